What follows belongs to an exercise in optimizing a design on an open flow for a short achievable clock period and few clock cycles per item; a production flow would make more cautious choices.
RTL that was checked went through simulation tests only; none was proved equivalent to the original.
The runs stand in the order in which they began. Some may have run side by side, so a run need not build on the results above it, and the first need not be the original design.
Some runs may be left out. An edit can pass the tests and still lose a function that they never use.
Function not checked in runs 4 and 5: the RTL went through the layout flow alone.
The clock cells of runs 4 to 7 come from the design's own scripts or RTL, not from TritonCTS.
The clock input has no modelled driver; a real chip could not lean on it and would need a root buffer or a full tree.
Power and IR drop assume default switching activity.

<file path="design/flow/run.sh">
#!/bin/bash
# synth_recipe.tcl (not shown) runs the flow's synth.tcl, then flattens the netlist and writes it again
# the make line also repeats each setting of config.mk as NAME=value (left out here)
make -C /OpenROAD-flow-scripts/flow DESIGN_CONFIG=/design/flow/config.mk WORK_HOME=/design/flow/orfs CLKGATE_MAP_FILE= SYNTH_SCRIPT=/design/flow/synth_recipe.tcl finish
</file>
<file path="design/flow/config.mk">
export PLATFORM = sky130hd
export DESIGN_NAME = flashcart
export DESIGN_NICKNAME = flashcart
export VERILOG_FILES = /design/flow/design.v
export SDC_FILE = /design/flow/constraint.sdc
export NUM_CORES = 4
export LEC_CHECK = 0
export CAP_MARGIN = 20
export CORE_MARGIN = 2
export CORE_UTILIZATION = 40
export SLEW_MARGIN = 20
</file>
<file path="design/flow/constraint.sdc">
create_clock -name core_clock -period 5.0 [get_ports {clk}]
set_input_delay 1.0000 -clock core_clock [delete_from_list [all_inputs] [get_ports {clk}]]
set_output_delay 1.0000 -clock core_clock [all_outputs]
set_load 0.01 [all_outputs]
</file>
<file path="design/flow/design.v">
module flashcart (
    input  wire        clk,
    input  wire        rst,           
    input  wire        req_valid,
    output wire        req_ready,
    input  wire        req_ev,        
    input  wire [2:0]  req_code,      
    input  wire [1:0]  req_win,       
    input  wire        req_we,        
    input  wire [12:0] req_off,
    input  wire [7:0]  req_data,
    input  wire        cfg_fj,        
    input  wire        cfg_bj,
    input  wire        cfg_cp,
    output reg         rsp_valid,
    output reg  [7:0]  rsp_data,
    output reg         rsp_ok,        
    output reg         rsp_fwd,       
    output reg         rsp_map,       
    output reg  [1:0]  rsp_ge,
    output reg  [3:0]  rsp_bank,
    output reg  [3:0]  rsp_flags,     
    output reg         rsp_bsel,      
    output reg         rsp_cpchg,     
    output reg         fl_en,
    output reg         fl_we,
    output reg  [16:0] fl_addr,
    output reg  [7:0]  fl_wdata,
    input  wire [7:0]  fl_rdata,
    output reg         ram_en,
    output reg         ram_we,
    output reg  [14:0] ram_addr,
    output reg  [7:0]  ram_wdata,
    input  wire [7:0]  ram_rdata
);
    localparam [1:0] W_IO1 = 2'd0, W_IO2 = 2'd1, W_ROMH = 2'd3;
    localparam [2:0] EV_ATTACH = 3'd0, EV_RESET = 3'd1, EV_FREEZE = 3'd2,
                     EV_FREEZE_BUTTON = 3'd3, EV_FREEZE_ALLOWED = 3'd4,
                     EV_DETACH = 3'd5;
    localparam [1:0] L_DETACHED = 2'd0, L_NORMAL = 2'd1, L_FROZEN = 2'd2;
    localparam [3:0] F_READ = 4'd0, F_UNLOCK1 = 4'd1, F_UNLOCK2 = 4'd2,
                     F_AUTOSELECT = 4'd3, F_PROGRAM = 4'd4,
                     F_PROGRAM_ERROR = 4'd5, F_ERASE_SETUP = 4'd6,
                     F_ERASE_UNLOCK1 = 4'd7, F_ERASE_UNLOCK2 = 4'd8;
    localparam [3:0] FL_WRITE = 4'b0001, FL_READONLY = 4'b0010,
                     FL_RELEASE = 4'b0100, FL_EXPORT = 4'b1000;
    localparam [2:0] S_IDLE = 3'd0, S_EXEC = 3'd1, S_RDWAIT = 3'd2,
                     S_PGM = 3'd3, S_ERASE = 3'd4;
    reg        fj, bj, cp_dev;
    reg [1:0]  life;
    reg        active;
    reg [3:0]  bank;
    reg        allow_bank, no_freeze, reu_mapping;
    reg        write_once_locked, clockport_enabled, export_ram;
    reg [1:0]  ge;
    reg [3:0]  fstate;
    reg [7:0]  fpd;
    reg        ftoggle;
    reg [2:0]  st;
    reg        q_ev, q_we, q_fj, q_bj, q_cp;
    reg [2:0]  q_code;
    reg [1:0]  q_win;
    reg [12:0] q_off;
    reg [7:0]  q_data;
    reg        rd_ram;         
    reg        rd_ok;          
    reg [16:0] pg_addr;        
    reg [16:0] er_addr;        
    reg [16:0] er_last;        
    assign req_ready = (st == S_IDLE);
    wire        attached = (life != L_DETACHED);
    wire [16:0] pbo      = bj ? 17'h00000 : 17'h10000;
    wire [1:0]  dflt_ge  = fj ? 2'b10 : 2'b00;
    wire [7:0]  status = {bank[2], reu_mapping, bank[3], bank[1:0], 1'b0,
                          allow_bank, fj};
    wire [2:0]  v_bank = {q_data[7], q_data[4], q_data[3]};
    wire [1:0]  ctrl_ge = (fj && q_data[0]) ? 2'b00 : q_data[1:0];
    wire [7:0]  o8 = q_off[7:0];
    wire [12:0] io_page_off = (q_win == W_IO1) ? (13'h1E00 + {5'd0, o8})
                                               : (13'h1F00 + {5'd0, o8});
    wire [12:0] bank_off = (q_win[1]) ? q_off : io_page_off;
    wire [16:0] fl_a     = pbo + {bank, 13'd0} + {4'd0, bank_off};
    wire [14:0] ram_a_rom = {bank[1:0], 13'd0} + {2'd0, q_off};
    wire [14:0] ram_a_io  = {2'd0, io_page_off} +
                            (allow_bank ? {bank[1:0], 13'd0} : 15'd0);
    wire [14:0] ram_a     = q_win[1] ? ram_a_rom : ram_a_io;
    wire is_reg     = (q_win == W_IO1) && (o8 == 8'h00 || o8 == 8'h01);
    wire engaged    = (q_win == W_IO1) && attached && clockport_enabled &&
                      cp_dev && (o8 >= 8'h02) && (o8 <= 8'h0F);
    wire serviced   = ((q_win == W_IO1) && attached && active && reu_mapping) ||
                      ((q_win == W_IO2) && attached && active && !reu_mapping);
    wire is_rom     = q_win[1] && attached;
    wire mem_access = !is_reg && !engaged && (serviced || is_rom);
    wire mem_read   = mem_access && !q_we;
    wire mem_write  = mem_access && q_we && (q_win != W_ROMH);
    wire ram_write   = mem_write && export_ram;
    wire flash_store = mem_write && !export_ram && fj;
    wire [14:0] am  = fl_a[14:0];
    wire        u1  = (am == 15'h5555);
    wire        u2  = (am == 15'h2AAA);
    wire        dAA = (q_data == 8'hAA);
    wire        d55 = (q_data == 8'h55);
    wire        dF0 = (q_data == 8'hF0);
    reg  [3:0]  f_next;         
    reg         f_chip_erase;
    reg         f_sector_erase;
    always @(*) begin
        f_next         = fstate;
        f_chip_erase   = 1'b0;
        f_sector_erase = 1'b0;
        case (fstate)
            F_READ:
                if (u1 && dAA)            f_next = F_UNLOCK1;
                else                      f_next = F_READ;
            F_UNLOCK1:
                if (u2 && d55)            f_next = F_UNLOCK2;
                else                      f_next = F_READ;
            F_UNLOCK2:
                if (u1 && q_data == 8'h90)      f_next = F_AUTOSELECT;
                else if (u1 && q_data == 8'hA0) f_next = F_PROGRAM;
                else if (u1 && q_data == 8'h80) f_next = F_ERASE_SETUP;
                else                            f_next = F_READ;
            F_AUTOSELECT:
                if (u1 && dAA)            f_next = F_UNLOCK1;
                else if (dF0)             f_next = F_READ;
                else                      f_next = F_AUTOSELECT;
            F_PROGRAM_ERROR:
                if (dF0)                  f_next = F_READ;
                else                      f_next = F_PROGRAM_ERROR;
            F_ERASE_SETUP:
                if (u1 && dAA)            f_next = F_ERASE_UNLOCK1;
                else                      f_next = F_READ;
            F_ERASE_UNLOCK1:
                if (u2 && d55)            f_next = F_ERASE_UNLOCK2;
                else                      f_next = F_READ;
            F_ERASE_UNLOCK2: begin
                f_next = F_READ;
                if (u1 && q_data == 8'h10)  f_chip_erase   = 1'b1;
                else if (q_data == 8'h30)   f_sector_erase = 1'b1;
            end
            default:                      f_next = F_READ;
        endcase
    end
    wire        rd_ident  = (fstate == F_AUTOSELECT) && (fl_a[7:0] <= 8'h02);
    wire [7:0]  ident     = (fl_a[7:0] == 8'h00) ? 8'h01 :
                            (fl_a[7:0] == 8'h01) ? 8'h20 : 8'h00;
    wire        rd_status = (fstate == F_PROGRAM_ERROR);
    wire [7:0]  fstatus   = {~fpd[7], ftoggle, 1'b1, 5'd0};
    always @(*) begin
        fl_en     = 1'b0;
        fl_we     = 1'b0;
        fl_addr   = fl_a;
        fl_wdata  = 8'hFF;
        ram_en    = 1'b0;
        ram_we    = 1'b0;
        ram_addr  = ram_a;
        ram_wdata = q_data;
        case (st)
            S_EXEC: if (!q_ev) begin
                if (mem_read) begin
                    if (export_ram)
                        ram_en = 1'b1;
                    else if (!rd_ident && !rd_status)
                        fl_en = 1'b1;
                end
                if (ram_write) begin
                    ram_en = 1'b1;
                    ram_we = 1'b1;
                end
                if (flash_store && fstate == F_PROGRAM)
                    fl_en = 1'b1;
            end
            S_PGM: begin
                fl_en    = 1'b1;
                fl_we    = 1'b1;
                fl_addr  = pg_addr;
                fl_wdata = fl_rdata & q_data;
            end
            S_ERASE: begin
                fl_en    = 1'b1;
                fl_we    = 1'b1;
                fl_addr  = er_addr;
                fl_wdata = 8'hFF;
            end
            default: ;
        endcase
    end
    always @(posedge clk) begin
        if (rst) begin
            st                <= S_IDLE;
            rsp_valid         <= 1'b0;
            life              <= L_DETACHED;
            fj                <= 1'b0;
            bj                <= 1'b0;
            cp_dev            <= 1'b0;
            active            <= 1'b0;
            bank              <= 4'd0;
            allow_bank        <= 1'b0;
            no_freeze         <= 1'b0;
            reu_mapping       <= 1'b0;
            write_once_locked <= 1'b0;
            clockport_enabled <= 1'b0;
            export_ram        <= 1'b0;
            ge                <= 2'b00;
            fstate            <= F_READ;
            fpd               <= 8'd0;
            ftoggle           <= 1'b0;
        end else begin
            rsp_valid <= 1'b0;
            case (st)
            S_IDLE: if (req_valid) begin
                q_ev   <= req_ev;
                q_code <= req_code;
                q_win  <= req_win;
                q_we   <= req_we;
                q_off  <= req_off;
                q_data <= req_data;
                q_fj   <= cfg_fj;
                q_bj   <= cfg_bj;
                q_cp   <= cfg_cp;
                st     <= S_EXEC;
            end
            S_EXEC: begin
                rsp_data  <= 8'h00;
                rsp_ok    <= 1'b0;
                rsp_fwd   <= 1'b0;
                rsp_map   <= 1'b0;
                rsp_ge    <= 2'b00;
                rsp_bank  <= 4'd0;
                rsp_flags <= 4'd0;
                rsp_bsel  <= 1'b0;
                rsp_cpchg <= 1'b0;
                if (q_ev) begin
                    case (q_code)
                    EV_ATTACH: if (!attached) begin
                        fj                <= q_fj;
                        bj                <= q_bj;
                        cp_dev            <= q_cp;
                        active            <= 1'b1;
                        clockport_enabled <= 1'b0;
                        write_once_locked <= 1'b0;
                        no_freeze         <= 1'b0;
                        reu_mapping       <= 1'b0;
                        allow_bank        <= 1'b0;
                        bank              <= 4'd0;
                        rsp_map           <= 1'b1;
                        rsp_ge            <= q_fj ? 2'b10 : 2'b00;
                        rsp_bank          <= 4'd0;
                        rsp_flags         <= FL_READONLY;
                        ge                <= q_fj ? 2'b10 : 2'b00;
                        export_ram        <= 1'b0;
                        fstate            <= F_READ;
                        ftoggle           <= 1'b0;
                        fpd               <= 8'd0;
                        life              <= L_NORMAL;
                    end
                    EV_RESET: if (attached) begin
                        active            <= 1'b1;
                        write_once_locked <= 1'b0;
                        rsp_map           <= 1'b1;
                        rsp_ge            <= dflt_ge;
                        rsp_bank          <= bank;
                        rsp_flags         <= FL_READONLY;
                        ge                <= dflt_ge;
                        export_ram        <= 1'b0;
                        fstate            <= F_READ;
                        ftoggle           <= 1'b0;
                        fpd               <= 8'd0;
                        life              <= L_NORMAL;
                    end
                    EV_FREEZE, EV_FREEZE_BUTTON:
                        if (attached && !fj &&
                            (q_code == EV_FREEZE || !no_freeze)) begin
                            active     <= 1'b1;
                            rsp_map    <= 1'b1;
                            rsp_ge     <= 2'b11;
                            rsp_bank   <= 4'd0;
                            rsp_flags  <= FL_READONLY | FL_EXPORT;
                            ge         <= 2'b11;
                            export_ram <= 1'b1;
                            life       <= L_FROZEN;
                        end
                    EV_FREEZE_ALLOWED:
                        rsp_data <= {7'd0, !attached || !no_freeze};
                    EV_DETACH:
                        life <= L_DETACHED;
                    default: ;
                    endcase
                    begin rsp_valid <= 1'b1; st <= S_IDLE; end
                end else if (is_reg) begin
                    if (attached && active) begin
                        if (!q_we) begin
                            rsp_data <= status;
                            rsp_ok   <= 1'b1;
                        end else if (o8 == 8'h00) begin
                            bank       <= {1'b0, v_bank};
                            rsp_map    <= 1'b1;
                            rsp_ge     <= ctrl_ge;
                            rsp_bank   <= {1'b0, v_bank};
                            rsp_flags  <= FL_WRITE |
                                          (q_data[6] ? FL_RELEASE : 4'd0) |
                                          (q_data[5] ? FL_EXPORT  : 4'd0);
                            ge         <= ctrl_ge;
                            export_ram <= q_data[5];
                            if (q_data[6] && life == L_FROZEN)
                                life <= L_NORMAL;
                            if (q_data[2])
                                active <= 1'b0;
                        end else if (fj) begin
                            bank        <= {bj & ~q_data[5], v_bank};
                            allow_bank  <= q_data[1];
                            no_freeze   <= q_data[2];
                            reu_mapping <= 1'b0;
                            rsp_bsel    <= 1'b1;
                            rsp_bank    <= {bj & ~q_data[5], v_bank};
                        end else if (!write_once_locked) begin
                            bank              <= {1'b0, v_bank};
                            allow_bank        <= q_data[1];
                            no_freeze         <= q_data[2];
                            reu_mapping       <= q_data[6];
                            clockport_enabled <= q_data[0];
                            rsp_cpchg         <= (clockport_enabled != q_data[0]);
                            write_once_locked <= 1'b1;
                        end
                    end
                    begin rsp_valid <= 1'b1; st <= S_IDLE; end
                end else if (engaged) begin
                    rsp_fwd <= 1'b1;
                    begin rsp_valid <= 1'b1; st <= S_IDLE; end
                end else if (mem_read) begin
                    rd_ok  <= !q_win[1];
                    rd_ram <= export_ram;
                    if (export_ram) begin
                        st <= S_RDWAIT;
                    end else if (rd_ident) begin
                        rsp_data <= ident;
                        rsp_ok   <= !q_win[1];
                        begin rsp_valid <= 1'b1; st <= S_IDLE; end
                    end else if (rd_status) begin
                        rsp_data <= fstatus;
                        rsp_ok   <= !q_win[1];
                        ftoggle  <= ~ftoggle;
                        begin rsp_valid <= 1'b1; st <= S_IDLE; end
                    end else begin
                        st <= S_RDWAIT;
                    end
                end else if (flash_store) begin
                    if (fstate == F_PROGRAM) begin
                        pg_addr <= fl_a;
                        st      <= S_PGM;
                    end else if (f_chip_erase) begin
                        er_addr <= 17'h00000;
                        er_last <= 17'h1FFFF;
                        st      <= S_ERASE;
                    end else if (f_sector_erase) begin
                        er_addr <= fl_a & 17'h1C000;
                        er_last <= (fl_a & 17'h1C000) + 17'h03FFF;
                        st      <= S_ERASE;
                    end else begin
                        fstate <= f_next;
                        begin rsp_valid <= 1'b1; st <= S_IDLE; end
                    end
                end else begin
                    begin rsp_valid <= 1'b1; st <= S_IDLE; end
                end
            end
            S_RDWAIT: begin
                rsp_data <= rd_ram ? ram_rdata : fl_rdata;
                rsp_ok   <= rd_ok;
                begin rsp_valid <= 1'b1; st <= S_IDLE; end
            end
            S_PGM: begin
                if ((fl_rdata & q_data) == q_data) begin
                    fstate <= F_READ;
                end else begin
                    fpd     <= q_data;
                    ftoggle <= 1'b0;
                    fstate  <= F_PROGRAM_ERROR;
                end
                begin rsp_valid <= 1'b1; st <= S_IDLE; end
            end
            S_ERASE: begin
                if (er_addr == er_last) begin
                    fstate <= F_READ;
                    begin rsp_valid <= 1'b1; st <= S_IDLE; end
                end else begin
                    er_addr <= er_addr + 17'd1;
                end
            end
            default: st <= S_IDLE;
            endcase
        end
    end
endmodule
</file>
==> impl_metrics.env, run 1 <==
export IMPL_outcome="finished clean"
export IMPL_clkLatencyLatePin_ps=420
export IMPL_diodes=0
export IMPL_fin_setup_tns_ps=0
export IMPL_clkTransAtPathRegs_ps=60
export IMPL_finish_utilization=0.534
export IMPL_start_kind="register"
export IMPL_die_y_um=130
export IMPL_ant_nets=0
export IMPL_die_area_sq_mm=0.0170
export IMPL_synth_edff_count=93
export IMPL_fp_row_count=46
export IMPL_hold_viol_final=0
export IMPL_clock_path_buffers=2
export IMPL_syn_inst=626
export IMPL_avgSynthCellArea_sq_um=10.2
export IMPL_start_util=0.406
export IMPL_synth_top_area_frac=0.438
export IMPL_io_pins=127
export IMPL_die_x_um=130
export IMPL_slowest_stage="edfxtp_1"
export IMPL_arrival_ps=3310
export IMPL_cpPeakStageDelay_ps=740
export IMPL_grt_max_degree=32
export IMPL_drive_above_1_share=0.0949
export IMPL_hold_class="reg -> reg"
export IMPL_grt_pass1_vias=5375
export IMPL_rsz0062_at_grt="false"
export IMPL_cap_violations=0
export IMPL_via_per_inst=5.74
export IMPL_area_delta_synth_final_pct=31.4
export IMPL_power_mw=2.60
export IMPL_drtIter0Drc=557
export IMPL_antenna_found_initial=0
export IMPL_slew_violations=0
export IMPL_ctsResizeCount=0
export IMPL_synth_seq_cells=119
export IMPL_overflow=0
export IMPL_ys_types=77
export IMPL_finalCritPeriodShare=0.863
export IMPL_cts_tree="built"
export IMPL_fin_nets=786
export IMPL_wl_um=20000
export IMPL_drt_pass1_iter_count=7
export IMPL_postCtsHoldBufs=0
export IMPL_critical_path_max_fanout=14
export IMPL_synth_top_area_cell="edfxtp_1"
export IMPL_period_needed_ps=4310
export IMPL_dpl_hpwl_um=14900
export IMPL_htreeDepth=4
export IMPL_worst_pin_slew_ps=959
export IMPL_ys_warnings_count=1
export IMPL_cts_root_buf="clkbuf_16"
export IMPL_cp_cell_sequence="or2_2 > a211oi_4 > nor4_1 > a22oi_1 > o21ai_0 > clkdlybuf4s50_1"
export IMPL_setup_violations=0
export IMPL_routedWlPerCell_um=20.7
export IMPL_synth_ff_type="edfxtp_1"
export IMPL_grt_use_total=0.240
export IMPL_maxSlewHeadroom=0.361
export IMPL_reg_largest_list="er_addr (17), pg_addr (17), q_off (13)"
export IMPL_worst_clock_skew_ps=8.52
export IMPL_seq_area_frac_synth=0.519
export IMPL_clock_sinks=119
export IMPL_final_cell_mix="clkdlybuf4s50_1 (126), edfxtp_1 (93), nand2_1 (91)"
export IMPL_worstPathRequired_ps=4000
export IMPL_syn_cell_area_sq_mm=0.00638
export IMPL_place_congestion=0.912
export IMPL_fmax_ghz=0.232
export IMPL_leakagePower_nw=2.91
export IMPL_vias=5538
export IMPL_crit_type="reg -> out"
export IMPL_core_area_sq_mm=0.0157
export IMPL_synth_area_top_cells="edfxtp_1 (44%), dfxtp_1 (8.2%), nand2_1 (5.4%), nor2_1 (2.8%), mux2i_1 (2.5%)"
export IMPL_power_density_mw_per_mm2=310
export IMPL_grt_pass1_wl_um=30300
export IMPL_layout_commonest_cell="clkdlybuf4s50_1"
export IMPL_post_cts_buffers=0
export IMPL_drc=0
export IMPL_numCtsBuffers=17
export IMPL_postSynth_asyncResetShare=0
export IMPL_synth_fp_nets=677
export IMPL_critPathCaptureType="output pin"
export IMPL_io_buffers=126
export IMPL_vdd_drop_max_mv=0.212
Yosys cell counts, types with 3 or more instances:
library cell	count
a21bo_2	4
a21oi_1	27
a221o_1	3
a22o_1	4
a22oi_1	17
a31oi_1	4
and2_1	3
and3_1	7
and4_1	4
buf_4	16
clkbuf_1	23
dfxtp_1	26
edfxtp_1	93
inv_1	17
mux2i_1	16
nand2_1	91
nand2b_1	10
nand3_1	16
nand4_1	7
nand4b_1	7
nor2_1	48
nor2b_1	9
nor3_1	20
nor3b_1	5
nor4_1	11
nor4b_1	5
o211ai_1	3
o21a_1	6
o21ai_0	20
o22ai_1	9
o311ai_0	3
o32ai_1	4
or2_2	9
or3_1	6
xnor2_1	8
xor2_1	11
power by group:
| group | internal (mW) | total [mW] | switching, mW |
|---|---|---|---|
| Sequential | 1.08 | 1.11 | 0.0307 |
| Combinational | 0.0850 | 0.163 | 0.0778 |
| Clock | 0.881 | 1.33 | 0.446 |
| Total | 2.05 | 2.60 | 0.555 |
path summary, 6_finish.rpt:
kind | startpoint | end | slack [ps] | cells past startpoint
hold reg to reg | fpd[7]$_SDFFE_PP0P_ | fpd[7]$_SDFFE_PP0P_ | 460 | 2
hold / removal | fpd[7]$_SDFFE_PP0P_ | fpd[7]$_SDFFE_PP0P_ | 460 | 2
setup reg to reg | q_win[1]$_DFFE_PP_ | er_last[16]$_SDFFCE_PP1P_ | 2090 | 6
setup / recovery | q_win[1]$_DFFE_PP_ | fl_en | 690 | 6
worst max-delay path, delay by kind of cell (launching register included):
kind                   cells  cell delay [ps]
AOI/OAI and AO/OA          3              560
buffers and inverters      1              610
DFF                        1              740
and+or+nand+nor            2              970
cell type report:
| class | instances | area, sq um |
|---|---|---|
| clock buffer | 19 | 433 |
| clock inverter | 13 | 203 |
| fill | 1394 | 7330 |
| inverter | 17 | 63.8 |
| multi-input combinational | 446 | 2780 |
| sequential | 119 | 3310 |
| tap | 216 | 270 |
| timing repair buffer | 134 | 1320 |
through the flow:
stage / cell area (sq um) / std cells / setup WS [ps] / hold slack [ps]
5_1_grt: 8380 / 964 / 568 / 476
2_1_floorplan: 6380 / 626 / 1920 / 406
4_1_cts: 8380 / 964 / 711 / 458
6_report: 8380 / 964 / 687 / 458
3_5_place_dp: 7750 / 932 / 1230 / 449
3_3_place_gp: 7750 / 932 / 1280 / 446
cells by family after synthesis:
| group | Yosys count | synth area share |
|---|---|---|
| simple gates | 280 | 0.235 |
| compound gates | 130 | 0.146 |
| buf+inv | 61 | 0.0469 |
| mux | 16 | 0.0251 |
| xor+xnor | 19 | 0.0261 |
| flops | 119 | 0.519 |
| fa+ha+maj | 1 | 0.00196 |
metal layers:
layer  track usage  part of all wire
met1         0.340              0.46
met2         0.356              0.44
met3        0.0586             0.081
met4        0.0917             0.021
met5             0                 0
Testbench counts, summed over its fixed seeds: cycles 54,173, items 20,047.
==> inputs of run 2 (changes only) <==
==> design/flow/design.v (replaced) <==
module flashcart (
    input  wire        clk,
    input  wire        rst,           
    input  wire        req_valid,
    output wire        req_ready,
    input  wire        req_ev,        
    input  wire [2:0]  req_code,      
    input  wire [1:0]  req_win,       
    input  wire        req_we,        
    input  wire [12:0] req_off,
    input  wire [7:0]  req_data,
    input  wire        cfg_fj,        
    input  wire        cfg_bj,
    input  wire        cfg_cp,
    output reg         rsp_valid,
    output reg  [7:0]  rsp_data,
    output reg         rsp_ok,        
    output reg         rsp_fwd,       
    output reg         rsp_map,       
    output reg  [1:0]  rsp_ge,
    output reg  [3:0]  rsp_bank,
    output reg  [3:0]  rsp_flags,     
    output reg         rsp_bsel,      
    output reg         rsp_cpchg,     
    output reg         fl_en,
    output reg         fl_we,
    output reg  [16:0] fl_addr,
    output reg  [7:0]  fl_wdata,
    input  wire [7:0]  fl_rdata,
    output reg         ram_en,
    output reg         ram_we,
    output reg  [14:0] ram_addr,
    output reg  [7:0]  ram_wdata,
    input  wire [7:0]  ram_rdata
);
    localparam [3:0] F_READ = 4'd0, F_UNLOCK1 = 4'd1, F_UNLOCK2 = 4'd2,
                     F_AUTOSELECT = 4'd3, F_PROGRAM = 4'd4,
                     F_PROGRAM_ERROR = 4'd5, F_ERASE_SETUP = 4'd6,
                     F_ERASE_UNLOCK1 = 4'd7, F_ERASE_UNLOCK2 = 4'd8;
    reg        ready_r;
    assign req_ready = ready_r;
    reg        a_v;
    reg        a_ev, a_we;
    reg [2:0]  a_code;
    reg [1:0]  a_win;
    reg [7:0]  a_data;
    reg        a_fj, a_bj, a_cp;
    reg [12:0] a_off13;       
    reg        a_reg;         
    reg        a_o2f;         
    reg        a_u1, a_u2;    
    reg        a_le2;         
    reg [7:0]  a_ident;
    reg        a_dAA, a_d55, a_d90, a_dA0, a_d80, a_dF0, a_d10, a_d30;
    reg        att, fj, bj, cp_dev;
    reg        active;
    reg [3:0]  bank;
    reg [3:0]  fbank;         
    reg        allow_bank, no_freeze, reu_mapping;
    reg        write_once_locked, clockport_enabled, export_ram;
    reg [3:0]  fstate;
    reg [7:0]  fpd;
    reg        ftoggle;
    reg        pg1, pg2;      
    reg [16:0] pg_addr;
    reg [7:0]  pg_d;
    reg        ers;           
    reg [16:0] er_addr;
    reg        er_chip;
    reg        r1_v, r1_srcf, r1_srcr, r1_ok, r1_fwd, r1_map, r1_bsel, r1_cpchg;
    reg [7:0]  r1_d;
    reg [1:0]  r1_ge;
    reg [3:0]  r1_bank, r1_flags;
    reg        r2_v, r2_srcf, r2_srcr, r2_ok, r2_fwd, r2_map, r2_bsel, r2_cpchg;
    reg [7:0]  r2_d;
    reg [1:0]  r2_ge;
    reg [3:0]  r2_bank, r2_flags;
    wire go = a_v && !pg1 && !pg2 && !ers;
    wire w_io1 = (a_win == 2'd0);
    wire w_io2 = (a_win == 2'd1);
    wire w_rom = a_win[1];
    wire bus = go && !a_ev;
    wire evg = go && a_ev;
    wire is_reg   = w_io1 && a_reg;
    wire engaged  = w_io1 && att && clockport_enabled && cp_dev && a_o2f;
    wire serviced = att && active && ((w_io1 && reu_mapping) || (w_io2 && !reu_mapping));
    wire mem_acc  = !is_reg && !engaged && (serviced || (w_rom && att));
    wire mem_rd   = mem_acc && !a_we;
    wire mem_wr   = mem_acc && a_we && (a_win != 2'd3);
    wire ram_wr   = bus && mem_wr && export_ram;
    wire fstore   = bus && mem_wr && !export_ram && fj;
    wire reg_ok   = is_reg && att && active;
    wire wr_ctrl  = bus && reg_ok && a_we && !a_off13[0];
    wire wr_r1f   = bus && reg_ok && a_we && a_off13[0] && fj;
    wire wr_r1n   = bus && reg_ok && a_we && a_off13[0] && !fj && !write_once_locked;
    wire ev_attach = evg && (a_code == 3'd0) && !att;
    wire ev_reset  = evg && (a_code == 3'd1) && att;
    wire ev_freeze = evg && att && !fj &&
                     ((a_code == 3'd2) || ((a_code == 3'd3) && !no_freeze));
    wire ev_fa     = evg && (a_code == 3'd4);
    wire ev_detach = evg && (a_code == 3'd5);
    wire [2:0] v_bank = {a_data[7], a_data[4], a_data[3]};
    wire [1:0] ctrl_ge = (fj && a_data[0]) ? 2'b00 : a_data[1:0];
    wire [3:0] r1f_bank = {bj & ~a_data[5], v_bank};
    wire u1 = a_u1 && (bank[1:0] == 2'b10);
    wire u2 = a_u2 && (bank[1:0] == 2'b01);
    reg  [3:0] f_next;
    reg        f_chip, f_sect;
    always @(*) begin
        f_next = F_READ;
        f_chip = 1'b0;
        f_sect = 1'b0;
        case (fstate)
            F_READ:          f_next = (u1 && a_dAA) ? F_UNLOCK1 : F_READ;
            F_UNLOCK1:       f_next = (u2 && a_d55) ? F_UNLOCK2 : F_READ;
            F_UNLOCK2:       f_next = (u1 && a_d90) ? F_AUTOSELECT :
                                      (u1 && a_dA0) ? F_PROGRAM :
                                      (u1 && a_d80) ? F_ERASE_SETUP : F_READ;
            F_AUTOSELECT:    f_next = (u1 && a_dAA) ? F_UNLOCK1 :
                                      a_dF0 ? F_READ : F_AUTOSELECT;
            F_PROGRAM_ERROR: f_next = a_dF0 ? F_READ : F_PROGRAM_ERROR;
            F_ERASE_SETUP:   f_next = (u1 && a_dAA) ? F_ERASE_UNLOCK1 : F_READ;
            F_ERASE_UNLOCK1: f_next = (u2 && a_d55) ? F_ERASE_UNLOCK2 : F_READ;
            F_ERASE_UNLOCK2: begin
                f_next = F_READ;
                f_chip = u1 && a_d10;
                f_sect = !(u1 && a_d10) && a_d30;
            end
            default:         f_next = F_READ;
        endcase
    end
    wire pgm_start = fstore && (fstate == F_PROGRAM);
    wire er_start  = fstore && (f_chip || f_sect);
    wire fl_rd     = bus && mem_rd && !export_ram;
    wire rd_ident  = (fstate == F_AUTOSELECT) && a_le2;
    wire rd_status = (fstate == F_PROGRAM_ERROR);
    wire [7:0] status = {bank[2], reu_mapping, bank[3], bank[1:0], 1'b0,
                         allow_bank, fj};
    wire [16:0] fl_a = {fbank, a_off13};
    wire er_last = (er_addr[13:0] == 14'h3FFF) && (!er_chip || er_addr[16:14] == 3'b111);
    always @(posedge clk) begin
        if (ready_r) begin
            a_ev    <= req_ev;
            a_we    <= req_we;
            a_code  <= req_code;
            a_win   <= req_win;
            a_data  <= req_data;
            a_fj    <= cfg_fj;
            a_bj    <= cfg_bj;
            a_cp    <= cfg_cp;
            a_off13 <= req_win[1] ? req_off : {4'hF, req_win[0], req_off[7:0]};
            a_reg   <= (req_off[7:1] == 7'd0);
            a_o2f   <= (req_off[7:4] == 4'd0) && (req_off[3:1] != 3'd0);
            a_u1    <= req_win[1] && (req_off == 13'h1555);
            a_u2    <= req_win[1] && (req_off == 13'h0AAA);
            a_le2   <= (req_off[7:2] == 6'd0) && !(req_off[1] && req_off[0]);
            a_ident <= (req_off[1:0] == 2'd0) ? 8'h01 :
                       (req_off[1:0] == 2'd1) ? 8'h20 : 8'h00;
            a_dAA   <= (req_data == 8'hAA);
            a_d55   <= (req_data == 8'h55);
            a_d90   <= (req_data == 8'h90);
            a_dA0   <= (req_data == 8'hA0);
            a_d80   <= (req_data == 8'h80);
            a_dF0   <= (req_data == 8'hF0);
            a_d10   <= (req_data == 8'h10);
            a_d30   <= (req_data == 8'h30);
        end
        fl_we     <= 1'b0;
        fl_addr   <= fl_a;
        fl_wdata  <= 8'hFF;
        ram_addr  <= {(w_rom || allow_bank) ? bank[1:0] : 2'b00, a_off13};
        ram_wdata <= a_data;
        r1_v     <= 1'b0;
        r1_srcf  <= 1'b0;
        r1_srcr  <= 1'b0;
        r1_ok    <= 1'b0;
        r1_fwd   <= 1'b0;
        r1_map   <= 1'b0;
        r1_bsel  <= 1'b0;
        r1_cpchg <= 1'b0;
        r1_d     <= 8'h00;
        r1_ge    <= 2'b00;
        r1_bank  <= 4'd0;
        r1_flags <= 4'd0;
        r2_v     <= r1_v;
        r2_srcf  <= r1_srcf;
        r2_srcr  <= r1_srcr;
        r2_ok    <= r1_ok;
        r2_fwd   <= r1_fwd;
        r2_map   <= r1_map;
        r2_bsel  <= r1_bsel;
        r2_cpchg <= r1_cpchg;
        r2_d     <= r1_d;
        r2_ge    <= r1_ge;
        r2_bank  <= r1_bank;
        r2_flags <= r1_flags;
        rsp_valid <= r2_v;
        rsp_data  <= r2_srcf ? fl_rdata : r2_srcr ? ram_rdata : r2_d;
        rsp_ok    <= r2_ok;
        rsp_fwd   <= r2_fwd;
        rsp_map   <= r2_map;
        rsp_ge    <= r2_ge;
        rsp_bank  <= r2_bank;
        rsp_flags <= r2_flags;
        rsp_bsel  <= r2_bsel;
        rsp_cpchg <= r2_cpchg;
        if (rst) begin
            ready_r           <= 1'b1;
            a_v               <= 1'b0;
            fl_en             <= 1'b0;
            fl_we             <= 1'b0;
            ram_en            <= 1'b0;
            ram_we            <= 1'b0;
            r1_v              <= 1'b0;
            r2_v              <= 1'b0;
            rsp_valid         <= 1'b0;
            pg1               <= 1'b0;
            pg2               <= 1'b0;
            ers               <= 1'b0;
            att               <= 1'b0;
            fj                <= 1'b0;
            bj                <= 1'b0;
            cp_dev            <= 1'b0;
            active            <= 1'b0;
            bank              <= 4'd0;
            fbank             <= 4'd8;
            allow_bank        <= 1'b0;
            no_freeze         <= 1'b0;
            reu_mapping       <= 1'b0;
            write_once_locked <= 1'b0;
            clockport_enabled <= 1'b0;
            export_ram        <= 1'b0;
            fstate            <= F_READ;
            fpd               <= 8'd0;
            ftoggle           <= 1'b0;
        end else begin
            if (ready_r)
                a_v <= req_valid;
            else if (go)
                a_v <= 1'b0;
            fl_en  <= go && !a_ev;
            ram_en <= go && !a_ev;
            ram_we <= ram_wr;
            if (pg1) begin
                pg1  <= 1'b0;
                pg2  <= 1'b1;
                fl_en <= 1'b0;
                r1_v <= 1'b1;
            end
            if (pg2) begin
                pg2      <= 1'b0;
                fl_en    <= 1'b1;
                fl_we    <= 1'b1;
                fl_addr  <= pg_addr;
                fl_wdata <= fl_rdata & pg_d;
                if ((fl_rdata & pg_d) == pg_d) begin
                    fstate <= F_READ;
                end else begin
                    fpd     <= pg_d;
                    ftoggle <= 1'b0;
                    fstate  <= F_PROGRAM_ERROR;
                end
            end
            if (ers) begin
                fl_en    <= 1'b1;
                fl_we    <= 1'b1;
                fl_addr  <= er_addr;
                fl_wdata <= 8'hFF;
                er_addr  <= er_addr + 17'd1;
                if (er_last) begin
                    ers  <= 1'b0;
                    r1_v <= 1'b1;
                end
            end
            ready_r <= !(pgm_start || pg1 || er_start || (ers && !er_last));
            if (evg) begin
                r1_v <= 1'b1;
                if (ev_attach) begin
                    fj                <= a_fj;
                    bj                <= a_bj;
                    cp_dev            <= a_cp;
                    active            <= 1'b1;
                    clockport_enabled <= 1'b0;
                    write_once_locked <= 1'b0;
                    no_freeze         <= 1'b0;
                    reu_mapping       <= 1'b0;
                    allow_bank        <= 1'b0;
                    bank              <= 4'd0;
                    fbank             <= {~a_bj, 3'd0};
                    export_ram        <= 1'b0;
                    fstate            <= F_READ;
                    ftoggle           <= 1'b0;
                    fpd               <= 8'd0;
                    att               <= 1'b1;
                    r1_map            <= 1'b1;
                    r1_ge             <= a_fj ? 2'b10 : 2'b00;
                    r1_bank           <= 4'd0;
                    r1_flags          <= 4'b0010;
                end
                if (ev_reset) begin
                    active            <= 1'b1;
                    write_once_locked <= 1'b0;
                    export_ram        <= 1'b0;
                    fstate            <= F_READ;
                    ftoggle           <= 1'b0;
                    fpd               <= 8'd0;
                    r1_map            <= 1'b1;
                    r1_ge             <= fj ? 2'b10 : 2'b00;
                    r1_bank           <= bank;
                    r1_flags          <= 4'b0010;
                end
                if (ev_freeze) begin
                    active     <= 1'b1;
                    export_ram <= 1'b1;
                    r1_map     <= 1'b1;
                    r1_ge      <= 2'b11;
                    r1_bank    <= 4'd0;
                    r1_flags   <= 4'b1010;
                end
                if (ev_fa)
                    r1_d <= {7'd0, !att || !no_freeze};
                if (ev_detach)
                    att <= 1'b0;
            end
            if (bus) begin
                if (!pgm_start && !er_start)
                    r1_v <= 1'b1;
                if (is_reg) begin
                    if (reg_ok && !a_we) begin
                        r1_d  <= status;
                        r1_ok <= 1'b1;
                    end
                end else if (engaged) begin
                    r1_fwd <= 1'b1;
                end else if (mem_rd) begin
                    r1_ok <= !w_rom;
                    if (export_ram) begin
                        r1_srcr <= 1'b1;
                    end else if (rd_ident) begin
                        r1_d <= a_ident;
                    end else if (rd_status) begin
                        r1_d    <= {~fpd[7], ftoggle, 1'b1, 5'd0};
                        ftoggle <= ~ftoggle;
                    end else begin
                        r1_srcf <= 1'b1;
                    end
                end
                if (wr_ctrl) begin
                    bank       <= {1'b0, v_bank};
                    fbank      <= {~bj, v_bank};
                    export_ram <= a_data[5];
                    if (a_data[2])
                        active <= 1'b0;
                    r1_map     <= 1'b1;
                    r1_ge      <= ctrl_ge;
                    r1_bank    <= {1'b0, v_bank};
                    r1_flags   <= {a_data[5], a_data[6], 2'b01};
                end
                if (wr_r1f) begin
                    bank        <= r1f_bank;
                    fbank       <= {r1f_bank[3] ^ ~bj, v_bank};
                    allow_bank  <= a_data[1];
                    no_freeze   <= a_data[2];
                    reu_mapping <= 1'b0;
                    r1_bsel     <= 1'b1;
                    r1_bank     <= r1f_bank;
                end
                if (wr_r1n) begin
                    bank              <= {1'b0, v_bank};
                    fbank             <= {~bj, v_bank};
                    allow_bank        <= a_data[1];
                    no_freeze         <= a_data[2];
                    reu_mapping       <= a_data[6];
                    clockport_enabled <= a_data[0];
                    write_once_locked <= 1'b1;
                    r1_cpchg          <= (clockport_enabled != a_data[0]);
                end
                if (fstore) begin
                    if (pgm_start) begin
                        pg1     <= 1'b1;
                        pg_addr <= fl_a;
                        pg_d    <= a_data;
                    end else if (er_start) begin
                        ers     <= 1'b1;
                        er_chip <= f_chip;
                        er_addr <= f_chip ? 17'd0 : {fl_a[16:14], 14'd0};
                        fstate  <= F_READ;
                    end else begin
                        fstate <= f_next;
                    end
                end
            end
        end
    end
endmodule
==> run 2 against run 1 <==
Effect of this change:
- non-clock buffer count decreased by 2
- first-iteration DRC count is 4.7% lower
- register-to-register slack got worse by 430 ps
==> impl_metrics.env, run 2 <==
export IMPL_outcome="finished clean"
export IMPL_htreeDepth=1
export IMPL_finalCritPeriodShare=0.667
export IMPL_crit_type="reg -> reg"
export IMPL_rsz0062_at_grt="false"
export IMPL_worst_pin_slew_ps=1050
export IMPL_slew_violations=0
export IMPL_grt_use_total=0.181
export IMPL_cts_tree="built"
export IMPL_routedWlPerCell_um=17.9
export IMPL_postCtsHoldBufs=0
export IMPL_hold_viol_final=0
export IMPL_cpPeakStageDelay_ps=700
export IMPL_maxSlewHeadroom=0.297
export IMPL_hold_class="reg -> reg"
export IMPL_avgSynthCellArea_sq_um=11.7
export IMPL_ant_nets=0
export IMPL_critical_path_max_fanout=22
export IMPL_clock_sinks=245
export IMPL_cap_violations=0
export IMPL_synth_seq_cells=245
export IMPL_synth_edff_count=89
export IMPL_start_util=0.411
export IMPL_critPathCaptureType="register"
export IMPL_place_congestion=0.879
export IMPL_synth_common_cells="dfxtp_1 (156), edfxtp_1 (89), nand2_1 (76)"
export IMPL_die_area_sq_mm=0.0229
export IMPL_synth_ff_type="dfxtp_1"
export IMPL_period_needed_ps=3340
export IMPL_grt_max_degree=50
export IMPL_ys_types=63
export IMPL_synth_top_area_cell="dfxtp_1"
export IMPL_numCtsBuffers=25
export IMPL_core_area_sq_mm=0.0212
export IMPL_syn_inst=742
export IMPL_fin_setup_tns_ps=0
export IMPL_grt_pass1_vias=5668
export IMPL_fmax_ghz=0.300
export IMPL_clock_path_buffers=3
export IMPL_syn_cell_area_sq_mm=0.00869
export IMPL_die_y_um=151
export IMPL_via_per_inst=5.20
export IMPL_leakagePower_nw=3.95
export IMPL_dpl_hpwl_um=14800
export IMPL_wl_met3_um=1260
export IMPL_ctsResizeCount=0
export IMPL_power_mw=4.04
export IMPL_io_pins=127
export IMPL_fin_nets=923
export IMPL_drt_pass1_iter_count=5
export IMPL_clkLatencyLatePin_ps=520
export IMPL_diodes=0
export IMPL_synth_fp_nets=793
export IMPL_grt_pass1_wl_um=32100
export IMPL_start_kind="register"
export IMPL_drtIter0Drc=531
export IMPL_wl_um=20900
export IMPL_wl_met2_um=9130
export IMPL_worst_clock_skew_ps=9.03
export IMPL_vias=6063
export IMPL_arrival_ps=3530
export IMPL_power_density_mw_per_mm2=368
export IMPL_top_layer="met4"
export IMPL_slowest_stage="or4b_4"
export IMPL_overflow=0
export IMPL_layout_commonest_cell="dfxtp_1"
export IMPL_antenna_found_initial=0
export IMPL_die_x_um=151
export IMPL_wl_met1_um=10100
export IMPL_reg_largest_list="er_addr (17), fl_addr (17), pg_addr (17)"
export IMPL_drive_above_1_share=0.0652
export IMPL_seq_area_frac_synth=0.667
export IMPL_area_delta_synth_final_pct=26.4
export IMPL_vdd_drop_max_mv=0.173
export IMPL_ys_warnings_count=1
export IMPL_io_buffers=126
export IMPL_cts_root_buf="clkbuf_16"
export IMPL_cp_cell_sequence="or4b_4 > or3_1 > nor3_2 > buf_4"
export IMPL_fp_row_count=53
export IMPL_worstPathRequired_ps=5200
export IMPL_post_cts_buffers=0
export IMPL_clkTransAtPathRegs_ps=60
export IMPL_setup_violations=0
export IMPL_postSynth_asyncResetShare=0
export IMPL_drc=0
export IMPL_final_cell_mix="dfxtp_1 (155), clkdlybuf4s50_1 (125), edfxtp_1 (89)"
export IMPL_synth_most_common_cell="dfxtp_1"
export IMPL_synth_area_top_cells="dfxtp_1 (36%), edfxtp_1 (31%), nand2_1 (3.3%), nor2_1 (1.9%), a21oi_1 (1.9%)"
export IMPL_synth_top_area_frac=0.359
-- run 2: layout make-up --
| cell class | count | area, sq um |
|---|---|---|
| Timing Repair Buffer | 132 | 1300 |
| Fill cell | 1857 | 10200 |
| Tap cell | 275 | 344 |
| Clock buffer | 37 | 722 |
| Clock inverter | 8 | 46.3 |
| Multi-Input combinational cell | 447 | 2700 |
| Inverter | 21 | 78.8 |
| Sequential cell | 245 | 5800 |
-- run 2: where the power goes --
group | switching, mW | leakage [nW] | internal [mW]
registers | 0.0450 | 2.18 | 2.11
logic | 0.0681 | 1.39 | 0.0881
clock network | 0.734 | 0.382 | 1.00
total | 0.847 | 3.95 | 3.19
-- run 2: logic make-up after synthesis --
| kind of cell | Yosys count | synth area share |
|---|---|---|
| compound gates | 133 | 0.0984 |
| xor+xnor | 18 | 0.0181 |
| fa+ha+maj | 1 | 0.00144 |
| buf+inv | 50 | 0.0237 |
| flops | 245 | 0.667 |
| mux | 16 | 0.0186 |
| simple gates | 279 | 0.173 |
-- run 2: final timing paths --
path / startpoint / end / slack, ps / cells past startpoint
min reg2reg: r2_map$_DFF_P_ / rsp_map$_DFF_P_ / 320 / 0
max: pg2$_SDFF_PP0_ / pg_addr[4]$_DFFE_PP_ / 1660 / 4
min: r2_map$_DFF_P_ / rsp_map$_DFF_P_ / 320 / 0
max reg2reg: pg2$_SDFF_PP0_ / pg_addr[4]$_DFFE_PP_ / 1660 / 4
-- run 2: worst max-delay path: cells and delay by family, from the launching register on --
kind,cells,cell delay [ps]
buffers and inverters,1,390
DFF,1,590
and+or+nand+nor,3,2010
-- run 2: per-stage QoR --
| step | cells | hold WS, ps | cell area [sq um] | utilization | setup WS [ps] |
|---|---|---|---|---|---|
| floorplan | 742 | 310 | 8690 | - | 1130 |
| global placement | 1120 | 311 | 10200 | 0.483 | 1760 |
| detailed placement | 1120 | 312 | 10200 | 0.483 | 1710 |
| CTS | 1165 | 323 | 11000 | 0.520 | 1700 |
| global route | 1165 | 323 | 11000 | 0.520 | 1500 |
| finish | 1165 | 320 | 11000 | 0.520 | 1660 |
-- run 2: metal layers --
metal,global-route usage,vias up
met5,0,-
met4,0.0481,0
met3,0.0241,33
met2,0.274,203
met1,0.274,2878
li1,-,2949
Testbench counts for the RTL of run 2, summed over its fixed seeds: cycles 20,313, items 20,047.
==> inputs of run 3 (changes only) <==
==> design/flow/design.v (replaced) <==
module flashcart (
    input  wire        clk,
    input  wire        rst,           
    input  wire        req_valid,
    output wire        req_ready,
    input  wire        req_ev,        
    input  wire [2:0]  req_code,      
    input  wire [1:0]  req_win,       
    input  wire        req_we,        
    input  wire [12:0] req_off,
    input  wire [7:0]  req_data,
    input  wire        cfg_fj,        
    input  wire        cfg_bj,
    input  wire        cfg_cp,
    output reg         rsp_valid,
    output reg  [7:0]  rsp_data,
    output reg         rsp_ok,        
    output reg         rsp_fwd,       
    output reg         rsp_map,       
    output reg  [1:0]  rsp_ge,
    output reg  [3:0]  rsp_bank,
    output reg  [3:0]  rsp_flags,     
    output reg         rsp_bsel,      
    output reg         rsp_cpchg,     
    output reg         fl_en,
    output reg         fl_we,
    output reg  [16:0] fl_addr,
    output reg  [7:0]  fl_wdata,
    input  wire [7:0]  fl_rdata,
    output reg         ram_en,
    output reg         ram_we,
    output reg  [14:0] ram_addr,
    output reg  [7:0]  ram_wdata,
    input  wire [7:0]  ram_rdata
);
    localparam RD = 0, U1 = 1, U2 = 2, AS = 3, PG = 4, PE = 5, ES = 6,
               EU1 = 7, EU2 = 8;
    reg        ready_r;
    assign req_ready = ready_r;
    reg        a_v;
    reg        a_we;
    reg [7:0]  a_data;
    reg        a_fj, a_bj, a_cp;
    reg [12:0] a_off13;       
    reg        a_rom;         
    reg        a_roml;        
    reg        a_io2;         
    reg        a_io1o;        
    reg        a_io1cp;       
    reg        a_regrd;       
    reg        a_r0w, a_r1w;  
    reg        a_attach, a_reset, a_frz, a_fb, a_fa, a_det;
    reg        a_u1AA, a_u1d90, a_u1dA0, a_u1d80, a_u1d10, a_u2d55, a_u1;
    reg        a_dF0, a_d30;
    reg        a_le2;         
    reg [7:0]  a_ident;
    reg        att, fj, bj, cp_dev;
    reg        active;
    reg [3:0]  bank;
    reg        allow_bank, no_freeze, reu_mapping;
    reg        write_once_locked, clockport_enabled, export_ram;
    reg [8:0]  fst;
    reg [7:0]  fpd;
    reg        ftoggle;
    reg [3:0]  fbank;         
    reg        bk_u1, bk_u2;  
    reg        s_reg;         
    reg        s_io1, s_io2;  
    reg        eng_en;        
    reg        ff;            
    reg        r1w_ok;        
    reg        stl;           
    reg        pg1, pg2;      
    reg [16:0] pg_addr;
    reg [7:0]  pg_d;
    reg        ers;           
    reg [16:0] er_addr;
    reg        er_chip;
    wire g = a_v && !stl;
    wire eng    = a_io1cp && eng_en;
    wire m_io1  = a_io1o && !eng && s_io1;
    wire m_sel  = m_io1 || (a_io2 && s_io2);
    wire macc   = g && (m_sel || (a_rom && att));
    wire mrd    = macc && !a_we;
    wire mwr    = g && a_we && (m_sel || (a_roml && att));
    wire ram_wr = mwr && export_ram;
    wire fstore = mwr && ff;
    wire regrd  = g && a_regrd && s_reg;
    wire r0w    = g && a_r0w && s_reg;
    wire r1wf   = g && a_r1w && s_reg && fj;
    wire r1wn   = g && a_r1w && s_reg && !fj && !write_once_locked;
    wire bw     = g && s_reg && (a_r0w || (a_r1w && r1w_ok));
    wire r1w    = g && s_reg && a_r1w && r1w_ok;
    wire ev_attach = g && a_attach && !att;
    wire ev_reset  = g && a_reset && att;
    wire ev_freeze = g && att && !fj && (a_frz || (a_fb && !no_freeze));
    wire ev_fa     = g && a_fa;
    wire ev_detach = g && a_det;
    wire ev_init   = ev_attach || ev_reset;
    wire u1AA  = a_u1AA && bk_u1;
    wire u2d55 = a_u2d55 && bk_u2;
    wire [8:0] f_next;
    assign f_next[U1]  = (fst[RD] || fst[AS]) && u1AA;
    assign f_next[U2]  = fst[U1] && u2d55;
    assign f_next[AS]  = (fst[U2] && a_u1d90 && bk_u1) ||
                         (fst[AS] && !u1AA && !a_dF0);
    assign f_next[PG]  = fst[U2] && a_u1dA0 && bk_u1;
    assign f_next[PE]  = fst[PE] && !a_dF0;
    assign f_next[ES]  = fst[U2] && a_u1d80 && bk_u1;
    assign f_next[EU1] = fst[ES] && u1AA;
    assign f_next[EU2] = fst[EU1] && u2d55;
    assign f_next[RD]  = ~|f_next[EU2:U1];
    wire f_chip    = a_u1d10 && bk_u1;
    wire pgm_start = fstore && fst[PG];
    wire er_start  = fstore && fst[EU2] && (f_chip || a_d30);
    wire pg_ok   = (fl_rdata & pg_d) == pg_d;
    wire er_last = (er_addr[13:0] == 14'h3FFF) &&
                   (!er_chip || er_addr[16:14] == 3'b111);
    wire [2:0] v_bank = {a_data[7], a_data[4], a_data[3]};
    wire n_att = ev_attach ? 1'b1 : ev_detach ? 1'b0 : att;
    wire n_fj  = ev_attach ? a_fj : fj;
    wire n_bj  = ev_attach ? a_bj : bj;
    wire n_cp  = ev_attach ? a_cp : cp_dev;
    wire n_active = (ev_init || ev_freeze) ? 1'b1 :
                    (r0w && a_data[2]) ? 1'b0 : active;
    wire [3:0] n_bank = ev_attach ? 4'd0 :
                        bw ? {r1wf && bj && !a_data[5], v_bank} : bank;
    wire n_ab  = ev_attach ? 1'b0 : r1w ? a_data[1] : allow_bank;
    wire n_nf  = ev_attach ? 1'b0 : r1w ? a_data[2] : no_freeze;
    wire n_reu = ev_attach ? 1'b0 : r1wf ? 1'b0 : r1wn ? a_data[6] : reu_mapping;
    wire n_wol = ev_init ? 1'b0 : r1wn ? 1'b1 : write_once_locked;
    wire n_cpe = ev_attach ? 1'b0 : r1wn ? a_data[0] : clockport_enabled;
    wire n_xr  = ev_init ? 1'b0 : ev_freeze ? 1'b1 : r0w ? a_data[5] : export_ram;
    wire [8:0] n_fst = ev_init ? 9'd1 :
                       pg2 ? (pg_ok ? 9'd1 : (9'd1 << PE)) :
                       (fstore && !fst[PG]) ? f_next :
                       fst;
    wire n_stl = pgm_start || pg1 || er_start || (ers && !er_last);
    reg        c_v, c_attach, c_reset, c_freeze, c_fa, c_r0w, c_r1wf, c_r1wn;
    reg        c_regrd, c_fwd, c_mrd, c_xr, c_ident, c_status, c_rom;
    reg [3:0]  c_bank;
    reg [7:0]  c_statusb, c_data, c_ident_d;
    reg        c_fj, c_bj, c_cpe, c_nf, c_att, c_fpd7, c_ftog, c_afj;
    reg        r2_v, r2_srcf, r2_srcr, r2_ok, r2_fwd, r2_map, r2_bsel, r2_cpchg;
    reg [7:0]  r2_d;
    reg [1:0]  r2_ge;
    reg [3:0]  r2_bank, r2_flags;
    wire [2:0] c_vb = {c_data[7], c_data[4], c_data[3]};
    wire       c_fl = c_mrd && !c_xr;
    always @(posedge clk) begin
        if (ready_r) begin
            a_we     <= req_we;
            a_data   <= req_data;
            a_fj     <= cfg_fj;
            a_bj     <= cfg_bj;
            a_cp     <= cfg_cp;
            a_off13  <= req_win[1] ? req_off : {4'hF, req_win[0], req_off[7:0]};
            a_rom    <= !req_ev && req_win[1];
            a_roml   <= !req_ev && (req_win == 2'd2);
            a_io2    <= !req_ev && (req_win == 2'd1);
            a_io1o   <= !req_ev && (req_win == 2'd0) && (req_off[7:1] != 7'd0);
            a_io1cp  <= !req_ev && (req_win == 2'd0) && (req_off[7:4] == 4'd0) &&
                        (req_off[3:1] != 3'd0);
            a_regrd  <= !req_ev && (req_win == 2'd0) && (req_off[7:1] == 7'd0) && !req_we;
            a_r0w    <= !req_ev && (req_win == 2'd0) && (req_off[7:0] == 8'd0) && req_we;
            a_r1w    <= !req_ev && (req_win == 2'd0) && (req_off[7:0] == 8'd1) && req_we;
            a_attach <= req_ev && (req_code == 3'd0);
            a_reset  <= req_ev && (req_code == 3'd1);
            a_frz    <= req_ev && (req_code == 3'd2);
            a_fb     <= req_ev && (req_code == 3'd3);
            a_fa     <= req_ev && (req_code == 3'd4);
            a_det    <= req_ev && (req_code == 3'd5);
            a_u1     <= req_win[1] && (req_off == 13'h1555);
            a_u1AA   <= req_win[1] && (req_off == 13'h1555) && (req_data == 8'hAA);
            a_u1d90  <= req_win[1] && (req_off == 13'h1555) && (req_data == 8'h90);
            a_u1dA0  <= req_win[1] && (req_off == 13'h1555) && (req_data == 8'hA0);
            a_u1d80  <= req_win[1] && (req_off == 13'h1555) && (req_data == 8'h80);
            a_u1d10  <= req_win[1] && (req_off == 13'h1555) && (req_data == 8'h10);
            a_u2d55  <= req_win[1] && (req_off == 13'h0AAA) && (req_data == 8'h55);
            a_dF0    <= (req_data == 8'hF0);
            a_d30    <= (req_data == 8'h30);
            a_le2    <= (req_off[7:2] == 6'd0) && !(req_off[1] && req_off[0]);
            a_ident  <= (req_off[1:0] == 2'd0) ? 8'h01 :
                        (req_off[1:0] == 2'd1) ? 8'h20 : 8'h00;
        end
        att               <= n_att;
        fj                <= n_fj;
        bj                <= n_bj;
        cp_dev            <= n_cp;
        active            <= n_active;
        bank              <= n_bank;
        allow_bank        <= n_ab;
        no_freeze         <= n_nf;
        reu_mapping       <= n_reu;
        write_once_locked <= n_wol;
        clockport_enabled <= n_cpe;
        export_ram        <= n_xr;
        fst               <= n_fst;
        fbank             <= {n_bank[3] ^ ~n_bj, n_bank[2:0]};
        bk_u1             <= (n_bank[1:0] == 2'b10);
        bk_u2             <= (n_bank[1:0] == 2'b01);
        s_reg             <= n_att && n_active;
        s_io1             <= n_att && n_active && n_reu;
        s_io2             <= n_att && n_active && !n_reu;
        eng_en            <= n_att && n_cpe && n_cp;
        ff                <= n_fj && !n_xr;
        r1w_ok            <= n_fj || !n_wol;
        if (ev_init) begin
            ftoggle <= 1'b0;
            fpd     <= 8'd0;
        end else if (pg2 && !pg_ok) begin
            ftoggle <= 1'b0;
            fpd     <= pg_d;
        end else if (mrd && !export_ram && fst[PE]) begin
            ftoggle <= ~ftoggle;
        end
        stl     <= n_stl;
        ready_r <= !n_stl;
        pg1     <= pgm_start;
        pg2     <= pg1;
        pg_addr <= fl_addr;
        pg_d    <= ram_wdata;
        if (ers) begin
            er_addr <= er_addr + 17'd1;
        end else begin
            er_addr <= {f_chip ? 3'd0 : fbank[3:1], 14'd0};
            er_chip <= f_chip;
        end
        ers <= er_start || (ers && !er_last);
        if (ready_r)
            a_v <= req_valid;
        else if (g)
            a_v <= 1'b0;
        fl_en     <= g || pg2 || ers;
        fl_we     <= pg2 || ers;
        fl_addr   <= pg2 ? pg_addr : ers ? er_addr : {fbank, a_off13};
        fl_wdata  <= pg2 ? (fl_rdata & pg_d) : 8'hFF;
        ram_en    <= g;
        ram_we    <= ram_wr;
        ram_addr  <= {(a_rom || allow_bank) ? bank[1:0] : 2'b00, a_off13};
        ram_wdata <= a_data;
        c_v       <= (g && !pgm_start && !er_start) || pg1 || (ers && er_last);
        c_attach  <= ev_attach;
        c_reset   <= ev_reset;
        c_freeze  <= ev_freeze;
        c_fa      <= ev_fa;
        c_r0w     <= r0w;
        c_r1wf    <= r1wf;
        c_r1wn    <= r1wn;
        c_regrd   <= regrd;
        c_fwd     <= g && eng;
        c_mrd     <= mrd;
        c_xr      <= export_ram;
        c_ident   <= fst[AS] && a_le2;
        c_status  <= fst[PE];
        c_rom     <= a_rom;
        c_bank    <= bank;
        c_statusb <= {bank[2], reu_mapping, bank[3], bank[1:0], 1'b0, allow_bank, fj};
        c_data    <= a_data;
        c_ident_d <= a_ident;
        c_fj      <= fj;
        c_bj      <= bj;
        c_cpe     <= clockport_enabled;
        c_nf      <= no_freeze;
        c_att     <= att;
        c_fpd7    <= fpd[7];
        c_ftog    <= ftoggle;
        c_afj     <= a_fj;
        r2_v     <= c_v;
        r2_map   <= c_attach || c_reset || c_freeze || c_r0w;
        r2_ge    <= c_attach ? (c_afj ? 2'b10 : 2'b00) :
                    c_reset  ? (c_fj ? 2'b10 : 2'b00) :
                    c_freeze ? 2'b11 :
                    ((c_fj && c_data[0]) ? 2'b00 : c_data[1:0]);
        r2_bank  <= (c_attach || c_freeze) ? 4'd0 :
                    c_reset ? c_bank :
                    {c_r1wf && c_bj && !c_data[5], c_vb};
        r2_flags <= (c_attach || c_reset) ? 4'b0010 :
                    c_freeze ? 4'b1010 :
                    {c_data[5], c_data[6], 2'b01};
        r2_bsel  <= c_r1wf;
        r2_cpchg <= c_r1wn && (c_cpe != c_data[0]);
        r2_fwd   <= c_fwd;
        r2_ok    <= c_regrd || (c_mrd && !c_rom);
        r2_d     <= c_fa ? {7'd0, !c_att || !c_nf} :
                    c_regrd ? c_statusb :
                    (c_fl && c_ident) ? c_ident_d :
                    (c_fl && c_status) ? {~c_fpd7, c_ftog, 1'b1, 5'd0} :
                    8'h00;
        r2_srcf  <= c_fl && !c_ident && !c_status;
        r2_srcr  <= c_mrd && c_xr;
        rsp_valid <= r2_v;
        rsp_data  <= r2_srcf ? fl_rdata : r2_srcr ? ram_rdata : r2_d;
        rsp_ok    <= r2_ok;
        rsp_fwd   <= r2_fwd;
        rsp_map   <= r2_map;
        rsp_ge    <= r2_ge;
        rsp_bank  <= r2_bank;
        rsp_flags <= r2_flags;
        rsp_bsel  <= r2_bsel;
        rsp_cpchg <= r2_cpchg;
        if (rst) begin
            ready_r           <= 1'b1;
            a_v               <= 1'b0;
            stl               <= 1'b0;
            pg1               <= 1'b0;
            pg2               <= 1'b0;
            ers               <= 1'b0;
            fl_en             <= 1'b0;
            fl_we             <= 1'b0;
            ram_en            <= 1'b0;
            ram_we            <= 1'b0;
            c_v               <= 1'b0;
            r2_v              <= 1'b0;
            rsp_valid         <= 1'b0;
            att               <= 1'b0;
            fj                <= 1'b0;
            bj                <= 1'b0;
            cp_dev            <= 1'b0;
            active            <= 1'b0;
            bank              <= 4'd0;
            allow_bank        <= 1'b0;
            no_freeze         <= 1'b0;
            reu_mapping       <= 1'b0;
            write_once_locked <= 1'b0;
            clockport_enabled <= 1'b0;
            export_ram        <= 1'b0;
            fst               <= 9'd1;
            fpd               <= 8'd0;
            ftoggle           <= 1'b0;
            fbank             <= 4'd8;
            bk_u1             <= 1'b0;
            bk_u2             <= 1'b0;
            s_reg             <= 1'b0;
            s_io1             <= 1'b0;
            s_io2             <= 1'b0;
            eng_en            <= 1'b0;
            ff                <= 1'b0;
            r1w_ok            <= 1'b1;
        end
    end
endmodule
--- a/design/flow/config.mk
+++ b/design/flow/config.mk
@@ -5,7 +5,9 @@
 export SDC_FILE = /design/flow/constraint.sdc
 export NUM_CORES = 4
 export LEC_CHECK = 0
+export ABC_CLOCK_PERIOD_IN_PS = 1000
 export CAP_MARGIN = 20
 export CORE_MARGIN = 2
 export CORE_UTILIZATION = 40
+export SETUP_SLACK_MARGIN = 3.6
 export SLEW_MARGIN = 20
==> run 3 against run 2 <==
Effect of this change:
- total power grew 11%
- routed wire length increased by 5.7%
- register-to-register slack better by 1600 ps
- worst hold slack better by 3.0 ps
- synthesized cell count decreased by 0.94%
- critical endpoint is now ram_wdata[3]
==> impl_metrics.env, run 3 <==
export IMPL_yosys_area_share_simple=0.161
export IMPL_worst_clock_skew_ps=12.3
export IMPL_wl_um=22100
export IMPL_cts_tree="built"
export IMPL_power_density_mw_per_mm2=365
export IMPL_drive_above_1_share=0.415
export IMPL_reg_largest_list="er_addr (17), fl_addr (17), pg_addr (17)"
export IMPL_slowest_stage="dfxtp_4"
export IMPL_antenna_found_initial=0
export IMPL_setup_violations=0
export IMPL_fillers=1722
export IMPL_drtIter0Drc=407
export IMPL_htreeDepth=1
export IMPL_die_x_um=150
export IMPL_io_buffers=126
export IMPL_io_pins=127
export IMPL_die_y_um=150
export IMPL_ys_warnings_count=1
export IMPL_synth_top_area_frac=0.507
export IMPL_synth_most_common_cell="dfxtp_1"
export IMPL_crit_type="reg -> out"
export IMPL_synth_edff_count=51
export IMPL_grt_use_total=0.190
export IMPL_start_kind="register"
export IMPL_path_delay_family="flip-flops"
export IMPL_numCtsBuffers=28
export IMPL_drt_pass1_iter_count=5
export IMPL_crit_start="c_data[3]$_DFF_P_"
export IMPL_postCtsHoldBufs=0
export IMPL_diodes=0
export IMPL_synth_common_cells="dfxtp_1 (215), nand2_1 (86), nor2_1 (55)"
export IMPL_clkLatencyLatePin_ps=530
export IMPL_cp_buffers_inverters=1
export IMPL_layout_commonest_cell="dfxtp_1"
export IMPL_drc=0
export IMPL_die_area_sq_mm=0.0224
export IMPL_cp_cell_sequence="buf_6"
export IMPL_fin_area_sq_mm=0.0123
export IMPL_holdCritStartpoint="r2_flags[2]$_SDFF_PP0_"
export IMPL_dpl_hpwl_um=14400
export IMPL_vdd_drop_max_mv=0.206
export IMPL_ant_nets=0
export IMPL_hold_class="reg -> reg"
export IMPL_reg2reg_slack_ps=3270
export IMPL_fmax_ghz=0.501
export IMPL_r2r_end="fst[5]$_SDFFE_PP0P_"
export IMPL_place_inst=1118
export IMPL_grt_max_degree=53
export IMPL_whs_path_depth=0
export IMPL_synth_fp_nets=786
export IMPL_worst_pin_slew_ps=645
export IMPL_worstPathRequired_ps=4000
export IMPL_vias=6214
export IMPL_synth_area_top_cells="dfxtp_1 (51%), edfxtp_1 (18%), mux2i_1 (4.0%), nand2_1 (3.8%), nor2_1 (2.4%)"
export IMPL_muxShareOfSynthArea=0.0414
export IMPL_fin_setup_tns_ps=0
export IMPL_clock_sinks=266
export IMPL_synth_compound_area_frac=0.0705
export IMPL_cap_violations=0
export IMPL_synth_fa_ha_area_frac=0.00147
export IMPL_avgSynthCellArea_sq_um=11.6
export IMPL_critPathCaptureType="output pin"
export IMPL_maxSlewHeadroom=0.566
export IMPL_critical_path_depth=1
export IMPL_slew_violations=0
export IMPL_synth_seq_cells=266
export IMPL_power_mw=4.49
export IMPL_clock_path_buffers=3
export IMPL_seq_area_frac_synth=0.687
export IMPL_start_util=0.405
export IMPL_period_needed_ps=2000
export IMPL_rsz0062_at_grt="true"
export IMPL_fin_nets=998
export IMPL_synth_ff_type="dfxtp_1"
export IMPL_cp_endpoint="ram_wdata[3]"
export IMPL_r2r_cells=5
export IMPL_finalCritPeriodShare=0.399
export IMPL_core_area_sq_mm=0.0210
export IMPL_overflow=0
export IMPL_postSynth_asyncResetShare=0
export IMPL_place_congestion=0.886
export IMPL_synth_comb_area_leader="simple AND/OR/NAND/NOR gates"
export IMPL_dpl_cell_area_sq_mm=0.0103
export IMPL_fp_row_count=53
export IMPL_final_cell_mix="dfxtp_1 (161), nand2_1 (72), buf_6 (69)"
export IMPL_area_delta_synth_final_pct=44.8
export IMPL_syn_inst=735
export IMPL_syn_cell_area_sq_mm=0.00850
export IMPL_cts_root_buf="clkbuf_16"
export IMPL_synth_top_area_cell="dfxtp_1"
export IMPL_clkTransAtPathRegs_ps=60
export IMPL_arrival_ps=1000
export IMPL_r2r_start="a_io1cp$_DFFE_PP_"
export IMPL_pre_cts_slack_ps=2080
export IMPL_outcome="finished clean"
export IMPL_timing_final_ws_setup_ps=3000
export IMPL_leakagePower_nw=4.81
export IMPL_cpPeakStageDelay_ps=360
export IMPL_grt_pass1_wl_um=33100
export IMPL_fin_cells=1242
export IMPL_hold_viol_final=0
export IMPL_grt_pass1_vias=6049
export IMPL_critical_path_max_fanout=2
export IMPL_via_per_inst=5.00
export IMPL_routedWlPerCell_um=17.8
export IMPL_ys_types=59
export IMPL_synth_xor_xnor_area_share=0.0186
-- run 3: cell types whose count changed after synthesis, sizes merged, moves of 8 or more --
cell / before / now
nand2: 77 / 86
nor2b: 24 / 16
a22oi: 17 / 2
edfxtp: 89 / 51
mux2i: 15 / 34
nor2: 45 / 55
dfxtp: 156 / 215
a22o: 12 / 2
-- run 3: per-layer routing --
layer,vias up,share of wire,global-route usage
met2,206,0.47,0.312
met5,-,0,0
met3,45,0.059,0.0280
li1,2978,-,-
met1,2985,0.45,0.261
met4,0,0.024,0.0580
-- run 3: power by group --
part | internal, mW | switching (mW) | leakage (nW)
registers | 2.23 | 0.0322 | 2.35
logic | 0.107 | 0.0927 | 2.00
clock network | 1.21 | 0.811 | 0.463
total | 3.55 | 0.936 | 4.81
-- run 3: worst min-delay path by stage --
stage / endpoint / slack, ps
3_5_place_dp: rsp_bank[1]$_DFF_P_ / 310
4_1_cts: rsp_flags[2]$_DFF_P_ / 320
6_report: rsp_flags[2]$_DFF_P_ / 320
3_3_place_gp: rsp_cpchg$_DFF_P_ / 310
2_1_floorplan: r2_fwd$_DFF_P_ / 310
5_1_grt: rsp_bank[2]$_DFF_P_ / 330
-- run 3: what timing repair did --
| item | CTS | global route |
|---|---|---|
| endpoints found under the setup margin | 159 | 131 |
| pin swaps | 45 | 57 |
| resized for setup | 576 | 126 |
| cloned | 1 | 0 |
| setup buffers | 53 | 20 |
-- run 3: area by class of cell --
type,instances,area [sq um],area share
Sequential cell,266,5930,0.482
Multi-Input combinational cell,426,3220,0.262
Timing Repair Buffer,204,1800,0.146
Clock buffer,40,838,0.0681
Tap cell,275,344,0.0280
Inverter,21,90.1,0.00732
Clock inverter,10,81.3,0.00661
-- run 3: cell families (layout without fill, tap and decap cells) --
kind of cell	Yosys count	in the layout
mux	35	35
compound gates	98	98
buf+inv	43	275
flops	266	266
simple gates	274	274
xor+xnor	18	18
fa+ha+maj	1	1
-- run 3: through the flow --
stage                util  hold WS [ps]
global route        0.587           330
global placement    0.491           311
finish              0.587           323
detailed placement  0.491           312
CTS                 0.561           323
floorplan               -           310
Testbench counts for the RTL of run 3, summed over its fixed seeds: cycles 20,313, items 20,047.
==> inputs of run 4 (changes only) <==
--- a/design/flow/design.v
+++ b/design/flow/design.v
@@ -37,6 +37,12 @@
                EU1 = 7, EU2 = 8;
     reg        ready_r;
     assign req_ready = ready_r;
+    reg        q_v, q_ev, q_we;
+    reg [2:0]  q_code;
+    reg [1:0]  q_win;
+    reg [12:0] q_off;
+    reg [7:0]  q_data;
+    reg        q_fj, q_bj, q_cp;
     reg        a_v;
     reg        a_we;
     reg [7:0]  a_data;
@@ -50,7 +56,7 @@
     reg        a_regrd;       
     reg        a_r0w, a_r1w;  
     reg        a_attach, a_reset, a_frz, a_fb, a_fa, a_det;
-    reg        a_u1AA, a_u1d90, a_u1dA0, a_u1d80, a_u1d10, a_u2d55, a_u1;
+    reg        a_u1AA, a_u1d90, a_u1dA0, a_u1d80, a_u1d10, a_u2d55;
     reg        a_dF0, a_d30;
     reg        a_le2;         
     reg [7:0]  a_ident;
@@ -149,39 +155,49 @@
     wire       c_fl = c_mrd && !c_xr;
     always @(posedge clk) begin
         if (ready_r) begin
-            a_we     <= req_we;
-            a_data   <= req_data;
-            a_fj     <= cfg_fj;
-            a_bj     <= cfg_bj;
-            a_cp     <= cfg_cp;
-            a_off13  <= req_win[1] ? req_off : {4'hF, req_win[0], req_off[7:0]};
-            a_rom    <= !req_ev && req_win[1];
-            a_roml   <= !req_ev && (req_win == 2'd2);
-            a_io2    <= !req_ev && (req_win == 2'd1);
-            a_io1o   <= !req_ev && (req_win == 2'd0) && (req_off[7:1] != 7'd0);
-            a_io1cp  <= !req_ev && (req_win == 2'd0) && (req_off[7:4] == 4'd0) &&
-                        (req_off[3:1] != 3'd0);
-            a_regrd  <= !req_ev && (req_win == 2'd0) && (req_off[7:1] == 7'd0) && !req_we;
-            a_r0w    <= !req_ev && (req_win == 2'd0) && (req_off[7:0] == 8'd0) && req_we;
-            a_r1w    <= !req_ev && (req_win == 2'd0) && (req_off[7:0] == 8'd1) && req_we;
-            a_attach <= req_ev && (req_code == 3'd0);
-            a_reset  <= req_ev && (req_code == 3'd1);
-            a_frz    <= req_ev && (req_code == 3'd2);
-            a_fb     <= req_ev && (req_code == 3'd3);
-            a_fa     <= req_ev && (req_code == 3'd4);
-            a_det    <= req_ev && (req_code == 3'd5);
-            a_u1     <= req_win[1] && (req_off == 13'h1555);
-            a_u1AA   <= req_win[1] && (req_off == 13'h1555) && (req_data == 8'hAA);
-            a_u1d90  <= req_win[1] && (req_off == 13'h1555) && (req_data == 8'h90);
-            a_u1dA0  <= req_win[1] && (req_off == 13'h1555) && (req_data == 8'hA0);
-            a_u1d80  <= req_win[1] && (req_off == 13'h1555) && (req_data == 8'h80);
-            a_u1d10  <= req_win[1] && (req_off == 13'h1555) && (req_data == 8'h10);
-            a_u2d55  <= req_win[1] && (req_off == 13'h0AAA) && (req_data == 8'h55);
-            a_dF0    <= (req_data == 8'hF0);
-            a_d30    <= (req_data == 8'h30);
-            a_le2    <= (req_off[7:2] == 6'd0) && !(req_off[1] && req_off[0]);
-            a_ident  <= (req_off[1:0] == 2'd0) ? 8'h01 :
-                        (req_off[1:0] == 2'd1) ? 8'h20 : 8'h00;
+            q_ev   <= req_ev;
+            q_we   <= req_we;
+            q_code <= req_code;
+            q_win  <= req_win;
+            q_off  <= req_off;
+            q_data <= req_data;
+            q_fj   <= cfg_fj;
+            q_bj   <= cfg_bj;
+            q_cp   <= cfg_cp;
+        end
+        if (!stl) begin
+            a_we     <= q_we;
+            a_data   <= q_data;
+            a_fj     <= q_fj;
+            a_bj     <= q_bj;
+            a_cp     <= q_cp;
+            a_off13  <= q_win[1] ? q_off : {4'hF, q_win[0], q_off[7:0]};
+            a_rom    <= !q_ev && q_win[1];
+            a_roml   <= !q_ev && (q_win == 2'd2);
+            a_io2    <= !q_ev && (q_win == 2'd1);
+            a_io1o   <= !q_ev && (q_win == 2'd0) && (q_off[7:1] != 7'd0);
+            a_io1cp  <= !q_ev && (q_win == 2'd0) && (q_off[7:4] == 4'd0) &&
+                        (q_off[3:1] != 3'd0);
+            a_regrd  <= !q_ev && (q_win == 2'd0) && (q_off[7:1] == 7'd0) && !q_we;
+            a_r0w    <= !q_ev && (q_win == 2'd0) && (q_off[7:0] == 8'd0) && q_we;
+            a_r1w    <= !q_ev && (q_win == 2'd0) && (q_off[7:0] == 8'd1) && q_we;
+            a_attach <= q_ev && (q_code == 3'd0);
+            a_reset  <= q_ev && (q_code == 3'd1);
+            a_frz    <= q_ev && (q_code == 3'd2);
+            a_fb     <= q_ev && (q_code == 3'd3);
+            a_fa     <= q_ev && (q_code == 3'd4);
+            a_det    <= q_ev && (q_code == 3'd5);
+            a_u1AA   <= q_win[1] && (q_off == 13'h1555) && (q_data == 8'hAA);
+            a_u1d90  <= q_win[1] && (q_off == 13'h1555) && (q_data == 8'h90);
+            a_u1dA0  <= q_win[1] && (q_off == 13'h1555) && (q_data == 8'hA0);
+            a_u1d80  <= q_win[1] && (q_off == 13'h1555) && (q_data == 8'h80);
+            a_u1d10  <= q_win[1] && (q_off == 13'h1555) && (q_data == 8'h10);
+            a_u2d55  <= q_win[1] && (q_off == 13'h0AAA) && (q_data == 8'h55);
+            a_dF0    <= (q_data == 8'hF0);
+            a_d30    <= (q_data == 8'h30);
+            a_le2    <= (q_off[7:2] == 6'd0) && !(q_off[1] && q_off[0]);
+            a_ident  <= (q_off[1:0] == 2'd0) ? 8'h01 :
+                        (q_off[1:0] == 2'd1) ? 8'h20 : 8'h00;
         end
         att               <= n_att;
         fj                <= n_fj;
@@ -228,9 +244,9 @@
         end
         ers <= er_start || (ers && !er_last);
         if (ready_r)
-            a_v <= req_valid;
-        else if (g)
-            a_v <= 1'b0;
+            q_v <= req_valid;
+        if (!stl)
+            a_v <= q_v;
         fl_en     <= g || pg2 || ers;
         fl_we     <= pg2 || ers;
         fl_addr   <= pg2 ? pg_addr : ers ? er_addr : {fbank, a_off13};
@@ -301,6 +317,7 @@
         rsp_cpchg <= r2_cpchg;
         if (rst) begin
             ready_r           <= 1'b1;
+            q_v               <= 1'b0;
             a_v               <= 1'b0;
             stl               <= 1'b0;
             pg1               <= 1'b0;
==> design/flow/flow/run.sh (new file) <==
#!/bin/bash
# The standard layout, except that the clock tree is built by flow/cts_pre.tcl
# (a two-level tree of clkbuf_16) instead of TritonCTS's three-level one.
set -euo pipefail
here=$(pwd)
export PRE_CTS_TCL=$here/flow/cts_pre.tcl
bash standard.sh finish > $here/flow_standard.log 2>&1
==> design/flow/flow/cts_pre.tcl (new file) <==
# Sourced by ORFS's cts.tcl before clock_tree_synthesis (PRE_CTS_TCL): build a
# shallow clock tree by hand (the clock port drives 4 root buffers, each root
# drives 4 leaf buffers, each leaf a compact cluster of registers), and make
# the clock_tree_synthesis call that follows only switch to propagated clocks.
source [file join [file dirname [info script]] mantree.tcl]
mt_build clk 4 4 sky130_fd_sc_hd__clkbuf_16
rename clock_tree_synthesis orfs_clock_tree_synthesis
proc clock_tree_synthesis {args} {
  set_propagated_clock [all_clocks]
}
==> design/flow/flow/mantree.tcl (new file) <==
# Manual clock tree: the clock port drives N1 root buffers (one per region of
# the registers); with N2 > 1 each root buffer drives N2 leaf buffers, each
# feeding a compact cluster of registers.
proc mt_bisect {items n} {
  # items: list of {x y name}; split into n groups (n a power of 2) by
  # alternately halving along the longer spread
  if {$n <= 1 || [llength $items] <= 1} { return [list $items] }
  set xs [lmap i $items {lindex $i 0}]
  set ys [lmap i $items {lindex $i 1}]
  set dx [expr {[tcl::mathfunc::max {*}$xs] - [tcl::mathfunc::min {*}$xs]}]
  set dy [expr {[tcl::mathfunc::max {*}$ys] - [tcl::mathfunc::min {*}$ys]}]
  set k [expr {$dx >= $dy ? 0 : 1}]
  set s [lsort -real -index $k $items]
  set h [expr {[llength $s] / 2}]
  set a [lrange $s 0 [expr {$h - 1}]]
  set b [lrange $s $h end]
  return [concat [mt_bisect $a [expr {$n / 2}]] [mt_bisect $b [expr {$n / 2}]]]
}
proc mt_centroid {items} {
  set sx 0; set sy 0
  foreach i $items { set sx [expr {$sx + [lindex $i 0]}]; set sy [expr {$sy + [lindex $i 1]}] }
  set n [llength $items]
  return [list [expr {int($sx / $n)}] [expr {int($sy / $n)}]]
}
proc mt_place {name xy} {
  set inst [[ord::get_db_block] findInst $name]
  $inst setLocation [lindex $xy 0] [lindex $xy 1]
  $inst setPlacementStatus PLACED
}
proc mt_buf {name master innet} {
  # a buffer driven by innet, driving a new net; returns that net
  set block [ord::get_db_block]
  set inst [odb::dbInst_create $block $master $name]
  set net [odb::dbNet_create $block ${name}_net]
  $net setSigType CLOCK
  [$inst findITerm A] connect $innet
  [$inst findITerm X] connect $net
  return $net
}
proc mt_move {items net} {
  foreach i $items {
    set it [lindex $i 2]
    $it disconnect
    $it connect $net
  }
}
proc mt_build {clkport n1 n2 bufcell} {
  set block [ord::get_db_block]
  set master [[ord::get_db] findMaster $bufcell]
  set clknet [$block findNet $clkport]
  set items {}
  foreach it [$clknet getITerms] {
    set inst [$it getInst]
    set loc [$inst getLocation]
    lappend items [list [lindex $loc 0] [lindex $loc 1] $it]
  }
  set r 0
  foreach grp [mt_bisect $items $n1] {
    set rb "ctsroot_$r"
    set rnet [mt_buf $rb $master $clknet]
    mt_place $rb [mt_centroid $grp]
    if {$n2 <= 1} {
      mt_move $grp $rnet
    } else {
      set l 0
      foreach sub [mt_bisect $grp $n2] {
        set lb "ctsleaf_${r}_$l"
        set lnet [mt_buf $lb $master $rnet]
        mt_place $lb [mt_centroid $sub]
        mt_move $sub $lnet
        incr l
      }
    }
    incr r
  }
}
==> design/flow/standard.sh (new file) <==
#!/bin/bash
# synth_recipe.tcl (not shown) runs the flow's synth.tcl, then flattens the netlist and writes it again
# the make line also repeats each setting of config.mk as NAME=value (left out here)
make -C /OpenROAD-flow-scripts/flow DESIGN_CONFIG=/design/flow/config.mk WORK_HOME=/design/flow/orfs CLKGATE_MAP_FILE= SYNTH_SCRIPT=/design/flow/synth_recipe.tcl "${@:-finish}"
removed: design/flow/run.sh
==> run 4 against run 3 <==
Effect of this change:
- design area increased by 7.4%
- critical endpoint is now a_u1d80$_DFFE_PN_
- utilization decreased by 2.1 points
- register-to-register slack got worse by 370 ps
- critical path depth increased by 4
- worst hold slack improved by 4.8 ps
- synthesized cell count increased by 4.4%
- clock power decreased by 31%
- fmax decreased by 4.7%
- setup slack got worse by 99 ps
- total power decreased by 7.0%
==> impl_metrics.env, run 4 <==
export IMPL_holdCritStartpoint="r2_cpchg$_DFF_P_"
export IMPL_hold_class="reg -> reg"
export IMPL_fmax_ghz=0.477
export IMPL_clkLatencyLatePin_ps=300
export IMPL_power_switching_uw=816
export IMPL_synth_ff_type="dfxtp_1"
export IMPL_cap_violations=0
export IMPL_fin_setup_tns_ps=0
export IMPL_worst_clock_skew_ps=10.8
export IMPL_synth_edff_count=82
export IMPL_io_buffers=126
export IMPL_ant_nets=0
export IMPL_crit_start="q_off[1]$_DFFE_PP_"
export IMPL_via_per_inst=4.85
export IMPL_maxSlewHeadroom=0.627
export IMPL_critical_path_max_fanout=3
export IMPL_syn_inst=767
export IMPL_outcome="finished clean"
export IMPL_wl_um=22700
export IMPL_synth_seq_cells=298
export IMPL_vias=6368
export IMPL_synth_top_area_cell="dfxtp_1"
export IMPL_antenna_found_initial=0
export IMPL_grt_use_total=0.172
export IMPL_area_delta_synth_final_pct=39.7
export IMPL_drt_pass1_iter_count=4
export IMPL_clkTransAtPathRegs_ps=80
export IMPL_fin_cells=1312
export IMPL_die_y_um=158
export IMPL_leakagePower_nw=5.12
export IMPL_vdd_drop_max_mv=0.198
export IMPL_fin_nets=1046
export IMPL_pwr_share_comb=0.043
export IMPL_synth_top_area_frac=0.457
export IMPL_crit_type="reg -> reg"
export IMPL_place_inst=1193
export IMPL_fp_row_count=56
export IMPL_seq_area_frac_synth=0.718
export IMPL_postSynth_asyncResetShare=0
export IMPL_synth_area_top_cells="dfxtp_1 (46%), edfxtp_1 (26%), mux2i_1 (3.9%), nand2_1 (3.2%), nor2_1 (2.5%)"
export IMPL_dpl_hpwl_um=14400
export IMPL_setup_violations=0
export IMPL_power_mw=4.17
export IMPL_r2r_cells=5
export IMPL_critPathCaptureType="register"
export IMPL_postCtsHoldBufs=0
export IMPL_die_x_um=158
export IMPL_routedWlPerCell_um=17.3
export IMPL_fin_area_sq_mm=0.0132
export IMPL_finish_utilization=0.566
export IMPL_drtIter0Drc=469
export IMPL_drc=0
export IMPL_core_area_sq_mm=0.0233
export IMPL_worst_pin_slew_ps=559
export IMPL_worstPathRequired_ps=5130
export IMPL_timing_final_ws_setup_ps=2900
export IMPL_period_needed_ps=2100
export IMPL_r2r_end="a_u1d80$_DFFE_PN_"
export IMPL_start_util=0.405
export IMPL_clkPwrFrac=0.338
export IMPL_synth_fp_nets=818
export IMPL_rsz0062_at_grt="true"
export IMPL_whs_endpoint="rsp_cpchg$_DFF_P_"
export IMPL_dpl_cell_area_sq_mm=0.0113
export IMPL_place_congestion=0.835
export IMPL_drive_above_1_share=0.383
export IMPL_diodes=0
export IMPL_slew_violations=0
export IMPL_overflow=0
export IMPL_reg_largest_list="er_addr (17), fl_addr (17), pg_addr (17)"
export IMPL_final_cell_mix="dfxtp_1 (155), edfxtp_1 (82), buf_6 (77)"
export IMPL_internal_power_mw=3.36
export IMPL_ys_types=55
export IMPL_die_area_sq_mm=0.0249
export IMPL_grt_max_degree=45
export IMPL_syn_cell_area_sq_mm=0.00946
export IMPL_switching_share=0.196
export IMPL_ys_warnings_count=1
export IMPL_power_density_mw_per_mm2=316
export IMPL_synth_most_common_cell="dfxtp_1"
export IMPL_grt_pass1_vias=6080
export IMPL_start_kind="register"
export IMPL_hold_viol_final=0
export IMPL_whs_path_depth=0
export IMPL_io_pins=127
export IMPL_synth_common_cells="dfxtp_1 (216), edfxtp_1 (82), nand2_1 (80)"
export IMPL_finalCritPeriodShare=0.419
export IMPL_holdWs_ps=328
export IMPL_seqPwrFrac=0.619
export IMPL_layout_commonest_cell="dfxtp_1"
export IMPL_pre_cts_slack_ps=2440
export IMPL_reg2reg_slack_ps=2900
export IMPL_avgSynthCellArea_sq_um=12.3
export IMPL_r2r_start="q_off[1]$_DFFE_PP_"
export IMPL_grt_pass1_wl_um=33600
export IMPL_arrival_ps=2230
[run 4: changes by cell type in the layout (fill, tap and decap cells not counted), moves of 9 or more]
cell	before	now
edfxtp_1	51	82
buf_2	42	32
clkdlybuf4s50_1	13	31
clkbuf_16	30	20
dfxtp_2	43	52
nor2_1	40	54
[run 4: how the worst max path moves through the flow]
stage,to,slack [ps]
6_report,a_u1d80$_DFFE_PN_,2900
5_1_grt,a_u1d80$_DFFE_PN_,2840
4_1_cts,a_u1d80$_DFFE_PN_,2920
3_5_place_dp,req_ready,2440
3_3_place_gp,req_ready,2460
2_1_floorplan,a_u1d80$_DFFE_PN_,3010
[run 4: cell type report]
class,instances,area (sq um)
fill,1911,10100
sequential,298,6890
multi-input combinational,427,3220
timing repair buffer,225,2100
buffer,20,500
tap,319,399
inverter,20,91.3
timing repair inverter,3,22.5
[run 4: worst max-delay path: stages (launching register included)]
cell and delay (ps):
edfxtp_1 440, nor4_4 310, nand4b_1 120, or4_4 430, or3_4 370, nor4b_4 250
[run 4: timing repair]
item,4_1_cts,5_1_grt
gates resized for setup,501,112
setup endpoints to repair,214,188
setup buffers,70,24
pin swaps,50,48
cloned,3,2
[run 4: logic make-up (layout without fill, tap and decap cells)]
kind of cell	Yosys count	after routing	share of synthesized area
adders and majority gates	1	1	0.00132
DFF	298	298	0.718
AOI/OAI and AO/OA	91	91	0.0583
buffers and inverters	42	268	0.0169
and+or+nand+nor	280	280	0.150
muxes	38	38	0.0403
xor gates and xnor gates	17	17	0.0157
[run 4: power by group through the flow]
stage          sequential (mW)  combinational (mW)  clock [mW]
6_report                  2.58               0.181        1.41
3_5_place_dp              2.64               0.137           0
3_3_place_gp              2.64               0.138           0
4_1_cts                   2.58               0.168        1.45
2_1_floorplan             2.63              0.0468           0
5_1_grt                   2.59               0.194        1.53
[run 4: layer usage]
metal | track usage | wire [um]
met5 | 0 | 0
met1 | 0.237 | 10000
met3 | 0.0222 | 1360
met4 | 0.0459 | 789
met2 | 0.288 | 10500
==> inputs of run 5 (changes only) <==
--- a/design/flow/config.mk
+++ b/design/flow/config.mk
@@ -5,7 +5,7 @@
 export SDC_FILE = /design/flow/constraint.sdc
 export NUM_CORES = 4
 export LEC_CHECK = 0
-export ABC_CLOCK_PERIOD_IN_PS = 1000
+export ABC_CLOCK_PERIOD_IN_PS = 100
 export CAP_MARGIN = 20
 export CORE_MARGIN = 2
 export CORE_UTILIZATION = 40
==> run 5 against run 4 <==
Effect of this change:
- routed wire length unchanged
- critical endpoint unchanged
- largest power group unchanged
- via count is the same
- fmax unchanged
- clock skew is the same
==> impl_metrics.env, run 5 <==
export IMPL_slew_violations=0
export IMPL_start_util=0.405
export IMPL_drtIter0Drc=469
export IMPL_final_cell_mix="dfxtp_1 (155), edfxtp_1 (82), buf_6 (77)"
export IMPL_diodes=0
export IMPL_maxSlewHeadroom=0.627
export IMPL_start_kind="register"
export IMPL_area_delta_synth_final_pct=39.7
export IMPL_seqPwrFrac=0.619
export IMPL_avgSynthCellArea_sq_um=12.3
export IMPL_wl_um=22700
export IMPL_syn_inst=767
export IMPL_finish_utilization=0.566
export IMPL_reg2reg_slack_ps=2900
export IMPL_synth_common_cells="dfxtp_1 (216), edfxtp_1 (82), nand2_1 (80)"
export IMPL_grt_max_degree=45
export IMPL_place_congestion=0.835
export IMPL_clkTransAtPathRegs_ps=80
export IMPL_r2r_cells=5
export IMPL_critical_path_max_fanout=3
export IMPL_whs_endpoint="rsp_cpchg$_DFF_P_"
export IMPL_core_area_sq_mm=0.0233
export IMPL_fmax_ghz=0.477
export IMPL_fin_setup_tns_ps=0
export IMPL_leakagePower_nw=5.12
export IMPL_via_per_inst=4.85
export IMPL_clkLatencyLatePin_ps=300
export IMPL_hold_class="reg -> reg"
export IMPL_io_buffers=126
export IMPL_worst_pin_slew_ps=559
export IMPL_power_density_mw_per_mm2=316
export IMPL_syn_cell_area_sq_mm=0.00946
export IMPL_power_switching_uw=816
export IMPL_r2r_end="a_u1d80$_DFFE_PN_"
export IMPL_overflow=0
export IMPL_synth_seq_cells=298
export IMPL_internal_power_mw=3.36
export IMPL_synth_top_area_frac=0.457
export IMPL_fin_nets=1046
export IMPL_crit_type="reg -> reg"
export IMPL_critPathCaptureType="register"
export IMPL_synth_ff_type="dfxtp_1"
export IMPL_synth_top_area_cell="dfxtp_1"
export IMPL_cap_violations=0
export IMPL_clkPwrFrac=0.338
export IMPL_drt_pass1_iter_count=4
export IMPL_vias=6368
export IMPL_whs_path_depth=0
export IMPL_hold_viol_final=0
export IMPL_die_y_um=158
export IMPL_ys_types=55
export IMPL_arrival_ps=2230
export IMPL_seq_area_frac_synth=0.718
export IMPL_die_area_sq_mm=0.0249
export IMPL_setup_violations=0
export IMPL_layout_commonest_cell="dfxtp_1"
export IMPL_die_x_um=158
export IMPL_crit_start="q_off[1]$_DFFE_PP_"
export IMPL_postSynth_asyncResetShare=0
export IMPL_worstPathRequired_ps=5130
export IMPL_r2r_start="q_off[1]$_DFFE_PP_"
export IMPL_drive_above_1_share=0.383
export IMPL_pwr_share_comb=0.043
export IMPL_vdd_drop_max_mv=0.198
export IMPL_reg_largest_list="er_addr (17), fl_addr (17), pg_addr (17)"
export IMPL_finalCritPeriodShare=0.419
export IMPL_antenna_found_initial=0
export IMPL_dpl_hpwl_um=14400
export IMPL_switching_share=0.196
export IMPL_ys_warnings_count=1
export IMPL_grt_pass1_wl_um=33600
export IMPL_routedWlPerCell_um=17.3
export IMPL_synth_area_top_cells="dfxtp_1 (46%), edfxtp_1 (26%), mux2i_1 (3.9%), nand2_1 (3.2%), nor2_1 (2.5%)"
export IMPL_synth_most_common_cell="dfxtp_1"
export IMPL_ant_nets=0
export IMPL_grt_use_total=0.172
export IMPL_grt_pass1_vias=6080
export IMPL_io_pins=127
export IMPL_drc=0
export IMPL_fp_row_count=56
export IMPL_synth_edff_count=82
export IMPL_holdCritStartpoint="r2_cpchg$_DFF_P_"
export IMPL_outcome="finished clean"
export IMPL_synth_fp_nets=818
export IMPL_period_needed_ps=2100
export IMPL_worst_clock_skew_ps=10.8
export IMPL_rsz0062_at_grt="true"
run 5: cell counts in the layout (fill, tap and decap cells not counted):
Identical to the previous run, type by type.
run 5: power by group through the flow:
stage	registers (mW)	clock network [mW]	logic, mW
2_1_floorplan	2.63	0	0.0468
3_3_place_gp	2.64	0	0.138
3_5_place_dp	2.64	0	0.137
4_1_cts	2.58	1.45	0.168
5_1_grt	2.59	1.53	0.194
6_report	2.58	1.41	0.181
run 5: worst max-delay path by stage:
stage,endpoint,slack [ps]
after floorplan,a_u1d80$_DFFE_PN_,3010
after global placement,req_ready,2460
after detailed placement,req_ready,2440
after CTS,a_u1d80$_DFFE_PN_,2920
after global routing,a_u1d80$_DFFE_PN_,2840
final,a_u1d80$_DFFE_PN_,2900
run 5: what timing repair did:
action / in CTS / in global routing
setup endpoints to repair: 214 / 188
resized for setup: 501 / 112
hold buffers: 0 / 0
setup buffers: 70 / 24
pin swaps: 50 / 48
gates cloned: 3 / 2
run 5: critical path: stages (launching register included):
cell	delay, ps
edfxtp_1	440
nor4_4	310
nand4b_1	120
or4_4	430
or3_4	370
nor4b_4	250
run 5: through the flow:
step	cells	power (mW)	cell area (sq um)	setup WS [ps]	hold slack [ps]
after global placement	1193	2.78	11300	2460	311
final	1312	4.17	13200	2900	328
after CTS	1286	4.20	12600	2920	329
after detailed placement	1193	2.78	11300	2440	312
after floorplan	767	2.67	9780	3010	310
after global routing	1312	4.31	13200	2840	333
run 5: kinds of logic after synthesis:
| family | after synthesis | share of synthesized area |
|---|---|---|
| DFF | 298 | 0.718 |
| and+or+nand+nor | 280 | 0.150 |
| AOI/OAI and AO/OA | 91 | 0.0583 |
| buffers and inverters | 42 | 0.0169 |
| muxes | 38 | 0.0403 |
| xor gates and xnor gates | 17 | 0.0157 |
| adders and majority gates | 1 | 0.00132 |
run 5: layout make-up:
cell class | instances | area [sq um]
plain buffers | 20 | 500
fillers | 1911 | 10100
inverters | 20 | 91.3
multi-input cells | 427 | 3220
flip-flops and latches | 298 | 6890
well taps | 319 | 399
repair buffers | 225 | 2100
repair inverters | 3 | 22.5
run 5: routing by layer:
metal  wire length, um  track usage
met1             10000        0.237
met2             10500        0.288
met3              1360       0.0222
met4               789       0.0459
met5                 0            0
==> inputs of run 6 (changes only) <==
--- a/design/flow/design.v
+++ b/design/flow/design.v
@@ -35,7 +35,7 @@
 );
     localparam RD = 0, U1 = 1, U2 = 2, AS = 3, PG = 4, PE = 5, ES = 6,
                EU1 = 7, EU2 = 8;
-    reg        ready_r;
+    reg        ready_r;       
     assign req_ready = ready_r;
     reg        q_v, q_ev, q_we;
     reg [2:0]  q_code;
@@ -43,23 +43,23 @@
     reg [12:0] q_off;
     reg [7:0]  q_data;
     reg        q_fj, q_bj, q_cp;
+    reg        q_o1555, q_o0AAA;      
+    reg        q_dAA, q_d55, q_d90, q_dA0, q_d80, q_d10, q_d30, q_dF0;
     reg        a_v;
-    reg        a_we;
-    reg [7:0]  a_data;
-    reg        a_fj, a_bj, a_cp;
-    reg [12:0] a_off13;       
-    reg        a_rom;         
-    reg        a_roml;        
-    reg        a_io2;         
-    reg        a_io1o;        
-    reg        a_io1cp;       
-    reg        a_regrd;       
-    reg        a_r0w, a_r1w;  
     reg        a_attach, a_reset, a_frz, a_fb, a_fa, a_det;
+    reg        a_regrd, a_r0w, a_r1w, a_r0w_off;
+    reg        a_io1_rd, a_io1_wr;        
+    reg        a_io1cp_rd, a_io1cp_wr;    
+    reg        a_io2_rd, a_io2_wr;
+    reg        a_rom_rd, a_roml_wr;
     reg        a_u1AA, a_u1d90, a_u1dA0, a_u1d80, a_u1d10, a_u2d55;
     reg        a_dF0, a_d30;
-    reg        a_le2;         
+    reg        a_le2;
+    reg        a_rom;
     reg [7:0]  a_ident;
+    reg [7:0]  a_data;
+    reg [12:0] a_off13;       
+    reg        a_fj, a_bj, a_cp;
     reg        att, fj, bj, cp_dev;
     reg        active;
     reg [3:0]  bank;
@@ -72,36 +72,39 @@
     reg        bk_u1, bk_u2;  
     reg        s_reg;         
     reg        s_io1, s_io2;  
+    reg        s_io1cp;       
     reg        eng_en;        
-    reg        ff;            
+    reg        frz_ok;        
+    reg        fb_ok;         
     reg        r1w_ok;        
-    reg        stl;           
     reg        pg1, pg2;      
     reg [16:0] pg_addr;
     reg [7:0]  pg_d;
     reg        ers;           
     reg [16:0] er_addr;
     reg        er_chip;
-    wire g = a_v && !stl;
-    wire eng    = a_io1cp && eng_en;
-    wire m_io1  = a_io1o && !eng && s_io1;
-    wire m_sel  = m_io1 || (a_io2 && s_io2);
-    wire macc   = g && (m_sel || (a_rom && att));
-    wire mrd    = macc && !a_we;
-    wire mwr    = g && a_we && (m_sel || (a_roml && att));
-    wire ram_wr = mwr && export_ram;
-    wire fstore = mwr && ff;
-    wire regrd  = g && a_regrd && s_reg;
-    wire r0w    = g && a_r0w && s_reg;
-    wire r1wf   = g && a_r1w && s_reg && fj;
-    wire r1wn   = g && a_r1w && s_reg && !fj && !write_once_locked;
-    wire bw     = g && s_reg && (a_r0w || (a_r1w && r1w_ok));
-    wire r1w    = g && s_reg && a_r1w && r1w_ok;
-    wire ev_attach = g && a_attach && !att;
-    wire ev_reset  = g && a_reset && att;
-    wire ev_freeze = g && att && !fj && (a_frz || (a_fb && !no_freeze));
-    wire ev_fa     = g && a_fa;
-    wire ev_detach = g && a_det;
+    wire q_memwr = q_v && !q_ev && q_we &&
+                   (q_win != 2'd3) && !(q_win == 2'd0 && q_off[7:1] == 7'd0);
+    wire cand = q_memwr &&
+                (fst[PG] || fst[EU2] ||
+                 (fst[U2] && a_u1dA0 && bk_u1) ||
+                 (fst[EU1] && a_u2d55 && bk_u2));
+    wire eng    = (a_io1cp_rd || a_io1cp_wr) && eng_en;
+    wire memrd  = (a_io1_rd && s_io1) || (a_io1cp_rd && s_io1cp) ||
+                  (a_io2_rd && s_io2) || (a_rom_rd && att);
+    wire memwr  = (a_io1_wr && s_io1) || (a_io1cp_wr && s_io1cp) ||
+                  (a_io2_wr && s_io2) || (a_roml_wr && att);
+    wire ram_wr = memwr && export_ram;
+    wire fstore = memwr && fj && !export_ram;
+    wire regrd  = a_regrd && s_reg;
+    wire r0w    = a_r0w && s_reg;
+    wire r1wf   = a_r1w && s_reg && fj;
+    wire r1wn   = a_r1w && s_reg && !fj && !write_once_locked;
+    wire r1w    = a_r1w && s_reg && r1w_ok;
+    wire bw     = s_reg && (a_r0w || (a_r1w && r1w_ok));
+    wire ev_attach = a_attach && !att;
+    wire ev_reset  = a_reset && att;
+    wire ev_freeze = (a_frz && frz_ok) || (a_fb && fb_ok);
     wire ev_init   = ev_attach || ev_reset;
     wire u1AA  = a_u1AA && bk_u1;
     wire u2d55 = a_u2d55 && bk_u2;
@@ -123,7 +126,7 @@
     wire er_last = (er_addr[13:0] == 14'h3FFF) &&
                    (!er_chip || er_addr[16:14] == 3'b111);
     wire [2:0] v_bank = {a_data[7], a_data[4], a_data[3]};
-    wire n_att = ev_attach ? 1'b1 : ev_detach ? 1'b0 : att;
+    wire n_att = ev_attach ? 1'b1 : a_det ? 1'b0 : att;
     wire n_fj  = ev_attach ? a_fj : fj;
     wire n_bj  = ev_attach ? a_bj : bj;
     wire n_cp  = ev_attach ? a_cp : cp_dev;
@@ -139,9 +142,8 @@
     wire n_xr  = ev_init ? 1'b0 : ev_freeze ? 1'b1 : r0w ? a_data[5] : export_ram;
     wire [8:0] n_fst = ev_init ? 9'd1 :
                        pg2 ? (pg_ok ? 9'd1 : (9'd1 << PE)) :
-                       (fstore && !fst[PG]) ? f_next :
+                       fstore ? f_next :
                        fst;
-    wire n_stl = pgm_start || pg1 || er_start || (ers && !er_last);
     reg        c_v, c_attach, c_reset, c_freeze, c_fa, c_r0w, c_r1wf, c_r1wn;
     reg        c_regrd, c_fwd, c_mrd, c_xr, c_ident, c_status, c_rom;
     reg [3:0]  c_bank;
@@ -155,49 +157,68 @@
     wire       c_fl = c_mrd && !c_xr;
     always @(posedge clk) begin
         if (ready_r) begin
-            q_ev   <= req_ev;
-            q_we   <= req_we;
-            q_code <= req_code;
-            q_win  <= req_win;
-            q_off  <= req_off;
-            q_data <= req_data;
-            q_fj   <= cfg_fj;
-            q_bj   <= cfg_bj;
-            q_cp   <= cfg_cp;
+            q_v     <= req_valid;
+            q_ev    <= req_ev;
+            q_we    <= req_we;
+            q_code  <= req_code;
+            q_win   <= req_win;
+            q_off   <= req_off;
+            q_data  <= req_data;
+            q_fj    <= cfg_fj;
+            q_bj    <= cfg_bj;
+            q_cp    <= cfg_cp;
+            q_o1555 <= (req_off == 13'h1555);
+            q_o0AAA <= (req_off == 13'h0AAA);
+            q_dAA   <= (req_data == 8'hAA);
+            q_d55   <= (req_data == 8'h55);
+            q_d90   <= (req_data == 8'h90);
+            q_dA0   <= (req_data == 8'hA0);
+            q_d80   <= (req_data == 8'h80);
+            q_d10   <= (req_data == 8'h10);
+            q_d30   <= (req_data == 8'h30);
+            q_dF0   <= (req_data == 8'hF0);
         end
-        if (!stl) begin
-            a_we     <= q_we;
-            a_data   <= q_data;
-            a_fj     <= q_fj;
-            a_bj     <= q_bj;
-            a_cp     <= q_cp;
-            a_off13  <= q_win[1] ? q_off : {4'hF, q_win[0], q_off[7:0]};
-            a_rom    <= !q_ev && q_win[1];
-            a_roml   <= !q_ev && (q_win == 2'd2);
-            a_io2    <= !q_ev && (q_win == 2'd1);
-            a_io1o   <= !q_ev && (q_win == 2'd0) && (q_off[7:1] != 7'd0);
-            a_io1cp  <= !q_ev && (q_win == 2'd0) && (q_off[7:4] == 4'd0) &&
-                        (q_off[3:1] != 3'd0);
-            a_regrd  <= !q_ev && (q_win == 2'd0) && (q_off[7:1] == 7'd0) && !q_we;
-            a_r0w    <= !q_ev && (q_win == 2'd0) && (q_off[7:0] == 8'd0) && q_we;
-            a_r1w    <= !q_ev && (q_win == 2'd0) && (q_off[7:0] == 8'd1) && q_we;
-            a_attach <= q_ev && (q_code == 3'd0);
-            a_reset  <= q_ev && (q_code == 3'd1);
-            a_frz    <= q_ev && (q_code == 3'd2);
-            a_fb     <= q_ev && (q_code == 3'd3);
-            a_fa     <= q_ev && (q_code == 3'd4);
-            a_det    <= q_ev && (q_code == 3'd5);
-            a_u1AA   <= q_win[1] && (q_off == 13'h1555) && (q_data == 8'hAA);
-            a_u1d90  <= q_win[1] && (q_off == 13'h1555) && (q_data == 8'h90);
-            a_u1dA0  <= q_win[1] && (q_off == 13'h1555) && (q_data == 8'hA0);
-            a_u1d80  <= q_win[1] && (q_off == 13'h1555) && (q_data == 8'h80);
-            a_u1d10  <= q_win[1] && (q_off == 13'h1555) && (q_data == 8'h10);
-            a_u2d55  <= q_win[1] && (q_off == 13'h0AAA) && (q_data == 8'h55);
-            a_dF0    <= (q_data == 8'hF0);
-            a_d30    <= (q_data == 8'h30);
-            a_le2    <= (q_off[7:2] == 6'd0) && !(q_off[1] && q_off[0]);
-            a_ident  <= (q_off[1:0] == 2'd0) ? 8'h01 :
-                        (q_off[1:0] == 2'd1) ? 8'h20 : 8'h00;
+        begin : decode
+            reg bus, io1, reg01, cp2f;
+            bus   = ready_r && q_v && !q_ev;
+            io1   = (q_win == 2'd0);
+            reg01 = (q_off[7:1] == 7'd0);
+            cp2f  = (q_off[7:4] == 4'd0) && !reg01;
+            a_v        <= ready_r && q_v;
+            a_attach   <= ready_r && q_v && q_ev && (q_code == 3'd0);
+            a_reset    <= ready_r && q_v && q_ev && (q_code == 3'd1);
+            a_frz      <= ready_r && q_v && q_ev && (q_code == 3'd2);
+            a_fb       <= ready_r && q_v && q_ev && (q_code == 3'd3);
+            a_fa       <= ready_r && q_v && q_ev && (q_code == 3'd4);
+            a_det      <= ready_r && q_v && q_ev && (q_code == 3'd5);
+            a_regrd    <= bus && io1 && reg01 && !q_we;
+            a_r0w      <= bus && io1 && reg01 && q_we && !q_off[0];
+            a_r1w      <= bus && io1 && reg01 && q_we && q_off[0];
+            a_io1_rd   <= bus && io1 && !reg01 && !cp2f && !q_we;
+            a_io1_wr   <= bus && io1 && !reg01 && !cp2f && q_we;
+            a_io1cp_rd <= bus && io1 && cp2f && !q_we;
+            a_io1cp_wr <= bus && io1 && cp2f && q_we;
+            a_io2_rd   <= bus && (q_win == 2'd1) && !q_we;
+            a_io2_wr   <= bus && (q_win == 2'd1) && q_we;
+            a_rom_rd   <= bus && q_win[1] && !q_we;
+            a_roml_wr  <= bus && (q_win == 2'd2) && q_we;
+            a_u1AA     <= q_win[1] && q_o1555 && q_dAA;
+            a_u1d90    <= q_win[1] && q_o1555 && q_d90;
+            a_u1dA0    <= q_win[1] && q_o1555 && q_dA0;
+            a_u1d80    <= q_win[1] && q_o1555 && q_d80;
+            a_u1d10    <= q_win[1] && q_o1555 && q_d10;
+            a_u2d55    <= q_win[1] && q_o0AAA && q_d55;
+            a_dF0      <= q_dF0;
+            a_d30      <= q_d30;
+            a_le2      <= (q_off[7:2] == 6'd0) && !(q_off[1] && q_off[0]);
+            a_rom      <= q_win[1];
+            a_ident    <= (q_off[1:0] == 2'd0) ? 8'h01 :
+                          (q_off[1:0] == 2'd1) ? 8'h20 : 8'h00;
+            a_data     <= q_data;
+            a_off13    <= q_win[1] ? q_off : {4'hF, q_win[0], q_off[7:0]};
+            a_fj       <= q_fj;
+            a_bj       <= q_bj;
+            a_cp       <= q_cp;
         end
         att               <= n_att;
         fj                <= n_fj;
@@ -218,8 +239,10 @@
         s_reg             <= n_att && n_active;
         s_io1             <= n_att && n_active && n_reu;
         s_io2             <= n_att && n_active && !n_reu;
+        s_io1cp           <= n_att && n_active && n_reu && !(n_cpe && n_cp);
         eng_en            <= n_att && n_cpe && n_cp;
-        ff                <= n_fj && !n_xr;
+        frz_ok            <= n_att && !n_fj;
+        fb_ok             <= n_att && !n_fj && !n_nf;
         r1w_ok            <= n_fj || !n_wol;
         if (ev_init) begin
             ftoggle <= 1'b0;
@@ -227,11 +250,10 @@
         end else if (pg2 && !pg_ok) begin
             ftoggle <= 1'b0;
             fpd     <= pg_d;
-        end else if (mrd && !export_ram && fst[PE]) begin
+        end else if (memrd && !export_ram && fst[PE]) begin
             ftoggle <= ~ftoggle;
         end
-        stl     <= n_stl;
-        ready_r <= !n_stl;
+        ready_r <= !((ready_r && cand) || pgm_start || er_start || (ers && !er_last));
         pg1     <= pgm_start;
         pg2     <= pg1;
         pg_addr <= fl_addr;
@@ -243,29 +265,25 @@
             er_chip <= f_chip;
         end
         ers <= er_start || (ers && !er_last);
-        if (ready_r)
-            q_v <= req_valid;
-        if (!stl)
-            a_v <= q_v;
-        fl_en     <= g || pg2 || ers;
+        fl_en     <= a_v || pg2 || ers;
         fl_we     <= pg2 || ers;
         fl_addr   <= pg2 ? pg_addr : ers ? er_addr : {fbank, a_off13};
         fl_wdata  <= pg2 ? (fl_rdata & pg_d) : 8'hFF;
-        ram_en    <= g;
+        ram_en    <= a_v;
         ram_we    <= ram_wr;
         ram_addr  <= {(a_rom || allow_bank) ? bank[1:0] : 2'b00, a_off13};
         ram_wdata <= a_data;
-        c_v       <= (g && !pgm_start && !er_start) || pg1 || (ers && er_last);
+        c_v       <= (a_v && !pgm_start && !er_start) || pg1 || (ers && er_last);
         c_attach  <= ev_attach;
         c_reset   <= ev_reset;
         c_freeze  <= ev_freeze;
-        c_fa      <= ev_fa;
+        c_fa      <= a_fa;
         c_r0w     <= r0w;
         c_r1wf    <= r1wf;
         c_r1wn    <= r1wn;
         c_regrd   <= regrd;
-        c_fwd     <= g && eng;
-        c_mrd     <= mrd;
+        c_fwd     <= eng;
+        c_mrd     <= memrd;
         c_xr      <= export_ram;
         c_ident   <= fst[AS] && a_le2;
         c_status  <= fst[PE];
@@ -319,7 +337,23 @@
             ready_r           <= 1'b1;
             q_v               <= 1'b0;
             a_v               <= 1'b0;
-            stl               <= 1'b0;
+            a_attach          <= 1'b0;
+            a_reset           <= 1'b0;
+            a_frz             <= 1'b0;
+            a_fb              <= 1'b0;
+            a_fa              <= 1'b0;
+            a_det             <= 1'b0;
+            a_regrd           <= 1'b0;
+            a_r0w             <= 1'b0;
+            a_r1w             <= 1'b0;
+            a_io1_rd          <= 1'b0;
+            a_io1_wr          <= 1'b0;
+            a_io1cp_rd        <= 1'b0;
+            a_io1cp_wr        <= 1'b0;
+            a_io2_rd          <= 1'b0;
+            a_io2_wr          <= 1'b0;
+            a_rom_rd          <= 1'b0;
+            a_roml_wr         <= 1'b0;
             pg1               <= 1'b0;
             pg2               <= 1'b0;
             ers               <= 1'b0;
@@ -351,8 +385,10 @@
             s_reg             <= 1'b0;
             s_io1             <= 1'b0;
             s_io2             <= 1'b0;
+            s_io1cp           <= 1'b0;
             eng_en            <= 1'b0;
-            ff                <= 1'b0;
+            frz_ok            <= 1'b0;
+            fb_ok             <= 1'b0;
             r1w_ok            <= 1'b1;
         end
     end
--- a/design/flow/config.mk
+++ b/design/flow/config.mk
@@ -5,7 +5,7 @@
 export SDC_FILE = /design/flow/constraint.sdc
 export NUM_CORES = 4
 export LEC_CHECK = 0
-export ABC_CLOCK_PERIOD_IN_PS = 100
+export ABC_CLOCK_PERIOD_IN_PS = 1000
 export CAP_MARGIN = 20
 export CORE_MARGIN = 2
 export CORE_UTILIZATION = 40
==> run 6 against run 5 <==
Effect of this change:
- first-iteration DRC count down 15%
- routed wire length down 8.6%
- via count decreased by 5.7%
- critical path type is now reg -> out
- clock skew increased by 5.7 ps
- still clean
- cell count down 1.8%
- register-to-register slack better by 410 ps
- critical path depth shrank 4
- synthesized cell count rose by 2.7%
- critical endpoint is now req_ready
==> impl_metrics.env, run 6 <==
export IMPL_synth_comb_area_leader="simple AND/OR/NAND/NOR gates"
export IMPL_ant_nets=0
export IMPL_layout_commonest_cell="dfxtp_1"
export IMPL_ff_latch_area_sq_mm=0.00678
export IMPL_core_area_sq_mm=0.0233
export IMPL_crit_type="reg -> out"
export IMPL_fmax_ghz=0.561
export IMPL_vdd_drop_max_mv=0.171
export IMPL_clkTransAtPathRegs_ps=80
export IMPL_synth_ff_type="dfxtp_1"
export IMPL_worstPathRequired_ps=4000
export IMPL_finalCritPeriodShare=0.357
export IMPL_synth_most_common_cell="dfxtp_1"
export IMPL_cp_cell_sequence="buf_6"
export IMPL_synth_top_area_frac=0.576
export IMPL_postSynth_asyncResetShare=0
export IMPL_grt_pass1_vias=5755
export IMPL_routedWlPerCell_um=16.1
export IMPL_power_mw=4.25
export IMPL_critPathCaptureType="output pin"
export IMPL_place_congestion=0.817
export IMPL_setup_violations=0
export IMPL_grt_max_degree=26
export IMPL_ys_types=57
export IMPL_start_util=0.404
export IMPL_r2r_end="ready_r$_SDFF_PP1_"
export IMPL_fillers=1992
export IMPL_synth_area_top_cells="dfxtp_1 (58%), edfxtp_1 (13%), mux2i_1 (3.8%), nand2_1 (3.7%), nor2_1 (2.1%)"
export IMPL_drive_above_1_share=0.367
export IMPL_r2r_cells=5
export IMPL_reg_largest_list="er_addr (17), fl_addr (17), pg_addr (17)"
export IMPL_drt_pass1_iter_count=4
export IMPL_whs_endpoint="rsp_bank[3]$_DFF_P_"
export IMPL_slowest_stage="dfxtp_4"
export IMPL_holdWs_ps=327
export IMPL_drtIter0Drc=398
export IMPL_grt_use_total=0.160
export IMPL_pre_cts_slack_ps=1880
export IMPL_muxShareOfSynthArea=0.0396
export IMPL_dpl_hpwl_um=13900
export IMPL_r2r_start="q_off[4]$_DFFE_PP_"
export IMPL_synth_compound_area_frac=0.0621
export IMPL_yosys_area_share_simple=0.154
export IMPL_antenna_found_initial=0
export IMPL_cp_buffers_inverters=1
export IMPL_multi_input_area_sq_mm=0.00323
export IMPL_io_buffers=126
export IMPL_reg2reg_slack_ps=3310
export IMPL_fin_nets=1023
export IMPL_synth_seq_cells=312
export IMPL_drc=0
export IMPL_io_pins=127
export IMPL_die_area_sq_mm=0.0247
export IMPL_final_cell_mix="dfxtp_1 (203), nand2_1 (84), buf_6 (69)"
export IMPL_synth_fp_nets=839
export IMPL_overflow=0
export IMPL_synth_edff_count=42
export IMPL_ys_warnings_count=1
export IMPL_worst_clock_skew_ps=16.5
export IMPL_synth_fa_ha_area_frac=0.00133
export IMPL_outcome="finished clean"
export IMPL_clkLatencyLatePin_ps=310
export IMPL_die_x_um=157
export IMPL_holdCritStartpoint="r2_bank[3]$_SDFF_PP0_"
export IMPL_synth_xor_xnor_area_share=0.0140
export IMPL_power_density_mw_per_mm2=334
export IMPL_worst_pin_slew_ps=610
export IMPL_via_per_inst=4.66
export IMPL_hold_class="reg -> reg"
export IMPL_avgSynthCellArea_sq_um=11.9
export IMPL_wl_um=20700
export IMPL_period_needed_ps=1780
export IMPL_fp_row_count=56
export IMPL_seq_area_frac_synth=0.710
export IMPL_synth_common_cells="dfxtp_1 (270), nand2_1 (92), nor2_1 (52)"
export IMPL_syn_inst=788
export IMPL_path_delay_family="flip-flops"
export IMPL_finish_utilization=0.546
export IMPL_fin_setup_tns_ps=0
export IMPL_timing_final_ws_setup_ps=3220
export IMPL_rsz0062_at_grt="true"
export IMPL_slew_violations=0
export IMPL_cpPeakStageDelay_ps=370
export IMPL_vias=6006
export IMPL_synth_top_area_cell="dfxtp_1"
export IMPL_grt_pass1_wl_um=31500
export IMPL_leakagePower_nw=4.98
export IMPL_area_delta_synth_final_pct=35.4
export IMPL_arrival_ps=780
export IMPL_start_kind="register"
export IMPL_whs_path_depth=0
export IMPL_diodes=0
export IMPL_die_y_um=157
export IMPL_syn_cell_area_sq_mm=0.00939
export IMPL_cap_violations=0
export IMPL_critical_path_max_fanout=2
export IMPL_hold_viol_final=0
export IMPL_maxSlewHeadroom=0.589
[run 6: worst max path at each step]
stage	from	endpoint	slack, ps	depth (start not counted)
2_1_floorplan	rst	ready_r$_SDFF_PP1_	3050	5
3_3_place_gp	rst	a_r0w$_SDFF_PP0_	1890	6
3_5_place_dp	rst	a_r1w$_SDFF_PP0_	1880	6
4_1_cts	ready_r$_SDFF_PP1_	req_ready	3210	1
5_1_grt	rst	a_r0w$_SDFF_PP0_	3190	6
6_report	ready_r$_SDFF_PP1_	req_ready	3220	1
[run 6: kinds of logic after synthesis]
logic type | Yosys count
buf+inv | 47
simple gates | 281
flops | 312
xor+xnor | 15
compound gates | 95
mux | 37
fa+ha+maj | 1
[run 6: power by group]
| part | internal (mW) | switching [mW] |
|---|---|---|
| clock network | 0.716 | 0.714 |
| logic | 0.104 | 0.0771 |
| registers | 2.59 | 0.0421 |
| total | 3.41 | 0.834 |
[run 6: layout make-up]
type	count	area share
multi-input cells	430	0.254
repair buffers	182	0.133
well taps	319	0.0314
flip-flops and latches	312	0.534
inverters	26	0.00837
plain buffers	20	0.0394
[run 6: through the flow]
step,area [sq um],cells
3_3_place_gp,11100,1214
6_report,12700,1289
2_1_floorplan,9550,788
5_1_grt,12700,1289
3_5_place_dp,11100,1214
4_1_cts,12300,1274
[run 6: timing repair]
item | in CTS | in global routing
setup buffers | 40 | 14
hold endpoints to repair | 0 | 0
setup endpoints to repair | 205 | 146
cloned | 0 | 1
pin swaps | 35 | 31
resized for setup | 627 | 94
hold buffers | 0 | 0
[run 6: per-layer routing]
layer  track usage  vias up  part of all wire
met5             0        -                 0
met4        0.0303        0             0.023
met3        0.0182       28             0.044
met2         0.264      149              0.45
met1         0.228     2781              0.48
li1              -     3048                 -
Testbench counts for the RTL of run 6, summed over its fixed seeds: cycles 20,321, items 20,047.
==> inputs of run 7 (changes only) <==
--- a/design/flow/design.v
+++ b/design/flow/design.v
@@ -35,7 +35,9 @@
 );
     localparam RD = 0, U1 = 1, U2 = 2, AS = 3, PG = 4, PE = 5, ES = 6,
                EU1 = 7, EU2 = 8;
+    reg        rst_r;
     reg        ready_r;       
+    reg        fh;            
     assign req_ready = ready_r;
     reg        q_v, q_ev, q_we;
     reg [2:0]  q_code;
@@ -44,7 +46,7 @@
     reg [7:0]  q_data;
     reg        q_fj, q_bj, q_cp;
     reg        q_o1555, q_o0AAA;      
-    reg        q_dAA, q_d55, q_d90, q_dA0, q_d80, q_d10, q_d30, q_dF0;
+    reg        q_reg01, q_cp2f;       
     reg        a_v;
     reg        a_attach, a_reset, a_frz, a_fb, a_fa, a_det;
     reg        a_regrd, a_r0w, a_r1w, a_r0w_off;
@@ -56,7 +58,6 @@
     reg        a_dF0, a_d30;
     reg        a_le2;
     reg        a_rom;
-    reg [7:0]  a_ident;
     reg [7:0]  a_data;
     reg [12:0] a_off13;       
     reg        a_fj, a_bj, a_cp;
@@ -78,17 +79,18 @@
     reg        fb_ok;         
     reg        r1w_ok;        
     reg        pg1, pg2;      
+    reg        pg3;           
+    reg        pg_okr;
     reg [16:0] pg_addr;
     reg [7:0]  pg_d;
+    reg        e_pe, e_tog, e_rst;
     reg        ers;           
     reg [16:0] er_addr;
     reg        er_chip;
     wire q_memwr = q_v && !q_ev && q_we &&
                    (q_win != 2'd3) && !(q_win == 2'd0 && q_off[7:1] == 7'd0);
     wire cand = q_memwr &&
-                (fst[PG] || fst[EU2] ||
-                 (fst[U2] && a_u1dA0 && bk_u1) ||
-                 (fst[EU1] && a_u2d55 && bk_u2));
+                (fst[EU2] || (fst[EU1] && a_u2d55 && bk_u2));
     wire eng    = (a_io1cp_rd || a_io1cp_wr) && eng_en;
     wire memrd  = (a_io1_rd && s_io1) || (a_io1cp_rd && s_io1cp) ||
                   (a_io2_rd && s_io2) || (a_rom_rd && att);
@@ -106,22 +108,26 @@
     wire ev_reset  = a_reset && att;
     wire ev_freeze = (a_frz && frz_ok) || (a_fb && fb_ok);
     wire ev_init   = ev_attach || ev_reset;
+    wire       e_sel  = pg3 && !pg_okr;
+    wire [8:0] fst_e  = e_sel ? (e_pe ? (9'd1 << PE) : 9'd1) : fst;
+    wire       ftog_e = e_sel ? e_tog : ftoggle;
+    wire [7:0] fpd_e  = e_sel ? (e_rst ? 8'd0 : pg_d) : fpd;
     wire u1AA  = a_u1AA && bk_u1;
     wire u2d55 = a_u2d55 && bk_u2;
     wire [8:0] f_next;
-    assign f_next[U1]  = (fst[RD] || fst[AS]) && u1AA;
-    assign f_next[U2]  = fst[U1] && u2d55;
-    assign f_next[AS]  = (fst[U2] && a_u1d90 && bk_u1) ||
-                         (fst[AS] && !u1AA && !a_dF0);
-    assign f_next[PG]  = fst[U2] && a_u1dA0 && bk_u1;
-    assign f_next[PE]  = fst[PE] && !a_dF0;
-    assign f_next[ES]  = fst[U2] && a_u1d80 && bk_u1;
-    assign f_next[EU1] = fst[ES] && u1AA;
-    assign f_next[EU2] = fst[EU1] && u2d55;
+    assign f_next[U1]  = (fst_e[RD] || fst_e[AS]) && u1AA;
+    assign f_next[U2]  = fst_e[U1] && u2d55;
+    assign f_next[AS]  = (fst_e[U2] && a_u1d90 && bk_u1) ||
+                         (fst_e[AS] && !u1AA && !a_dF0);
+    assign f_next[PG]  = fst_e[U2] && a_u1dA0 && bk_u1;
+    assign f_next[PE]  = fst_e[PE] && !a_dF0;
+    assign f_next[ES]  = fst_e[U2] && a_u1d80 && bk_u1;
+    assign f_next[EU1] = fst_e[ES] && u1AA;
+    assign f_next[EU2] = fst_e[EU1] && u2d55;
     assign f_next[RD]  = ~|f_next[EU2:U1];
     wire f_chip    = a_u1d10 && bk_u1;
-    wire pgm_start = fstore && fst[PG];
-    wire er_start  = fstore && fst[EU2] && (f_chip || a_d30);
+    wire pgm_start = fstore && fst_e[PG];
+    wire er_start  = fstore && fst_e[EU2] && (f_chip || a_d30);
     wire pg_ok   = (fl_rdata & pg_d) == pg_d;
     wire er_last = (er_addr[13:0] == 14'h3FFF) &&
                    (!er_chip || er_addr[16:14] == 3'b111);
@@ -141,22 +147,35 @@
     wire n_cpe = ev_attach ? 1'b0 : r1wn ? a_data[0] : clockport_enabled;
     wire n_xr  = ev_init ? 1'b0 : ev_freeze ? 1'b1 : r0w ? a_data[5] : export_ram;
     wire [8:0] n_fst = ev_init ? 9'd1 :
-                       pg2 ? (pg_ok ? 9'd1 : (9'd1 << PE)) :
                        fstore ? f_next :
-                       fst;
+                       fst_e;
     reg        c_v, c_attach, c_reset, c_freeze, c_fa, c_r0w, c_r1wf, c_r1wn;
     reg        c_regrd, c_fwd, c_mrd, c_xr, c_ident, c_status, c_rom;
+    reg        c_pend;        
+    reg        c_pb;          
+    reg        c_same;        
     reg [3:0]  c_bank;
-    reg [7:0]  c_statusb, c_data, c_ident_d;
-    reg        c_fj, c_bj, c_cpe, c_nf, c_att, c_fpd7, c_ftog, c_afj;
+    reg        c_id01, c_id20;    
+    reg        c_fj, c_nf, c_att, c_fpd7, c_ftog, c_afj, c_reu, c_ab;
+    reg [1:0]  c_ge;          
+    reg [2:0]  c_vb;          
+    reg        c_rb3;         
+    reg        c_fl5, c_fl6;  
+    reg        c_cpchg;
     reg        r2_v, r2_srcf, r2_srcr, r2_ok, r2_fwd, r2_map, r2_bsel, r2_cpchg;
+    reg        r2_pb;
+    reg        r2_fix, r2_same;   
     reg [7:0]  r2_d;
     reg [1:0]  r2_ge;
     reg [3:0]  r2_bank, r2_flags;
-    wire [2:0] c_vb = {c_data[7], c_data[4], c_data[3]};
     wire       c_fl = c_mrd && !c_xr;
+    wire       pb_fix = r2_fix && (!pg_okr || r2_same);
+    wire       pb_fl  = r2_srcf && !pb_fix;
+    wire       pb_ram = r2_srcr;
+    wire [7:0] pb_d   = !r2_fix ? r2_d :
+                        !pg_okr ? {~pg_d[7], 1'b0, 1'b1, 5'd0} : pg_d;
     always @(posedge clk) begin
-        if (ready_r) begin
+        if (!fh) begin
             q_v     <= req_valid;
             q_ev    <= req_ev;
             q_we    <= req_we;
@@ -168,29 +187,23 @@
             q_bj    <= cfg_bj;
             q_cp    <= cfg_cp;
             q_o1555 <= (req_off == 13'h1555);
+            q_reg01 <= (req_off[7:1] == 7'd0);
+            q_cp2f  <= (req_off[7:4] == 4'd0) && (req_off[3:1] != 3'd0);
             q_o0AAA <= (req_off == 13'h0AAA);
-            q_dAA   <= (req_data == 8'hAA);
-            q_d55   <= (req_data == 8'h55);
-            q_d90   <= (req_data == 8'h90);
-            q_dA0   <= (req_data == 8'hA0);
-            q_d80   <= (req_data == 8'h80);
-            q_d10   <= (req_data == 8'h10);
-            q_d30   <= (req_data == 8'h30);
-            q_dF0   <= (req_data == 8'hF0);
         end
         begin : decode
             reg bus, io1, reg01, cp2f;
-            bus   = ready_r && q_v && !q_ev;
+            bus   = !fh && q_v && !q_ev;
             io1   = (q_win == 2'd0);
-            reg01 = (q_off[7:1] == 7'd0);
-            cp2f  = (q_off[7:4] == 4'd0) && !reg01;
-            a_v        <= ready_r && q_v;
-            a_attach   <= ready_r && q_v && q_ev && (q_code == 3'd0);
-            a_reset    <= ready_r && q_v && q_ev && (q_code == 3'd1);
-            a_frz      <= ready_r && q_v && q_ev && (q_code == 3'd2);
-            a_fb       <= ready_r && q_v && q_ev && (q_code == 3'd3);
-            a_fa       <= ready_r && q_v && q_ev && (q_code == 3'd4);
-            a_det      <= ready_r && q_v && q_ev && (q_code == 3'd5);
+            reg01 = q_reg01;
+            cp2f  = q_cp2f;
+            a_v        <= !fh && q_v;
+            a_attach   <= !fh && q_v && q_ev && (q_code == 3'd0);
+            a_reset    <= !fh && q_v && q_ev && (q_code == 3'd1);
+            a_frz      <= !fh && q_v && q_ev && (q_code == 3'd2);
+            a_fb       <= !fh && q_v && q_ev && (q_code == 3'd3);
+            a_fa       <= !fh && q_v && q_ev && (q_code == 3'd4);
+            a_det      <= !fh && q_v && q_ev && (q_code == 3'd5);
             a_regrd    <= bus && io1 && reg01 && !q_we;
             a_r0w      <= bus && io1 && reg01 && q_we && !q_off[0];
             a_r1w      <= bus && io1 && reg01 && q_we && q_off[0];
@@ -202,18 +215,16 @@
             a_io2_wr   <= bus && (q_win == 2'd1) && q_we;
             a_rom_rd   <= bus && q_win[1] && !q_we;
             a_roml_wr  <= bus && (q_win == 2'd2) && q_we;
-            a_u1AA     <= q_win[1] && q_o1555 && q_dAA;
-            a_u1d90    <= q_win[1] && q_o1555 && q_d90;
-            a_u1dA0    <= q_win[1] && q_o1555 && q_dA0;
-            a_u1d80    <= q_win[1] && q_o1555 && q_d80;
-            a_u1d10    <= q_win[1] && q_o1555 && q_d10;
-            a_u2d55    <= q_win[1] && q_o0AAA && q_d55;
-            a_dF0      <= q_dF0;
-            a_d30      <= q_d30;
+            a_u1AA     <= q_win[1] && q_o1555 && (q_data == 8'hAA);
+            a_u1d90    <= q_win[1] && q_o1555 && (q_data == 8'h90);
+            a_u1dA0    <= q_win[1] && q_o1555 && (q_data == 8'hA0);
+            a_u1d80    <= q_win[1] && q_o1555 && (q_data == 8'h80);
+            a_u1d10    <= q_win[1] && q_o1555 && (q_data == 8'h10);
+            a_u2d55    <= q_win[1] && q_o0AAA && (q_data == 8'h55);
+            a_dF0      <= (q_data == 8'hF0);
+            a_d30      <= (q_data == 8'h30);
             a_le2      <= (q_off[7:2] == 6'd0) && !(q_off[1] && q_off[0]);
             a_rom      <= q_win[1];
-            a_ident    <= (q_off[1:0] == 2'd0) ? 8'h01 :
-                          (q_off[1:0] == 2'd1) ? 8'h20 : 8'h00;
             a_data     <= q_data;
             a_off13    <= q_win[1] ? q_off : {4'hF, q_win[0], q_off[7:0]};
             a_fj       <= q_fj;
@@ -247,17 +258,25 @@
         if (ev_init) begin
             ftoggle <= 1'b0;
             fpd     <= 8'd0;
-        end else if (pg2 && !pg_ok) begin
-            ftoggle <= 1'b0;
-            fpd     <= pg_d;
-        end else if (memrd && !export_ram && fst[PE]) begin
-            ftoggle <= ~ftoggle;
+        end else begin
+            ftoggle <= (memrd && !export_ram && fst_e[PE]) ? ~ftog_e : ftog_e;
+            fpd     <= fpd_e;
+        end
+        if (pg1) begin
+            e_pe  <= !ev_init && !(fstore && a_dF0);
+            e_tog <= !ev_init && memrd && !export_ram;
+            e_rst <= ev_init;
         end
-        ready_r <= !((ready_r && cand) || pgm_start || er_start || (ers && !er_last));
+        ready_r <= !((!fh && cand) || pgm_start || er_start || (ers && !er_last));
+        fh      <=   (!fh && cand) || pgm_start || er_start || (ers && !er_last);
         pg1     <= pgm_start;
         pg2     <= pg1;
-        pg_addr <= fl_addr;
-        pg_d    <= ram_wdata;
+        pg3     <= pg2;
+        pg_okr  <= pg_ok;
+        if (!pg1 && !pg2) begin
+            pg_addr <= {fbank, a_off13};
+            pg_d    <= a_data;
+        end
         if (ers) begin
             er_addr <= er_addr + 17'd1;
         end else begin
@@ -273,7 +292,10 @@
         ram_we    <= ram_wr;
         ram_addr  <= {(a_rom || allow_bank) ? bank[1:0] : 2'b00, a_off13};
         ram_wdata <= a_data;
-        c_v       <= (a_v && !pgm_start && !er_start) || pg1 || (ers && er_last);
+        c_v       <= (a_v && !pgm_start && !er_start) || (pg1 && !a_v) || (ers && er_last);
+        c_pend    <= pg1;
+        c_pb      <= pg1 && a_v;
+        c_same    <= ({fbank, a_off13} == pg_addr);
         c_attach  <= ev_attach;
         c_reset   <= ev_reset;
         c_freeze  <= ev_freeze;
@@ -285,57 +307,87 @@
         c_fwd     <= eng;
         c_mrd     <= memrd;
         c_xr      <= export_ram;
-        c_ident   <= fst[AS] && a_le2;
-        c_status  <= fst[PE];
+        c_ident   <= fst_e[AS] && a_le2;
+        c_status  <= fst_e[PE];
         c_rom     <= a_rom;
         c_bank    <= bank;
-        c_statusb <= {bank[2], reu_mapping, bank[3], bank[1:0], 1'b0, allow_bank, fj};
-        c_data    <= a_data;
-        c_ident_d <= a_ident;
+        c_reu     <= reu_mapping;
+        c_ab      <= allow_bank;
+        c_id01    <= (a_off13[1:0] == 2'd0);
+        c_id20    <= (a_off13[1:0] == 2'd1);
+        c_ge      <= (fj && a_data[0]) ? 2'b00 : a_data[1:0];
+        c_vb      <= bw ? v_bank : 3'd0;
+        c_rb3     <= r1wf && bj && !a_data[5];
+        c_fl5     <= r0w && a_data[5];
+        c_fl6     <= r0w && a_data[6];
+        c_cpchg   <= r1wn && (clockport_enabled != a_data[0]);
         c_fj      <= fj;
-        c_bj      <= bj;
-        c_cpe     <= clockport_enabled;
         c_nf      <= no_freeze;
         c_att     <= att;
-        c_fpd7    <= fpd[7];
-        c_ftog    <= ftoggle;
+        c_fpd7    <= fpd_e[7];
+        c_ftog    <= ftog_e;
         c_afj     <= a_fj;
         r2_v     <= c_v;
         r2_map   <= c_attach || c_reset || c_freeze || c_r0w;
         r2_ge    <= c_attach ? (c_afj ? 2'b10 : 2'b00) :
                     c_reset  ? (c_fj ? 2'b10 : 2'b00) :
                     c_freeze ? 2'b11 :
-                    ((c_fj && c_data[0]) ? 2'b00 : c_data[1:0]);
+                    c_ge;
         r2_bank  <= (c_attach || c_freeze) ? 4'd0 :
                     c_reset ? c_bank :
-                    {c_r1wf && c_bj && !c_data[5], c_vb};
+                    {c_rb3, c_vb};
         r2_flags <= (c_attach || c_reset) ? 4'b0010 :
                     c_freeze ? 4'b1010 :
-                    {c_data[5], c_data[6], 2'b01};
+                    {c_fl5, c_fl6, 2'b01};
         r2_bsel  <= c_r1wf;
-        r2_cpchg <= c_r1wn && (c_cpe != c_data[0]);
+        r2_cpchg <= c_cpchg;
         r2_fwd   <= c_fwd;
         r2_ok    <= c_regrd || (c_mrd && !c_rom);
         r2_d     <= c_fa ? {7'd0, !c_att || !c_nf} :
-                    c_regrd ? c_statusb :
-                    (c_fl && c_ident) ? c_ident_d :
+                    c_regrd ? {c_bank[2], c_reu, c_bank[3], c_bank[1:0], 1'b0, c_ab, c_fj} :
+                    (c_fl && c_ident) ? {2'b00, c_id20, 4'b0000, c_id01} :
                     (c_fl && c_status) ? {~c_fpd7, c_ftog, 1'b1, 5'd0} :
                     8'h00;
         r2_srcf  <= c_fl && !c_ident && !c_status;
+        r2_fix   <= c_pend && c_fl;
+        r2_same  <= c_same;
         r2_srcr  <= c_mrd && c_xr;
+        r2_pb    <= c_pb;
+        if (r2_pb) begin
+            r2_v     <= r2_v;
+            r2_srcf  <= 1'b0;
+            r2_srcr  <= 1'b0;
+            r2_d     <= pb_fl ? fl_rdata : pb_ram ? ram_rdata : pb_d;
+            r2_ok    <= r2_ok;
+            r2_fwd   <= r2_fwd;
+            r2_map   <= r2_map;
+            r2_bsel  <= r2_bsel;
+            r2_cpchg <= r2_cpchg;
+            r2_ge    <= r2_ge;
+            r2_bank  <= r2_bank;
+            r2_flags <= r2_flags;
+            r2_pb    <= 1'b0;
+            r2_fix   <= 1'b0;
+        end
         rsp_valid <= r2_v;
         rsp_data  <= r2_srcf ? fl_rdata : r2_srcr ? ram_rdata : r2_d;
-        rsp_ok    <= r2_ok;
-        rsp_fwd   <= r2_fwd;
-        rsp_map   <= r2_map;
+        rsp_ok    <= r2_ok && !r2_pb;
+        rsp_fwd   <= r2_fwd && !r2_pb;
+        rsp_map   <= r2_map && !r2_pb;
         rsp_ge    <= r2_ge;
         rsp_bank  <= r2_bank;
         rsp_flags <= r2_flags;
-        rsp_bsel  <= r2_bsel;
-        rsp_cpchg <= r2_cpchg;
+        rsp_bsel  <= r2_bsel && !r2_pb;
+        rsp_cpchg <= r2_cpchg && !r2_pb;
+        rst_r <= rst;
         if (rst) begin
-            ready_r           <= 1'b1;
             q_v               <= 1'b0;
+        end
+        if (rst || rst_r) begin
+            ready_r           <= 1'b1;
+            fh                <= 1'b0;
+        end
+        if (rst_r) begin
             a_v               <= 1'b0;
             a_attach          <= 1'b0;
             a_reset           <= 1'b0;
@@ -356,6 +408,7 @@
             a_roml_wr         <= 1'b0;
             pg1               <= 1'b0;
             pg2               <= 1'b0;
+            pg3               <= 1'b0;
             ers               <= 1'b0;
             fl_en             <= 1'b0;
             fl_we             <= 1'b0;
@@ -363,6 +416,8 @@
             ram_we            <= 1'b0;
             c_v               <= 1'b0;
             r2_v              <= 1'b0;
+            c_pb              <= 1'b0;
+            r2_pb             <= 1'b0;
             rsp_valid         <= 1'b0;
             att               <= 1'b0;
             fj                <= 1'b0;
==> design/flow/flow/run.sh (replaced) <==
#!/bin/bash
# The standard layout, except that:
# - the clock tree is built by flow/cts_pre.tcl (the clock port drives 4
#   root buffers, each drives 4 leaf buffers) instead of TritonCTS's deeper
#   tree;
# - the slow 4-input OR cells are kept out of the mapping.
set -euo pipefail
here=$(pwd)
export PRE_CTS_TCL=$here/flow/cts_pre.tcl
export DONT_USE_CELLS="sky130_fd_sc_hd__or4_1 sky130_fd_sc_hd__or4_2 sky130_fd_sc_hd__or4_4 sky130_fd_sc_hd__or4b_1 sky130_fd_sc_hd__or4b_2 sky130_fd_sc_hd__or4b_4 sky130_fd_sc_hd__or4bb_1 sky130_fd_sc_hd__or4bb_2 sky130_fd_sc_hd__or4bb_4"
bash standard.sh finish > $here/flow_standard.log 2>&1
--- a/design/flow/flow/mantree.tcl
+++ b/design/flow/flow/mantree.tcl
@@ -2,8 +2,8 @@
 # the registers); with N2 > 1 each root buffer drives N2 leaf buffers, each
 # feeding a compact cluster of registers.
 proc mt_bisect {items n} {
-  # items: list of {x y name}; split into n groups (n a power of 2) by
-  # alternately halving along the longer spread
+  # items: list of {x y iterm}; split into n groups of near equal size by
+  # cutting along the longer spread
   if {$n <= 1 || [llength $items] <= 1} { return [list $items] }
   set xs [lmap i $items {lindex $i 0}]
   set ys [lmap i $items {lindex $i 1}]
@@ -11,10 +11,11 @@
   set dy [expr {[tcl::mathfunc::max {*}$ys] - [tcl::mathfunc::min {*}$ys]}]
   set k [expr {$dx >= $dy ? 0 : 1}]
   set s [lsort -real -index $k $items]
-  set h [expr {[llength $s] / 2}]
+  set na [expr {$n / 2}]
+  set h [expr {([llength $s] * $na) / $n}]
   set a [lrange $s 0 [expr {$h - 1}]]
   set b [lrange $s $h end]
-  return [concat [mt_bisect $a [expr {$n / 2}]] [mt_bisect $b [expr {$n / 2}]]]
+  return [concat [mt_bisect $a $na] [mt_bisect $b [expr {$n - $na}]]]
 }
 proc mt_centroid {items} {
   set sx 0; set sy 0
==> run 7 against run 6 <==
Effect of this change:
- cell count increased by 9.5%
- synthesized cell count increased by 15%
- sequential power increased by 6%
- design area increased by 7.5%
- register-to-register slack improved by 130 ps
- highest routed layer unchanged
- utilization decreased by 3.5 points
- synthesized area increased by 15%
- still clean
- sequential cell count increased by 12
- critical path type unchanged
==> impl_metrics.env, run 7 <==
export IMPL_outcome="finished clean"
export IMPL_cpPeakStageDelay_ps=340
export IMPL_drtIter0Drc=464
export IMPL_slew_violations=0
export IMPL_die_y_um=168
export IMPL_core_area_sq_mm=0.0267
export IMPL_leakagePower_nw=5.27
export IMPL_worst_pin_slew_ps=548
export IMPL_setup_violations=0
export IMPL_critPathCaptureType="output pin"
export IMPL_critical_path_max_fanout=1
export IMPL_multi_input_area_sq_mm=0.00359
export IMPL_hold_class="reg -> reg"
export IMPL_top_usage_layer="met2"
export IMPL_drive_above_1_share=0.282
export IMPL_gr_usage_met2=0.266
export IMPL_synth_most_common_cell="dfxtp_1"
export IMPL_power_density_mw_per_mm2=324
export IMPL_grt_max_degree=47
export IMPL_cap_violations=0
export IMPL_worstPathRequired_ps=4000
export IMPL_avgSynthCellArea_sq_um=11.9
export IMPL_vias=7021
export IMPL_routedWlPerCell_um=17.3
export IMPL_io_buffers=126
export IMPL_seq_area_frac_synth=0.682
export IMPL_grt_pass1_vias=6599
export IMPL_grtUsageMet3=0.0188
export IMPL_drc=0
export IMPL_ff_latch_area_sq_mm=0.00746
export IMPL_synth_fp_nets=957
export IMPL_overflow=0
export IMPL_synth_top_area_frac=0.440
export IMPL_fin_area_sq_mm=0.0137
export IMPL_dpl_cell_area_sq_mm=0.0125
export IMPL_wl_um=24300
export IMPL_crit_type="reg -> out"
export IMPL_postSynth_asyncResetShare=0
export IMPL_fmax_ghz=0.566
export IMPL_area_delta_synth_final_pct=26.6
export IMPL_fillers=2377
export IMPL_layout_commonest_cell="dfxtp_1"
export IMPL_reg_largest_list="er_addr (17), fl_addr (17), pg_addr (17)"
export IMPL_finish_utilization=0.511
export IMPL_met1_usage=0.240
export IMPL_grt_use_total=0.164
export IMPL_cp_cell_sequence="buf_6"
export IMPL_io_pins=127
export IMPL_synth_common_cells="dfxtp_1 (237), edfxtp_1 (87), nand2_1 (82)"
export IMPL_die_x_um=168
export IMPL_fin_setup_tns_ps=0
export IMPL_antenna_found_initial=0
export IMPL_postCtsHoldBufs=0
export IMPL_rsz0062_at_grt="true"
export IMPL_final_cell_mix="dfxtp_1 (178), edfxtp_1 (87), nand2_1 (80)"
export IMPL_syn_inst=906
export IMPL_finalCritPeriodShare=0.353
export IMPL_start_kind="register"
export IMPL_clkLatencyLatePin_ps=310
export IMPL_fin_nets=1122
export IMPL_fp_row_count=60
export IMPL_drt_pass1_iter_count=4
export IMPL_ys_warnings_count=1
export IMPL_arrival_ps=770
export IMPL_synth_top_area_cell="dfxtp_1"
export IMPL_synth_ff_type="dfxtp_1"
export IMPL_slowest_stage="dfxtp_2"
export IMPL_die_area_sq_mm=0.0283
export IMPL_fin_cells=1411
export IMPL_via_per_inst=4.98
export IMPL_vdd_drop_max_mv=0.158
export IMPL_start_util=0.404
export IMPL_power_mw=4.42
export IMPL_period_needed_ps=1770
export IMPL_maxSlewHeadroom=0.634
export IMPL_grt_pass1_wl_um=37100
export IMPL_ys_types=65
export IMPL_synth_edff_count=87
export IMPL_path_delay_family="flip-flops"
export IMPL_syn_cell_area_sq_mm=0.0108
export IMPL_hold_viol_final=0
export IMPL_worst_clock_skew_ps=11.6
export IMPL_ant_nets=0
export IMPL_cp_buffers_inverters=1
export IMPL_synth_area_top_cells="dfxtp_1 (44%), edfxtp_1 (24%), mux2i_1 (4.1%), nand2_1 (2.9%), o21ai_0 (1.9%)"
export IMPL_place_congestion=0.829
export IMPL_synth_seq_cells=324
export IMPL_place_inst=1345
export IMPL_clkTransAtPathRegs_ps=90
export IMPL_dpl_hpwl_um=16800
-- run 7: cell types whose count changed after synthesis, moves of 8 or more --
cell / delta
edfxtp_1: +45
nor2b_1: +12
dfxtp_1: -33
nand2_1: -10
xnor2_1: +11
nor4_1: +9
a21oi_1: +13
nand4_1: +9
mux2i_1: +8
-- run 7: cells by family (layout without fill, tap and decap cells) --
| family | after synthesis | after routing | synth area share |
|---|---|---|---|
| other | 0 | 1 | 0 |
| buffers and inverters | 65 | 227 | 0.0237 |
| adder cells (fa/ha/maj) | 1 | 1 | 0.00116 |
| AO/OA/AOI/OAI | 133 | 133 | 0.0760 |
| multiplexers | 47 | 47 | 0.0439 |
| XOR/XNOR | 30 | 30 | 0.0244 |
| AND/OR/NAND/NOR | 306 | 307 | 0.149 |
| flip-flops | 324 | 324 | 0.682 |
-- run 7: through the flow --
stage          hold WS, ps  worst slack (ps)
2_1_floorplan          310              3150
3_3_place_gp           315              2330
3_5_place_dp           315              2310
4_1_cts                334              3210
5_1_grt                350              3200
6_report               333              3230
-- run 7: repair_timing --
item                       4_1_cts  5_1_grt
gates cloned                     2        1
setup endpoints to repair      262      134
pin swaps                       33       31
resized for setup              504      106
setup buffers                   31       11
-- run 7: cell type report --
cell class,count,area share
Buffer,20,0.0366
Timing Repair Buffer,172,0.112
Sequential cell,324,0.546
Multi-Input combinational cell,518,0.263
Antenna cell,1,0.000183
Tap cell,341,0.0312
Inverter,34,0.0101
Timing Repair inverter,1,0.000549
-- run 7: path summary, 6_finish.rpt --
path,start,endpoint,slack (ps),cells past startpoint
setup / recovery,ready_r$_SDFF_PP1_,req_ready,3230,1
hold / removal,c_same$_DFF_P_,r2_same$_DFF_P_,330,0
hold reg to reg,c_same$_DFF_P_,r2_same$_DFF_P_,330,0
setup reg to reg,er_addr[8]$_SDFF_PN0_,er_addr[16]$_DFF_P_,3440,4
-- run 7: where the power goes --
group          switching [mW]  internal [mW]
clock                   0.764          0.718
sequential             0.0491           2.74
combinational          0.0683         0.0883
-- run 7: layer usage --
metal | up-vias | share of wire | wire length [um]
met5 | - | 0 | 0
met4 | 0 | 0.017 | 419
met3 | 30 | 0.049 | 1180
met2 | 172 | 0.46 | 11200
met1 | 3321 | 0.48 | 11600
li1 | 3498 | - | -
Testbench counts for the RTL of run 7, summed over its fixed seeds: cycles 20,204, items 20,047.

[static timing again, ports no longer ideal]
In the flow no input, the clock included, has a driving cell. The finished layouts below were timed again as built, in two steps.
Step 1, drivers: a clkbuf_16 drives clk and a buf_2 each remaining input, both assumed.
Step 2 adds t to the input delays and takes it off the output delays; t is the mean of the earliest and latest rising clock arrival at the registers after step 1. Input paths then give back, and output paths get back, about the clock's delay inside the block.
Three values: ideal, step 1, step 2; two values: the first two.
run | t (ns) | slack for setup (ns) | worst setup path after step 2 | latest minus earliest clock arrival (ns) | cell pins on the clock port's net
run 1 | 0.457 | 0.687 / 0.642 / 1.099 | register to output | 0.008 / 0.009 | 1
run 2 | 0.558 | 1.663 / 1.663 / 1.663 | register to register | 0.009 / 0.009 | 1
run 3 | 0.570 | 3.004 / 2.958 / 2.615 | input to register | 0.016 / 0.016 | 1
run 4 | 0.393 | 2.905 / 2.905 / 2.905 | register to register | 0.012 / 0.012 | 4
run 5 | 0.393 | 2.905 / 2.905 / 2.905 | register to register | 0.012 / 0.012 | 4
run 6 | 0.397 | 3.216 / 3.120 / 2.884 | input to register | 0.018 / 0.017 | 4
run 7 | 0.409 | 3.235 / 3.130 / 2.945 | input to register | 0.012 / 0.012 | 4
After both steps setup and hold are still met in every run listed. The setup slack of run 3, which loses most, moves by -0.046 ns with the drivers and by -0.389 ns with both steps.
